This design comes from an exercise in tuning for small area and a short achievable clock period on the open sky130 flow, not from production work.
Where RTL was checked, it was by simulation tests only, not by an equivalence proof against the original.
The runs stand in the order in which they began. Some may have run side by side, so a run need not build on the results above it, and the first need not be the original design.
Some runs may be left out. An edit can pass the tests and still lose a function that they never use.
No functional check of the RTL was part of run 13.
No activity file was given, so power comes from the tool's default toggle rates.

**flow/design.v**
```verilog
module midi_ring #(
    parameter ADDR_W = 6
) (
    input  wire       clk,
    input  wire       rst,
    input  wire       push,
    input  wire [7:0] push_byte,
    input  wire       pop,           
    output wire       empty,
    output wire [7:0] pop_byte,      
    input  wire       take_ovf,      
    output wire       ovf
);
    localparam N = 1 << ADDR_W;
    reg [7:0]        buf_mem [0:N-1];
    reg [ADDR_W-1:0] head;
    reg [ADDR_W-1:0] tail;
    reg              ovf_r;
    wire [ADDR_W-1:0] tail_after_pop = pop ? tail + 1'b1 : tail;
    wire [ADDR_W-1:0] head_inc       = head + 1'b1;
    wire              full           = (head_inc == tail_after_pop);
    assign empty    = (head == tail);
    assign pop_byte = buf_mem[tail];
    assign ovf      = ovf_r;
    always @(posedge clk) begin
        if (rst) begin
            head  <= {ADDR_W{1'b0}};
            tail  <= {ADDR_W{1'b0}};
            ovf_r <= 1'b0;
        end else begin
            tail <= tail_after_pop;
            if (take_ovf)
                ovf_r <= 1'b0;
            if (push) begin
                if (full) begin
                    tail  <= {ADDR_W{1'b0}};
                    head  <= {{(ADDR_W-1){1'b0}}, 1'b1};
                    ovf_r <= 1'b1;
                end else begin
                    head <= head_inc;
                end
            end
        end
    end
    always @(posedge clk) begin
        if (!rst && push) begin
            if (full)
                buf_mem[0] <= push_byte;
            else
                buf_mem[head] <= push_byte;
        end
    end
endmodule
module midi_parser (
    input  wire       clk,
    input  wire       rst,
    input  wire       feed,
    input  wire [7:0] feed_byte,
    input  wire       force_desync,
    output reg        emit,
    output reg  [7:0] emit_status,
    output reg  [7:0] emit_d1,
    output reg  [7:0] emit_d2,
    output reg  [1:0] emit_len
);
    reg [7:0] running_status;
    reg [7:0] current_status;
    reg [1:0] bytes_needed;
    reg       bytes_have;
    reg [7:0] pending_d1;
    reg       desynced;
    reg [7:0] rs_n, cs_n, pd1_n;
    reg [1:0] need_n;
    reg       have_n, desync_n;
    reg [7:0] cs_eff;
    wire [1:0] need_of_byte = (feed_byte[7:4] == 4'hC || feed_byte[7:4] == 4'hD) ? 2'd1 : 2'd2;
    always @(*) begin
        rs_n        = running_status;
        cs_n        = current_status;
        need_n      = bytes_needed;
        have_n      = bytes_have;
        pd1_n       = pending_d1;
        desync_n    = desynced;
        emit        = 1'b0;
        emit_status = 8'h00;
        emit_d1     = 8'h00;
        emit_d2     = 8'h00;
        emit_len    = 2'd0;
        cs_eff      = current_status;
        if (feed) begin
            if (feed_byte >= 8'hF8) begin
                emit        = 1'b1;
                emit_status = feed_byte;
                emit_len    = 2'd1;
            end else if (desynced && !feed_byte[7]) begin
            end else if (feed_byte[7]) begin
                desync_n = 1'b0;
                if (feed_byte >= 8'hF0) begin
                    rs_n   = 8'h00;
                    cs_n   = 8'h00;
                    need_n = 2'd0;
                    have_n = 1'b0;
                end else begin
                    rs_n   = feed_byte;
                    cs_n   = feed_byte;
                    need_n = need_of_byte;
                    have_n = 1'b0;
                end
            end else begin
                if (current_status == 8'h00 && running_status != 8'h00) begin
                    cs_eff = running_status;
                    cs_n   = running_status;
                end
                if (cs_eff != 8'h00) begin
                    if (bytes_needed == 2'd1) begin
                        emit        = 1'b1;
                        emit_status = cs_eff;
                        emit_d1     = feed_byte;
                        emit_len    = 2'd2;
                        cs_n        = 8'h00;
                    end else if (bytes_needed == 2'd2) begin
                        if (!bytes_have) begin
                            pd1_n  = feed_byte;
                            have_n = 1'b1;
                        end else begin
                            emit        = 1'b1;
                            emit_status = cs_eff;
                            emit_d1     = pending_d1;
                            emit_d2     = feed_byte;
                            emit_len    = 2'd3;
                            cs_n        = 8'h00;
                            have_n      = 1'b0;
                        end
                    end
                end
            end
        end
        if (force_desync) begin
            rs_n     = 8'h00;
            cs_n     = 8'h00;
            need_n   = 2'd0;
            have_n   = 1'b0;
            pd1_n    = 8'h00;
            desync_n = 1'b1;
        end
    end
    always @(posedge clk) begin
        if (rst) begin
            running_status <= 8'h00;
            current_status <= 8'h00;
            bytes_needed   <= 2'd0;
            bytes_have     <= 1'b0;
            pending_d1     <= 8'h00;
            desynced       <= 1'b0;
        end else begin
            running_status <= rs_n;
            current_status <= cs_n;
            bytes_needed   <= need_n;
            bytes_have     <= have_n;
            pending_d1     <= pd1_n;
            desynced       <= desync_n;
        end
    end
endmodule
module midi_framer (
    input  wire       clk,
    input  wire       rst,           
    input  wire       in_valid,
    input  wire [7:0] in_byte,
    input  wire       step_en,       
    input  wire       desync_req,    
    output reg        msg_valid,
    output reg  [7:0] msg_status,
    output reg  [7:0] msg_d1,
    output reg  [7:0] msg_d2,
    output reg  [1:0] msg_len
);
    localparam PH_POLL  = 1'b0;
    localparam PH_CHECK = 1'b1;
    reg        phase;
    wire       empty;
    wire [7:0] pop_byte;
    wire       ovf;
    wire do_pop   = step_en && (phase == PH_POLL) && !empty;
    wire do_check = step_en && (phase == PH_CHECK);
    wire       emit;
    wire [7:0] emit_status, emit_d1, emit_d2;
    wire [1:0] emit_len;
    midi_ring #(.ADDR_W(6)) u_ring (
        .clk      (clk),
        .rst      (rst),
        .push     (in_valid),
        .push_byte(in_byte),
        .pop      (do_pop),
        .empty    (empty),
        .pop_byte (pop_byte),
        .take_ovf (do_check),
        .ovf      (ovf)
    );
    midi_parser u_parser (
        .clk         (clk),
        .rst         (rst),
        .feed        (do_pop),
        .feed_byte   (pop_byte),
        .force_desync((do_check && ovf) || desync_req),
        .emit        (emit),
        .emit_status (emit_status),
        .emit_d1     (emit_d1),
        .emit_d2     (emit_d2),
        .emit_len    (emit_len)
    );
    always @(posedge clk) begin
        if (rst) begin
            phase <= PH_POLL;
        end else if (step_en) begin
            if (phase == PH_POLL) begin
                if (empty)
                    phase <= PH_CHECK;
            end else begin
                phase <= PH_POLL;
            end
        end
    end
    always @(posedge clk) begin
        if (rst) begin
            msg_valid  <= 1'b0;
            msg_status <= 8'h00;
            msg_d1     <= 8'h00;
            msg_d2     <= 8'h00;
            msg_len    <= 2'd0;
        end else begin
            msg_valid <= emit;
            if (emit) begin
                msg_status <= emit_status;
                msg_d1     <= emit_d1;
                msg_d2     <= emit_d2;
                msg_len    <= emit_len;
            end
        end
    end
endmodule
```
**flow/run.sh**
```bash
#!/bin/bash
# synth_recipe.tcl (not shown) runs the flow's synth.tcl, then flattens the netlist and writes it again
# the make line also repeats each setting of config.mk as NAME=value (left out here)
make -C /OpenROAD-flow-scripts/flow DESIGN_CONFIG=/design/flow/config.mk WORK_HOME=/design/flow/orfs CLKGATE_MAP_FILE= SYNTH_SCRIPT=/design/flow/synth_recipe.tcl finish
```
**flow/config.mk**
```make
export PLATFORM = sky130hd
export DESIGN_NAME = midi_framer
export DESIGN_NICKNAME = midi_framer
export VERILOG_FILES = /design/flow/design.v
export SDC_FILE = /design/flow/constraint.sdc
export NUM_CORES = 4
export LEC_CHECK = 0
export CAP_MARGIN = 20
export CORE_MARGIN = 2
export CORE_UTILIZATION = 40
export PLACE_DENSITY = 0.6
export SLEW_MARGIN = 20
```
**flow/constraint.sdc**
```tcl
create_clock -name core_clock -period 7.0 [get_ports {clk}]
set_input_delay 1.4000 -clock core_clock [delete_from_list [all_inputs] [get_ports {clk}]]
set_output_delay 1.4000 -clock core_clock [all_outputs]
set_load 0.01 [all_outputs]
```
==> impl_metrics.sql, run 1 <==
INSERT INTO impl_metrics (metric_group, metric, value, unit) VALUES
('sta', 'fin_setup_tns', '0', 'ps'),
('sta', 'post-route-min-period', '4800', 'ps'),
('setup_path', 'critical_path_arrival', '5300', 'ps'),
('cells_and_area', 'layout.nets', '1346', ''),
('floorplan', 'design.die.area', '60400', 'µm²'),
('setup_path', 'critical_path_required', '7500', 'ps'),
('routing', 'routed_wire_length_per_instance', '25.1', 'µm'),
('cells_and_area', 'multi_input_area', '6110', 'µm²'),
('clocking', 'cts_hold_buf', '0', ''),
('pwr', 'fin_total_pwr', '7.51', 'mW'),
('cells_and_area', 'non_filler_instances', '2143', ''),
('cells_and_area', 'final_common_cell', 'edfxtp_1', ''),
('logic_synthesis', 'synth-simple-area-share', '5.17', '%'),
('global_routing', 'gr-total-overflow', '0', ''),
('cells_and_area', 'final_cell_mix', 'edfxtp_1, nor2_1, mux4_2, dfxtp_1, clkbuf_16', ''),
('sta', 'skew', '17.6', 'ps'),
('floorplan', 'io_pins', '40', ''),
('logic_synthesis', 'synth-compound-area-share', '4.76', '%'),
('logic_synthesis', 'synth_sequential_area_ratio', '71.4', '%'),
('cells_and_area', 'layout-drive-gt1-share', '17.0', '%'),
('pwr', 'max-vdd-ir-drop', '0.246', 'mV'),
('setup_path', 'worst_path_dominant_cell_family', 'simple AND/OR/NAND/NOR gates', ''),
('logic_synthesis', 'post-synth-top-area-fraction', '65.8', '%'),
('setup_path', 'cp_slowest_cell', 'nand3_1', ''),
('logic_synthesis', 'postSynthAreaPerCell', '18.2', 'µm²'),
('clocking', 'worstSkewPairLatency', '630', 'ps'),
('clocking', 'tritoncts_num_sinks', '578', ''),
('cells_and_area', 'seqCellArea', '16700', 'µm²'),
('placed_design', 'place.port_buffers', '37', ''),
('routing', 'vias', '12100', ''),
('setup_path', 'cp_slowest_stage_delay', '750', 'ps'),
('global_routing', 'grt_first_pass_wirelength', '80200', 'µm'),
('routing', 'vias_per_cell', '5.64', ''),
('pwr', 'power.density_cell_area', '287', 'nW/µm²'),
('logic_synthesis', 'postSynthRegisterBits', '578', ''),
('logic_synthesis', 'yosysWarnings', '3', ''),
('placed_design', 'weighted_congestion_at_the_end_of_routability_driven_global_placement', '0.849', ''),
('clocking', 'cts_repair_resize_count', '0', ''),
('run', 'timing.max_cap.violations', '0', ''),
('sta', 'achievable-frequency', '208', 'MHz'),
('setup_path', 'setup.worst_path.class', 'flop to flop', ''),
('setup_path', 'cell_by_cell_trace_of_the_critical_path', 'buf_4, nand3_1, o221ai_1, a21oi_1, a32oi_1, and4_1, and4_1, a211oi_2, a22o_1', ''),
('sta', 'unrepaired_setup_endpoints_after_global_routing', 'false', ''),
('worst_hold_path', 'hp-class', 'flop to flop', ''),
('clocking', 'cts-root-to-sink-buffers', '3', ''),
('pwr', 'static_leakage', '7.93', 'nW'),
('logic_synthesis', 'synth_ff_type', 'edfxtp_1', ''),
('routing', 'routed_wirelength', '53700', 'µm'),
('cells_and_area', 'fill_cells', '4990', ''),
('floorplan', 'die-width', '246', 'µm'),
('logic_synthesis', 'post-synth-top-area-cell', 'edfxtp_1', ''),
('sta', 'maxSlewViolCount', '0', ''),
('clocking', 'ctsRootBufferMaster', 'clkbuf_16', ''),
('global_routing', 'grt_pass1_vias', '12100', ''),
('setup_path', 'path_buf_inv', '1', ''),
('routing', 'drt_first_pass_iters', '5', ''),
('floorplan', 'chipHeight', '246', 'µm'),
('status', 'status', 'no timing/DRC/antenna violations', ''),
('logic_synthesis', 'syn_area', '23400', 'µm²'),
('sta', 'slew-limit-headroom', '28.5', '%'),
('logic_synthesis', 'top_area_cells_in_the_synthesized_netlist', 'edfxtp_1, mux4_2, dfxtp_1, mux4_1, mux2i_1', ''),
('sta', 'timing_worst_slew_pin_value', '1070', 'ps'),
('sta', 'finalSetupViolations', '0', ''),
('clocking', 'clock_pin_slew_on_the_worst_setup_and_hold_paths', '60', 'ps'),
('clocking', 'cts_buffers', '58', ''),
('logic_synthesis', 'main_combinational_cell_family_by_area_after_synthesis', 'multiplexers', ''),
('global_routing', 'grt_start_max_net_pins', '65', ''),
('logic_synthesis', 'synth-edff-count', '512', ''),
('clocking', 'postCtsSetupRepairBufs', '0', ''),
('logic_synthesis', 'yosys.area_share.adder', '0.107', '%'),
('clocking', 'cts_tree', 'done', '');
## flip-flops by register name (all words and copies together) (netlist names)
name and cells:
u_parser.desynced 1, phase 1, u_parser.bytes_needed 2, u_ring.head 6, u_parser.current_status 8, msg_d1 7, msg_d2 7, u_parser.bytes_have 1
msg_valid 1, u_parser.running_status 8, msg_len 2, msg_status 8, u_ring.tail 6, u_ring.buf_mem 512, u_parser.pending_d1 7, u_ring.ovf_r 1
## worst reg2reg max path, cell delays in order (launching register included)
cell and delay, ps:
dfxtp_4 680, buf_4 640, nand3_1 750, o221ai_1 450, a21oi_1 110, a32oi_1 340
and4_1 510, and4_1 580, a211oi_2 310, a22o_1 310
## cells by family (layout without fill, tap and decap cells)
| family | Yosys count | in the layout |
|---|---|---|
| buf+inv | 92 | 188 |
| other cells | 1 | 2 |
| compound gates | 151 | 151 |
| xor+xnor | 24 | 24 |
| mux | 181 | 181 |
| flops | 578 | 578 |
| simple gates | 252 | 252 |
| fa+ha+maj | 2 | 2 |
## cell type report
type | count | area share (%)
multi-input combinational | 612 | 23.4
clock buffer | 68 | 5.69
clock inverter | 39 | 1.06
tap | 765 | 3.66
sequential | 578 | 63.9
inverter | 16 | 0.230
timing repair buffer | 65 | 2.11
## synthesized netlist by cell type, types with 5 or more instances
library cell  instances
a211oi_1              5
a21oi_1              31
a22o_1                7
a31oi_1               8
a32oi_1               8
buf_12                7
buf_2                16
buf_4                11
buf_6                 7
clkbuf_1             25
dfxtp_1              66
edfxtp_1            512
inv_1                14
mux2i_1              55
mux4_1               37
mux4_2               85
nand2_1              56
nand2b_1             11
nand3_1              22
nand4_1               7
nor2_1               95
nor2b_1              14
nor3_1               16
o211ai_1              6
o21a_1                8
o21ai_0              16
o221ai_1             17
o2bb2ai_1             9
or3_1                 6
xnor2_1              15
xor2_1                7
## final timing paths
| kind | slack, ps | to | cells after the start | startpoint |
|---|---|---|---|---|
| max | 2200 | msg_d2[1] | 9 | u_ring.tail[1] |
| min | 450 | u_ring.ovf_r | 2 | u_ring.ovf_r |
| max reg2reg | 2200 | msg_d2[1] | 9 | u_ring.tail[1] |
| min reg2reg | 450 | u_ring.ovf_r | 2 | u_ring.ovf_r |
## layer usage
layer	part of all wire (%)	track usage, %
met3	6.6	3.09
met4	2.5	5.72
met1	44	25.8
met5	0	0
met2	47	28.2
## through the flow
step | hold slack (ps) | setup WS, ps
after floorplan | 436 | 2830
after global placement | 447 | 1780
after detailed placement | 451 | 1640
after CTS | 460 | 2260
after global routing | 475 | 2030
final | 454 | 2200
## report_power, final
group / internal, mW / leakage [nW] / switching, mW
clock: 1.62 / 0.865 / 1.29
combinational: 0.342 / 1.93 / 0.432
sequential: 3.77 / 5.14 / 0.0614
total: 5.74 / 7.93 / 1.78
==> run 2: changes to the inputs <==
==> flow/design.v (replaced) <==
module midi_ring (
    input  wire       clk,
    input  wire       rst,
    input  wire       push,
    input  wire [7:0] push_byte,
    input  wire       step_en,
    output wire [7:0] front,        
    output wire       do_pop,       
    output wire       do_check,     
    output wire       ovf
);
    reg [7:0] mem [0:63];
    reg [5:0] head;
    reg [5:0] tail;
    reg       ovf_r;
    reg       phase;                
    reg [7:0] front_r;
    function [5:0] nxt;
        input [5:0] x;
        nxt = {x[4:0], x[5] ^ x[4] ^ ~|x[4:0]};
    endfunction
    wire [5:0] head_n = nxt(head);
    wire [5:0] tail_n = nxt(tail);
    wire       empty  = (head == tail);
    wire       full   = (head_n == tail);
    wire       one    = (tail_n == head);
    assign do_pop   = step_en & ~phase & ~empty;
    assign do_check = step_en & phase;
    assign ovf      = ovf_r;
    assign front    = front_r;
    wire ovfl = push & full & ~do_pop;
    wire [7:0] rd_lo = mem[{tail[4:0], 1'b0}];
    wire [7:0] rd_hi = mem[{tail[4:0], 1'b1}];
    wire [7:0] rd    = tail_n[0] ? rd_hi : rd_lo;
    wire take_in = do_pop ? one : (empty | (push & full));
    always @(posedge clk) begin
        mem[head] <= push_byte;
        front_r   <= take_in ? push_byte : (do_pop ? rd : front_r);
    end
    always @(posedge clk) begin
        if (rst) begin
            head  <= 6'd0;
            tail  <= 6'd0;
            ovf_r <= 1'b0;
            phase <= 1'b0;
        end else begin
            if (push)
                head <= head_n;
            if (ovfl)
                tail <= head;
            else if (do_pop)
                tail <= tail_n;
            if (ovfl)
                ovf_r <= 1'b1;
            else if (do_check)
                ovf_r <= 1'b0;
            if (step_en)
                phase <= ~phase & empty;
        end
    end
endmodule
module midi_parser (
    input  wire       clk,
    input  wire       rst,
    input  wire       feed,
    input  wire [7:0] feed_byte,
    input  wire       force_desync,
    output reg        msg_valid,
    output wire [7:0] msg_status,
    output wire [7:0] msg_d1,
    output wire [7:0] msg_d2,
    output wire [1:0] msg_len
);
    reg [6:0] rs;
    reg       rs_v;
    reg       have;
    reg [7:0] pd1;
    reg [7:0] last;
    reg [1:0] len;
    wire [7:0] b    = feed_byte;
    wire       rt   = &b[7:3];
    wire       stat = b[7] & ~rt;              
    wire       chan = b[7] & ~(&b[6:4]);       
    wire       need1 = rs[6] & ~rs[5];         
    wire       acc  = ~b[7] & rs_v;            
    wire       emit = rt | (acc & (need1 | have));
    always @(posedge clk) begin
        last <= b;
        len  <= {~rt, b[7] | ~need1};
        if (feed & chan)
            rs <= b[6:0];
        if (feed & acc & ~need1 & ~have)
            pd1 <= b;
    end
    always @(posedge clk) begin
        if (rst) begin
            msg_valid <= 1'b0;
            rs_v      <= 1'b0;
            have      <= 1'b0;
        end else begin
            msg_valid <= feed & emit;
            if (force_desync) begin
                rs_v <= 1'b0;
                have <= 1'b0;
            end else if (feed) begin
                if (stat) begin
                    rs_v <= chan;
                    have <= 1'b0;
                end else if (acc & ~need1) begin
                    have <= ~have;
                end
            end
        end
    end
    assign msg_len       = len;
    assign msg_status[7] = 1'b1;
    assign msg_status[6:3] = len[1] ? rs[6:3] : 4'hF;
    assign msg_status[2:0] = len[1] ? rs[2:0] : last[2:0];
    assign msg_d1        = len[1] ? (len[0] ? pd1 : last) : 8'h00;
    assign msg_d2        = (len == 2'd3) ? last : 8'h00;
endmodule
module midi_framer (
    input  wire       clk,
    input  wire       rst,           
    input  wire       in_valid,
    input  wire [7:0] in_byte,
    input  wire       step_en,       
    input  wire       desync_req,    
    output wire       msg_valid,
    output wire [7:0] msg_status,
    output wire [7:0] msg_d1,
    output wire [7:0] msg_d2,
    output wire [1:0] msg_len
);
    wire [7:0] front;
    wire       do_pop, do_check, ovf;
    midi_ring u_ring (
        .clk      (clk),
        .rst      (rst),
        .push     (in_valid),
        .push_byte(in_byte),
        .step_en  (step_en),
        .front    (front),
        .do_pop   (do_pop),
        .do_check (do_check),
        .ovf      (ovf)
    );
    midi_parser u_parser (
        .clk         (clk),
        .rst         (rst),
        .feed        (do_pop),
        .feed_byte   (front),
        .force_desync((do_check & ovf) | desync_req),
        .msg_valid   (msg_valid),
        .msg_status  (msg_status),
        .msg_d1      (msg_d1),
        .msg_d2      (msg_d2),
        .msg_len     (msg_len)
    );
endmodule
==> impl_metrics.sql, run 2 <==
INSERT INTO impl_metrics (metric_group, metric, value, unit) VALUES
('pwr', 'share_seq_of_total_power', '44.8', '%'),
('logic_synthesis', 'postSynthAreaPerCell', '19.3', 'µm²'),
('placed_design', 'placedCellCount', '1901', ''),
('routing', 'vias_per_cell', '5.44', ''),
('sta', 'achievable-frequency', '277', 'MHz'),
('cells_and_area', 'max_flop_register', 'u_ring.mem', ''),
('cells_and_area', 'layout-drive-gt1-share', '18.5', '%'),
('sta', 'finalSetupViolations', '0', ''),
('logic_synthesis', 'syn_area', '22600', 'µm²'),
('setup_path', 'cp-start-kind', 'flop', ''),
('global_routing', 'grt_use_met1', '23.6', '%'),
('worst_hold_path', 'worst_hold_path.endpoint', 'u_parser.last[1]', ''),
('global_routing', 'grt_start_max_net_pins', '75', ''),
('sta', 'slew-limit-headroom', '30.5', '%'),
('setup_path', 'setup.worst_path.class', 'flop to output port', ''),
('setup_path', 'worstReg2RegEnd', 'u_ring.front_r[4]', ''),
('routing', 'drcViolationCount', '0', ''),
('sta', 'fin_setup_tns', '0', 'ps'),
('floorplan', 'core', '56100', 'µm²'),
('placed_design', 'dp_hpwl', '28500', 'µm'),
('pwr', 'internal_power', '6.59', 'mW'),
('global_routing', 'gr-total-overflow', '0', ''),
('pwr', 'power.switching', '2.70', 'mW'),
('global_routing', 'grt_pass1_vias', '11200', ''),
('setup_path', 'r2r.worst_path.cells', '8', ''),
('placed_design', 'place.port_buffers', '38', ''),
('clocking', 'postCtsSetupRepairBufs', '0', ''),
('global_routing', 'grt.met3_usage', '2.80', '%'),
('logic_synthesis', 'postSynthRegisterBits', '567', ''),
('global_routing', 'groute.layer.met2.usage', '26.5', '%'),
('logic_synthesis', 'post-synth-top-area-cell', 'edfxtp_1', ''),
('placed_design', 'weighted_congestion_at_the_end_of_routability_driven_global_placement', '0.817', ''),
('cells_and_area', 'layout.nets', '1220', ''),
('setup_path', 'cell_by_cell_trace_of_the_critical_path', 'mux2_2, clkdlybuf4s50_1', ''),
('cells_and_area', 'non_filler_instances', '2002', ''),
('clocking', 'cts-root-to-sink-buffers', '3', ''),
('clocking', 'cts_repair_resize_count', '0', ''),
('logic_synthesis', 'yosys-top-cells-count', 'edfxtp_1, mux4_2, nor2_1', ''),
('logic_synthesis', 'synth_sequential_area_ratio', '74.0', '%'),
('sta', 'unrepaired_setup_endpoints_after_global_routing', 'false', ''),
('routing', 'routed_wire_length_per_instance', '24.4', 'µm'),
('pwr', 'clk_network_pwr_share', '30.4', '%'),
('pwr', 'netSwitchingFraction', '29.1', '%'),
('clocking', 'clock_pin_slew_on_the_worst_setup_and_hold_paths', '60', 'ps'),
('logic_synthesis', 'synth_ff_type', 'edfxtp_1', ''),
('logic_synthesis', 'postSynth.asyncResetShare', '0', '%'),
('cells_and_area', 'area.growth.synth_to_final', '12.0', '%'),
('clocking', 'cts-htree-levels', '2', ''),
('clocking', 'ctsRootBufferMaster', 'clkbuf_16', ''),
('floorplan', 'design.die.area', '58400', 'µm²'),
('logic_synthesis', 'yosysWarnings', '2', ''),
('routing', 'routed_wirelength', '48800', 'µm'),
('worst_hold_path', 'hold_start', 'u_ring.front_r[1]', ''),
('sta', 'skew', '14.4', 'ps'),
('clocking', 'cts_tree', 'done', ''),
('pwr', 'power.share.combinational', '24.8', '%'),
('setup_path', 'end_kind', 'output port', ''),
('setup_path', 'critical_path_arrival', '2210', 'ps'),
('sta', 'post-route-min-period', '3610', 'ps'),
('logic_synthesis', 'post_synth_inst_count', '1169', ''),
('floorplan', 'placement_rows', '87', ''),
('clocking', 'cts_hold_buf', '0', ''),
('cells_and_area', 'antenna_cells_inserted', '0', ''),
('routing', 'drt_first_pass_iters', '7', ''),
('routing', 'initialDrtViolationCount', '1145', ''),
('setup_path', 'critical_path_required', '5600', 'ps'),
('logic_synthesis', 'post-synth-top-area-fraction', '71.1', '%'),
('logic_synthesis', 'most_numerous_cell_in_the_yosys_netlist', 'edfxtp_1', ''),
('setup_path', 'worst_setup_slack_for_register_to_register_paths', '3440', 'ps'),
('worst_hold_path', 'hp-class', 'flop to flop', ''),
('global_routing', 'top_usage_layer', 'met2', ''),
('clocking', 'tritoncts_num_sinks', '567', ''),
('sta', 'maxSlewViolCount', '0', ''),
('pwr', 'max-vdd-ir-drop', '0.201', 'mV'),
('floorplan', 'chipHeight', '242', 'µm'),
('floorplan', 'die-width', '242', 'µm'),
('cells_and_area', 'final_common_cell', 'edfxtp_1', ''),
('logic_synthesis', 'top_area_cells_in_the_synthesized_netlist', 'edfxtp_1, mux4_2, mux2i_1, dfxtp_1, nor2_1', ''),
('floorplan', 'io_pins', '40', ''),
('floorplan', 'initial_utilization', '40.3', '%'),
('clocking', 'worstSkewPairLatency', '620', 'ps'),
('routing', 'drtAntennaViolNets', '0', ''),
('routing', 'vias', '10900', ''),
('setup_path', 'cp_slowest_cell', 'dfxtp_1', ''),
('sta', 'hold_violations', '0', ''),
('logic_synthesis', 'synth-edff-count', '535', ''),
('run', 'timing.max_cap.violations', '0', ''),
('clocking', 'cts_buffers', '56', ''),
('global_routing', 'overall_track_demand_over_capacity_in_global_routing', '16.7', '%'),
('cells_and_area', 'largest_reg_flops', '512', ''),
('setup_path', 'worstPathMaxFanout', '24', ''),
('worst_hold_path', 'hold_depth', '0', ''),
('sta', 'timing_worst_slew_pin_value', '1040', 'ps'),
('logic_synthesis', 'ys_types', '55', ''),
('cells_and_area', 'final_cell_mix', 'edfxtp_1, mux4_2, nor2_1, mux2i_1, clkbuf_16', ''),
('pwr', 'power.density_cell_area', '367', 'nW/µm²'),
('global_routing', 'grt_antenna_before_repair', '0', ''),
('status', 'status', 'no timing/DRC/antenna violations', ''),
('sta', 'post-route-period-util', '51.6', '%'),
('setup_path', 'cp_slowest_stage_delay', '710', 'ps'),
('global_routing', 'grt_first_pass_wirelength', '73300', 'µm'),
('pwr', 'static_leakage', '7.92', 'nW');
-- run 2: cell type report --
| type | count | area (µm²) |
|---|---|---|
| Fill cell | 4730 | 30800 |
| Sequential cell | 567 | 16700 |
| Multi-Input combinational cell | 516 | 5430 |
| Clock buffer | 74 | 1470 |
| Tap cell | 756 | 946 |
| Timing Repair Buffer | 54 | 473 |
| Clock inverter | 27 | 233 |
| Inverter | 8 | 30.0 |
-- run 2: per-layer routing --
| layer | wire length [µm] | up-vias |
|---|---|---|
| li1 | - | 4779 |
| met3 | 2560 | 78 |
| met1 | 21600 | 5715 |
| met4 | 1370 | 0 |
| met5 | 0 | - |
| met2 | 23300 | 325 |
-- run 2: through the flow --
step | power, mW | util (%) | cell area, µm² | setup WS, ps | hold slack (ps)
finish | 9.30 | 45.1 | 25300 | 3390 | 420
floorplan | 5.82 | - | 22600 | 3750 | 361
global placement | 6.54 | 42.1 | 23600 | 3120 | 423
detailed placement | 6.56 | 42.1 | 23600 | 3100 | 414
CTS | 9.37 | 45.1 | 25300 | 3330 | 434
global route | 9.66 | 45.1 | 25300 | 3170 | 438
-- run 2: cells by family after synthesis --
group	count (synthesis)	share of synthesized area [%]
buffers and inverters	86	1.99
flip-flops	567	74.0
AND/OR/NAND/NOR	201	4.43
multiplexers	202	15.7
XOR/XNOR	19	0.798
other	1	0.0166
AO/OA/AOI/OAI	89	2.89
adder cells (fa/ha/maj)	4	0.222
-- run 2: how the worst max path moves through the flow --
stage                    start           endpoint  cells after the start
4_1_cts                   flop  u_ring.front_r[4]                      8
3_3_place_gp          in_valid  u_ring.front_r[0]                      4
2_1_floorplan          step_en    u_parser.pd1[0]                      5
5_1_grt                   flop  u_ring.front_r[4]                      8
6_report       u_parser.len[1]      msg_status[1]                      2
3_5_place_dp          in_valid  u_ring.front_r[1]                      4
-- run 2: power by group through the flow --
| stage | Combinational [mW] | Sequential [mW] | Clock [mW] |
|---|---|---|---|
| after global routing | 2.45 | 4.20 | 3.00 |
| after floorplan | 1.84 | 3.99 | 0 |
| after global placement | 2.29 | 4.25 | 0 |
| final | 2.31 | 4.16 | 2.83 |
| after detailed placement | 2.31 | 4.25 | 0 |
| after CTS | 2.32 | 4.18 | 2.88 |
-- run 2: worst max-delay path, delay by kind of cell (launching register included) --
family | cells | cell delay (ps)
muxes | 1 | 410
buffers and inverters | 1 | 480
DFF | 1 | 710
==> run 3: changes to the inputs <==
--- a/flow/config.mk
+++ b/flow/config.mk
@@ -7,6 +7,8 @@
 export LEC_CHECK = 0
 export CAP_MARGIN = 20
 export CORE_MARGIN = 2
-export CORE_UTILIZATION = 40
-export PLACE_DENSITY = 0.6
+export CORE_UTILIZATION = 60
+export CTS_BUF_LIST = sky130_fd_sc_hd__clkbuf_4
+export PLACE_DENSITY = 0.75
+export SETUP_SLACK_MARGIN = 4.0
 export SLEW_MARGIN = 20
==> impl_metrics.sql, run 3 <==
INSERT INTO impl_metrics (metric_group, metric, value, unit) VALUES
('logic_synthesis', 'yosys-top-cells-count', 'edfxtp_1, mux4_2, nor2_1', ''),
('sta', 'achievable-frequency', '310', 'MHz'),
('setup_path', 'worst_setup_slack_for_register_to_register_paths', '4070', 'ps'),
('pwr', 'max-vdd-ir-drop', '0.255', 'mV'),
('sta', 'fin_setup_tns', '0', 'ps'),
('routing', 'vias', '11800', ''),
('setup_path', 'setup.worst_path.class', 'flop to output port', ''),
('floorplan', 'core', '37400', 'µm²'),
('cells_and_area', 'final_common_cell', 'edfxtp_1', ''),
('routing', 'drcViolationCount', '0', ''),
('clocking', 'clock_pin_slew_on_the_worst_setup_and_hold_paths', '70', 'ps'),
('logic_synthesis', 'most_numerous_cell_in_the_yosys_netlist', 'edfxtp_1', ''),
('global_routing', 'grt_start_max_net_pins', '66', ''),
('cells_and_area', 'final_cell_mix', 'edfxtp_1, clkbuf_4, mux4_2, nor2_1, mux2i_1', ''),
('routing', 'routed_wirelength', '48600', 'µm'),
('clocking', 'cts-root-to-sink-buffers', '3', ''),
('logic_synthesis', 'post-synth-top-area-fraction', '71.1', '%'),
('cells_and_area', 'non_filler_instances', '1917', ''),
('setup_path', 'cp_slowest_cell', 'dfxtp_4', ''),
('clocking', 'cts-htree-levels', '4', ''),
('sta', 'skew', '65.6', 'ps'),
('global_routing', 'gr-total-overflow', '0', ''),
('sta', 'hold_violations', '0', ''),
('global_routing', 'overall_track_demand_over_capacity_in_global_routing', '25.6', '%'),
('clocking', 'cts_hold_buf', '0', ''),
('setup_path', 'critical_path_required', '5600', 'ps'),
('sta', 'unrepaired_setup_endpoints_after_global_routing', 'true', ''),
('sta', 'post-route-min-period', '3230', 'ps'),
('sta', 'finalSetupViolations', '0', ''),
('setup_path', 'cp_slowest_stage_delay', '380', 'ps'),
('cells_and_area', 'max_flop_register', 'u_ring.mem', ''),
('pwr', 'netSwitchingFraction', '29.6', '%'),
('logic_synthesis', 'postSynth.asyncResetShare', '0', '%'),
('logic_synthesis', 'postSynthRegisterBits', '567', ''),
('cells_and_area', 'largest_reg_flops', '512', ''),
('floorplan', 'chipHeight', '198', 'µm'),
('global_routing', 'grt_pass1_vias', '11900', ''),
('sta', 'maxSlewViolCount', '0', ''),
('global_routing', 'grt_antenna_before_repair', '2', ''),
('routing', 'drtAntennaViolNets', '0', ''),
('worst_hold_path', 'hp-class', 'flop to flop', ''),
('logic_synthesis', 'syn_area', '22600', 'µm²'),
('pwr', 'power.density_cell_area', '369', 'nW/µm²'),
('pwr', 'power.switching', '2.78', 'mW'),
('global_routing', 'grt_first_pass_wirelength', '72500', 'µm'),
('pwr', 'internal_power', '6.62', 'mW'),
('setup_path', 'end_kind', 'output port', ''),
('clocking', 'cts_tree', 'done', ''),
('placed_design', 'dp_hpwl', '27100', 'µm'),
('run', 'timing.max_cap.violations', '0', ''),
('clocking', 'tritoncts_num_sinks', '567', ''),
('cells_and_area', 'layout-drive-gt1-share', '30.5', '%'),
('routing', 'drt_first_pass_iters', '5', ''),
('floorplan', 'placement_rows', '71', ''),
('cells_and_area', 'layout.nets', '1324', ''),
('routing', 'vias_per_cell', '6.17', ''),
('logic_synthesis', 'post-synth-top-area-cell', 'edfxtp_1', ''),
('cells_and_area', 'fill_cells', '2366', ''),
('logic_synthesis', 'postSynthAreaPerCell', '19.3', 'µm²'),
('floorplan', 'design.die.area', '39200', 'µm²'),
('logic_synthesis', 'synth_ff_type', 'edfxtp_1', ''),
('logic_synthesis', 'top_area_cells_in_the_synthesized_netlist', 'edfxtp_1, mux4_2, mux2i_1, dfxtp_1, nor2_1', ''),
('sta', 'post-route-period-util', '46.1', '%'),
('pwr', 'clk_network_pwr_share', '29.2', '%'),
('placed_design', 'placedCellCount', '1652', ''),
('setup_path', 'worstPathMaxFanout', '4', ''),
('clocking', 'worstSkewPairLatency', '810', 'ps'),
('logic_synthesis', 'yosysWarnings', '2', ''),
('pwr', 'static_leakage', '8.38', 'nW'),
('setup_path', 'cp-start-kind', 'flop', ''),
('routing', 'initialDrtViolationCount', '1211', ''),
('pwr', 'share_seq_of_total_power', '43.2', '%'),
('pwr', 'power.share.combinational', '27.6', '%'),
('setup_path', 'critical_path_arrival', '1830', 'ps'),
('setup_path', 'cell_by_cell_trace_of_the_critical_path', 'buf_12, buf_16, mux2i_1, nor2b_1, buf_2', ''),
('placed_design', 'place.port_buffers', '38', ''),
('floorplan', 'die-width', '198', 'µm'),
('clocking', 'cts_buffers', '138', ''),
('status', 'status', 'no timing/DRC/antenna violations', ''),
('floorplan', 'io_pins', '40', ''),
('sta', 'timing_worst_slew_pin_value', '1030', 'ps'),
('routing', 'routed_wire_length_per_instance', '25.4', 'µm'),
('logic_synthesis', 'post_synth_inst_count', '1169', ''),
('placed_design', 'weighted_congestion_at_the_end_of_routability_driven_global_placement', '0.827', ''),
('sta', 'slew-limit-headroom', '30.9', '%'),
('clocking', 'ctsRootBufferMaster', 'clkbuf_4', ''),
('logic_synthesis', 'synth_sequential_area_ratio', '74.0', '%'),
('logic_synthesis', 'synth-edff-count', '535', ''),
('cells_and_area', 'area.growth.synth_to_final', '12.8', '%'),
('logic_synthesis', 'ys_types', '55', ''),
('floorplan', 'initial_utilization', '60.4', '%');
## run 3: cell counts after synthesis
Identical to the previous run, type by type.
## run 3: critical path: cells and delay by family, from the launching register on
kind,cells,cell delay (ps)
flops,1,380
mux,1,210
simple gates,1,70
buf+inv,3,350
## run 3: power by group through the flow
stage	combinational [mW]	sequential, mW	clock, mW
after global placement	2.22	4.23	0
after global routing	2.75	4.07	2.97
final	2.60	4.06	2.74
after detailed placement	2.25	4.24	0
after CTS	2.49	4.09	2.79
after floorplan	1.84	3.99	0
## run 3: metal layers
layer | up-vias | global-route usage [%] | share of wire [%]
met4 | 0 | 8.88 | 2.4
met1 | 6029 | 36.2 | 41
met5 | - | 0 | 0
met2 | 606 | 39.7 | 48
li1 | 5102 | - | -
met3 | 92 | 6.35 | 8.3
## run 3: metrics by stage
stage / total power, mW / instance area [µm²] / hold WS, ps / setup slack (ps) / utilization [%]
after global placement: 6.45 / 23300 / 404 / 3140 / 62.2
after global routing: 9.79 / 25500 / 457 / 3680 / 68.1
final: 9.40 / 25500 / 432 / 3770 / 68.1
after floorplan: 5.82 / 22600 / 361 / 4040 / -
after CTS: 9.37 / 25300 / 432 / 3790 / 67.8
after detailed placement: 6.49 / 23300 / 415 / 3090 / 62.2
## run 3: cell families after synthesis
| group | count (synthesis) | synth area share [%] |
|---|---|---|
| flops | 567 | 74.0 |
| mux | 202 | 15.7 |
| simple gates | 201 | 4.43 |
| compound gates | 89 | 2.89 |
| buf+inv | 86 | 1.99 |
| xor+xnor | 19 | 0.798 |
| fa+ha+maj | 4 | 0.222 |
| other cells | 1 | 0.0166 |
## run 3: repair_timing
item	in CTS	in global routing
setup endpoints to repair	34	34
gates resized for setup	109	28
setup buffers	18	6
pin swaps	1	1
cloned	2	0
## run 3: worst paths after layout
path	from	endpoint	cells after the start
max	u_parser.len[0]	msg_d1[3]	5
min	u_ring.front_r[1]	u_parser.last[1]	0
max reg2reg	flop	u_ring.front_r[4]	6
min reg2reg	u_ring.front_r[1]	u_parser.last[1]	0
## run 3: cell type report
class / count / area, µm² / area share [%]
Antenna cell: 1 / 2.50 / 0.00983
Clock buffer: 198 / 1490 / 5.84
Clock inverter: 40 / 307 / 1.20
Inverter: 8 / 30.0 / 0.118
Multi-Input combinational cell: 516 / 5490 / 21.6
Sequential cell: 567 / 16700 / 65.7
Tap cell: 511 / 639 / 2.51
Timing Repair Buffer: 76 / 786 / 3.09
==> run 4: changes to the inputs <==
--- a/flow/config.mk
+++ b/flow/config.mk
@@ -8,7 +8,7 @@
 export CAP_MARGIN = 20
 export CORE_MARGIN = 2
 export CORE_UTILIZATION = 60
-export CTS_BUF_LIST = sky130_fd_sc_hd__clkbuf_4
+export CTS_BUF_LIST = sky130_fd_sc_hd__clkbuf_2 sky130_fd_sc_hd__clkbuf_4 sky130_fd_sc_hd__clkbuf_8
 export PLACE_DENSITY = 0.75
-export SETUP_SLACK_MARGIN = 4.0
+export SETUP_SLACK_MARGIN = 4.5
 export SLEW_MARGIN = 20
==> impl_metrics.sql, run 4 <==
INSERT INTO impl_metrics (metric_group, metric, value, unit) VALUES
('cells_and_area', 'max_flop_register', 'u_ring.mem', ''),
('setup_path', 'end_kind', 'output port', ''),
('cells_and_area', 'final_common_cell', 'edfxtp_1', ''),
('logic_synthesis', 'yosysWarnings', '2', ''),
('logic_synthesis', 'synth-edff-count', '535', ''),
('sta', 'skew', '35.9', 'ps'),
('logic_synthesis', 'ys_types', '55', ''),
('global_routing', 'grt_antenna_before_repair', '1', ''),
('placed_design', 'place.port_buffers', '38', ''),
('cells_and_area', 'area.growth.synth_to_final', '16.2', '%'),
('floorplan', 'die-width', '198', 'µm'),
('routing', 'drtAntennaViolNets', '0', ''),
('floorplan', 'core', '37400', 'µm²'),
('logic_synthesis', 'post_synth_inst_count', '1169', ''),
('cells_and_area', 'layout.nets', '1296', ''),
('setup_path', 'critical_path_arrival', '1520', 'ps'),
('worst_hold_path', 'hp-class', 'flop to flop', ''),
('setup_path', 'cp-start-kind', 'flop', ''),
('floorplan', 'chipHeight', '198', 'µm'),
('sta', 'finalSetupViolations', '0', ''),
('logic_synthesis', 'post-synth-top-area-fraction', '71.1', '%'),
('global_routing', 'grt_start_max_net_pins', '66', ''),
('floorplan', 'placement_rows', '71', ''),
('run', 'timing.max_cap.violations', '0', ''),
('pwr', 'power.density_cell_area', '382', 'nW/µm²'),
('pwr', 'max-vdd-ir-drop', '0.176', 'mV'),
('sta', 'unrepaired_setup_endpoints_after_global_routing', 'true', ''),
('status', 'status', 'no timing/DRC/antenna violations', ''),
('sta', 'fin_setup_tns', '0', 'ps'),
('routing', 'vias_per_cell', '6.43', ''),
('pwr', 'static_leakage', '8.54', 'nW'),
('placed_design', 'weighted_congestion_at_the_end_of_routability_driven_global_placement', '0.828', ''),
('routing', 'routed_wire_length_per_instance', '28.4', 'µm'),
('logic_synthesis', 'postSynthRegisterBits', '567', ''),
('routing', 'vias', '11900', ''),
('global_routing', 'gr-total-overflow', '0', ''),
('logic_synthesis', 'top_area_cells_in_the_synthesized_netlist', 'edfxtp_1, mux4_2, mux2i_1, dfxtp_1, nor2_1', ''),
('global_routing', 'overall_track_demand_over_capacity_in_global_routing', '27.6', '%'),
('clocking', 'clock_pin_slew_on_the_worst_setup_and_hold_paths', '60', 'ps'),
('setup_path', 'worstPathMaxFanout', '7', ''),
('logic_synthesis', 'synth_ff_type', 'edfxtp_1', ''),
('logic_synthesis', 'postSynth.asyncResetShare', '0', '%'),
('placed_design', 'place_ws', '3060', 'ps'),
('routing', 'routed_wirelength', '52700', 'µm'),
('cells_and_area', 'final_cell_mix', 'edfxtp_1, mux4_2, clkbuf_8, nor2_1, mux2i_1', ''),
('logic_synthesis', 'yosys-top-cells-count', 'edfxtp_1, mux4_2, nor2_1', ''),
('routing', 'drcViolationCount', '0', ''),
('clocking', 'cts-htree-levels', '3', ''),
('global_routing', 'grt_pass1_vias', '11800', ''),
('clocking', 'cts_tree', 'done', ''),
('sta', 'post-route-period-util', '41.7', '%'),
('cells_and_area', 'antenna_cells_inserted', '0', ''),
('setup_path', 'critical_path_required', '5600', 'ps'),
('placed_design', 'dp_hpwl', '26800', 'µm'),
('clocking', 'cts_buffers', '85', ''),
('sta', 'achievable-frequency', '342', 'MHz'),
('logic_synthesis', 'most_numerous_cell_in_the_yosys_netlist', 'edfxtp_1', ''),
('sta', 'hold_violations', '0', ''),
('cells_and_area', 'layout-drive-gt1-share', '32.6', '%'),
('sta', 'maxSlewViolCount', '0', ''),
('routing', 'drt_first_pass_iters', '5', ''),
('logic_synthesis', 'post-synth-top-area-cell', 'edfxtp_1', ''),
('floorplan', 'design.die.area', '39200', 'µm²'),
('setup_path', 'setup.worst_path.class', 'flop to output port', ''),
('floorplan', 'io_pins', '40', ''),
('global_routing', 'grt_first_pass_wirelength', '76700', 'µm'),
('logic_synthesis', 'synth_sequential_area_ratio', '74.0', '%'),
('clocking', 'worstSkewPairLatency', '630', 'ps'),
('clocking', 'ctsRootBufferMaster', 'clkbuf_8', ''),
('routing', 'initialDrtViolationCount', '1446', ''),
('floorplan', 'initial_utilization', '60.4', '%'),
('sta', 'slew-limit-headroom', '28.5', '%'),
('cells_and_area', 'largest_reg_flops', '512', ''),
('sta', 'timing_worst_slew_pin_value', '1070', 'ps'),
('clocking', 'cts-root-to-sink-buffers', '3', ''),
('pwr', 'fin_total_pwr', '10.0', 'mW'),
('sta', 'post-route-min-period', '2920', 'ps'),
('logic_synthesis', 'postSynthAreaPerCell', '19.3', 'µm²'),
('logic_synthesis', 'syn_area', '22600', 'µm²'),
('clocking', 'tritoncts_num_sinks', '567', ''),
('sta', 'postLayoutSetupSlackWorst', '4080', 'ps');
==> run 4: worst paths after layout <==
path / from / end / slack, ps / cells after the start
worst max-delay path: u_parser.len[0] / msg_d1[6] / 4080 / 4
worst min-delay path: u_ring.front_r[1] / u_parser.last[1] / 460 / 0
worst max register to register: flop / u_ring.front_r[4] / 4360 / 7
worst min register to register: u_ring.front_r[1] / u_parser.last[1] / 460 / 0
==> run 4: report_power, final <==
part | internal (mW) | leakage, nW | total [mW] | switching, mW
combinational | 1.65 | 2.55 | 3.26 | 1.61
sequential | 3.88 | 5.10 | 4.06 | 0.177
clock | 1.46 | 0.900 | 2.70 | 1.23
total | 7.00 | 8.54 | 10.0 | 3.02
==> run 4: worst max-delay path, cell delays in order, from the launching register on <==
cell and delay (ps):
dfxtp_4 370, buf_12 130, mux2i_1 190, nor2b_1 70, buf_2 130
==> run 4: metrics by stage <==
stage	instances	hold slack, ps	utilization, %	area [µm²]
floorplan	1169	361	-	22700
CTS	1852	448	69.3	25900
finish	1858	460	70.2	26200
detailed placement	1651	428	62.3	23300
global route	1858	458	70.2	26200
global placement	1651	413	62.3	23300
==> run 4: kinds of logic after synthesis <==
| logic type | count (synthesis) | synth area share, % |
|---|---|---|
| compound gates | 89 | 2.89 |
| simple gates | 201 | 4.43 |
| fa+ha+maj | 4 | 0.222 |
| flops | 567 | 74.0 |
| buf+inv | 86 | 1.99 |
| xor+xnor | 19 | 0.798 |
| other cells | 1 | 0.0166 |
| mux | 202 | 15.7 |
==> run 4: what timing repair did <==
| action | CTS | global route |
|---|---|---|
| hold buffers | 0 | 0 |
| setup buffers | 34 | 6 |
| cloned | 12 | 0 |
| endpoints found under the setup margin | 119 | 149 |
| pin swaps | 21 | 21 |
| resized for setup | 200 | 58 |
==> run 4: cell type report <==
type / count / area, µm²
Clock buffer: 126 / 1520
Clock inverter: 29 / 186
Multi-Input combinational cell: 516 / 5770
Tap cell: 511 / 639
Fill cell: 2192 / 11200
Inverter: 8 / 30.0
Sequential cell: 567 / 16700
Timing Repair Buffer: 101 / 1360
==> run 4: metal layers <==
layer | part of all wire, % | global-route usage (%) | up-vias | routed length (µm)
met5 | 0.034 | 0 | - | 18
met4 | 3.7 | 11.3 | 2 | 1970
met3 | 9.5 | 5.89 | 136 | 4990
met2 | 48 | 42.9 | 730 | 25400
met1 | 39 | 38.6 | 6113 | 20300
li1 | - | - | 4964 | -
==> run 5: changes to the inputs <==
--- a/flow/design.v
+++ b/flow/design.v
@@ -9,47 +9,118 @@
     output wire       do_check,     
     output wire       ovf
 );
-    reg [7:0] mem [0:63];
-    reg [5:0] head;
-    reg [5:0] tail;
+    localparam [5:0] CNT0  = 6'd0;     
+    localparam [5:0] CNT1  = 6'd1;     
+    localparam [5:0] CNT63 = 6'd32;    
+    reg [7:0] S [0:62-1];
+    reg [5:0] cnt;
     reg       ovf_r;
     reg       phase;                
     reg [7:0] front_r;
-    function [5:0] nxt;
+    function [5:0] up;
         input [5:0] x;
-        nxt = {x[4:0], x[5] ^ x[4] ^ ~|x[4:0]};
+        up = {x[4:0], x[5] ^ x[4] ^ ~|x[4:0]};
     endfunction
-    wire [5:0] head_n = nxt(head);
-    wire [5:0] tail_n = nxt(tail);
-    wire       empty  = (head == tail);
-    wire       full   = (head_n == tail);
-    wire       one    = (tail_n == head);
+    function [5:0] down;
+        input [5:0] y;
+        down = {y[0] ^ y[5] ^ ~|y[5:1], y[5:1]};
+    endfunction
+    wire empty = (cnt == CNT0);
+    wire one   = (cnt == CNT1);
+    wire full  = (cnt == CNT63);
     assign do_pop   = step_en & ~phase & ~empty;
     assign do_check = step_en & phase;
     assign ovf      = ovf_r;
     assign front    = front_r;
     wire ovfl = push & full & ~do_pop;
-    wire [7:0] rd_lo = mem[{tail[4:0], 1'b0}];
-    wire [7:0] rd_hi = mem[{tail[4:0], 1'b1}];
-    wire [7:0] rd    = tail_n[0] ? rd_hi : rd_lo;
-    wire take_in = do_pop ? one : (empty | (push & full));
-    always @(posedge clk) begin
-        mem[head] <= push_byte;
-        front_r   <= take_in ? push_byte : (do_pop ? rd : front_r);
+    wire [511:0] rd_tab;            
+    assign rd_tab[8*2 +: 8] = S[0];    
+    assign rd_tab[8*4 +: 8] = S[1];    
+    assign rd_tab[8*8 +: 8] = S[2];    
+    assign rd_tab[8*16 +: 8] = S[3];    
+    assign rd_tab[8*33 +: 8] = S[4];    
+    assign rd_tab[8*3 +: 8] = S[5];    
+    assign rd_tab[8*6 +: 8] = S[6];    
+    assign rd_tab[8*12 +: 8] = S[7];    
+    assign rd_tab[8*24 +: 8] = S[8];    
+    assign rd_tab[8*49 +: 8] = S[9];    
+    assign rd_tab[8*34 +: 8] = S[10];    
+    assign rd_tab[8*5 +: 8] = S[11];    
+    assign rd_tab[8*10 +: 8] = S[12];    
+    assign rd_tab[8*20 +: 8] = S[13];    
+    assign rd_tab[8*41 +: 8] = S[14];    
+    assign rd_tab[8*19 +: 8] = S[15];    
+    assign rd_tab[8*39 +: 8] = S[16];    
+    assign rd_tab[8*15 +: 8] = S[17];    
+    assign rd_tab[8*30 +: 8] = S[18];    
+    assign rd_tab[8*61 +: 8] = S[19];    
+    assign rd_tab[8*58 +: 8] = S[20];    
+    assign rd_tab[8*52 +: 8] = S[21];    
+    assign rd_tab[8*40 +: 8] = S[22];    
+    assign rd_tab[8*17 +: 8] = S[23];    
+    assign rd_tab[8*35 +: 8] = S[24];    
+    assign rd_tab[8*7 +: 8] = S[25];    
+    assign rd_tab[8*14 +: 8] = S[26];    
+    assign rd_tab[8*28 +: 8] = S[27];    
+    assign rd_tab[8*57 +: 8] = S[28];    
+    assign rd_tab[8*50 +: 8] = S[29];    
+    assign rd_tab[8*36 +: 8] = S[30];    
+    assign rd_tab[8*9 +: 8] = S[31];    
+    assign rd_tab[8*18 +: 8] = S[32];    
+    assign rd_tab[8*37 +: 8] = S[33];    
+    assign rd_tab[8*11 +: 8] = S[34];    
+    assign rd_tab[8*22 +: 8] = S[35];    
+    assign rd_tab[8*45 +: 8] = S[36];    
+    assign rd_tab[8*27 +: 8] = S[37];    
+    assign rd_tab[8*55 +: 8] = S[38];    
+    assign rd_tab[8*46 +: 8] = S[39];    
+    assign rd_tab[8*29 +: 8] = S[40];    
+    assign rd_tab[8*59 +: 8] = S[41];    
+    assign rd_tab[8*54 +: 8] = S[42];    
+    assign rd_tab[8*44 +: 8] = S[43];    
+    assign rd_tab[8*25 +: 8] = S[44];    
+    assign rd_tab[8*51 +: 8] = S[45];    
+    assign rd_tab[8*38 +: 8] = S[46];    
+    assign rd_tab[8*13 +: 8] = S[47];    
+    assign rd_tab[8*26 +: 8] = S[48];    
+    assign rd_tab[8*53 +: 8] = S[49];    
+    assign rd_tab[8*42 +: 8] = S[50];    
+    assign rd_tab[8*21 +: 8] = S[51];    
+    assign rd_tab[8*43 +: 8] = S[52];    
+    assign rd_tab[8*23 +: 8] = S[53];    
+    assign rd_tab[8*47 +: 8] = S[54];    
+    assign rd_tab[8*31 +: 8] = S[55];    
+    assign rd_tab[8*63 +: 8] = S[56];    
+    assign rd_tab[8*62 +: 8] = S[57];    
+    assign rd_tab[8*60 +: 8] = S[58];    
+    assign rd_tab[8*56 +: 8] = S[59];    
+    assign rd_tab[8*48 +: 8] = S[60];    
+    assign rd_tab[8*32 +: 8] = S[61];    
+    assign rd_tab[8*0 +: 8] = 8'bx;     
+    assign rd_tab[8*1 +: 8] = 8'bx;     
+    wire [7:0] rd = rd_tab[8*cnt +: 8];
+    wire take_in = do_pop ? one : (empty | ovfl);
+    integer i;
+    always @(posedge clk) begin
+        if (push) begin
+            S[0] <= push_byte;
+            for (i = 1; i < 62; i = i + 1)
+                S[i] <= S[i-1];
+        end
+        front_r <= take_in ? push_byte : (do_pop ? rd : front_r);
     end
     always @(posedge clk) begin
         if (rst) begin
-            head  <= 6'd0;
-            tail  <= 6'd0;
+            cnt   <= CNT0;
             ovf_r <= 1'b0;
             phase <= 1'b0;
         end else begin
-            if (push)
-                head <= head_n;
             if (ovfl)
-                tail <= head;
-            else if (do_pop)
-                tail <= tail_n;
+                cnt <= CNT1;
+            else if (push & ~do_pop)
+                cnt <= up(cnt);
+            else if (do_pop & ~push)
+                cnt <= down(cnt);
             if (ovfl)
                 ovf_r <= 1'b1;
             else if (do_check)
@@ -75,18 +146,22 @@
     reg       rs_v;
     reg       have;
     reg [7:0] pd1;
-    reg [7:0] last;
-    reg [1:0] len;
-    wire [7:0] b    = feed_byte;
-    wire       rt   = &b[7:3];
-    wire       stat = b[7] & ~rt;              
-    wire       chan = b[7] & ~(&b[6:4]);       
+    reg [6:0] st_q;
+    reg [7:0] d1_q;
+    reg [7:0] d2_q;
+    reg [1:0] len_q;
+    wire [7:0] b     = feed_byte;
+    wire       rt    = &b[7:3];
+    wire       stat  = b[7] & ~rt;             
+    wire       chan  = b[7] & ~(&b[6:4]);      
     wire       need1 = rs[6] & ~rs[5];         
-    wire       acc  = ~b[7] & rs_v;            
-    wire       emit = rt | (acc & (need1 | have));
-    always @(posedge clk) begin
-        last <= b;
-        len  <= {~rt, b[7] | ~need1};
+    wire       acc   = ~b[7] & rs_v;           
+    wire       emit  = rt | (acc & (need1 | have));
+    always @(posedge clk) begin
+        st_q  <= rt ? b[6:0] : rs;
+        d1_q  <= rt ? 8'h00 : (need1 ? b : pd1);
+        d2_q  <= (rt | need1) ? 8'h00 : b;
+        len_q <= {~rt, b[7] | ~need1};
         if (feed & chan)
             rs <= b[6:0];
         if (feed & acc & ~need1 & ~have)
@@ -112,12 +187,10 @@
             end
         end
     end
-    assign msg_len       = len;
-    assign msg_status[7] = 1'b1;
-    assign msg_status[6:3] = len[1] ? rs[6:3] : 4'hF;
-    assign msg_status[2:0] = len[1] ? rs[2:0] : last[2:0];
-    assign msg_d1        = len[1] ? (len[0] ? pd1 : last) : 8'h00;
-    assign msg_d2        = (len == 2'd3) ? last : 8'h00;
+    assign msg_status = {1'b1, st_q};
+    assign msg_d1     = d1_q;
+    assign msg_d2     = d2_q;
+    assign msg_len    = len_q;
 endmodule
 module midi_framer (
     input  wire       clk,
==> impl_metrics.sql, run 5 <==
INSERT INTO impl_metrics (metric_group, metric, value, unit) VALUES
('status', 'status', 'no timing/DRC/antenna violations', ''),
('pwr', 'netSwitchingFraction', '28.7', '%'),
('sta', 'unrepaired_setup_endpoints_after_global_routing', 'true', ''),
('cells_and_area', 'largest_reg_flops', '496', ''),
('logic_synthesis', 'post-synth-top-area-fraction', '73.3', '%'),
('floorplan', 'initial_utilization', '61.2', '%'),
('setup_path', 'cp_slowest_stage_delay', '330', 'ps'),
('clocking', 'cts_buffers', '85', ''),
('clocking', 'cts-htree-levels', '3', ''),
('run', 'timing.max_cap.violations', '0', ''),
('floorplan', 'design.die.area', '37000', 'µm²'),
('setup_path', 'cell_by_cell_trace_of_the_critical_path', 'dlygate4sd2_1, nand2b_4, a31oi_4, a2111o_2, nand3_1, o32a_1', ''),
('sta', 'skew', '26.2', 'ps'),
('routing', 'routed_wire_length_per_instance', '25.8', 'µm'),
('logic_synthesis', 'post-synth-top-area-cell', 'edfxtp_1', ''),
('cells_and_area', 'max_flop_register', 'u_ring.S', ''),
('routing', 'wl_met2', '20000', 'µm'),
('cells_and_area', 'final_cell_mix', 'edfxtp_1, mux4_2, clkbuf_8, nand2_1, mux2i_1', ''),
('clocking', 'clock_pin_slew_on_the_worst_setup_and_hold_paths', '60', 'ps'),
('clocking', 'cts_tree', 'done', ''),
('pwr', 'share_seq_of_total_power', '47.5', '%'),
('sta', 'achievable-frequency', '396', 'MHz'),
('global_routing', 'grt_antenna_before_repair', '0', ''),
('pwr', 'clk_network_pwr_share', '28.5', '%'),
('routing', 'vias', '10600', ''),
('global_routing', 'overall_track_demand_over_capacity_in_global_routing', '24.0', '%'),
('global_routing', 'gr-total-overflow', '0', ''),
('routing', 'vias_per_cell', '6.40', ''),
('routing', 'drt-met1-wl', '17900', 'µm'),
('placed_design', 'dp_hpwl', '25200', 'µm'),
('floorplan', 'core', '34700', 'µm²'),
('pwr', 'max-vdd-ir-drop', '0.245', 'mV'),
('setup_path', 'critical_path_arrival', '2900', 'ps'),
('floorplan', 'chipHeight', '192', 'µm'),
('pwr', 'internal_power', '6.25', 'mW'),
('sta', 'timing_worst_slew_pin_value', '887', 'ps'),
('logic_synthesis', 'postSynthRegisterBits', '555', ''),
('setup_path', 'worstPathMaxFanout', '8', ''),
('logic_synthesis', 'yosys-top-cells-count', 'edfxtp_1, mux4_2, nand2_1', ''),
('setup_path', 'critical_path_required', '7370', 'ps'),
('pwr', 'power.density_cell_area', '368', 'nW/µm²'),
('routing', 'routed-wl-met3', '3800', 'µm'),
('setup_path', 'cp-start-kind', 'input port', ''),
('logic_synthesis', 'postSynth.asyncResetShare', '0', '%'),
('cells_and_area', 'layout.nets', '1155', ''),
('placed_design', 'place.port_buffers', '38', ''),
('floorplan', 'io_pins', '40', ''),
('clocking', 'worstSkewPairLatency', '640', 'ps'),
('routing', 'drt_first_pass_iters', '5', ''),
('floorplan', 'die-width', '192', 'µm'),
('clocking', 'ctsRootBufferMaster', 'clkbuf_8', ''),
('logic_synthesis', 'most_numerous_cell_in_the_yosys_netlist', 'edfxtp_1', ''),
('cells_and_area', 'antenna_cells_inserted', '0', ''),
('sta', 'post-route-period-util', '36.1', '%'),
('pwr', 'fin_total_pwr', '8.77', 'mW'),
('routing', 'initialDrtViolationCount', '1245', ''),
('cells_and_area', 'area.growth.synth_to_final', '12.2', '%'),
('global_routing', 'grt_start_max_net_pins', '92', ''),
('worst_hold_path', 'hp-class', 'flop to flop', ''),
('global_routing', 'grt_first_pass_wirelength', '63700', 'µm'),
('logic_synthesis', 'top_area_cells_in_the_synthesized_netlist', 'edfxtp_1, mux4_2, dfxtp_1, mux2i_1, mux4_1', ''),
('logic_synthesis', 'post_synth_inst_count', '1044', ''),
('sta', 'maxSlewViolCount', '0', ''),
('logic_synthesis', 'synth-edff-count', '519', ''),
('placed_design', 'area_post_placement', '22100', 'µm²'),
('sta', 'slew-limit-headroom', '40.8', '%'),
('cells_and_area', 'final_common_cell', 'edfxtp_1', ''),
('placed_design', 'weighted_congestion_at_the_end_of_routability_driven_global_placement', '0.805', ''),
('pwr', 'static_leakage', '7.88', 'nW'),
('routing', 'drtAntennaViolNets', '0', ''),
('sta', 'fin_setup_tns', '0', 'ps'),
('sta', 'hold_violations', '0', ''),
('logic_synthesis', 'synth_ff_type', 'edfxtp_1', ''),
('cells_and_area', 'final_design_area_no_fill', '23900', 'µm²'),
('routing', 'routed_wirelength', '42700', 'µm'),
('sta', 'post-route-min-period', '2530', 'ps'),
('logic_synthesis', 'synth_sequential_area_ratio', '76.7', '%'),
('cells_and_area', 'layout-drive-gt1-share', '26.2', '%'),
('sta', 'finalSetupViolations', '0', ''),
('logic_synthesis', 'yosysWarnings', '3', ''),
('setup_path', 'setup.worst_path.class', 'input port to flop', ''),
('global_routing', 'grt_pass1_vias', '10600', ''),
('logic_synthesis', 'syn_area', '21300', 'µm²'),
('clocking', 'tritoncts_num_sinks', '555', ''),
('logic_synthesis', 'ys_types', '52', ''),
('pwr', 'power.switching', '2.52', 'mW'),
('setup_path', 'cp_slowest_cell', 'dlygate4sd2_1', ''),
('routing', 'drcViolationCount', '0', ''),
('pwr', 'power.share.combinational', '24.1', '%'),
('logic_synthesis', 'postSynthAreaPerCell', '20.4', 'µm²'),
('setup_path', 'end_kind', 'flop', ''),
('clocking', 'cts-root-to-sink-buffers', '3', ''),
('floorplan', 'placement_rows', '68', ''),
('routing', 'top_signal_layer_used', 'met4', '');
run 5: worst paths after layout:
path	start	endpoint	slack (ps)	depth (start not counted)
max	step_en	u_ring.front_r[2]	4470	6
min reg2reg	u_ring.S[27][2]	u_ring.S[28][2]	420	0
min	u_ring.S[27][2]	u_ring.S[28][2]	420	0
max reg2reg	u_ring.cnt[3]	u_ring.front_r[2]	4570	7
run 5: critical path: cells and delay by family:
kind            cells  cell delay, ps
buf+inv             1             330
compound gates      3             870
simple gates        2             280
run 5: stage by stage:
stage	hold WS [ps]	setup WS [ps]	utilization [%]	instances
finish	422	4470	68.7	1654
global route	446	4460	68.7	1654
CTS	433	4480	68.5	1654
detailed placement	424	3100	63.6	1495
global placement	419	3160	63.6	1495
floorplan	401	4440	-	1044
run 5: cells by family (layout without fill, tap and decap cells):
logic type / Yosys count / in the layout / synth area share, %
buffers and inverters: 63 / 218 / 1.68
AO/OA/AOI/OAI: 119 / 119 / 3.78
other: 1 / 1 / 0.0176
flip-flops: 555 / 555 / 76.7
adder cells (fa/ha/maj): 3 / 3 / 0.177
AND/OR/NAND/NOR: 142 / 142 / 3.30
multiplexers: 161 / 161 / 14.3
run 5: final cells by class:
cell class              count  area [µm²]
inverters                   7        31.3
repair buffers             64         678
fillers                  2136       10900
well taps                 455         569
clock inverters            34         164
clock buffers             113        1400
multi-input cells         426        4680
flip-flops and latches    555       16300
run 5: metal layers:
metal	GRT usage, %	vias up
li1	-	4514
met1	34.8	5476
met2	35.8	527
met3	6.27	73
met4	8.34	0
met5	0	-
run 5: power groups by stage:
stage                     clock (mW)  sequential (mW)  combinational (mW)
after floorplan                    0             4.15                1.43
after global placement             0             4.29                1.86
after detailed placement           0             4.30                1.89
after CTS                       2.55             4.16                2.10
after global routing            2.69             4.19                2.25
final                           2.50             4.16                2.11
run 5: timing repair:
action,4_1_cts,5_1_grt
setup endpoints to repair,245,138
gates resized for setup,134,14
gates cloned,1,0
pin swaps,2,1
setup buffers,11,0
hold buffers,0,0
==> run 6: changes to the inputs <==
--- a/flow/config.mk
+++ b/flow/config.mk
@@ -10,5 +10,4 @@
 export CORE_UTILIZATION = 60
 export CTS_BUF_LIST = sky130_fd_sc_hd__clkbuf_2 sky130_fd_sc_hd__clkbuf_4 sky130_fd_sc_hd__clkbuf_8
 export PLACE_DENSITY = 0.75
-export SETUP_SLACK_MARGIN = 4.5
 export SLEW_MARGIN = 20
==> impl_metrics.sql, run 6 <==
INSERT INTO impl_metrics (metric_group, metric, value, unit) VALUES
('clocking', 'tritoncts_num_sinks', '555', ''),
('routing', 'drt_first_pass_iters', '5', ''),
('placed_design', 'weighted_congestion_at_the_end_of_routability_driven_global_placement', '0.814', ''),
('global_routing', 'grt_first_pass_wirelength', '62800', 'µm'),
('placed_design', 'place_ws', '3150', 'ps'),
('logic_synthesis', 'post-synth-top-area-cell', 'edfxtp_1', ''),
('routing', 'routed-wl-met3', '3560', 'µm'),
('logic_synthesis', 'post-synth-top-area-fraction', '73.3', '%'),
('clocking', 'cts-root-to-sink-buffers', '3', ''),
('logic_synthesis', 'most_numerous_cell_in_the_yosys_netlist', 'edfxtp_1', ''),
('cells_and_area', 'final_cell_mix', 'edfxtp_1, mux4_2, clkbuf_8, nand2_1, mux2i_1', ''),
('sta', 'skew', '31.2', 'ps'),
('routing', 'top_signal_layer_used', 'met4', ''),
('logic_synthesis', 'synth_sequential_area_ratio', '76.7', '%'),
('clocking', 'clock_pin_slew_on_the_worst_setup_and_hold_paths', '70', 'ps'),
('clocking', 'cts_tree', 'done', ''),
('cells_and_area', 'layout.nets', '1143', ''),
('sta', 'hold_violations', '0', ''),
('floorplan', 'placement_rows', '68', ''),
('setup_path', 'cell_by_cell_trace_of_the_critical_path', 'buf_4, mux4_2, nor2b_1, a31oi_1, o21ai_0, o21ai_0, a31oi_1', ''),
('sta', 'maxSlewViolCount', '0', ''),
('floorplan', 'initial_utilization', '61.2', '%'),
('cells_and_area', 'antenna_cells_inserted', '0', ''),
('routing', 'wl_met2', '18800', 'µm'),
('setup_path', 'worstPathMaxFanout', '41', ''),
('status', 'status', 'no timing/DRC/antenna violations', ''),
('pwr', 'share_seq_of_total_power', '48.4', '%'),
('worst_hold_path', 'hold_depth', '0', ''),
('logic_synthesis', 'postSynthAreaPerCell', '20.4', 'µm²'),
('logic_synthesis', 'postSynth.asyncResetShare', '0', '%'),
('routing', 'drtAntennaViolNets', '0', ''),
('routing', 'vias_per_cell', '6.38', ''),
('worst_hold_path', 'hp-class', 'flop to flop', ''),
('clocking', 'ctsRootBufferMaster', 'clkbuf_8', ''),
('global_routing', 'overall_track_demand_over_capacity_in_global_routing', '23.4', '%'),
('floorplan', 'die-width', '192', 'µm'),
('placed_design', 'dp_hpwl', '25500', 'µm'),
('pwr', 'power.switching', '2.47', 'mW'),
('setup_path', 'critical_path_arrival', '3640', 'ps'),
('logic_synthesis', 'synth_ff_type', 'edfxtp_1', ''),
('clocking', 'cts_repair_resize_count', '0', ''),
('sta', 'postLayoutSetupSlackWorst', '3720', 'ps'),
('routing', 'initialDrtViolationCount', '1405', ''),
('routing', 'drt-met1-wl', '18000', 'µm'),
('routing', 'routed_wirelength', '41600', 'µm'),
('sta', 'unrepaired_setup_endpoints_after_global_routing', 'false', ''),
('setup_path', 'cp_slowest_cell', 'dfxtp_4', ''),
('setup_path', 'worst_setup_slack_for_register_to_register_paths', '3720', 'ps'),
('cells_and_area', 'max_flop_register', 'u_ring.S', ''),
('sta', 'post-route-min-period', '3280', 'ps'),
('cells_and_area', 'largest_reg_flops', '496', ''),
('global_routing', 'grt_antenna_before_repair', '0', ''),
('setup_path', 'cp_slowest_stage_delay', '870', 'ps'),
('floorplan', 'io_pins', '40', ''),
('setup_path', 'r2r.worst_path.cells', '7', ''),
('floorplan', 'design.die.area', '37000', 'µm²'),
('clocking', 'postCtsSetupRepairBufs', '0', ''),
('pwr', 'internal_power', '6.35', 'mW'),
('setup_path', 'end_kind', 'flop', ''),
('pwr', 'power.share.combinational', '20.5', '%'),
('pwr', 'static_leakage', '7.84', 'nW'),
('logic_synthesis', 'yosys-top-cells-count', 'edfxtp_1, mux4_2, nand2_1', ''),
('routing', 'vias', '10500', ''),
('cells_and_area', 'layout-drive-gt1-share', '22.5', '%'),
('global_routing', 'grt_start_max_net_pins', '186', ''),
('pwr', 'clk_network_pwr_share', '31.0', '%'),
('logic_synthesis', 'yosysWarnings', '3', ''),
('sta', 'achievable-frequency', '305', 'MHz'),
('clocking', 'cts_hold_buf', '0', ''),
('global_routing', 'grt_pass1_vias', '10400', ''),
('logic_synthesis', 'ys_types', '52', ''),
('logic_synthesis', 'top_area_cells_in_the_synthesized_netlist', 'edfxtp_1, mux4_2, dfxtp_1, mux2i_1, mux4_1', ''),
('pwr', 'power.density_cell_area', '371', 'nW/µm²'),
('pwr', 'netSwitchingFraction', '28.0', '%'),
('logic_synthesis', 'synth-edff-count', '519', ''),
('setup_path', 'critical_path_required', '7360', 'ps'),
('sta', 'slew-limit-headroom', '37.9', '%'),
('clocking', 'worstSkewPairLatency', '660', 'ps'),
('floorplan', 'core', '34700', 'µm²'),
('logic_synthesis', 'post_synth_inst_count', '1044', ''),
('floorplan', 'chipHeight', '192', 'µm'),
('sta', 'fin_setup_tns', '0', 'ps'),
('sta', 'finalSetupViolations', '0', ''),
('pwr', 'max-vdd-ir-drop', '0.225', 'mV'),
('logic_synthesis', 'postSynthRegisterBits', '555', ''),
('setup_path', 'setup.worst_path.class', 'flop to flop', ''),
('global_routing', 'gr-total-overflow', '0', ''),
('routing', 'drcViolationCount', '0', ''),
('routing', 'routed_wire_length_per_instance', '25.2', 'µm'),
('run', 'timing.max_cap.violations', '0', ''),
('cells_and_area', 'final_common_cell', 'edfxtp_1', ''),
('cells_and_area', 'area.growth.synth_to_final', '11.9', '%'),
('setup_path', 'cp-start-kind', 'flop', ''),
('placed_design', 'place.port_buffers', '38', ''),
('logic_synthesis', 'syn_area', '21300', 'µm²'),
('clocking', 'cts-htree-levels', '3', ''),
('sta', 'timing_worst_slew_pin_value', '932', 'ps'),
('sta', 'post-route-period-util', '46.9', '%'),
('clocking', 'cts_buffers', '86', '');
[run 6: metrics by stage]
stage          utilization [%]  std cells  area (µm²)  hold WS (ps)  power [mW]
2_1_floorplan                -       1044       21300           401        5.54
3_3_place_gp              63.5       1494       22000           404        6.11
3_5_place_dp              63.5       1494       22000           416        6.15
4_1_cts                   68.5       1650       23800           414        8.89
5_1_grt                   68.5       1650       23800           432        9.18
6_report                  68.5       1650       23800           412        8.82
[run 6: cells by family (layout without fill, tap and decap cells)]
group	count (synthesis)	after routing	share of synthesized area, %
simple gates	142	142	3.30
compound gates	119	119	3.78
other cells	1	1	0.0176
fa+ha+maj	3	3	0.177
buf+inv	63	214	1.68
flops	555	555	76.7
mux	161	161	14.3
[run 6: final timing paths]
path / from / endpoint
max: u_ring.cnt[0] / u_ring.front_r[7]
min: u_ring.S[30][0] / u_ring.S[31][0]
max reg2reg: u_ring.cnt[0] / u_ring.front_r[7]
min reg2reg: u_ring.S[30][0] / u_ring.S[31][0]
[run 6: power by group through the flow]
stage	combinational, mW	sequential (mW)	clock (mW)
final	1.81	4.27	2.74
after global routing	1.94	4.31	2.93
after CTS	1.82	4.27	2.80
after detailed placement	1.81	4.34	0
after global placement	1.79	4.33	0
after floorplan	1.39	4.15	0
[run 6: per-layer routing]
metal	global-route usage (%)	vias to the layer above
met4	9.28	0
li1	-	4498
met3	5.26	84
met2	33.2	502
met5	0	-
met1	35.9	5450
[run 6: final cells by class]
| type | instances | area, µm² |
|---|---|---|
| sequential | 555 | 16300 |
| fill | 2159 | 10900 |
| multi-input combinational | 426 | 4610 |
| clock buffer | 121 | 1500 |
| tap | 455 | 569 |
| timing repair buffer | 51 | 508 |
| clock inverter | 35 | 262 |
| inverter | 7 | 26.3 |
[run 6: critical path: cells and delay by family, from the launching register on]
kind,cells,cell delay (ps)
DFF,1,870
AOI/OAI and AO/OA,4,640
buffers and inverters,1,680
and+or+nand+nor,1,140
muxes,1,590
==> run 7: changes to the inputs <==
--- a/flow/design.v
+++ b/flow/design.v
@@ -25,15 +25,15 @@
         input [5:0] y;
         down = {y[0] ^ y[5] ^ ~|y[5:1], y[5:1]};
     endfunction
-    wire empty = (cnt == CNT0);
-    wire one   = (cnt == CNT1);
-    wire full  = (cnt == CNT63);
-    assign do_pop   = step_en & ~phase & ~empty;
+    wire empty  = (cnt == CNT0);
+    wire one    = (cnt == CNT1);
+    wire full   = (cnt == CNT63);
+    wire pop_ok = ~phase & ~empty;
+    assign do_pop   = step_en & pop_ok;
     assign do_check = step_en & phase;
     assign ovf      = ovf_r;
     assign front    = front_r;
-    wire ovfl = push & full & ~do_pop;
-    wire [511:0] rd_tab;            
+    wire [511:0] rd_tab;         
     assign rd_tab[8*2 +: 8] = S[0];    
     assign rd_tab[8*4 +: 8] = S[1];    
     assign rd_tab[8*8 +: 8] = S[2];    
@@ -99,7 +99,10 @@
     assign rd_tab[8*0 +: 8] = 8'bx;     
     assign rd_tab[8*1 +: 8] = 8'bx;     
     wire [7:0] rd = rd_tab[8*cnt +: 8];
-    wire take_in = do_pop ? one : (empty | ovfl);
+    wire [7:0] front_pop   = one ? push_byte : rd;
+    wire [7:0] front_nopop = (empty | (push & full)) ? push_byte : front_r;
+    wire [5:0] cnt_pop     = push ? cnt : down(cnt);
+    wire [5:0] cnt_nopop   = push ? (full ? CNT1 : up(cnt)) : cnt;
     integer i;
     always @(posedge clk) begin
         if (push) begin
@@ -107,7 +110,7 @@
             for (i = 1; i < 62; i = i + 1)
                 S[i] <= S[i-1];
         end
-        front_r <= take_in ? push_byte : (do_pop ? rd : front_r);
+        front_r <= do_pop ? front_pop : front_nopop;
     end
     always @(posedge clk) begin
         if (rst) begin
@@ -115,13 +118,8 @@
             ovf_r <= 1'b0;
             phase <= 1'b0;
         end else begin
-            if (ovfl)
-                cnt <= CNT1;
-            else if (push & ~do_pop)
-                cnt <= up(cnt);
-            else if (do_pop & ~push)
-                cnt <= down(cnt);
-            if (ovfl)
+            cnt <= do_pop ? cnt_pop : cnt_nopop;
+            if (~do_pop & push & full)
                 ovf_r <= 1'b1;
             else if (do_check)
                 ovf_r <= 1'b0;
==> flow/config.mk (replaced) <==
export PLATFORM = sky130hd
export DESIGN_NAME = midi_framer
export DESIGN_NICKNAME = midi_framer
export VERILOG_FILES = /design/flow/design.v
export SDC_FILE = /design/flow/constraint.sdc
export NUM_CORES = 4
export LEC_CHECK = 0
export CAP_MARGIN = 20
export CORE_MARGIN = 2
export CORE_UTILIZATION = 50
export CTS_CLUSTER_DIAMETER = 80
export CTS_CLUSTER_SIZE = 25
export PLACE_DENSITY = 0.7
export SETUP_SLACK_MARGIN = 4.6
export SLEW_MARGIN = 20
export TNS_END_PERCENT = 0
==> impl_metrics.sql, run 7 <==
INSERT INTO impl_metrics (metric_group, metric, value, unit) VALUES
('logic_synthesis', 'synth_ff_type', 'edfxtp_1', ''),
('logic_synthesis', 'post-synth-top-area-fraction', '73.1', '%'),
('clocking', 'cts-root-to-sink-buffers', '3', ''),
('logic_synthesis', 'most_numerous_cell_in_the_yosys_netlist', 'edfxtp_1', ''),
('setup_path', 'critical_path_arrival', '2850', 'ps'),
('pwr', 'netSwitchingFraction', '26.1', '%'),
('cells_and_area', 'final_cell_mix', 'edfxtp_1, mux4_2, nand2_1, mux2i_1, a21oi_1', ''),
('logic_synthesis', 'synth_sequential_area_ratio', '76.5', '%'),
('sta', 'timing_worst_slew_pin_value', '799', 'ps'),
('setup_path', 'worstReg2RegEnd', 'u_ring.front_r[5]', ''),
('worst_hold_path', 'worst_hold_path.endpoint', 'u_parser.st_q[3]', ''),
('cells_and_area', 'final_common_cell', 'edfxtp_1', ''),
('cells_and_area', 'largest_reg_flops', '496', ''),
('sta', 'worst_hold_check_slack', '438', 'ps'),
('routing', 'routed_wirelength', '44300', 'µm'),
('placed_design', 'weighted_congestion_at_the_end_of_routability_driven_global_placement', '0.821', ''),
('setup_path', 'worst_setup_slack_for_register_to_register_paths', '4500', 'ps'),
('clocking', 'clock_pin_slew_on_the_worst_setup_and_hold_paths', '100', 'ps'),
('global_routing', 'overall_track_demand_over_capacity_in_global_routing', '20.1', '%'),
('routing', 'drcViolationCount', '0', ''),
('pwr', 'internal_power', '5.29', 'mW'),
('logic_synthesis', 'ys_types', '49', ''),
('floorplan', 'design.die.area', '44300', 'µm²'),
('setup_path', 'r2r.worst_path.cells', '7', ''),
('setup_path', 'worstPathMaxFanout', '27', ''),
('logic_synthesis', 'postSynth.asyncResetShare', '0', '%'),
('logic_synthesis', 'postSynthRegisterBits', '555', ''),
('floorplan', 'placement_rows', '75', ''),
('logic_synthesis', 'post-synth-top-area-cell', 'edfxtp_1', ''),
('pwr', 'max-vdd-ir-drop', '0.199', 'mV'),
('global_routing', 'grt_first_pass_wirelength', '65800', 'µm'),
('floorplan', 'chipHeight', '210', 'µm'),
('setup_path', 'setup.worst_path.class', 'flop to flop', ''),
('global_routing', 'grt_start_max_net_pins', '126', ''),
('sta', 'unrepaired_setup_endpoints_after_global_routing', 'true', ''),
('logic_synthesis', 'top_area_cells_in_the_synthesized_netlist', 'edfxtp_1, mux4_2, dfxtp_1, mux2i_1, mux2_2', ''),
('sta', 'achievable-frequency', '401', 'MHz'),
('pwr', 'power.share.combinational', '16.8', '%'),
('setup_path', 'worst_r2r_startpoint', 'u_ring.cnt[0]', ''),
('cells_and_area', 'layout-drive-gt1-share', '20.2', '%'),
('pwr', 'clk_network_pwr_share', '25.6', '%'),
('floorplan', 'core', '42000', 'µm²'),
('routing', 'vias_per_cell', '6.27', ''),
('floorplan', 'die-width', '210', 'µm'),
('logic_synthesis', 'post_synth_inst_count', '1087', ''),
('worst_hold_path', 'hold_start', 'u_parser.rs[3]', ''),
('logic_synthesis', 'syn_area', '21300', 'µm²'),
('routing', 'drtAntennaViolNets', '0', ''),
('setup_path', 'critical_path_required', '7350', 'ps'),
('global_routing', 'gr-total-overflow', '0', ''),
('cells_and_area', 'non_filler_instances', '1682', ''),
('sta', 'skew', '20.1', 'ps'),
('cells_and_area', 'area.growth.synth_to_final', '8.61', '%'),
('global_routing', 'grt_antenna_before_repair', '0', ''),
('clocking', 'cts_buffers', '28', ''),
('cells_and_area', 'max_flop_register', 'u_ring.S', ''),
('sta', 'finalSetupViolations', '0', ''),
('sta', 'fin_setup_tns', '0', 'ps'),
('floorplan', 'io_pins', '40', ''),
('setup_path', 'cp-start-kind', 'flop', ''),
('setup_path', 'end_kind', 'flop', ''),
('cells_and_area', 'layout.nets', '1137', ''),
('routing', 'drt_first_pass_iters', '5', ''),
('status', 'status', 'no timing/DRC/antenna violations', ''),
('pwr', 'power.switching', '1.87', 'mW'),
('logic_synthesis', 'postSynthAreaPerCell', '19.6', 'µm²'),
('floorplan', 'initial_utilization', '50.7', '%'),
('cells_and_area', 'antenna_cells_inserted', '0', ''),
('global_routing', 'grt_pass1_vias', '10100', ''),
('logic_synthesis', 'yosys-top-cells-count', 'edfxtp_1, mux4_2, nand2_1', ''),
('clocking', 'ctsRootBufferMaster', 'clkbuf_16', ''),
('logic_synthesis', 'synth-edff-count', '519', ''),
('sta', 'hold_violations', '0', ''),
('routing', 'routed_wire_length_per_instance', '26.4', 'µm'),
('run', 'timing.max_cap.violations', '0', ''),
('pwr', 'share_seq_of_total_power', '57.6', '%'),
('clocking', 'cts-htree-levels', '1', ''),
('sta', 'post-route-min-period', '2500', 'ps'),
('sta', 'post-route-period-util', '35.6', '%'),
('placed_design', 'dp_hpwl', '26700', 'µm'),
('logic_synthesis', 'yosysWarnings', '3', ''),
('clocking', 'worstSkewPairLatency', '590', 'ps'),
('worst_hold_path', 'hold_depth', '1', ''),
('clocking', 'tritoncts_num_sinks', '555', ''),
('worst_hold_path', 'hp-class', 'flop to flop', ''),
('clocking', 'cts_tree', 'done', ''),
('pwr', 'static_leakage', '7.47', 'nW'),
('placed_design', 'place.port_buffers', '38', ''),
('routing', 'initialDrtViolationCount', '1629', ''),
('routing', 'vias', '10600', ''),
('placed_design', 'placedCellCount', '1618', ''),
('clocking', 'cts_hold_buf', '0', ''),
('pwr', 'power.density_cell_area', '309', 'nW/µm²'),
('sta', 'slew-limit-headroom', '46.6', '%'),
('sta', 'maxSlewViolCount', '0', '');
## run 7: cell types whose count changed after synthesis, moves of 8 or more
| cell | before | now |
|---|---|---|
| nand3_1 | 15 | 6 |
| mux4_2 | 103 | 83 |
| mux2_2 | 2 | 31 |
| nand2_1 | 49 | 60 |
| mux2i_1 | 47 | 57 |
| o22ai_1 | 15 | 25 |
| a21oi_1 | 25 | 40 |
| a22oi_1 | 5 | 13 |
| o2bb2ai_1 | 10 | 0 |
## run 7: metrics by stage
step           power, mW  utilization (%)  worst slack, ps  cell area [µm²]
6_report            7.17             55.1             4500            23200
4_1_cts             7.21             55.1             4510            23100
3_3_place_gp        5.36             52.7             3470            22200
3_5_place_dp        5.37             52.7             3600            22200
2_1_floorplan       4.96                -             4580            21400
5_1_grt             7.42             55.1             4430            23200
## run 7: power by group through the flow
stage / clock network [mW] / registers (mW) / logic, mW
CTS: 1.88 / 4.13 / 1.20
global placement: 0 / 4.25 / 1.11
detailed placement: 0 / 4.25 / 1.12
global route: 1.98 / 4.16 / 1.28
finish: 1.83 / 4.13 / 1.20
floorplan: 0 / 4.12 / 0.841
## run 7: critical path: stages, from the launching register on
cell	delay, ps
dfxtp_4	490
buf_6	340
mux4_2	580
mux2i_1	160
o21ai_0	80
o21ai_0	210
o31ai_1	100
mux2_2	260
## run 7: how the worst max path moves through the flow
| stage | slack [ps] | cells after the start | start | end |
|---|---|---|---|---|
| 6_report | 4500 | 7 | u_ring.cnt[0] | u_ring.front_r[5] |
| 5_1_grt | 4430 | 2 | in_valid | u_ring.S[54][7] |
| 4_1_cts | 4510 | 10 | u_ring.cnt[4] | u_ring.cnt[5] |
| 3_5_place_dp | 3600 | 9 | step_en | u_ring.cnt[5] |
| 3_3_place_gp | 3470 | 6 | u_ring.cnt[1] | u_ring.front_r[5] |
| 2_1_floorplan | 4580 | 8 | step_en | u_ring.cnt[2] |
## run 7: final cells by class
type	instances	area, µm²
Sequential cell	555	16300
Multi-Input combinational cell	464	4640
Fill cell	3158	18900
Tap cell	539	674
Inverter	7	32.5
Timing Repair Buffer	65	622
Clock buffer	43	788
Clock inverter	9	78.8
## run 7: cell families (layout without fill, tap and decap cells)
family / Yosys count / in the layout / synth area share [%]
flops: 555 / 555 / 76.5
mux: 175 / 175 / 13.6
compound gates: 146 / 146 / 4.47
simple gates: 139 / 139 / 3.15
buf+inv: 68 / 124 / 2.14
fa+ha+maj: 3 / 3 / 0.176
other cells: 1 / 1 / 0.0176
## run 7: metal layers
metal	track usage, %	part of all wire, %	routed length (µm)	vias to the layer above
li1	-	-	-	4483
met1	31.2	44	19300	5430
met2	30.3	46	20300	561
met3	2.67	8.1	3600	77
met4	5.56	2.4	1080	0
met5	0	0	0	-
## run 7: timing repair
item,in CTS,in global routing
setup buffers,11,0
hold endpoints to repair,0,0
gates resized for setup,128,4
setup endpoints to repair,355,342
gates cloned,1,0
==> run 8: changes to the inputs <==
--- a/flow/config.mk
+++ b/flow/config.mk
@@ -13,4 +13,3 @@
 export PLACE_DENSITY = 0.7
 export SETUP_SLACK_MARGIN = 4.6
 export SLEW_MARGIN = 20
-export TNS_END_PERCENT = 0
==> impl_metrics.sql, run 8 <==
INSERT INTO impl_metrics (metric_group, metric, value, unit) VALUES
('status', 'status', 'no timing/DRC/antenna violations', ''),
('global_routing', 'grt_start_max_net_pins', '162', ''),
('floorplan', 'core', '42000', 'µm²'),
('logic_synthesis', 'synth-edff-count', '519', ''),
('setup_path', 'critical_path_arrival', '1040', 'ps'),
('logic_synthesis', 'most_numerous_cell_in_the_yosys_netlist', 'edfxtp_1', ''),
('routing', 'routed_wire_length_per_instance', '26.9', 'µm'),
('setup_path', 'worstReg2RegEnd', 'u_ring.front_r[4]', ''),
('logic_synthesis', 'yosys-top-cells-count', 'edfxtp_1, mux4_2, nand2_1', ''),
('setup_path', 'cp-start-kind', 'flop', ''),
('clocking', 'worstSkewPairLatency', '590', 'ps'),
('global_routing', 'grt_antenna_before_repair', '1', ''),
('routing', 'drt_first_pass_iters', '6', ''),
('logic_synthesis', 'postSynthRegisterBits', '555', ''),
('sta', 'achievable-frequency', '409', 'MHz'),
('cells_and_area', 'layout.nets', '1153', ''),
('cells_and_area', 'final_common_cell', 'edfxtp_1', ''),
('setup_path', 'r2r.worst_path.cells', '7', ''),
('pwr', 'power.share.combinational', '18.3', '%'),
('sta', 'worst_hold_check_slack', '431', 'ps'),
('cells_and_area', 'fill_cells', '3115', ''),
('global_routing', 'grt_pass1_vias', '10300', ''),
('global_routing', 'overall_track_demand_over_capacity_in_global_routing', '20.4', '%'),
('logic_synthesis', 'postSynth.asyncResetShare', '0', '%'),
('pwr', 'fin_total_pwr', '7.22', 'mW'),
('clocking', 'clock_pin_slew_on_the_worst_setup_and_hold_paths', '100', 'ps'),
('setup_path', 'worst_path_dominant_cell_family', 'flip-flops', ''),
('routing', 'drtAntennaViolNets', '0', ''),
('floorplan', 'chipHeight', '210', 'µm'),
('logic_synthesis', 'synth_ff_type', 'edfxtp_1', ''),
('logic_synthesis', 'post_synth_inst_count', '1087', ''),
('setup_path', 'number_of_stages_on_the_worst_setup_path', '1', ''),
('sta', 'maxSlewViolCount', '0', ''),
('setup_path', 'cp_slowest_stage_delay', '320', 'ps'),
('setup_path', 'setup.worst_path.class', 'flop to output port', ''),
('pwr', 'clk_network_pwr_share', '24.3', '%'),
('sta', 'timing_worst_slew_pin_value', '822', 'ps'),
('pwr', 'internal_power', '5.34', 'mW'),
('placed_design', 'dp_hpwl', '26700', 'µm'),
('logic_synthesis', 'syn_area', '21300', 'µm²'),
('placed_design', 'weighted_congestion_at_the_end_of_routability_driven_global_placement', '0.787', ''),
('setup_path', 'end_kind', 'output port', ''),
('floorplan', 'io_pins', '40', ''),
('floorplan', 'placement_rows', '75', ''),
('logic_synthesis', 'top_area_cells_in_the_synthesized_netlist', 'edfxtp_1, mux4_2, dfxtp_1, mux2i_1, mux2_2', ''),
('routing', 'vias', '10600', ''),
('clocking', 'cts-htree-levels', '1', ''),
('placed_design', 'place.port_buffers', '38', ''),
('setup_path', 'worst_r2r_startpoint', 'u_ring.cnt[0]', ''),
('sta', 'skew', '23.3', 'ps'),
('pwr', 'max-vdd-ir-drop', '0.211', 'mV'),
('global_routing', 'grt_first_pass_wirelength', '66500', 'µm'),
('logic_synthesis', 'post-synth-top-area-cell', 'edfxtp_1', ''),
('pwr', 'share_seq_of_total_power', '57.3', '%'),
('setup_path', 'setup.worst_path.end', 'msg_d1[5]', ''),
('worst_hold_path', 'hp-class', 'flop to flop', ''),
('logic_synthesis', 'postSynthAreaPerCell', '19.6', 'µm²'),
('global_routing', 'gr-total-overflow', '0', ''),
('logic_synthesis', 'ys_types', '49', ''),
('clocking', 'tritoncts_num_sinks', '555', ''),
('sta', 'post-route-period-util', '34.9', '%'),
('routing', 'routed_wirelength', '45500', 'µm'),
('cells_and_area', 'max_flop_register', 'u_ring.S', ''),
('clocking', 'cts_tree', 'done', ''),
('routing', 'drcViolationCount', '0', ''),
('setup_path', 'worstSetupStartpoint', 'u_parser.d1_q[5]', ''),
('cells_and_area', 'area.growth.synth_to_final', '9.95', '%'),
('clocking', 'ctsRootBufferMaster', 'clkbuf_16', ''),
('cells_and_area', 'final_cell_mix', 'edfxtp_1, mux4_2, nand2_1, mux2i_1, a21oi_1', ''),
('sta', 'finalSetupViolations', '0', ''),
('cells_and_area', 'seqCellArea', '16300', 'µm²'),
('run', 'timing.max_cap.violations', '0', ''),
('pwr', 'power.density_cell_area', '308', 'nW/µm²'),
('setup_path', 'worstPathMaxFanout', '1', ''),
('setup_path', 'worst_setup_slack_for_register_to_register_paths', '4630', 'ps'),
('setup_path', 'path_buf_inv', '1', ''),
('sta', 'fin_setup_tns', '0', 'ps'),
('clocking', 'cts-root-to-sink-buffers', '3', ''),
('pwr', 'power.switching', '1.87', 'mW'),
('routing', 'initialDrtViolationCount', '1645', ''),
('pwr', 'netSwitchingFraction', '26.0', '%'),
('floorplan', 'initial_utilization', '50.7', '%'),
('pwr', 'static_leakage', '7.59', 'nW'),
('cells_and_area', 'largest_reg_flops', '496', ''),
('sta', 'post-route-min-period', '2440', 'ps'),
('floorplan', 'design.die.area', '44300', 'µm²'),
('floorplan', 'die-width', '210', 'µm'),
('sta', 'unrepaired_setup_endpoints_after_global_routing', 'true', ''),
('setup_path', 'cell_by_cell_trace_of_the_critical_path', 'buf_2', ''),
('setup_path', 'critical_path_required', '5600', 'ps'),
('sta', 'hold_violations', '0', ''),
('sta', 'slew-limit-headroom', '45.1', '%'),
('setup_path', 'cp_slowest_cell', 'dfxtp_1', ''),
('routing', 'vias_per_cell', '6.25', ''),
('logic_synthesis', 'synth_sequential_area_ratio', '76.5', '%'),
('cells_and_area', 'layout-drive-gt1-share', '22.5', '%'),
('cells_and_area', 'multi_input_area', '4650', 'µm²'),
('logic_synthesis', 'yosysWarnings', '3', ''),
('clocking', 'cts_buffers', '27', ''),
('logic_synthesis', 'post-synth-top-area-fraction', '73.1', '%');
[run 8: through the flow]
| step | setup slack (ps) | cells | instance area, µm² | utilization (%) |
|---|---|---|---|---|
| detailed placement | 3590 | 1613 | 22100 | 52.7 |
| global placement | 3590 | 1613 | 22100 | 52.6 |
| CTS | 4520 | 1676 | 23200 | 55.3 |
| finish | 4560 | 1691 | 23400 | 55.8 |
| global route | 4520 | 1690 | 23400 | 55.8 |
| floorplan | 4580 | 1087 | 21400 | - |
[run 8: how the worst min path moves through the flow]
| stage | start | to | cells past startpoint |
|---|---|---|---|
| floorplan | u_parser.rs[3] | u_parser.st_q[3] | 1 |
| global placement | u_parser.rs[4] | u_parser.st_q[4] | 1 |
| detailed placement | u_parser.rs[4] | u_parser.st_q[4] | 1 |
| CTS | u_ring.S[55][7] | u_ring.S[56][7] | 0 |
| global route | u_parser.rs[4] | u_parser.st_q[4] | 1 |
| finish | u_parser.rs[4] | u_parser.st_q[4] | 1 |
[run 8: cell type report]
class,instances,area share [%]
multi-input combinational,464,19.8
inverter,7,0.149
timing repair buffer,82,4.07
sequential,555,69.7
antenna,1,0.0107
clock inverter,10,0.395
tap,539,2.88
clock buffer,33,2.98
[run 8: logic make-up after synthesis]
family                     count (synthesis)  synth area share (%)
other                                      1                0.0176
muxes                                    175                  13.6
buffers and inverters                     68                  2.14
and+or+nand+nor                          139                  3.15
adders and majority gates                  3                 0.176
DFF                                      555                  76.5
AOI/OAI and AO/OA                        146                  4.47
[run 8: metal layers]
metal  track usage (%)  routed length (µm)  up-vias
met1              31.2               19800     5466
met2              30.4               20700      527
met3              3.72                3770       67
li1                  -                   -     4503
met5                 0                   0        -
met4              5.63                1300        0
[run 8: power groups by stage]
stage | clock network [mW] | logic (mW) | registers [mW]
2_1_floorplan | 0 | 0.841 | 4.12
3_3_place_gp | 0 | 1.15 | 4.22
3_5_place_dp | 0 | 1.14 | 4.23
4_1_cts | 1.80 | 1.27 | 4.13
5_1_grt | 1.91 | 1.40 | 4.17
6_report | 1.76 | 1.32 | 4.14
[run 8: repair_timing]
| item | 4_1_cts | 5_1_grt |
|---|---|---|
| setup endpoints to repair | 465 | 52 |
| pin swaps | 1 | 1 |
| gates resized for setup | 145 | 27 |
| hold buffers | 0 | 0 |
| setup buffers | 16 | 13 |
| cloned | 4 | 1 |
==> run 9: changes to the inputs <==
--- a/flow/config.mk
+++ b/flow/config.mk
@@ -8,8 +8,8 @@
 export CAP_MARGIN = 20
 export CORE_MARGIN = 2
 export CORE_UTILIZATION = 50
-export CTS_CLUSTER_DIAMETER = 80
-export CTS_CLUSTER_SIZE = 25
+export CTS_CLUSTER_DIAMETER = 60
+export CTS_CLUSTER_SIZE = 35
 export PLACE_DENSITY = 0.7
-export SETUP_SLACK_MARGIN = 4.6
+export SETUP_SLACK_MARGIN = 4.8
 export SLEW_MARGIN = 20
==> impl_metrics.sql, run 9 <==
INSERT INTO impl_metrics (metric_group, metric, value, unit) VALUES
('routing', 'vias', '11200', ''),
('global_routing', 'gr-total-overflow', '0', ''),
('status', 'status', 'no timing/DRC/antenna violations', ''),
('run', 'timing.max_cap.violations', '0', ''),
('sta', 'post-route-min-period', '2420', 'ps'),
('logic_synthesis', 'synth_ff_type', 'edfxtp_1', ''),
('clocking', 'clock_pin_slew_on_the_worst_setup_and_hold_paths', '90', 'ps'),
('routing', 'vias_per_cell', '6.37', ''),
('clocking', 'cts_buffers', '35', ''),
('routing', 'routed_wire_length_per_instance', '27.6', 'µm'),
('cells_and_area', 'final_common_cell', 'edfxtp_1', ''),
('floorplan', 'initial_utilization', '50.7', '%'),
('logic_synthesis', 'yosys.area_share.adder', '0.176', '%'),
('cells_and_area', 'layout-drive-gt1-share', '29.2', '%'),
('logic_synthesis', 'ys_types', '49', ''),
('cells_and_area', 'layout.nets', '1205', ''),
('setup_path', 'cp_slowest_cell', 'dfxtp_2', ''),
('pwr', 'netSwitchingFraction', '26.6', '%'),
('routing', 'drcViolationCount', '0', ''),
('routing', 'drtAntennaViolNets', '0', ''),
('setup_path', 'worstPathMaxFanout', '1', ''),
('floorplan', 'io_pins', '40', ''),
('global_routing', 'grt_first_pass_wirelength', '69600', 'µm'),
('sta', 'slew-limit-headroom', '46.2', '%'),
('clocking', 'ctsRootBufferMaster', 'clkbuf_16', ''),
('floorplan', 'placement_rows', '75', ''),
('floorplan', 'core', '42000', 'µm²'),
('floorplan', 'chipHeight', '210', 'µm'),
('clocking', 'worstSkewPairLatency', '580', 'ps'),
('sta', 'finalSetupViolations', '0', ''),
('clocking', 'cts-root-to-sink-buffers', '3', ''),
('pwr', 'static_leakage', '8.20', 'nW'),
('logic_synthesis', 'synth_xor_area_share', '0', '%'),
('pwr', 'power.share.combinational', '20.3', '%'),
('logic_synthesis', 'synth-compound-area-share', '4.47', '%'),
('sta', 'post-route-period-util', '34.5', '%'),
('sta', 'fin_setup_tns', '0', 'ps'),
('routing', 'routed_wirelength', '48400', 'µm'),
('cells_and_area', 'final_cell_mix', 'edfxtp_1, mux4_2, nand2_1, mux2i_1, clkbuf_16', ''),
('logic_synthesis', 'postSynthRegisterBits', '555', ''),
('logic_synthesis', 'main_combinational_cell_family_by_area_after_synthesis', 'multiplexers', ''),
('logic_synthesis', 'synth-simple-area-share', '3.15', '%'),
('clocking', 'cts-htree-levels', '2', ''),
('logic_synthesis', 'yosysWarnings', '3', ''),
('setup_path', 'path_buf_inv', '1', ''),
('clocking', 'cts_tree', 'done', ''),
('logic_synthesis', 'top_area_cells_in_the_synthesized_netlist', 'edfxtp_1, mux4_2, dfxtp_1, mux2i_1, mux2_2', ''),
('logic_synthesis', 'most_numerous_cell_in_the_yosys_netlist', 'edfxtp_1', ''),
('setup_path', 'critical_path_required', '5600', 'ps'),
('setup_path', 'critical_path_arrival', '1020', 'ps'),
('placed_design', 'weighted_congestion_at_the_end_of_routability_driven_global_placement', '0.814', ''),
('logic_synthesis', 'synth-edff-count', '519', ''),
('setup_path', 'end_kind', 'output port', ''),
('global_routing', 'grt_start_max_net_pins', '109', ''),
('sta', 'timing_worst_slew_pin_value', '806', 'ps'),
('setup_path', 'cell_by_cell_trace_of_the_critical_path', 'buf_6', ''),
('logic_synthesis', 'post-synth-top-area-cell', 'edfxtp_1', ''),
('pwr', 'clk_network_pwr_share', '27.9', '%'),
('setup_path', 'cp_slowest_stage_delay', '330', 'ps'),
('floorplan', 'die-width', '210', 'µm'),
('logic_synthesis', 'yosys-top-cells-count', 'edfxtp_1, mux4_2, nand2_1', ''),
('sta', 'skew', '29.9', 'ps'),
('setup_path', 'worst_path_dominant_cell_family', 'flip-flops', ''),
('placed_design', 'dp_hpwl', '25400', 'µm'),
('pwr', 'max-vdd-ir-drop', '0.153', 'mV'),
('logic_synthesis', 'postSynth.asyncResetShare', '0', '%'),
('logic_synthesis', 'post_synth_inst_count', '1087', ''),
('cells_and_area', 'fill_cells', '2994', ''),
('setup_path', 'cp-start-kind', 'flop', ''),
('placed_design', 'place.port_buffers', '38', ''),
('global_routing', 'overall_track_demand_over_capacity_in_global_routing', '21.6', '%'),
('cells_and_area', 'area.growth.synth_to_final', '16.0', '%'),
('global_routing', 'grt_antenna_before_repair', '0', ''),
('clocking', 'tritoncts_num_sinks', '555', ''),
('logic_synthesis', 'postSynthAreaPerCell', '19.6', 'µm²'),
('routing', 'initialDrtViolationCount', '1501', ''),
('logic_synthesis', 'syn_area', '21300', 'µm²'),
('cells_and_area', 'antenna_cells_inserted', '0', ''),
('logic_synthesis', 'post-synth-top-area-fraction', '73.1', '%'),
('floorplan', 'design.die.area', '44300', 'µm²'),
('cells_and_area', 'largest_reg_flops', '496', ''),
('pwr', 'power.density_cell_area', '323', 'nW/µm²'),
('cells_and_area', 'max_flop_register', 'u_ring.S', ''),
('setup_path', 'setup.worst_path.class', 'flop to output port', ''),
('sta', 'worst_hold_check_slack', '427', 'ps'),
('global_routing', 'grt_pass1_vias', '10700', ''),
('sta', 'hold_violations', '0', ''),
('pwr', 'internal_power', '5.86', 'mW'),
('worst_hold_path', 'hp-class', 'flop to flop', ''),
('sta', 'unrepaired_setup_endpoints_after_global_routing', 'true', ''),
('sta', 'maxSlewViolCount', '0', ''),
('pwr', 'share_seq_of_total_power', '51.8', '%'),
('sta', 'achievable-frequency', '414', 'MHz'),
('pwr', 'power.switching', '2.13', 'mW'),
('routing', 'drt_first_pass_iters', '7', ''),
('logic_synthesis', 'synth_sequential_area_ratio', '76.5', '%'),
('logic_synthesis', 'synth_mux_area_share', '13.6', '%');
-- run 9: power groups by stage --
stage / combinational, mW / clock [mW] / sequential (mW)
2_1_floorplan: 0.841 / 0 / 4.12
3_3_place_gp: 1.10 / 0 / 4.24
3_5_place_dp: 1.11 / 0 / 4.25
4_1_cts: 1.46 / 2.28 / 4.13
5_1_grt: 1.70 / 2.40 / 4.16
6_report: 1.62 / 2.23 / 4.14
-- run 9: timing repair --
| action | CTS | global route |
|---|---|---|
| resized for setup | 183 | 68 |
| pin swaps | 8 | 18 |
| endpoints found under the setup margin | 464 | 218 |
| setup buffers | 41 | 17 |
| hold buffers | 0 | 0 |
| cloned | 11 | 6 |
-- run 9: kinds of logic (layout without fill, tap and decap cells) --
group,count (synthesis),after routing
adders and majority gates,3,3
DFF,555,555
buffers and inverters,68,196
and+or+nand+nor,139,139
muxes,175,175
AOI/OAI and AO/OA,146,146
other,1,1
-- run 9: area by class of cell --
cell class	instances	area, µm²	share of cell area, %
sequential	555	16300	66.0
multi-input combinational	464	4840	19.6
tap	539	674	2.73
clock inverter	22	254	1.03
inverter	7	40.0	0.162
clock buffer	41	941	3.80
timing repair buffer	126	1650	6.66
-- run 9: layer usage --
metal / global-route usage [%] / share of wire (%)
met1: 32.8 / 42
met2: 31.9 / 46
met3: 4.11 / 9.9
met4: 7.07 / 2.5
met5: 0 / 0
-- run 9: worst paths after layout --
kind / start / to / slack, ps / cells after the start
worst max-delay path: u_parser.st_q[5] / msg_status[5] / 4580 / 1
worst min-delay path: u_ring.S[9][7] / u_ring.S[10][7] / 430 / 0
worst max register to register: u_ring.cnt[1] / u_ring.front_r[7] / 4680 / 7
worst min register to register: u_ring.S[9][7] / u_ring.S[10][7] / 430 / 0
-- run 9: per-stage QoR --
stage                     std cells  worst slack, ps  power, mW  util, %  area (µm²)
after floorplan                1087             4580       4.96        -       21400
after CTS                      1731             4550       7.86     57.5       24200
after global routing           1754             4550       8.26     58.8       24700
after global placement         1616             3600       5.34     52.7       22100
final                          1754             4580       7.99     58.8       24700
after detailed placement       1616             3590       5.35     52.7       22100
-- run 9: worst reg2reg max path: stages (launching register included) --
cell and delay, ps:
dfxtp_4 460, buf_16 200, mux4_2 540, nor2b_1 150, a2111oi_1 390, a31oi_1 80
o211ai_1 130, a31oi_1 110
==> run 10: changes to the inputs <==
--- a/flow/config.mk
+++ b/flow/config.mk
@@ -8,8 +8,8 @@
 export CAP_MARGIN = 20
 export CORE_MARGIN = 2
 export CORE_UTILIZATION = 50
-export CTS_CLUSTER_DIAMETER = 60
-export CTS_CLUSTER_SIZE = 35
+export CTS_CLUSTER_DIAMETER = 70
+export CTS_CLUSTER_SIZE = 30
 export PLACE_DENSITY = 0.7
-export SETUP_SLACK_MARGIN = 4.8
+export SETUP_SLACK_MARGIN = 4.6
 export SLEW_MARGIN = 20
==> impl_metrics.sql, run 10 <==
INSERT INTO impl_metrics (metric_group, metric, value, unit) VALUES
('logic_synthesis', 'ys_types', '49', ''),
('sta', 'finalSetupViolations', '0', ''),
('logic_synthesis', 'postSynthRegisterBits', '555', ''),
('floorplan', 'initial_utilization', '50.7', '%'),
('cells_and_area', 'largest_reg_flops', '496', ''),
('routing', 'drtAntennaViolNets', '0', ''),
('floorplan', 'core', '42000', 'µm²'),
('placed_design', 'place_ws', '3590', 'ps'),
('setup_path', 'r2r.worst_path.cells', '6', ''),
('clocking', 'clock_pin_slew_on_the_worst_setup_and_hold_paths', '100', 'ps'),
('pwr', 'power.density_cell_area', '315', 'nW/µm²'),
('setup_path', 'critical_path_arrival', '1050', 'ps'),
('global_routing', 'grt_pass1_vias', '10300', ''),
('logic_synthesis', 'synth_sequential_area_ratio', '76.5', '%'),
('setup_path', 'worst_r2r_startpoint', 'u_ring.cnt[1]', ''),
('setup_path', 'cp-start-kind', 'flop', ''),
('setup_path', 'cell_by_cell_trace_of_the_critical_path', 'buf_2', ''),
('logic_synthesis', 'synth_ff_type', 'edfxtp_1', ''),
('clocking', 'cts-root-to-sink-buffers', '3', ''),
('logic_synthesis', 'top_area_cells_in_the_synthesized_netlist', 'edfxtp_1, mux4_2, dfxtp_1, mux2i_1, mux2_2', ''),
('logic_synthesis', 'post-synth-top-area-cell', 'edfxtp_1', ''),
('cells_and_area', 'final_util', '56.2', '%'),
('sta', 'fin_setup_tns', '0', 'ps'),
('sta', 'skew', '26.4', 'ps'),
('clocking', 'cts_tree', 'done', ''),
('routing', 'routed_wire_length_per_instance', '26.9', 'µm'),
('sta', 'timing_worst_slew_pin_value', '830', 'ps'),
('sta', 'unrepaired_setup_endpoints_after_global_routing', 'true', ''),
('logic_synthesis', 'post-synth-top-area-fraction', '73.1', '%'),
('logic_synthesis', 'syn_area', '21300', 'µm²'),
('global_routing', 'overall_track_demand_over_capacity_in_global_routing', '20.5', '%'),
('setup_path', 'path_buf_inv', '1', ''),
('routing', 'drcViolationCount', '0', ''),
('placed_design', 'dp_hpwl', '26700', 'µm'),
('clocking', 'cts-htree-levels', '1', ''),
('setup_path', 'cp_slowest_cell', 'dfxtp_1', ''),
('logic_synthesis', 'postSynthAreaPerCell', '19.6', 'µm²'),
('setup_path', 'worstReg2RegEnd', 'u_ring.front_r[5]', ''),
('routing', 'vias_per_cell', '6.28', ''),
('placed_design', 'place.port_buffers', '38', ''),
('sta', 'maxSlewViolCount', '0', ''),
('run', 'timing.max_cap.violations', '0', ''),
('sta', 'slew-limit-headroom', '44.7', '%'),
('setup_path', 'worst_setup_slack_for_register_to_register_paths', '4630', 'ps'),
('logic_synthesis', 'postSynth.asyncResetShare', '0', '%'),
('floorplan', 'placement_rows', '75', ''),
('floorplan', 'chipHeight', '210', 'µm'),
('sta', 'hold_violations', '0', ''),
('logic_synthesis', 'yosys-top-cells-count', 'edfxtp_1, mux4_2, nand2_1', ''),
('logic_synthesis', 'synth-edff-count', '519', ''),
('global_routing', 'grt_antenna_before_repair', '3', ''),
('global_routing', 'grt_start_max_net_pins', '162', ''),
('sta', 'achievable-frequency', '409', 'MHz'),
('logic_synthesis', 'most_numerous_cell_in_the_yosys_netlist', 'edfxtp_1', ''),
('routing', 'vias', '10700', ''),
('setup_path', 'worstPathMaxFanout', '1', ''),
('floorplan', 'io_pins', '40', ''),
('status', 'status', 'no timing/DRC/antenna violations', ''),
('global_routing', 'gr-total-overflow', '0', ''),
('logic_synthesis', 'yosysWarnings', '3', ''),
('sta', 'worst_hold_check_slack', '433', 'ps'),
('cells_and_area', 'area.growth.synth_to_final', '10.8', '%'),
('setup_path', 'setup.worst_path.class', 'flop to output port', ''),
('clocking', 'ctsRootBufferMaster', 'clkbuf_16', ''),
('clocking', 'tritoncts_num_sinks', '555', ''),
('routing', 'drt_first_pass_iters', '7', ''),
('clocking', 'cts_hold_buf', '0', ''),
('routing', 'routed_wirelength', '45600', 'µm'),
('setup_path', 'end_kind', 'output port', ''),
('worst_hold_path', 'hp-class', 'flop to flop', ''),
('cells_and_area', 'final_common_cell', 'edfxtp_1', ''),
('sta', 'post-route-period-util', '35.0', '%'),
('worst_hold_path', 'worst_hold_path.endpoint', 'u_parser.st_q[4]', ''),
('worst_hold_path', 'hold_depth', '1', ''),
('pwr', 'fin_total_pwr', '7.45', 'mW'),
('placed_design', 'weighted_congestion_at_the_end_of_routability_driven_global_placement', '0.787', ''),
('cells_and_area', 'final_cell_mix', 'edfxtp_1, mux4_2, nand2_1, mux2i_1, a21oi_1', ''),
('cells_and_area', 'max_flop_register', 'u_ring.S', ''),
('setup_path', 'number_of_stages_on_the_worst_setup_path', '1', ''),
('cells_and_area', 'layout.nets', '1152', ''),
('clocking', 'cts_buffers', '28', ''),
('setup_path', 'critical_path_required', '5600', 'ps'),
('cells_and_area', 'layout-drive-gt1-share', '23.3', '%'),
('routing', 'initialDrtViolationCount', '1549', ''),
('global_routing', 'grt_first_pass_wirelength', '67200', 'µm'),
('sta', 'post-route-min-period', '2450', 'ps'),
('pwr', 'max-vdd-ir-drop', '0.209', 'mV'),
('worst_hold_path', 'hold_start', 'u_parser.rs[4]', ''),
('clocking', 'worstSkewPairLatency', '610', 'ps'),
('pwr', 'static_leakage', '7.66', 'nW'),
('logic_synthesis', 'post_synth_inst_count', '1087', ''),
('floorplan', 'design.die.area', '44300', 'µm²'),
('setup_path', 'worst_path_dominant_cell_family', 'flip-flops', ''),
('cells_and_area', 'fill_cells', '3097', ''),
('sta', 'postLayoutSetupSlackWorst', '4550', 'ps'),
('floorplan', 'die-width', '210', 'µm'),
('setup_path', 'cp_slowest_stage_delay', '320', 'ps');
-- run 10: cell families (layout without fill, tap and decap cells) --
logic type | after synthesis | after routing | synth area share (%)
adder cells (fa/ha/maj) | 3 | 3 | 0.176
flip-flops | 555 | 555 | 76.5
buffers and inverters | 68 | 138 | 2.14
AND/OR/NAND/NOR | 139 | 139 | 3.15
AO/OA/AOI/OAI | 146 | 146 | 4.47
multiplexers | 175 | 175 | 13.6
other | 1 | 2 | 0.0176
-- run 10: layout make-up --
cell class                 count  area [µm²]  area share [%]
clock inverter                21         269            1.14
timing repair buffer          80         925            3.92
multi-input combinational    464        4640            19.7
tap                          539         674            2.86
antenna                        1        2.50          0.0106
sequential                   555       16300            69.2
clock buffer                  30         729            3.09
inverter                       7        35.0           0.148
-- run 10: through the flow --
stage / cells / area, µm²
final: 1697 / 23600
after global routing: 1696 / 23600
after CTS: 1683 / 23400
after detailed placement: 1613 / 22100
after global placement: 1613 / 22100
after floorplan: 1087 / 21400
-- run 10: worst max path at each step --
| stage | startpoint | endpoint | slack [ps] |
|---|---|---|---|
| after floorplan | step_en | u_ring.cnt[2] | 4580 |
| after global placement | u_ring.cnt[1] | u_ring.front_r[0] | 3590 |
| after detailed placement | step_en | u_ring.cnt[5] | 3590 |
| after CTS | u_parser.d1_q[7] | msg_d1[7] | 4530 |
| after global routing | u_parser.d1_q[7] | msg_d1[7] | 4520 |
| final | u_parser.d1_q[5] | msg_d1[5] | 4550 |
-- run 10: layer usage --
| layer | GRT usage (%) | wire length, µm |
|---|---|---|
| met1 | 31.7 | 19800 |
| met2 | 30.8 | 20900 |
| met3 | 3.34 | 3740 |
| met4 | 5.08 | 1150 |
| met5 | 0 | 40 |
-- run 10: timing repair --
item | 4_1_cts | 5_1_grt
gates cloned | 4 | 0
setup endpoints to repair | 465 | 32
setup buffers | 15 | 13
resized for setup | 145 | 26
pin swaps | 1 | 2
-- run 10: power by group --
group          switching, mW  internal [mW]  leakage [nW]
registers              0.194           3.95          5.37
clock network           1.13          0.860         0.479
logic                  0.682          0.635          1.81
==> run 11: changes to the inputs <==
--- a/flow/config.mk
+++ b/flow/config.mk
@@ -7,9 +7,9 @@
 export LEC_CHECK = 0
 export CAP_MARGIN = 20
 export CORE_MARGIN = 2
-export CORE_UTILIZATION = 50
-export CTS_CLUSTER_DIAMETER = 70
-export CTS_CLUSTER_SIZE = 30
-export PLACE_DENSITY = 0.7
+export CORE_UTILIZATION = 72
+export CTS_CLUSTER_DIAMETER = 80
+export CTS_CLUSTER_SIZE = 25
+export PLACE_DENSITY = 0.85
 export SETUP_SLACK_MARGIN = 4.6
 export SLEW_MARGIN = 20
==> impl_metrics.sql, run 11 <==
INSERT INTO impl_metrics (metric_group, metric, value, unit) VALUES
('routing', 'drt_first_pass_iters', '6', ''),
('setup_path', 'worstSetupStartpoint', 'u_ring.cnt[3]', ''),
('floorplan', 'die-width', '176', 'µm'),
('setup_path', 'critical_path_arrival', '2830', 'ps'),
('placed_design', 'place_ws', '3570', 'ps'),
('logic_synthesis', 'post-synth-top-area-cell', 'edfxtp_1', ''),
('setup_path', 'worst_setup_slack_for_register_to_register_paths', '4500', 'ps'),
('pwr', 'power.share.combinational', '18.2', '%'),
('cells_and_area', 'non_filler_instances', '1540', ''),
('global_routing', 'grt_first_pass_wirelength', '67200', 'µm'),
('routing', 'vias_per_cell', '7.31', ''),
('sta', 'finalSetupViolations', '0', ''),
('logic_synthesis', 'top_area_cells_in_the_synthesized_netlist', 'edfxtp_1, mux4_2, dfxtp_1, mux2i_1, mux2_2', ''),
('setup_path', 'end_kind', 'flop', ''),
('sta', 'achievable-frequency', '399', 'MHz'),
('global_routing', 'grt_antenna_before_repair', '0', ''),
('logic_synthesis', 'synth_ff_type', 'edfxtp_1', ''),
('cells_and_area', 'final_common_cell', 'edfxtp_1', ''),
('clocking', 'ctsRootBufferMaster', 'clkbuf_16', ''),
('routing', 'routed_wire_length_per_instance', '30.4', 'µm'),
('placed_design', 'dp_hpwl', '26600', 'µm'),
('floorplan', 'initial_utilization', '72.5', '%'),
('setup_path', 'worst_path_dominant_cell_family', 'compound AO/OA/AOI/OAI gates', ''),
('clocking', 'cts-root-to-sink-buffers', '3', ''),
('sta', 'skew', '27.0', 'ps'),
('clocking', 'cts_tree', 'done', ''),
('global_routing', 'grt_pass1_vias', '10700', ''),
('sta', 'fin_setup_tns', '0', 'ps'),
('logic_synthesis', 'synth-edff-count', '519', ''),
('setup_path', 'cp_slowest_stage_delay', '430', 'ps'),
('cells_and_area', 'area.growth.synth_to_final', '8.60', '%'),
('setup_path', 'setup.worst_path.end', 'u_ring.front_r[5]', ''),
('cells_and_area', 'largest_reg_flops', '496', ''),
('placed_design', 'placedCellCount', '1466', ''),
('pwr', 'power.density_cell_area', '310', 'nW/µm²'),
('setup_path', 'cell_by_cell_trace_of_the_critical_path', 'clkbuf_8, and3b_2, a21oi_1, o221ai_1, a22oi_1, o31ai_1, mux2_2', ''),
('cells_and_area', 'layout.nets', '1145', ''),
('clocking', 'cts-htree-levels', '1', ''),
('pwr', 'clk_network_pwr_share', '23.9', '%'),
('pwr', 'max-vdd-ir-drop', '0.227', 'mV'),
('setup_path', 'critical_path_required', '7330', 'ps'),
('global_routing', 'overall_track_demand_over_capacity_in_global_routing', '29.8', '%'),
('routing', 'routed_wirelength', '46800', 'µm'),
('global_routing', 'grt_start_max_net_pins', '199', ''),
('floorplan', 'core', '29400', 'µm²'),
('setup_path', 'path_buf_inv', '1', ''),
('clocking', 'worstSkewPairLatency', '590', 'ps'),
('floorplan', 'chipHeight', '176', 'µm'),
('sta', 'post-route-period-util', '35.8', '%'),
('logic_synthesis', 'post_synth_inst_count', '1087', ''),
('run', 'timing.max_cap.violations', '0', ''),
('sta', 'post-route-min-period', '2500', 'ps'),
('placed_design', 'weighted_congestion_at_the_end_of_routability_driven_global_placement', '0.850', ''),
('logic_synthesis', 'ys_types', '49', ''),
('placed_design', 'place.port_buffers', '38', ''),
('routing', 'initialDrtViolationCount', '1966', ''),
('logic_synthesis', 'most_numerous_cell_in_the_yosys_netlist', 'edfxtp_1', ''),
('worst_hold_path', 'hold_depth', '0', ''),
('sta', 'unrepaired_setup_endpoints_after_global_routing', 'true', ''),
('setup_path', 'cp_slowest_cell', 'and3b_2', ''),
('status', 'status', 'no timing/DRC/antenna violations', ''),
('routing', 'drcViolationCount', '0', ''),
('cells_and_area', 'max_flop_register', 'u_ring.S', ''),
('setup_path', 'r2r.worst_path.cells', '7', ''),
('pwr', 'static_leakage', '7.52', 'nW'),
('setup_path', 'worstPathMaxFanout', '36', ''),
('sta', 'timing_worst_slew_pin_value', '943', 'ps'),
('logic_synthesis', 'postSynthRegisterBits', '555', ''),
('pwr', 'internal_power', '5.30', 'mW'),
('cells_and_area', 'final_cell_mix', 'edfxtp_1, mux4_2, nand2_1, mux2i_1, a21oi_1', ''),
('pwr', 'power.switching', '1.88', 'mW'),
('setup_path', 'number_of_stages_on_the_worst_setup_path', '7', ''),
('pwr', 'netSwitchingFraction', '26.2', '%'),
('sta', 'hold_violations', '0', ''),
('setup_path', 'cp-start-kind', 'flop', ''),
('setup_path', 'worst_r2r_startpoint', 'u_ring.cnt[3]', ''),
('logic_synthesis', 'postSynth.asyncResetShare', '0', '%'),
('clocking', 'tritoncts_num_sinks', '555', ''),
('routing', 'vias', '11300', ''),
('cells_and_area', 'layout-drive-gt1-share', '21.1', '%'),
('pwr', 'share_seq_of_total_power', '57.9', '%'),
('sta', 'slew-limit-headroom', '37.1', '%'),
('routing', 'drtAntennaViolNets', '0', ''),
('logic_synthesis', 'post-synth-top-area-fraction', '73.1', '%'),
('logic_synthesis', 'synth_sequential_area_ratio', '76.5', '%'),
('logic_synthesis', 'yosys-top-cells-count', 'edfxtp_1, mux4_2, nand2_1', ''),
('logic_synthesis', 'postSynthAreaPerCell', '19.6', 'µm²'),
('clocking', 'cts_hold_buf', '0', ''),
('global_routing', 'gr-total-overflow', '0', ''),
('clocking', 'clock_pin_slew_on_the_worst_setup_and_hold_paths', '110', 'ps'),
('logic_synthesis', 'yosysWarnings', '3', ''),
('clocking', 'cts_buffers', '26', ''),
('logic_synthesis', 'syn_area', '21300', 'µm²'),
('sta', 'maxSlewViolCount', '0', ''),
('floorplan', 'design.die.area', '31000', 'µm²'),
('floorplan', 'placement_rows', '63', ''),
('setup_path', 'worstReg2RegEnd', 'u_ring.front_r[5]', ''),
('worst_hold_path', 'hp-class', 'flop to flop', ''),
('floorplan', 'io_pins', '40', ''),
('setup_path', 'setup.worst_path.class', 'flop to flop', ''),
('sta', 'postLayoutSetupSlackWorst', '4500', 'ps');
==> run 11: cell counts after synthesis <==
No cell type changed its count.
==> run 11: cell type report <==
class	count	area, µm²
Tap cell	390	488
Inverter	7	35.0
Clock inverter	2	25.0
Antenna cell	1	2.50
Fill cell	1382	6250
Sequential cell	555	16300
Timing Repair Buffer	75	873
Clock buffer	46	747
Multi-Input combinational cell	464	4650
==> run 11: routing by layer <==
layer,global-route usage [%],share of wire (%),wire [µm]
met5,0,0,0
met4,9.99,3.6,1690
met3,5.06,12,5640
met2,46.1,47,22100
met1,44.6,37,17300
==> run 11: power groups by stage <==
stage	sequential [mW]	combinational (mW)	clock, mW
global route	4.17	1.37	1.83
finish	4.15	1.31	1.72
CTS	4.14	1.24	1.74
detailed placement	4.26	1.10	0
floorplan	4.12	0.841	0
global placement	4.24	1.07	0
==> run 11: worst min path at each step <==
| stage | from | slack, ps | to |
|---|---|---|---|
| final | u_ring.S[60][6] | 430 | u_ring.S[61][6] |
| after global routing | u_ring.S[1][5] | 460 | u_ring.S[2][5] |
| after CTS | u_ring.S[33][5] | 440 | u_ring.S[34][5] |
| after detailed placement | u_ring.S[23][5] | 430 | u_ring.S[24][5] |
| after global placement | u_parser.rs[4] | 410 | u_parser.st_q[4] |
| after floorplan | u_parser.rs[3] | 400 | u_parser.st_q[3] |
==> run 11: through the flow <==
step | total power, mW | hold slack, ps | utilization, % | cell area [µm²]
floorplan | 4.96 | 401 | - | 21400
global placement | 5.31 | 407 | 74.6 | 21900
detailed placement | 5.36 | 426 | 74.6 | 21900
CTS | 7.12 | 438 | 78.2 | 23000
global route | 7.38 | 456 | 78.7 | 23200
finish | 7.18 | 432 | 78.7 | 23200
==> run 11: what timing repair did <==
item	4_1_cts	5_1_grt
setup buffers	14	8
pin swaps	0	2
endpoints found under the hold margin	0	0
gates cloned	2	1
resized for setup	146	20
endpoints found under the setup margin	331	404
==> run 11: kinds of logic (layout without fill, tap and decap cells) <==
group,count (synthesis),count (layout),share of synthesized area (%)
other,1,2,0.0176
AO/OA/AOI/OAI,146,146,4.47
adder cells (fa/ha/maj),3,3,0.176
buffers and inverters,68,130,2.14
AND/OR/NAND/NOR,139,139,3.15
flip-flops,555,555,76.5
multiplexers,175,175,13.6
==> run 12: changes to the inputs <==
--- a/flow/config.mk
+++ b/flow/config.mk
@@ -7,9 +7,9 @@
 export LEC_CHECK = 0
 export CAP_MARGIN = 20
 export CORE_MARGIN = 2
-export CORE_UTILIZATION = 72
+export CORE_UTILIZATION = 65
 export CTS_CLUSTER_DIAMETER = 80
 export CTS_CLUSTER_SIZE = 25
-export PLACE_DENSITY = 0.85
+export PLACE_DENSITY = 0.8
 export SETUP_SLACK_MARGIN = 4.6
 export SLEW_MARGIN = 20
==> impl_metrics.sql, run 12 <==
INSERT INTO impl_metrics (metric_group, metric, value, unit) VALUES
('placed_design', 'weighted_congestion_at_the_end_of_routability_driven_global_placement', '0.820', ''),
('sta', 'worst_hold_check_slack', '431', 'ps'),
('sta', 'achievable-frequency', '409', 'MHz'),
('worst_hold_path', 'hold_start', 'u_parser.rs[4]', ''),
('logic_synthesis', 'syn_area', '21300', 'µm²'),
('logic_synthesis', 'postSynthAreaPerCell', '19.6', 'µm²'),
('logic_synthesis', 'yosys.area_share.adder', '0.176', '%'),
('run', 'timing.max_cap.violations', '0', ''),
('logic_synthesis', 'postSynth.asyncResetShare', '0', '%'),
('logic_synthesis', 'top_area_cells_in_the_synthesized_netlist', 'edfxtp_1, mux4_2, dfxtp_1, mux2i_1, mux2_2', ''),
('cells_and_area', 'max_flop_register', 'u_ring.S', ''),
('logic_synthesis', 'ys_types', '49', ''),
('setup_path', 'cell_by_cell_trace_of_the_critical_path', 'and2_1, nand2_2, o22ai_1, o31ai_1, mux2_2', ''),
('pwr', 'netSwitchingFraction', '25.8', '%'),
('global_routing', 'overall_track_demand_over_capacity_in_global_routing', '26.9', '%'),
('routing', 'drtAntennaViolNets', '0', ''),
('routing', 'drcViolationCount', '0', ''),
('setup_path', 'critical_path_required', '7330', 'ps'),
('global_routing', 'gr-total-overflow', '0', ''),
('floorplan', 'die-width', '185', 'µm'),
('global_routing', 'grt_use_met1', '39.5', '%'),
('cells_and_area', 'antenna_cells_inserted', '0', ''),
('placed_design', 'dp_hpwl', '25800', 'µm'),
('clocking', 'cts-htree-levels', '1', ''),
('logic_synthesis', 'postSynthRegisterBits', '555', ''),
('clocking', 'cts_buffers', '26', ''),
('clocking', 'cts-root-to-sink-buffers', '3', ''),
('clocking', 'clock_pin_slew_on_the_worst_setup_and_hold_paths', '100', 'ps'),
('sta', 'unrepaired_setup_endpoints_after_global_routing', 'true', ''),
('global_routing', 'grt_first_pass_wirelength', '65800', 'µm'),
('global_routing', 'grt.met3_usage', '6.31', '%'),
('clocking', 'tritoncts_num_sinks', '555', ''),
('logic_synthesis', 'yosysWarnings', '3', ''),
('routing', 'drt_first_pass_iters', '6', ''),
('setup_path', 'critical_path_arrival', '2780', 'ps'),
('worst_hold_path', 'worst_hold_path.endpoint', 'u_parser.st_q[4]', ''),
('floorplan', 'io_pins', '40', ''),
('sta', 'post-route-period-util', '34.9', '%'),
('setup_path', 'cp-start-kind', 'flop', ''),
('worst_hold_path', 'hold_depth', '1', ''),
('setup_path', 'setup.worst_path.class', 'flop to flop', ''),
('pwr', 'power.share.combinational', '19.1', '%'),
('logic_synthesis', 'yosys-top-cells-count', 'edfxtp_1, mux4_2, nand2_1', ''),
('logic_synthesis', 'synth_sequential_area_ratio', '76.5', '%'),
('setup_path', 'worstReg2RegEnd', 'u_ring.front_r[5]', ''),
('sta', 'post-route-min-period', '2440', 'ps'),
('logic_synthesis', 'synth-edff-count', '519', ''),
('clocking', 'cts_tree', 'done', ''),
('routing', 'routed_wire_length_per_instance', '28.9', 'µm'),
('pwr', 'fin_total_pwr', '7.20', 'mW'),
('cells_and_area', 'final_cell_mix', 'edfxtp_1, mux4_2, mux2i_1, nand2_1, a21oi_1', ''),
('logic_synthesis', 'post_synth_inst_count', '1087', ''),
('floorplan', 'initial_utilization', '65.7', '%'),
('pwr', 'max-vdd-ir-drop', '0.246', 'mV'),
('sta', 'skew', '14.3', 'ps'),
('setup_path', 'end_kind', 'flop', ''),
('sta', 'slew-limit-headroom', '46.2', '%'),
('floorplan', 'placement_rows', '66', ''),
('pwr', 'internal_power', '5.34', 'mW'),
('sta', 'timing_worst_slew_pin_value', '805', 'ps'),
('setup_path', 'cp_slowest_stage_delay', '550', 'ps'),
('routing', 'initialDrtViolationCount', '1724', ''),
('setup_path', 'worst_setup_slack_for_register_to_register_paths', '4560', 'ps'),
('cells_and_area', 'final_util', '72.1', '%'),
('cells_and_area', 'layout.nets', '1157', ''),
('logic_synthesis', 'synth_ff_type', 'edfxtp_1', ''),
('logic_synthesis', 'synth_xor_area_share', '0', '%'),
('cells_and_area', 'largest_reg_flops', '496', ''),
('placed_design', 'place.port_buffers', '38', ''),
('cells_and_area', 'layout-drive-gt1-share', '22.4', '%'),
('cells_and_area', 'area.growth.synth_to_final', '9.78', '%'),
('logic_synthesis', 'most_numerous_cell_in_the_yosys_netlist', 'edfxtp_1', ''),
('pwr', 'clk_network_pwr_share', '23.2', '%'),
('sta', 'maxSlewViolCount', '0', ''),
('clocking', 'ctsRootBufferMaster', 'clkbuf_16', ''),
('global_routing', 'grt_pass1_vias', '10500', ''),
('logic_synthesis', 'post-synth-top-area-cell', 'edfxtp_1', ''),
('global_routing', 'grt_start_max_net_pins', '109', ''),
('setup_path', 'cp_slowest_cell', 'dfxtp_4', ''),
('sta', 'hold_violations', '0', ''),
('cells_and_area', 'non_filler_instances', '1594', ''),
('routing', 'routed_wirelength', '46100', 'µm'),
('routing', 'vias', '10900', ''),
('sta', 'finalSetupViolations', '0', ''),
('floorplan', 'chipHeight', '185', 'µm'),
('worst_hold_path', 'hp-class', 'flop to flop', ''),
('setup_path', 'worstPathMaxFanout', '13', ''),
('logic_synthesis', 'post-synth-top-area-fraction', '73.1', '%'),
('pwr', 'power.density_cell_area', '308', 'nW/µm²'),
('routing', 'vias_per_cell', '6.87', ''),
('clocking', 'worstSkewPairLatency', '570', 'ps'),
('setup_path', 'r2r.worst_path.cells', '5', ''),
('logic_synthesis', 'synth_mux_area_share', '13.6', '%'),
('logic_synthesis', 'synth-compound-area-share', '4.47', '%'),
('pwr', 'power.switching', '1.86', 'mW'),
('sta', 'fin_setup_tns', '0', 'ps'),
('global_routing', 'groute.layer.met2.usage', '40.4', '%'),
('pwr', 'share_seq_of_total_power', '57.7', '%'),
('logic_synthesis', 'synth-simple-area-share', '3.15', '%'),
('setup_path', 'worst_r2r_startpoint', 'u_ring.cnt[2]', ''),
('cells_and_area', 'final_common_cell', 'edfxtp_1', ''),
('floorplan', 'core', '32500', 'µm²'),
('pwr', 'static_leakage', '7.61', 'nW'),
('global_routing', 'grt_antenna_before_repair', '0', ''),
('logic_synthesis', 'main_combinational_cell_family_by_area_after_synthesis', 'multiplexers', ''),
('placed_design', 'placedCellCount', '1518', ''),
('floorplan', 'design.die.area', '34300', 'µm²'),
('global_routing', 'top_usage_layer', 'met2', ''),
('status', 'status', 'no timing/DRC/antenna violations', '');
[run 12: routing by layer]
metal	share of wire, %	vias to the layer above	routed length, µm
met3	11	113	5180
met4	3.6	0	1650
met5	0	-	0
met2	46	744	21200
li1	-	4504	-
met1	39	5587	18100
[run 12: worst max-delay path by stage]
| stage | from | end |
|---|---|---|
| after floorplan | step_en | u_ring.cnt[2] |
| after global placement | step_en | u_ring.cnt[5] |
| after detailed placement | step_en | u_ring.cnt[5] |
| after CTS | u_parser.d1_q[2] | msg_d1[2] |
| after global routing | u_ring.cnt[1] | u_ring.front_r[7] |
| final | u_ring.cnt[2] | u_ring.front_r[5] |
[run 12: layout make-up]
class / instances / area, µm²
sequential: 555 / 16300
tap: 442 / 553
clock buffer: 36 / 709
inverter: 7 / 35.0
timing repair buffer: 87 / 1080
fill: 1804 / 9050
clock inverter: 3 / 25.0
multi-input combinational: 464 / 4680
[run 12: logic make-up after synthesis]
| kind of cell | after synthesis |
|---|---|
| multiplexers | 175 |
| buffers and inverters | 68 |
| AND/OR/NAND/NOR | 139 |
| flip-flops | 555 |
| adder cells (fa/ha/maj) | 3 |
| other | 1 |
| AO/OA/AOI/OAI | 146 |
[run 12: what timing repair did]
action                                  4_1_cts  5_1_grt
cloned                                        6        1
endpoints found under the setup margin      463      167
gates resized for setup                     158       27
endpoints found under the hold margin         0        0
pin swaps                                     1        4
setup buffers                                29        1
hold buffers                                  0        0
[run 12: through the flow]
stage | worst slack (ps) | area, µm²
final | 4560 | 23400
after global routing | 4520 | 23400
after CTS | 4570 | 23300
after detailed placement | 3570 | 22000
after global placement | 3600 | 22000
after floorplan | 4580 | 21400
[run 12: worst max-delay path: cells and delay by family, from the launching register on]
kind             cells  cell delay [ps]
AO/OA/AOI/OAI        2              410
flip-flops           1              550
multiplexers         1              290
AND/OR/NAND/NOR      2              960
[run 12: power groups by stage]
stage	logic (mW)	registers [mW]	clock network (mW)
finish	1.38	4.15	1.67
global route	1.46	4.17	1.78
CTS	1.34	4.14	1.69
detailed placement	1.11	4.25	0
global placement	1.09	4.24	0
floorplan	0.841	4.12	0
==> run 13: changes to the inputs <==
--- a/flow/design.v
+++ b/flow/design.v
@@ -11,6 +11,8 @@
 );
     localparam [5:0] CNT0  = 6'd0;     
     localparam [5:0] CNT1  = 6'd1;     
+    localparam [5:0] CNT2  = 6'd2;
+    localparam [5:0] CNT62 = 6'd48;
     localparam [5:0] CNT63 = 6'd32;    
     reg [7:0] S [0:62-1];
     reg [5:0] cnt;
@@ -25,9 +27,9 @@
         input [5:0] y;
         down = {y[0] ^ y[5] ^ ~|y[5:1], y[5:1]};
     endfunction
-    wire empty  = (cnt == CNT0);
-    wire one    = (cnt == CNT1);
-    wire full   = (cnt == CNT63);
+    reg  empty, one, full;
+    wire two    = (cnt == CNT2);
+    wire fill62 = (cnt == CNT62);
     wire pop_ok = ~phase & ~empty;
     assign do_pop   = step_en & pop_ok;
     assign do_check = step_en & phase;
@@ -115,10 +117,16 @@
     always @(posedge clk) begin
         if (rst) begin
             cnt   <= CNT0;
+            empty <= 1'b1;
+            one   <= 1'b0;
+            full  <= 1'b0;
             ovf_r <= 1'b0;
             phase <= 1'b0;
         end else begin
-            cnt <= do_pop ? cnt_pop : cnt_nopop;
+            cnt   <= do_pop ? cnt_pop : cnt_nopop;
+            empty <= do_pop ? (~push & one) : (~push & empty);
+            one   <= do_pop ? (push ? one : two) : (push ? (empty | full) : one);
+            full  <= do_pop ? (push & full) : (push ? fill62 : full);
             if (~do_pop & push & full)
                 ovf_r <= 1'b1;
             else if (do_check)
--- a/flow/config.mk
+++ b/flow/config.mk
@@ -7,9 +7,9 @@
 export LEC_CHECK = 0
 export CAP_MARGIN = 20
 export CORE_MARGIN = 2
-export CORE_UTILIZATION = 65
+export CORE_UTILIZATION = 50
 export CTS_CLUSTER_DIAMETER = 80
 export CTS_CLUSTER_SIZE = 25
-export PLACE_DENSITY = 0.8
+export PLACE_DENSITY = 0.7
 export SETUP_SLACK_MARGIN = 4.6
 export SLEW_MARGIN = 20
==> impl_metrics.sql, run 13 <==
INSERT INTO impl_metrics (metric_group, metric, value, unit) VALUES
('status', 'status', 'no timing/DRC/antenna violations', ''),
('routing', 'initialDrtViolationCount', '1463', ''),
('floorplan', 'initial_utilization', '50.8', '%'),
('placed_design', 'placedCellCount', '1621', ''),
('logic_synthesis', 'ys_types', '56', ''),
('global_routing', 'grt_start_max_net_pins', '127', ''),
('setup_path', 'worstReg2RegEnd', 'u_ring.front_r[2]', ''),
('routing', 'routed_wire_length_per_instance', '26.8', 'µm'),
('floorplan', 'chipHeight', '211', 'µm'),
('global_routing', 'grt_first_pass_wirelength', '66500', 'µm'),
('floorplan', 'io_pins', '40', ''),
('cells_and_area', 'final_util', '56.2', '%'),
('logic_synthesis', 'postSynthRegisterBits', '558', ''),
('sta', 'slew-limit-headroom', '41.4', '%'),
('setup_path', 'worst_r2r_startpoint', 'u_ring.cnt[1]', ''),
('setup_path', 'cp-start-kind', 'flop', ''),
('sta', 'post-route-min-period', '2430', 'ps'),
('setup_path', 'r2r.worst_path.cells', '6', ''),
('logic_synthesis', 'synth-edff-count', '519', ''),
('logic_synthesis', 'post-synth-top-area-cell', 'edfxtp_1', ''),
('worst_hold_path', 'hold_start', 'u_parser.rs[3]', ''),
('routing', 'vias', '10800', ''),
('clocking', 'tritoncts_num_sinks', '558', ''),
('logic_synthesis', 'synth_ff_type', 'edfxtp_1', ''),
('routing', 'drcViolationCount', '0', ''),
('cells_and_area', 'final_common_cell', 'edfxtp_1', ''),
('global_routing', 'gr-total-overflow', '0', ''),
('setup_path', 'cp_slowest_stage_delay', '320', 'ps'),
('placed_design', 'place.port_buffers', '38', ''),
('routing', 'drt_first_pass_iters', '5', ''),
('logic_synthesis', 'main_combinational_cell_family_by_area_after_synthesis', 'multiplexers', ''),
('cells_and_area', 'final_cell_mix', 'edfxtp_1, mux4_2, mux2i_1, nand2_1, dfxtp_1', ''),
('logic_synthesis', 'synth_xor_area_share', '0.0819', '%'),
('sta', 'maxSlewViolCount', '0', ''),
('clocking', 'cts_tree', 'done', ''),
('global_routing', 'grt_pass1_vias', '10500', ''),
('setup_path', 'cp_slowest_cell', 'dfxtp_1', ''),
('sta', 'timing_worst_slew_pin_value', '875', 'ps'),
('setup_path', 'end_kind', 'output port', ''),
('logic_synthesis', 'synth_sequential_area_ratio', '76.5', '%'),
('cells_and_area', 'multi_input_area', '4690', 'µm²'),
('setup_path', 'worst_path_dominant_cell_family', 'flip-flops', ''),
('sta', 'hold_violations', '0', ''),
('placed_design', 'weighted_congestion_at_the_end_of_routability_driven_global_placement', '0.790', ''),
('setup_path', 'critical_path_required', '5600', 'ps'),
('pwr', 'power.density_cell_area', '280', 'nW/µm²'),
('global_routing', 'grt_antenna_before_repair', '0', ''),
('logic_synthesis', 'post-synth-top-area-fraction', '72.8', '%'),
('setup_path', 'critical_path_arrival', '1030', 'ps'),
('placed_design', 'dp_hpwl', '25300', 'µm'),
('worst_hold_path', 'hp-class', 'flop to flop', ''),
('setup_path', 'cell_by_cell_trace_of_the_critical_path', 'buf_2', ''),
('cells_and_area', 'antenna_cells_inserted', '0', ''),
('logic_synthesis', 'synth-compound-area-share', '4.98', '%'),
('clocking', 'cts_buffers', '29', ''),
('worst_hold_path', 'worst_hold_path.endpoint', 'u_parser.st_q[3]', ''),
('cells_and_area', 'max_flop_register', 'u_ring.S', ''),
('clocking', 'clock_pin_slew_on_the_worst_setup_and_hold_paths', '100', 'ps'),
('sta', 'unrepaired_setup_endpoints_after_global_routing', 'true', ''),
('sta', 'post-route-period-util', '34.7', '%'),
('clocking', 'cts-htree-levels', '1', ''),
('setup_path', 'number_of_stages_on_the_worst_setup_path', '1', ''),
('pwr', 'max-vdd-ir-drop', '0.235', 'mV'),
('clocking', 'cts-root-to-sink-buffers', '3', ''),
('clocking', 'ctsRootBufferMaster', 'clkbuf_16', ''),
('logic_synthesis', 'most_numerous_cell_in_the_yosys_netlist', 'edfxtp_1', ''),
('floorplan', 'core', '42100', 'µm²'),
('logic_synthesis', 'yosys.area_share.adder', '0.234', '%'),
('pwr', 'static_leakage', '7.79', 'nW'),
('logic_synthesis', 'synth_mux_area_share', '13.0', '%'),
('setup_path', 'worstPathMaxFanout', '1', ''),
('sta', 'finalSetupViolations', '0', ''),
('floorplan', 'design.die.area', '44500', 'µm²'),
('logic_synthesis', 'postSynthAreaPerCell', '19.5', 'µm²'),
('cells_and_area', 'non_filler_instances', '1711', ''),
('routing', 'drtAntennaViolNets', '0', ''),
('cells_and_area', 'area.growth.synth_to_final', '10.6', '%'),
('cells_and_area', 'layout-drive-gt1-share', '20.9', '%'),
('setup_path', 'path_buf_inv', '1', ''),
('worst_hold_path', 'hold_depth', '1', ''),
('logic_synthesis', 'syn_area', '21400', 'µm²'),
('sta', 'achievable-frequency', '412', 'MHz'),
('cells_and_area', 'seqCellArea', '16400', 'µm²'),
('cells_and_area', 'largest_reg_flops', '496', ''),
('floorplan', 'die-width', '211', 'µm'),
('logic_synthesis', 'synth-simple-area-share', '3.23', '%'),
('logic_synthesis', 'top_area_cells_in_the_synthesized_netlist', 'edfxtp_1, mux4_2, dfxtp_1, mux2i_1, mux2_2', ''),
('routing', 'vias_per_cell', '6.33', ''),
('run', 'timing.max_cap.violations', '0', ''),
('sta', 'skew', '18.0', 'ps'),
('setup_path', 'worst_setup_slack_for_register_to_register_paths', '4600', 'ps'),
('floorplan', 'placement_rows', '75', ''),
('logic_synthesis', 'yosys-top-cells-count', 'edfxtp_1, mux4_2, mux2i_1', ''),
('logic_synthesis', 'yosysWarnings', '3', ''),
('cells_and_area', 'layout.nets', '1167', ''),
('global_routing', 'overall_track_demand_over_capacity_in_global_routing', '20.1', '%'),
('sta', 'fin_setup_tns', '0', 'ps'),
('clocking', 'worstSkewPairLatency', '580', 'ps'),
('cells_and_area', 'fill_cells', '3028', ''),
('setup_path', 'setup.worst_path.class', 'flop to output port', ''),
('logic_synthesis', 'postSynth.asyncResetShare', '0', '%'),
('logic_synthesis', 'post_synth_inst_count', '1096', ''),
('routing', 'routed_wirelength', '45800', 'µm');
## run 13: changes by cell type in the layout (fill, tap and decap cells not counted), moves of 7 or more
cell,delta
nor2b_1,-11
mux4_2,-13
a2bb2oi_1,+8
buf_4,+7
o21ai_0,-10
o22ai_1,-17
dfxtp_1,+7
a21oi_1,-16
a31oi_1,-9
a211oi_1,-9
o221ai_1,+12
nand3_1,+12
## run 13: worst max-delay path by stage
stage               slack, ps          startpoint           endpoint
global route             4530       u_ring.cnt[1]  u_ring.front_r[2]
global placement         2730             step_en  u_ring.front_r[1]
finish                   4570  u_parser.msg_valid          msg_valid
detailed placement       2690             step_en  u_ring.front_r[0]
floorplan                4350             step_en         u_ring.one
CTS                      4550  u_parser.msg_valid          msg_valid
## run 13: layer usage
metal  vias up  global-route usage (%)  part of all wire, %
li1       4582                       -                    -
met1      5584                    30.8                   42
met2       596                    31.3                   47
met3        66                    2.45                  9.1
met4         0                    4.66                  1.8
met5         -                       0                    0
## run 13: power breakdown
group	switching, mW	leakage, nW	internal (mW)
logic	0.428	1.96	0.352
clock network	1.05	0.435	0.813
registers	0.126	5.40	3.86
total	1.60	7.79	5.03
## run 13: logic make-up (layout without fill, tap and decap cells)
logic type / after synthesis / count (layout)
other: 1 / 1
XOR/XNOR: 2 / 2
AND/OR/NAND/NOR: 142 / 142
flip-flops: 558 / 558
buffers and inverters: 82 / 158
AO/OA/AOI/OAI: 137 / 137
multiplexers: 170 / 170
adder cells (fa/ha/maj): 4 / 4
## run 13: repair_timing
item / 4_1_cts / 5_1_grt
cloned: 2 / 3
hold buffers: 0 / 0
gates resized for setup: 132 / 15
pin swaps: 2 / 4
setup endpoints to repair: 229 / 143
setup buffers: 27 / 5
## run 13: final cells by class
| type | instances | area share [%] |
|---|---|---|
| clock buffer | 42 | 3.32 |
| inverter | 14 | 0.238 |
| multi-input combinational | 456 | 19.8 |
| tap | 539 | 2.85 |
| clock inverter | 11 | 0.465 |
| sequential | 558 | 69.2 |
| timing repair buffer | 91 | 4.09 |
## run 13: stage by stage
step / hold slack, ps / cell area, µm² / setup WS (ps) / total power [mW]
CTS: 429 / 23500 / 4550 / 6.64
floorplan: 401 / 21500 / 4350 / 4.47
global placement: 414 / 22300 / 2730 / 4.74
detailed placement: 407 / 22300 / 2690 / 4.75
finish: 429 / 23700 / 4570 / 6.63
global route: 455 / 23700 / 4530 / 6.84
==> run 14: changes to the inputs <==
--- a/flow/design.v
+++ b/flow/design.v
@@ -11,8 +11,6 @@
 );
     localparam [5:0] CNT0  = 6'd0;     
     localparam [5:0] CNT1  = 6'd1;     
-    localparam [5:0] CNT2  = 6'd2;
-    localparam [5:0] CNT62 = 6'd48;
     localparam [5:0] CNT63 = 6'd32;    
     reg [7:0] S [0:62-1];
     reg [5:0] cnt;
@@ -27,9 +25,9 @@
         input [5:0] y;
         down = {y[0] ^ y[5] ^ ~|y[5:1], y[5:1]};
     endfunction
-    reg  empty, one, full;
-    wire two    = (cnt == CNT2);
-    wire fill62 = (cnt == CNT62);
+    wire empty  = (cnt == CNT0);
+    wire one    = (cnt == CNT1);
+    wire full   = (cnt == CNT63);
     wire pop_ok = ~phase & ~empty;
     assign do_pop   = step_en & pop_ok;
     assign do_check = step_en & phase;
@@ -117,16 +115,10 @@
     always @(posedge clk) begin
         if (rst) begin
             cnt   <= CNT0;
-            empty <= 1'b1;
-            one   <= 1'b0;
-            full  <= 1'b0;
             ovf_r <= 1'b0;
             phase <= 1'b0;
         end else begin
-            cnt   <= do_pop ? cnt_pop : cnt_nopop;
-            empty <= do_pop ? (~push & one) : (~push & empty);
-            one   <= do_pop ? (push ? one : two) : (push ? (empty | full) : one);
-            full  <= do_pop ? (push & full) : (push ? fill62 : full);
+            cnt <= do_pop ? cnt_pop : cnt_nopop;
             if (~do_pop & push & full)
                 ovf_r <= 1'b1;
             else if (do_check)
--- a/flow/config.mk
+++ b/flow/config.mk
@@ -11,5 +11,5 @@
 export CTS_CLUSTER_DIAMETER = 80
 export CTS_CLUSTER_SIZE = 25
 export PLACE_DENSITY = 0.7
-export SETUP_SLACK_MARGIN = 4.6
+export SETUP_SLACK_MARGIN = 4.55
 export SLEW_MARGIN = 20
==> impl_metrics.sql, run 14 <==
INSERT INTO impl_metrics (metric_group, metric, value, unit) VALUES
('sta', 'post-route-min-period', '2440', 'ps'),
('cells_and_area', 'layout.nets', '1146', ''),
('setup_path', 'cp_slowest_cell', 'dfxtp_2', ''),
('global_routing', 'gr-total-overflow', '0', ''),
('setup_path', 'worstPathMaxFanout', '1', ''),
('pwr', 'max-vdd-ir-drop', '0.179', 'mV'),
('setup_path', 'critical_path_required', '5600', 'ps'),
('clocking', 'cts_tree', 'done', ''),
('routing', 'routed_wirelength', '44200', 'µm'),
('routing', 'vias_per_cell', '6.23', ''),
('setup_path', 'critical_path_arrival', '1040', 'ps'),
('logic_synthesis', 'synth_ff_type', 'edfxtp_1', ''),
('clocking', 'cts_buffers', '28', ''),
('global_routing', 'grt_pass1_vias', '10300', ''),
('sta', 'slew-limit-headroom', '43.2', '%'),
('global_routing', 'grt_first_pass_wirelength', '65000', 'µm'),
('floorplan', 'die-width', '210', 'µm'),
('setup_path', 'cp-start-kind', 'flop', ''),
('pwr', 'internal_power', '5.36', 'mW'),
('setup_path', 'cell_by_cell_trace_of_the_critical_path', 'buf_6', ''),
('pwr', 'static_leakage', '7.56', 'nW'),
('logic_synthesis', 'synth_sequential_area_ratio', '76.5', '%'),
('placed_design', 'weighted_congestion_at_the_end_of_routability_driven_global_placement', '0.823', ''),
('routing', 'drtAntennaViolNets', '0', ''),
('logic_synthesis', 'top_area_cells_in_the_synthesized_netlist', 'edfxtp_1, mux4_2, dfxtp_1, mux2i_1, mux2_2', ''),
('cells_and_area', 'final_cell_mix', 'edfxtp_1, mux4_2, nand2_1, mux2i_1, a21oi_1', ''),
('clocking', 'ctsRootBufferMaster', 'clkbuf_16', ''),
('clocking', 'cts-htree-levels', '1', ''),
('clocking', 'tritoncts_num_sinks', '555', ''),
('logic_synthesis', 'postSynth.asyncResetShare', '0', '%'),
('floorplan', 'core', '42000', 'µm²'),
('sta', 'timing_worst_slew_pin_value', '850', 'ps'),
('routing', 'vias', '10500', ''),
('global_routing', 'grt_start_max_net_pins', '177', ''),
('sta', 'maxSlewViolCount', '0', ''),
('floorplan', 'initial_utilization', '50.7', '%'),
('logic_synthesis', 'post_synth_inst_count', '1087', ''),
('logic_synthesis', 'most_numerous_cell_in_the_yosys_netlist', 'edfxtp_1', ''),
('clocking', 'worstSkewPairLatency', '610', 'ps'),
('sta', 'unrepaired_setup_endpoints_after_global_routing', 'true', ''),
('cells_and_area', 'final_common_cell', 'edfxtp_1', ''),
('pwr', 'clk_network_pwr_share', '25.2', '%'),
('pwr', 'power.share.combinational', '17.7', '%'),
('sta', 'achievable-frequency', '410', 'MHz'),
('cells_and_area', 'area.growth.synth_to_final', '9.70', '%'),
('placed_design', 'place.port_buffers', '38', ''),
('sta', 'skew', '30.9', 'ps'),
('logic_synthesis', 'syn_area', '21300', 'µm²'),
('logic_synthesis', 'post-synth-top-area-fraction', '73.1', '%'),
('setup_path', 'worst_path_dominant_cell_family', 'flip-flops', ''),
('cells_and_area', 'largest_reg_flops', '496', ''),
('routing', 'initialDrtViolationCount', '1376', ''),
('logic_synthesis', 'yosys-top-cells-count', 'edfxtp_1, mux4_2, nand2_1', ''),
('run', 'timing.max_cap.violations', '0', ''),
('sta', 'postLayoutSetupSlackWorst', '4560', 'ps'),
('logic_synthesis', 'yosysWarnings', '3', ''),
('routing', 'routed_wire_length_per_instance', '26.2', 'µm'),
('sta', 'finalSetupViolations', '0', ''),
('setup_path', 'setup.worst_path.class', 'flop to output port', ''),
('placed_design', 'place_ws', '3430', 'ps'),
('clocking', 'cts-root-to-sink-buffers', '3', ''),
('cells_and_area', 'layout-drive-gt1-share', '21.7', '%'),
('worst_hold_path', 'hp-class', 'flop to flop', ''),
('pwr', 'power.density_cell_area', '310', 'nW/µm²'),
('pwr', 'share_seq_of_total_power', '57.1', '%'),
('logic_synthesis', 'post-synth-top-area-cell', 'edfxtp_1', ''),
('clocking', 'clock_pin_slew_on_the_worst_setup_and_hold_paths', '100', 'ps'),
('sta', 'post-route-period-util', '34.8', '%'),
('setup_path', 'path_buf_inv', '1', ''),
('global_routing', 'overall_track_demand_over_capacity_in_global_routing', '19.8', '%'),
('logic_synthesis', 'synth-edff-count', '519', ''),
('floorplan', 'chipHeight', '210', 'µm'),
('floorplan', 'io_pins', '40', ''),
('sta', 'fin_setup_tns', '0', 'ps'),
('pwr', 'power.switching', '1.89', 'mW'),
('placed_design', 'dp_hpwl', '25300', 'µm'),
('cells_and_area', 'antenna_cells_inserted', '0', ''),
('sta', 'hold_violations', '0', ''),
('logic_synthesis', 'postSynthRegisterBits', '555', ''),
('global_routing', 'grt_antenna_before_repair', '0', ''),
('logic_synthesis', 'postSynthAreaPerCell', '19.6', 'µm²'),
('routing', 'drt_first_pass_iters', '5', ''),
('logic_synthesis', 'ys_types', '49', ''),
('routing', 'drcViolationCount', '0', ''),
('pwr', 'netSwitchingFraction', '26.1', '%'),
('setup_path', 'cp_slowest_stage_delay', '330', 'ps'),
('floorplan', 'placement_rows', '75', ''),
('cells_and_area', 'max_flop_register', 'u_ring.S', ''),
('status', 'status', 'no timing/DRC/antenna violations', ''),
('setup_path', 'end_kind', 'output port', ''),
('floorplan', 'design.die.area', '44300', 'µm²');
## run 14: cell types whose count changed after synthesis, moves of 7 or more
cell / change
a21oi_1: +17
o22ai_1: +17
mux4_2: +12
nand3_1: -12
o21ai_0: +12
o221ai_1: -12
clkbuf_1: -11
nor2b_1: +11
a211oi_1: +10
a31oi_1: +10
a2bb2oi_1: -8
nand2_1: +8
buf_6: +7
## run 14: power by group through the flow
stage	logic (mW)	clock network, mW	registers [mW]
after global placement	1.10	0	4.23
after detailed placement	1.11	0	4.24
after floorplan	0.837	0	4.12
final	1.29	1.82	4.14
after CTS	1.24	1.87	4.14
after global routing	1.37	1.98	4.17
## run 14: stage by stage
| stage | utilization (%) | total power [mW] | area [µm²] | instances | hold slack (ps) |
|---|---|---|---|---|---|
| after global placement | 52.7 | 5.34 | 22100 | 1615 | 409 |
| after CTS | 55.2 | 7.24 | 23200 | 1674 | 433 |
| after global routing | 55.6 | 7.52 | 23400 | 1684 | 435 |
| after floorplan | - | 4.96 | 21400 | 1087 | 401 |
| after detailed placement | 52.7 | 5.35 | 22100 | 1615 | 412 |
| final | 55.6 | 7.25 | 23400 | 1684 | 427 |
## run 14: final timing paths
kind / startpoint / to / slack (ps) / cells past startpoint
setup / recovery: u_parser.d2_q[3] / msg_d2[3] / 4560 / 1
hold / removal: u_ring.S[58][6] / u_ring.S[59][6] / 430 / 0
setup reg to reg: u_ring.cnt[4] / u_ring.front_r[5] / 4580 / 5
hold reg to reg: u_ring.S[58][6] / u_ring.S[59][6] / 430 / 0
## run 14: cell type report
| type | instances | area, µm² |
|---|---|---|
| Fill cell | 3117 | 18700 |
| Tap cell | 539 | 674 |
| Sequential cell | 555 | 16300 |
| Inverter | 7 | 32.5 |
| Multi-Input combinational cell | 464 | 4650 |
| Clock buffer | 34 | 723 |
| Timing Repair Buffer | 74 | 846 |
| Clock inverter | 11 | 135 |
## run 14: kinds of logic (layout without fill, tap and decap cells)
| logic type | Yosys count | count (layout) | share of synthesized area [%] |
|---|---|---|---|
| AND/OR/NAND/NOR | 139 | 139 | 3.15 |
| multiplexers | 175 | 175 | 13.6 |
| adder cells (fa/ha/maj) | 3 | 3 | 0.176 |
| buffers and inverters | 68 | 126 | 2.14 |
| other | 1 | 1 | 0.0176 |
| AO/OA/AOI/OAI | 146 | 146 | 4.47 |
| flip-flops | 555 | 555 | 76.5 |
## run 14: routing by layer
layer | routed length [µm] | GRT usage (%) | part of all wire, % | vias to the layer above
li1 | - | - | - | 4495
met1 | 19500 | 30.9 | 44 | 5468
met2 | 20000 | 29.8 | 45 | 471
met3 | 3640 | 2.56 | 8.2 | 59
met4 | 953 | 5.34 | 2.2 | 0
met5 | 0 | 0 | 0 | -
## run 14: repair_timing
item,4_1_cts,5_1_grt
gates cloned,3,2
resized for setup,138,17
hold buffers,0,0
setup buffers,11,8
setup endpoints to repair,313,164
==> run 15: changes to the inputs <==
--- a/flow/config.mk
+++ b/flow/config.mk
@@ -7,9 +7,9 @@
 export LEC_CHECK = 0
 export CAP_MARGIN = 20
 export CORE_MARGIN = 2
-export CORE_UTILIZATION = 50
+export CORE_UTILIZATION = 55
 export CTS_CLUSTER_DIAMETER = 80
 export CTS_CLUSTER_SIZE = 25
-export PLACE_DENSITY = 0.7
-export SETUP_SLACK_MARGIN = 4.55
+export PLACE_DENSITY = 0.72
+export SETUP_SLACK_MARGIN = 4.6
 export SLEW_MARGIN = 20
==> impl_metrics.sql, run 15 <==
INSERT INTO impl_metrics (metric_group, metric, value, unit) VALUES
('cells_and_area', 'layout.nets', '1151', ''),
('setup_path', 'cp_slowest_cell', 'dfxtp_1', ''),
('floorplan', 'design.die.area', '40400', 'µm²'),
('global_routing', 'grt_first_pass_wirelength', '66300', 'µm'),
('setup_path', 'cp_slowest_stage_delay', '320', 'ps'),
('routing', 'routed_wirelength', '44400', 'µm'),
('setup_path', 'cp-start-kind', 'flop', ''),
('sta', 'post-route-period-util', '34.6', '%'),
('clocking', 'cts-root-to-sink-buffers', '3', ''),
('worst_hold_path', 'hold_depth', '1', ''),
('pwr', 'static_leakage', '7.60', 'nW'),
('sta', 'fin_setup_tns', '0', 'ps'),
('cells_and_area', 'layout-drive-gt1-share', '21.7', '%'),
('sta', 'post-route-min-period', '2420', 'ps'),
('sta', 'maxSlewViolCount', '0', ''),
('clocking', 'cts_tree', 'done', ''),
('routing', 'initialDrtViolationCount', '1495', ''),
('sta', 'timing_worst_slew_pin_value', '747', 'ps'),
('logic_synthesis', 'post_synth_inst_count', '1087', ''),
('cells_and_area', 'area.growth.synth_to_final', '9.87', '%'),
('setup_path', 'cell_by_cell_trace_of_the_critical_path', 'buf_2', ''),
('logic_synthesis', 'postSynthAreaPerCell', '19.6', 'µm²'),
('clocking', 'tritoncts_num_sinks', '555', ''),
('logic_synthesis', 'synth-edff-count', '519', ''),
('floorplan', 'core', '38500', 'µm²'),
('placed_design', 'place.port_buffers', '38', ''),
('routing', 'routed_wire_length_per_instance', '26.5', 'µm'),
('run', 'timing.max_cap.violations', '0', ''),
('floorplan', 'io_pins', '40', ''),
('clocking', 'cts_hold_buf', '0', ''),
('cells_and_area', 'final_common_cell', 'edfxtp_1', ''),
('worst_hold_path', 'hp-class', 'flop to flop', ''),
('clocking', 'clock_pin_slew_on_the_worst_setup_and_hold_paths', '90', 'ps'),
('clocking', 'ctsRootBufferMaster', 'clkbuf_16', ''),
('logic_synthesis', 'post-synth-top-area-cell', 'edfxtp_1', ''),
('cells_and_area', 'antenna_cells_inserted', '0', ''),
('logic_synthesis', 'post-synth-top-area-fraction', '73.1', '%'),
('placed_design', 'dp_hpwl', '25800', 'µm'),
('setup_path', 'worstPathMaxFanout', '1', ''),
('floorplan', 'initial_utilization', '55.4', '%'),
('sta', 'postLayoutSetupSlackWorst', '4580', 'ps'),
('setup_path', 'critical_path_arrival', '1020', 'ps'),
('routing', 'drt_first_pass_iters', '5', ''),
('logic_synthesis', 'synth_ff_type', 'edfxtp_1', ''),
('global_routing', 'grt_pass1_vias', '10400', ''),
('placed_design', 'weighted_congestion_at_the_end_of_routability_driven_global_placement', '0.811', ''),
('logic_synthesis', 'top_area_cells_in_the_synthesized_netlist', 'edfxtp_1, mux4_2, dfxtp_1, mux2i_1, mux2_2', ''),
('clocking', 'cts-htree-levels', '1', ''),
('setup_path', 'r2r.worst_path.cells', '7', ''),
('placed_design', 'place_ws', '3580', 'ps'),
('logic_synthesis', 'yosys-top-cells-count', 'edfxtp_1, mux4_2, nand2_1', ''),
('cells_and_area', 'final_cell_mix', 'edfxtp_1, mux4_2, mux2i_1, nand2_1, a21oi_1', ''),
('setup_path', 'path_buf_inv', '1', ''),
('clocking', 'cts_buffers', '27', ''),
('cells_and_area', 'largest_reg_flops', '496', ''),
('setup_path', 'end_kind', 'output port', ''),
('logic_synthesis', 'syn_area', '21300', 'µm²'),
('setup_path', 'setup.worst_path.class', 'flop to output port', ''),
('sta', 'achievable-frequency', '413', 'MHz'),
('sta', 'hold_violations', '0', ''),
('sta', 'slew-limit-headroom', '50.1', '%'),
('routing', 'drtAntennaViolNets', '0', ''),
('setup_path', 'worst_path_dominant_cell_family', 'flip-flops', ''),
('clocking', 'worstSkewPairLatency', '580', 'ps'),
('routing', 'vias', '10700', ''),
('floorplan', 'die-width', '201', 'µm'),
('logic_synthesis', 'postSynthRegisterBits', '555', ''),
('sta', 'unrepaired_setup_endpoints_after_global_routing', 'true', ''),
('logic_synthesis', 'synth_sequential_area_ratio', '76.5', '%'),
('floorplan', 'chipHeight', '201', 'µm'),
('sta', 'skew', '19.3', 'ps'),
('global_routing', 'grt_antenna_before_repair', '0', ''),
('pwr', 'max-vdd-ir-drop', '0.182', 'mV'),
('routing', 'vias_per_cell', '6.37', ''),
('global_routing', 'overall_track_demand_over_capacity_in_global_routing', '22.0', '%'),
('logic_synthesis', 'ys_types', '49', ''),
('logic_synthesis', 'most_numerous_cell_in_the_yosys_netlist', 'edfxtp_1', ''),
('status', 'status', 'no timing/DRC/antenna violations', ''),
('cells_and_area', 'max_flop_register', 'u_ring.S', ''),
('sta', 'finalSetupViolations', '0', ''),
('logic_synthesis', 'postSynth.asyncResetShare', '0', '%'),
('logic_synthesis', 'yosysWarnings', '3', ''),
('global_routing', 'grt_start_max_net_pins', '96', ''),
('floorplan', 'placement_rows', '72', ''),
('setup_path', 'number_of_stages_on_the_worst_setup_path', '1', ''),
('routing', 'drcViolationCount', '0', ''),
('pwr', 'power.density_cell_area', '307', 'nW/µm²'),
('global_routing', 'gr-total-overflow', '0', ''),
('setup_path', 'critical_path_required', '5600', 'ps');
run 15: cell counts after synthesis:
Identical to the previous run, type by type.
run 15: per-layer routing:
metal	wire, µm	track usage [%]
met1	19100	33.6
met2	20400	33.1
met3	3770	4.07
met4	1100	5.69
met5	0	0
run 15: logic make-up after synthesis:
group / share of synthesized area, %
DFF: 76.5
and+or+nand+nor: 3.15
adders and majority gates: 0.176
buffers and inverters: 2.14
muxes: 13.6
AOI/OAI and AO/OA: 4.47
other: 0.0176
run 15: repair_timing:
item                       in CTS  in global routing
pin swaps                       1                  2
gates resized for setup       141                 15
setup endpoints to repair     430                144
cloned                          4                  0
setup buffers                  15                  8
run 15: per-stage QoR:
stage / hold slack, ps / utilization (%) / instances / total power [mW] / cell area, µm²
6_report: 425 / 60.9 / 1674 / 7.18 / 23400
3_3_place_gp: 407 / 57.5 / 1597 / 5.33 / 22100
3_5_place_dp: 406 / 57.5 / 1597 / 5.35 / 22100
4_1_cts: 427 / 60.6 / 1666 / 7.19 / 23300
5_1_grt: 447 / 60.9 / 1674 / 7.45 / 23400
2_1_floorplan: 401 / - / 1087 / 4.96 / 21400
run 15: worst paths after layout:
check                                      start                end  slack [ps]
worst min register to register    u_parser.rs[3]   u_parser.st_q[3]         420
worst max-delay path            u_parser.d2_q[4]          msg_d2[4]        4580
worst min-delay path              u_parser.rs[3]   u_parser.st_q[3]         420
worst max register to register     u_ring.cnt[0]  u_ring.front_r[5]        4630
run 15: final cells by class:
cell class                 instances  area, µm²
clock inverter                     6       48.8
timing repair buffer              80        930
multi-input combinational        464       4640
tap                              518        648
clock buffer                      44        801
sequential                       555      16300
fill                            2727      15000
inverter                           7       35.0
run 15: power by group:
group | total, mW | leakage [nW] | internal [mW] | switching [mW]
sequential | 4.13 | 5.37 | 3.94 | 0.192
clock | 1.81 | 0.416 | 0.802 | 1.00
combinational | 1.24 | 1.81 | 0.598 | 0.643
==> run 16: changes to the inputs <==
--- a/flow/config.mk
+++ b/flow/config.mk
@@ -7,9 +7,9 @@
 export LEC_CHECK = 0
 export CAP_MARGIN = 20
 export CORE_MARGIN = 2
-export CORE_UTILIZATION = 55
+export CORE_UTILIZATION = 45
 export CTS_CLUSTER_DIAMETER = 80
 export CTS_CLUSTER_SIZE = 25
-export PLACE_DENSITY = 0.72
+export PLACE_DENSITY = 0.65
 export SETUP_SLACK_MARGIN = 4.6
 export SLEW_MARGIN = 20
==> impl_metrics.sql, run 16 <==
INSERT INTO impl_metrics (metric_group, metric, value, unit) VALUES
('status', 'status', 'no timing/DRC/antenna violations', ''),
('cells_and_area', 'final_cell_mix', 'edfxtp_1, mux4_2, nand2_1, mux2i_1, a21oi_1', ''),
('logic_synthesis', 'top_area_cells_in_the_synthesized_netlist', 'edfxtp_1, mux4_2, dfxtp_1, mux2i_1, mux2_2', ''),
('cells_and_area', 'max_flop_register', 'u_ring.S', ''),
('setup_path', 'worstReg2RegEnd', 'u_ring.front_r[7]', ''),
('setup_path', 'worstSetupStartpoint', 'u_parser.d2_q[3]', ''),
('pwr', 'max-vdd-ir-drop', '0.186', 'mV'),
('global_routing', 'grt_pass1_vias', '10200', ''),
('logic_synthesis', 'post-synth-top-area-fraction', '73.1', '%'),
('clocking', 'worstSkewPairLatency', '590', 'ps'),
('logic_synthesis', 'yosysWarnings', '3', ''),
('setup_path', 'critical_path_arrival', '1020', 'ps'),
('pwr', 'share_seq_of_total_power', '57.2', '%'),
('global_routing', 'overall_track_demand_over_capacity_in_global_routing', '18.2', '%'),
('setup_path', 'cp-start-kind', 'flop', ''),
('setup_path', 'critical_path_required', '5600', 'ps'),
('floorplan', 'chipHeight', '222', 'µm'),
('logic_synthesis', 'most_numerous_cell_in_the_yosys_netlist', 'edfxtp_1', ''),
('clocking', 'cts_hold_buf', '0', ''),
('floorplan', 'die-width', '222', 'µm'),
('worst_hold_path', 'hp-class', 'flop to flop', ''),
('floorplan', 'io_pins', '40', ''),
('placed_design', 'place_ws', '3530', 'ps'),
('global_routing', 'grt_antenna_before_repair', '1', ''),
('pwr', 'static_leakage', '7.58', 'nW'),
('floorplan', 'initial_utilization', '45.7', '%'),
('logic_synthesis', 'yosys-top-cells-count', 'edfxtp_1, mux4_2, nand2_1', ''),
('setup_path', 'cp_slowest_stage_delay', '330', 'ps'),
('setup_path', 'number_of_stages_on_the_worst_setup_path', '1', ''),
('placed_design', 'place.port_buffers', '38', ''),
('setup_path', 'cell_by_cell_trace_of_the_critical_path', 'buf_6', ''),
('routing', 'vias', '10600', ''),
('clocking', 'ctsRootBufferMaster', 'clkbuf_16', ''),
('routing', 'routed_wirelength', '45900', 'µm'),
('routing', 'vias_per_cell', '6.04', ''),
('pwr', 'power.share.combinational', '18.3', '%'),
('sta', 'hold_violations', '0', ''),
('sta', 'post-route-period-util', '34.6', '%'),
('pwr', 'clk_network_pwr_share', '24.5', '%'),
('pwr', 'fin_total_pwr', '7.25', 'mW'),
('clocking', 'tritoncts_num_sinks', '555', ''),
('routing', 'initialDrtViolationCount', '1561', ''),
('routing', 'drt_first_pass_iters', '17', ''),
('routing', 'routed_wire_length_per_instance', '26.1', 'µm'),
('cells_and_area', 'area.growth.synth_to_final', '10.4', '%'),
('logic_synthesis', 'postSynthAreaPerCell', '19.6', 'µm²'),
('logic_synthesis', 'synth-edff-count', '519', ''),
('sta', 'slew-limit-headroom', '48.5', '%'),
('floorplan', 'placement_rows', '79', ''),
('setup_path', 'end_kind', 'output port', ''),
('setup_path', 'worst_path_dominant_cell_family', 'flip-flops', ''),
('logic_synthesis', 'postSynthRegisterBits', '555', ''),
('sta', 'maxSlewViolCount', '0', ''),
('global_routing', 'gr-total-overflow', '0', ''),
('sta', 'finalSetupViolations', '0', ''),
('routing', 'drtAntennaViolNets', '0', ''),
('floorplan', 'core', '46700', 'µm²'),
('cells_and_area', 'largest_reg_flops', '496', ''),
('setup_path', 'worstPathMaxFanout', '1', ''),
('run', 'timing.max_cap.violations', '0', ''),
('logic_synthesis', 'syn_area', '21300', 'µm²'),
('setup_path', 'worst_setup_slack_for_register_to_register_paths', '4620', 'ps'),
('pwr', 'netSwitchingFraction', '26.2', '%'),
('cells_and_area', 'final_common_cell', 'edfxtp_1', ''),
('sta', 'skew', '16.4', 'ps'),
('clocking', 'cts-htree-levels', '1', ''),
('sta', 'unrepaired_setup_endpoints_after_global_routing', 'true', ''),
('setup_path', 'setup.worst_path.end', 'msg_d2[3]', ''),
('placed_design', 'dp_hpwl', '26500', 'µm'),
('pwr', 'internal_power', '5.35', 'mW'),
('sta', 'fin_setup_tns', '0', 'ps'),
('sta', 'postLayoutSetupSlackWorst', '4580', 'ps'),
('routing', 'drcViolationCount', '0', ''),
('setup_path', 'path_buf_inv', '1', ''),
('setup_path', 'r2r.worst_path.cells', '7', ''),
('pwr', 'power.switching', '1.90', 'mW'),
('global_routing', 'grt_start_max_net_pins', '127', ''),
('clocking', 'cts-root-to-sink-buffers', '3', ''),
('logic_synthesis', 'synth_sequential_area_ratio', '76.5', '%'),
('floorplan', 'design.die.area', '49100', 'µm²'),
('logic_synthesis', 'post_synth_inst_count', '1087', ''),
('setup_path', 'worst_r2r_startpoint', 'u_ring.cnt[1]', ''),
('logic_synthesis', 'postSynth.asyncResetShare', '0', '%'),
('cells_and_area', 'layout-drive-gt1-share', '22.0', '%'),
('sta', 'achievable-frequency', '413', 'MHz'),
('setup_path', 'setup.worst_path.class', 'flop to output port', ''),
('logic_synthesis', 'ys_types', '49', ''),
('pwr', 'power.density_cell_area', '308', 'nW/µm²'),
('logic_synthesis', 'post-synth-top-area-cell', 'edfxtp_1', ''),
('clocking', 'cts_tree', 'done', ''),
('sta', 'timing_worst_slew_pin_value', '771', 'ps'),
('logic_synthesis', 'synth_ff_type', 'edfxtp_1', ''),
('global_routing', 'grt_first_pass_wirelength', '66600', 'µm'),
('cells_and_area', 'layout.nets', '1149', ''),
('clocking', 'clock_pin_slew_on_the_worst_setup_and_hold_paths', '90', 'ps'),
('sta', 'post-route-min-period', '2420', 'ps'),
('placed_design', 'weighted_congestion_at_the_end_of_routability_driven_global_placement', '0.775', ''),
('setup_path', 'cp_slowest_cell', 'dfxtp_2', ''),
('cells_and_area', 'fill_cells', '3745', ''),
('clocking', 'cts_buffers', '27', '');
-- run 16: changes by cell type in the layout (fill, tap and decap cells not counted), sizes merged --
cell | before | now
clkdlybuf4s15 | 1 | 0
dlygate4sd2 | 0 | 1
inv | 10 | 9
buf | 64 | 63
diode | 0 | 1
clkbuf | 45 | 47
bufbuf | 4 | 1
-- run 16: layout make-up --
class | count | area (µm²) | share of cell area, %
multi-input cells | 464 | 4660 | 19.8
well taps | 607 | 759 | 3.23
flip-flops and latches | 555 | 16300 | 69.4
inverters | 7 | 35.0 | 0.149
repair buffers | 78 | 933 | 3.97
clock buffers | 44 | 769 | 3.27
clock inverters | 5 | 45.0 | 0.191
diodes | 1 | 2.50 | 0.0106
-- run 16: logic make-up after synthesis --
group	after synthesis	synth area share [%]
DFF	555	76.5
muxes	175	13.6
AOI/OAI and AO/OA	146	4.47
and+or+nand+nor	139	3.15
buffers and inverters	68	2.14
adders and majority gates	3	0.176
other	1	0.0176
-- run 16: stage by stage --
| stage | area [µm²] | hold WS, ps | util, % | std cells |
|---|---|---|---|---|
| 2_1_floorplan | 21400 | 401 | - | 1087 |
| 3_3_place_gp | 22200 | 411 | 47.7 | 1686 |
| 3_5_place_dp | 22200 | 420 | 47.7 | 1686 |
| 4_1_cts | 23300 | 441 | 50.0 | 1755 |
| 5_1_grt | 23500 | 451 | 50.4 | 1760 |
| 6_report | 23500 | 440 | 50.4 | 1761 |
-- run 16: worst min path at each step --
stage,cells after the start,endpoint,slack [ps],startpoint
2_1_floorplan,1,u_parser.st_q[3],400,u_parser.rs[3]
3_3_place_gp,1,u_parser.st_q[4],410,u_parser.rs[4]
3_5_place_dp,1,u_parser.st_q[3],420,u_parser.rs[3]
4_1_cts,0,u_ring.S[7][6],440,u_ring.S[6][6]
5_1_grt,1,u_parser.st_q[3],450,u_parser.rs[3]
6_report,1,u_parser.st_q[3],440,u_parser.rs[3]
-- run 16: power groups by stage --
stage	sequential [mW]	clock, mW	combinational (mW)
after floorplan	4.12	0	0.841
after global placement	4.24	0	1.13
after detailed placement	4.25	0	1.13
after CTS	4.13	1.82	1.28
after global routing	4.17	1.93	1.41
final	4.14	1.78	1.33
-- run 16: what timing repair did --
action                     in CTS  in global routing
cloned                          3                  3
setup endpoints to repair     190                281
setup buffers                  17                  2
pin swaps                       1                  1
gates resized for setup       147                 27
-- run 16: metal layers --
layer,routed length (µm),vias to the layer above,track usage (%)
met5,0,-,0
met4,866,0,4.42
met3,4170,56,3.87
met2,20800,479,27.2
met1,20100,5575,27.5
li1,-,4522,-

static timing again, ports no longer ideal:
The results above use ideal ports. As a check the final layouts listed here were re-extracted and re-timed, cells and wires unchanged. Step 1 (the two cells are an assumption about what drives the block):
set clk [get_ports {clk}]
set_driving_cell -lib_cell sky130_fd_sc_hd__clkbuf_16 $clk
set_driving_cell -lib_cell sky130_fd_sc_hd__buf_2 [delete_from_list [all_inputs] $clk]
Step 2 moves the port delays by t, midway between the first and last clock arrival at a register: inputs arrive t later, outputs are due t later. That takes back most of the time a late clock gives input paths. Slacks: no drivers / after step 1 / after step 2; pairs: no drivers / after step 1.
run | t (ns) | setup slack, ns | worst hold slack (ns) | worst setup path at the end | worst data-port slew with drivers (ns)
run 1 | 0.675 | 2.201 / 2.201 / 1.647 | 0.454 / 0.454 / 0.454 | input to register | 0.07
run 2 | 0.669 | 3.389 / 3.330 / 3.055 | 0.420 / 0.420 / 0.420 | input to register | 0.04
run 3 | 0.828 | 3.772 / 3.721 / 3.286 | 0.432 / 0.432 / 0.432 | input to register | 0.05
run 4 | 0.666 | 4.080 / 4.026 / 3.883 | 0.460 / 0.460 / 0.460 | input to register | 0.04
run 5 | 0.676 | 4.473 / 4.473 / 3.796 | 0.422 / 0.422 / 0.422 | input to register | 0.06
run 6 | 0.686 | 3.716 / 3.716 / 3.074 | 0.412 / 0.412 / 0.412 | input to register | 0.05
run 7 | 0.637 | 4.505 / 4.505 / 3.909 | 0.438 / 0.438 / 0.438 | input to register | 0.05
run 8 | 0.633 | 4.556 / 4.505 / 4.026 | 0.431 / 0.431 / 0.431 | input to register | 0.11
run 9 | 0.615 | 4.584 / 4.533 / 4.202 | 0.427 / 0.427 / 0.427 | input to register | 0.15
run 10 | 0.654 | 4.553 / 4.497 / 4.024 | 0.433 / 0.433 / 0.433 | input to register | 0.10
run 11 | 0.623 | 4.495 / 4.495 / 3.908 | 0.432 / 0.432 / 0.432 | input to register | 0.06
run 12 | 0.615 | 4.556 / 4.537 / 4.107 | 0.431 / 0.431 / 0.431 | input to register | 0.06
run 13 | 0.624 | 4.574 / 4.522 / 4.012 | 0.429 / 0.429 / 0.429 | input to register | 0.08
run 14 | 0.646 | 4.562 / 4.506 / 3.965 | 0.427 / 0.427 / 0.427 | input to register | 0.06
run 15 | 0.631 | 4.576 / 4.521 / 4.061 | 0.425 / 0.425 / 0.425 | input to register | 0.06
run 16 | 0.636 | 4.581 / 4.524 / 4.050 | 0.440 / 0.440 / 0.440 | input to register | 0.06
After both steps setup and hold are still met in every run listed. The setup slack of run 5, which loses most, moves by 0.000 ns with the drivers and by -0.677 ns with both steps.
